From an optimization exercise on the open Yosys and OpenROAD flow, aimed at small area, a short achievable clock period and few clock cycles per item; shortcuts taken in it are not production practice. Where RTL was checked, it was by simulation tests only, not by an equivalence proof against the original. The runs stand in the order in which they began. Some may have run side by side, so a run need not build on the results above it, and the first need not be the original design. Not every run is shown, and edits may drop behaviour that the tests do not exercise. Only the layout flow was run in runs 3 to 8; the RTL was not checked for function there. Power is estimated from default activity; no workload was simulated.

===== design.v =====
module b58_encode (
    input  wire         clk,
    input  wire         rst,
    input  wire         in_valid,
    output wire         in_ready,
    input  wire [5:0]   in_len,
    input  wire [255:0] in_data,
    output wire         out_valid,
    input  wire         out_ready,
    output wire [7:0]   out_char,
    output wire         out_last
);
    localparam integer SIZE = 45;    
    localparam [2:0] S_IDLE  = 3'd0;
    localparam [2:0] S_ZERO  = 3'd1;
    localparam [2:0] S_CONV  = 3'd2;
    localparam [2:0] S_STRIP = 3'd3;
    localparam [2:0] S_ONES  = 3'd4;
    localparam [2:0] S_DIGS  = 3'd5;
    localparam [2:0] S_TERM  = 3'd6;
    function [7:0] alphabet;
        input [5:0] d;
        begin
            if (d < 6'd9)       alphabet = 8'h31 + {2'b00, d};           
            else if (d < 6'd17) alphabet = 8'h41 + {2'b00, d} - 8'd9;    
            else if (d < 6'd22) alphabet = 8'h4A + {2'b00, d} - 8'd17;   
            else if (d < 6'd33) alphabet = 8'h50 + {2'b00, d} - 8'd22;   
            else if (d < 6'd44) alphabet = 8'h61 + {2'b00, d} - 8'd33;   
            else                alphabet = 8'h6D + {2'b00, d} - 8'd44;   
        end
    endfunction
    reg [2:0]   state;
    reg [255:0] data;
    reg [5:0]   len;
    reg [5:0]   i;           
    reg [5:0]   z;           
    reg [5:0]   dig [0:SIZE-1];
    reg [6:0]   j;           
    reg [6:0]   high;
    reg [7:0]   carry;
    reg [5:0]   k;           
    wire [7:0]  cur_byte = data[8 * i +: 8];
    wire [5:0]  jpos  = j[5:0] - 6'd1;
    wire [13:0] acc   = {dig[jpos], 8'd0} + {6'd0, carry};
    wire [7:0]  q     = acc / 14'd58;
    wire [5:0]  r     = acc % 14'd58;
    wire        more  = (j > high) || (carry != 8'd0);
    assign in_ready  = (state == S_IDLE);
    assign out_valid = (state == S_ONES) || (state == S_DIGS) || (state == S_TERM);
    assign out_char  = (state == S_ONES) ? 8'h31 :
                       (state == S_DIGS) ? alphabet(dig[k]) : 8'h00;
    assign out_last  = (state == S_TERM);
    integer n;
    always @(posedge clk) begin
        if (rst) begin
            state <= S_IDLE;
        end else begin
            case (state)
                S_IDLE: begin
                    if (in_valid) begin
                        data  <= in_data;
                        len   <= in_len;
                        i     <= 6'd0;
                        z     <= 6'd0;
                        for (n = 0; n < SIZE; n = n + 1)
                            dig[n] <= 6'd0;
                        state <= S_ZERO;
                    end
                end
                S_ZERO: begin
                    if (i < len && cur_byte == 8'd0) begin
                        i <= i + 6'd1;
                        z <= z + 6'd1;
                    end else begin
                        j     <= SIZE;       
                        high  <= SIZE;
                        carry <= cur_byte;
                        state <= (i < len) ? S_CONV : S_STRIP;
                        k     <= 6'd0;
                    end
                end
                S_CONV: begin
                    if (more) begin
                        dig[jpos] <= r;
                        carry <= q;
                        j     <= j - 7'd1;
                    end else begin
                        high <= j;
                        j    <= SIZE;
                        if (i + 6'd1 < len) begin
                            i     <= i + 6'd1;
                            carry <= data[8 * (i + 6'd1) +: 8];
                        end else begin
                            k     <= 6'd0;
                            state <= S_STRIP;
                        end
                    end
                end
                S_STRIP: begin
                    if (k < SIZE && dig[k] == 6'd0)
                        k <= k + 6'd1;
                    else begin
                        i     <= 6'd0;
                        state <= (z != 6'd0) ? S_ONES : (k < SIZE) ? S_DIGS : S_TERM;
                    end
                end
                S_ONES: begin
                    if (out_ready) begin
                        i <= i + 6'd1;
                        if (i + 6'd1 == z)
                            state <= (k < SIZE) ? S_DIGS : S_TERM;
                    end
                end
                S_DIGS: begin
                    if (out_ready) begin
                        k <= k + 6'd1;
                        if (k == SIZE - 1)
                            state <= S_TERM;
                    end
                end
                S_TERM: begin
                    if (out_ready)
                        state <= S_IDLE;
                end
                default: state <= S_IDLE;
            endcase
        end
    end
endmodule

===== run.sh =====
#!/bin/bash
# synth_recipe.tcl (not shown) runs the flow's synth.tcl, then flattens the netlist and writes it again
# the make line also repeats each setting of config.mk as NAME=value (left out here)
make -C /OpenROAD-flow-scripts/flow DESIGN_CONFIG=/design/flow/config.mk WORK_HOME=/design/flow/orfs CLKGATE_MAP_FILE= SYNTH_SCRIPT=/design/flow/synth_recipe.tcl finish

===== config.mk =====
export PLATFORM = sky130hd
export DESIGN_NAME = b58_encode
export DESIGN_NICKNAME = b58_encode
export VERILOG_FILES = /design/flow/design.v
export SDC_FILE = /design/flow/constraint.sdc
export NUM_CORES = 4
export LEC_CHECK = 0
export CAP_MARGIN = 20
export CORE_MARGIN = 2
export CORE_UTILIZATION = 40
export SLEW_MARGIN = 20

===== constraint.sdc =====
create_clock -name core_clock -period 12.0 [get_ports {clk}]
set_input_delay 2.4000 -clock core_clock [delete_from_list [all_inputs] [get_ports {clk}]]
set_output_delay 2.4000 -clock core_clock [all_outputs]
set_load 0.01 [all_outputs]

==> run notes, run 1 <==
Outcome:
- The flow ran to the end and the layout has no timing, DRC or antenna violations.

Worst setup path:
- The slowest stage of the critical path belongs to the cell o41ai_4.
- The critical path data arrival time is 11.56 ns.
- The biggest cell delay along the critical path is 0.83 ns.
- The category of the most critical setup path is reg2reg.
- The sort of element at the end of the critical path is a flip-flop.
- The type of origin of the critical path is a flip-flop.
- At the worst endpoint, the required time is 12.30 ns.
- The top fanout value on the critical path is 25.

Run:
- The total of max-cap violations is 0.

Die:
- The initial utilization of the core area, before any placement, comes to 40.3%.
- The top-level port count is 277.
- The height of the die is 311 um.
- The die covers 96400 sq um.
- The total area inside the core boundary comes to 93200 sq um.
- Row generation in the floorplan step produced 112 rows.
- The die is 311 um wide.

Cells and area:
- The library cells used most frequently in the layout, excluding fill and tap cells, are edfxtp_1 (686), nor2_1 (357), clkdlybuf4s50_1 (276), nand2_1 (275), mux4_2 (258).
- Of the cells placed in the final design, the portion with a size suffix greater than 1 is 17.5%.
- The library cell used most frequently in the layout, excluding fill and tap cells, is edfxtp_1.
- The final net count is 3293.
- Relative to the synthesized area, the layout overhead comes to 17.6%.

Timing:
- Of the available clock period, the critical path in the final layout requires 93.8%.
- The count of endpoints failing setup in the final report is 0.
- For this run, the top clock speed supported by timing is 88.8 MHz.
- The number of max-slew violations in the final report is 0.
- The worst pin sits at a relative slew slack of 27.9%.
- On the final layout, the worst clock skew is 0.0231 ns.
- The shortest period the worst path allows is 11.26 ns.
- The setup TNS after final layout is 0 ns.
- Setup repair after global routing left no endpoint under its margin.
- The pin slew with the least headroom to its limit is 1.07 ns.
- The number of hold violations in the final report is 0.

Yosys:
- The dominant synthesized flop cell is edfxtp_1.
- Summed over its instances, the top area cell type makes up 54.8% of the synthesized netlist area.
- Summing the areas of all compound-gate instances in the mapped netlist gives 8.38% of the synthesized area.
- The number of distinct library cell variants in the gate-level netlist after synthesis is 104.
- The multiplexer fraction of the synthesized cell area is 20.4%.
- Sorting the synthesized cells by area gives the leading types as edfxtp_1 (55%), mux4_2 (15%), mux2i_1 (4.0%).
- The cell type contributing the most total cell area after synthesis is edfxtp_1.
- After synthesis, the largest family of logic cells by area is multiplexers.
- The count of flip-flops with a built-in enable after synthesis is 686.
- The async set-or-reset flop fraction in the synthesized netlist is 0%.
- The fraction of the mapped netlist area in simple logic gates is 10.5%.
- In this run the mean area of a mapped cell was 13.5 sq um.
- The synthesized netlist devotes 1.22% of its cell area to XOR and XNOR gates.
- The post-synthesis cell area is 37600 sq um.
- The count of state elements after synthesis is 695.
- The share of the yosys chip area belonging to registers is 55.3%.
- The cell count after synthesis is 2782.
- After Yosys synthesis, full adders, half adders and majority gates account for 1.11% of the synthesized area.
- The count of yosys warnings during synthesis is 1.

Clock network:
- Counting along the longest clock path gives a buffer depth of 3.
- The buffer cell driving the clock tree root is clkbuf_16.
- Clock-pin slew was measured on the worst setup and hold paths at 0.06 ns.
- The post-CTS repair timing setup buffer count is 0.
- The deepest level of the CTS H-tree is 3.
- Hold repair after CTS inserted 0 buffers.
- The post-cts repair resize count is 0.
- The clock buffer count from CTS is 80.
- The clock sink count is 695.
- The later-pin clock latency in the skew report is 0.66 ns.
- The CTS tree is built.

Detailed routing:
- The number of antenna-violating nets in the routed design is 0.
- In this run, the number of DRC markers left after iteration 0 of detailed routing was 3450.
- After detailed routing, the average wire length per cell comes to 27.8 um.
- The count of vias placed by the detailed router is 26700.
- For this run, design rule violations remaining after detail routing come to 0.
- The mean number of vias per cell is 6.18.
- The first-pass iteration count of the detailed router is 8.
- The wire length after detailed routing is 120000 um.

Placed design:
- The count of input and output buffers is 276.
- The global placement routability congestion is 0.941.
- The detailed placer's ending HPWL is 85800 um.

GRT:
- The wire length of the first global-routing pass is 178000 um.
- The pin count of the biggest net entering global routing is 129.
- The number of antenna violations at the first check in global routing came to 18.
- The all-layer global routing usage is 24.7%.
- The aggregate global routing overflow is 0.
- The number of global-route vias before repair is 26800.

Worst hold path:
- In this run the worst hold path is classified as reg2reg.
cells in the mapped netlist, types with 6 or more instances:
cell / n
a31oi_1: 14
o31ai_1: 6
nand4_1: 15
a21o_1: 12
a21oi_1: 66
o221ai_1: 11
o21ai_0: 91
a221oi_1: 55
buf_4: 12
o211ai_1: 9
buf_1: 31
nand2b_1: 17
a32oi_1: 7
nor2b_1: 11
inv_1: 42
mux2_2: 30
nor3_1: 36
or3_1: 10
xnor2_1: 28
dfxtp_1: 9
a211oi_1: 7
and2_1: 9
nor4_1: 10
o21ai_1: 8
ha_1: 30
buf_2: 46
mux2i_1: 150
and3_1: 58
a22oi_1: 31
edfxtp_1: 686
a31o_2: 7
a311o_1: 7
xor2_1: 13
nand2_1: 275
clkbuf_1: 108
o22ai_1: 20
buf_6: 8
o2111ai_1: 9
o21a_1: 7
nand3_1: 44
nor2_1: 358
mux4_2: 258
logic make-up (layout without fill, tap and decap cells):
family,Yosys count,count (layout)
AND/OR/NAND/NOR,879,879
flip-flops,695,695
XOR/XNOR,47,47
adder cells (fa/ha/maj),34,34
other,0,16
multiplexers,438,438
AO/OA/AOI/OAI,430,430
buffers and inverters,259,537
final cells by class:
type	count	area (sq um)
diodes	16	40.0
clock buffers	96	2150
clock inverters	49	423
fillers	8076	49000
inverters	50	195
multi-input cells	1828	15700
flip-flops and latches	695	20800
well taps	1254	1570
repair buffers	342	3340
metal layers:
layer / vias up / global-route usage [%] / wire length, um
met1: 13600 / 31.9 / 46100
met5: - / 0 / 27
li1: 11400 / - / -
met4: 4 / 10.4 / 4800
met2: 1463 / 40.9 / 59500
met3: 261 / 4.60 / 9910
stage by stage:
stage | hold slack, ns | std cells | setup slack [ns] | instance area [sq um] | util [%]
2_1_floorplan | 0.548 | 2782 | 3.18 | 37600 | -
3_3_place_gp | 0.579 | 4169 | 1.18 | 41600 | 44.6
3_5_place_dp | 0.579 | 4169 | 1.06 | 41600 | 44.6
4_1_cts | 0.593 | 4314 | 0.984 | 44200 | 47.4
5_1_grt | 0.627 | 4330 | 0.0850 | 44200 | 47.4
6_report | 0.589 | 4330 | 0.738 | 44200 | 47.4
worst max-delay path, delay by kind of cell (launching register included):
family / cells / cell delay [ns]
AOI/OAI and AO/OA: 15 / 5.60
xor gates and xnor gates: 2 / 0.96
adders and majority gates: 1 / 0.32
buffers and inverters: 4 / 1.09
DFF: 1 / 0.40
and+or+nand+nor: 7 / 2.47
state kept, by name, summed over array words and instances, names as in the netlist, named ones only:
| signal | flops |
|---|---|
| data | 256 |
| i | 6 |
| z | 6 |
| state | 3 |
| j | 7 |
| k | 6 |
| dig | 384 |
| carry | 8 |
| high | 7 |
| len | 6 |
worst paths after layout:
path,start,end,slack [ns],cells after the start
hold / removal,k[5],flip-flop,0.59,1
setup / recovery,j[0],dig[52][4],0.74,29
hold reg to reg,k[5],flip-flop,0.59,1
setup reg to reg,j[0],dig[52][4],0.74,29
Testbench counts, summed over its fixed seeds: cycles 111,625, items 192.
Power of run 1 is left out: the tool's default activity adds up to more than one toggle a clock period on the data nets, which glitch-free logic cannot reach.
==> inputs of run 2 (changes only) <==
==> design.v (replaced) <==
module b58_encode (
    input  wire         clk,
    input  wire         rst,
    input  wire         in_valid,
    output wire         in_ready,
    input  wire [5:0]   in_len,
    input  wire [255:0] in_data,
    output wire         out_valid,
    input  wire         out_ready,
    output wire [7:0]   out_char,
    output wire         out_last
);
    localparam integer N  = 45;           
    localparam integer K  = 4;            
    localparam integer SB = 8 / K;        
    localparam integer SW = 7;               
    function [7:0] alphabet;
        input [5:0] d;
        begin
            if (d < 6'd9)       alphabet = 8'h31 + {2'b00, d};           
            else if (d < 6'd17) alphabet = 8'h41 + {2'b00, d} - 8'd9;    
            else if (d < 6'd22) alphabet = 8'h4A + {2'b00, d} - 8'd17;   
            else if (d < 6'd33) alphabet = 8'h50 + {2'b00, d} - 8'd22;   
            else if (d < 6'd44) alphabet = 8'h61 + {2'b00, d} - 8'd33;   
            else                alphabet = 8'h6D + {2'b00, d} - 8'd44;   
        end
    endfunction
    reg [6*N-1:0] d;
    reg [SW-1:0] s;          
    reg          bdone;      
    reg [5:0]    bz;         
    reg          bnz;        
    reg          rdy;        
    reg          a_act;
    reg [5:0]    bnd;        
    reg [5:0]    ones;       
    reg          started;    
    reg          ov, sv;
    reg [7:0]    oc, sc;
    reg          ol, sl;
    assign in_ready  = rdy;
    assign out_valid = ov;
    assign out_char  = oc;
    assign out_last  = ol;
    wire [SW-1:0] last = (in_len == 6'd0) ? {SW{1'b0}} : {in_len - 6'd1, {(SW-6){1'b1}}};
    wire          bfree = (bnd == N[5:0]);
    wire          en = !bdone && (bfree || ({1'b0, s} + 2 <= {1'b0, bnd}));
    wire [K-1:0]  chunk = (in_len == 6'd0) ? {K{1'b0}} :
                          in_data[K * (s ^ (SB - 1)) +: K];
    wire [5:0]    top = d[6*(N-1) +: 6];
    wire          space = !sv;
    wire          anyd  = (bnd != N[5:0]);
    wire          skip  = anyd && !started && (top == 6'd0);
    wire          emitd = anyd && (ones == 6'd0) && !skip && space;
    wire          shift = skip || emitd;
    wire          emit1 = a_act && (ones != 6'd0) && space;
    wire          emitt = a_act && !anyd && (ones == 6'd0) && space;
    wire          prod  = emit1 || emitd || emitt;
    wire [7:0]    pc    = emit1 ? 8'h31 : emitd ? alphabet(top) : 8'h00;
    wire          pl    = emitt;
    wire          xfer  = bdone && !a_act;
    reg [6*N-1:0] dab;
    reg [5:0]     cur;
    reg           cin, co;
    integer p, k;
    always @* begin
        dab = (s == {SW{1'b0}}) ? {6*N{1'b0}} : d;
        for (k = K - 1; k >= 0; k = k - 1) begin
            cin = chunk[k];
            for (p = 0; p < N; p = p + 1) begin
                cur = dab[6*p +: 6];
                co  = (cur >= 6'd29);
                cur = co ? cur - 6'd29 : cur;
                dab[6*p +: 6] = {cur[4:0], cin};
                cin = co;
            end
        end
    end
    reg [6*N-1:0] dn;
    always @* begin
        for (p = 0; p < N; p = p + 1) begin
            if (p >= bnd) begin
                if (shift)
                    dn[6*p +: 6] = (p == 0) ? 6'd0 : d[6*(p-1) +: 6];
                else
                    dn[6*p +: 6] = d[6*p +: 6];
            end else begin
                dn[6*p +: 6] = en ? dab[6*p +: 6] : d[6*p +: 6];
            end
        end
    end
    wire [SW-1:0] s_step = s + 1'b1;
    wire          fin    = rdy;                  
    reg  [SW-1:0] s_n;
    reg           bdone_n;
    reg  [5:0]    bnd_n;
    always @* begin
        if (!in_valid || fin)
            s_n = {SW{1'b0}};
        else if (en)
            s_n = s_step;
        else
            s_n = s;
        if (fin)
            bdone_n = 1'b1;
        else if (xfer)
            bdone_n = 1'b0;
        else
            bdone_n = bdone;
        if (xfer)
            bnd_n = 6'd0;
        else if (shift)
            bnd_n = bnd + 6'd1;
        else
            bnd_n = bnd;
    end
    wire en_n  = !bdone_n && ((bnd_n == N[5:0]) || ({1'b0, s_n} + 2 <= {1'b0, bnd_n}));
    wire rdy_n = in_valid && !fin && en_n && (s_n == last);
    wire          s0    = (s == {SW{1'b0}});
    wire          nz_n  = (s0 ? 1'b0 : bnz) || (chunk != {K{1'b0}});
    wire          bend  = (s[SW-7:0] == {(SW-6){1'b1}}) || (SB == 1);    
    wire [5:0]    bz_b  = s0 ? 6'd0 : bz;
    always @(posedge clk) begin
        d <= dn;
        if (rst) begin
            s <= {SW{1'b0}};
            bdone <= 1'b0;
            rdy <= 1'b0;
            bz <= 6'd0;
            bnz <= 1'b0;
            a_act <= 1'b0;
            bnd <= N[5:0];
            ones <= 6'd0;
            started <= 1'b0;
            ov <= 1'b0;
            sv <= 1'b0;
        end else begin
            s <= s_n;
            bdone <= bdone_n;
            rdy <= rdy_n;
            if (en && !(!in_valid)) begin
                bnz <= nz_n;
                bz  <= (bend && !nz_n && in_len != 6'd0) ? bz_b + 6'd1 : bz_b;
            end
            if (xfer) begin
                a_act <= 1'b1;
                ones <= bz;
                started <= 1'b0;
            end else begin
                if (emit1) ones <= ones - 6'd1;
                if (emitd) started <= 1'b1;
                if (emitt) a_act <= 1'b0;
            end
            bnd <= bnd_n;
            if (!ov || out_ready) begin
                if (sv) begin
                    ov <= 1'b1; oc <= sc; ol <= sl;
                    sv <= 1'b0;
                end else begin
                    ov <= prod; oc <= pc; ol <= pl;
                end
            end else if (prod) begin
                sv <= 1'b1; sc <= pc; sl <= pl;
            end
        end
    end
endmodule
==> run 2 against run 1 <==
Against the previous run:
- global-route usage shrank 2.6 points
- non-clock buffer count is 18 lower
- largest cell class is now multi-input gates
- final area is 27% higher
- die area grew 34%
- routed wire length is 24% higher
- count of clock-buffer cells in the layout down 47
- final cell count up 90%
- via count rose by 82%
- still clean on timing, DRC and antenna
- sequential share of layout area down 30 points
- worst setup slack improved by 2.4 ns
- critical path depth rose by 1
- first-iteration DRC count increased by 13%
==> run notes, run 2 <==
Detailed routing:
- The average wire per standard cell is 18.2 um (was 27.8 um).
- The first-pass iteration count of the detailed router is 6 (was 8).
- The number of antenna-violating nets in the routed design is 0 (unchanged).
- The wire length after detailed routing was 150000 um (was 120000 um).
- The mean number of vias per cell is 5.91 (was 6.18).
- The number of remaining DRC errors is 0 (unchanged).
- The count of vias placed by the detailed router is 48700 (was 26700).
- The number of DRC violations after detailed-routing iteration 0 was 3892 (was 3450).

Yosys:
- The number of distinct library cell variants in the gate-level netlist after synthesis is 130 (was 104).
- The multiplexer fraction of the synthesized cell area is 10.2% (was 20.4%).
- The synthesized-area fraction occupied by adder cells is 9.61% (was 1.11%).
- The dominant synthesized flop cell was edfxtp_1 (unchanged).
- The cell count after synthesis is 6439 (was 2782).
- Most area-consuming cells after synthesis: edfxtp_1 (17%), ha_1 (9.6%), mux2i_1 (5.1%) (was edfxtp_1 (55%), mux4_2 (15%), mux2i_1 (4.0%)).
- The synthesized-area fraction occupied by ao, oa, aoi and oai cells is 26.5% (was 8.38%).
- The share of the yosys chip area belonging to registers came to 18.4% (was 55.3%).
- The post-synthesis cell area is 50600 sq um (was 37600 sq um).
- The cell with the most instances after synthesis is nand2_1 (was edfxtp_1).
- The count of state elements after synthesis is 320 (was 695).
- The cell type contributing the most total cell area after synthesis was edfxtp_1 (unchanged).
- The async set-or-reset flop fraction in the synthesized netlist is 0% (unchanged).
- The proportion of netlist area held by the largest area contributor came to 17.1% (was 54.8%).
- The fraction of the mapped netlist area in simple logic gates is 23.8% (was 10.5%).
- The count of flip-flops with a built-in enable after synthesis came to 288 (was 686).
- The share of the synthesized netlist area taken by xor and xnor gates is 5.98% (was 1.22%).
- The count of yosys warnings during synthesis is 1 (unchanged).
- The main combinational cell family by area after synthesis was compound AO/OA/AOI/OAI gates (was multiplexers).
- Cell types with the highest counts after synthesis: nand2_1 (625), nor2_1 (561), a21oi_1 (411) (was edfxtp_1 (686), nor2_1 (358), nand2_1 (275)).
- The per-instance average area after synthesis was 7.86 sq um (was 13.5 sq um).

Worst setup path:
- The count of buffering cells on the critical path with inverters included is 6 (was 4).
- The capturing point of the worst reg2reg path is d[128] (was dig[52][4]).
- The reg-to-reg startpoint is s[1] (was j[0]).
- The dominant cell type by count on the critical path is ha_1.
- The biggest cell delay along the critical path came to 0.67 ns (was 0.83 ns).
- The cell family contributing the most delay on the critical path is simple AND/OR/NAND/NOR gates (was compound AO/OA/AOI/OAI gates).
- The worst setup path endpoint is d[128] (was dig[52][4]).
- The type of origin of the critical path is a flip-flop (unchanged).
- The standard cell with the maximum stage delay on the critical path is o41ai_2 (was o41ai_4).
- The minimum setup slack among reg-to-reg paths is 3.14 ns (was 0.74 ns).
- The category of the most critical setup path was reg2reg (unchanged).
- The number of gates on the worst path with buffers counted was 30 (was 29).
- The logic depth of the worst register-to-register path is 30 (was 29).
- The sort of element at the end of the critical path is a flip-flop (unchanged).
- The critical path data arrival time was 9.15 ns (was 11.56 ns).
- The required time at the endpoint of the critical path came to 12.29 ns (was 12.30 ns).
- The top fanout value on the critical path is 57 (was 25).
- The beginning of the critical path is s[1] (was j[0]).

Placed design:
- The global placement routability congestion was 0.912 (was 0.941).
- The placed instance area is 54600 sq um (was 41600 sq um).
- The detailed placer's ending HPWL was 115000 um (was 85800 um).
- The count of input and output buffers was 276 (unchanged).

GRT:
- The aggregate global routing overflow is 0 (unchanged).
- The all-layer global routing usage is 22.1% (was 24.7%).
- The pin count of the biggest net entering global routing was 81 (was 129).
- The number of global-route vias before repair is 45700 (was 26800).
- The wire length of the first global-routing pass came to 241000 um (was 178000 um).
- The number of antenna violations at the first check in global routing is 1 (was 18).

Die:
- The number of cell rows is 130 (was 112).
- The core region area came to 126000 sq um (was 93200 sq um).
- The die outline width was 360 um (was 311 um).
- The height of the die was 360 um (was 311 um).
- The die footprint came to 129000 sq um (was 96400 sq um).
- The starting density of the core is 40.3% (about the same).
- The top-level port count is 277 (unchanged).

Timing:
- The worst slew margin relative to its limit is 27.4% (was 27.9%).
- The share of the cycle needed by the critical path after routing was 73.8% (was 93.8%).
- The number of max-slew violations in the final report came to 0 (unchanged).
- The shortest period the worst path allows was 8.86 ns (was 11.26 ns).
- The maximum clock frequency is 113 MHz (was 88.8 MHz).
- The pin slew with the least headroom to its limit is 1.09 ns (was 1.07 ns).
- The clock skew after layout is 0.0193 ns (was 0.0231 ns).
- The number of hold violations in the final report was 0 (unchanged).
- The setup TNS after final layout was 0 ns (unchanged).
- RSZ-0062 raised after global routing: no (unchanged).
- The count of endpoints failing setup in the final report is 0 (unchanged).

Clock network:
- The CTS tree is built (unchanged).
- The buffer cell driving the clock tree root is clkbuf_16 (unchanged).
- The clock-pin transition on the worst setup and hold timing paths was 0.06 ns (about the same).
- The number of buffers inserted for hold repair after clock tree synthesis is 0 (unchanged).
- The deepest level of the CTS H-tree is 2 (was 3).
- The post-cts repair resize count is 0 (unchanged).
- The post-CTS repair timing setup buffer count is 0 (unchanged).
- The clock buffer count from CTS is 41 (was 80).
- The number of buffers between clock root and the deepest sink is 3 (unchanged).
- The later-pin clock latency in the skew report is 0.59 ns (was 0.66 ns).
- The clock sink count is 320 (was 695).

Cells and area:
- The commonest non-fill, non-tap cell in the layout is nand2_1 (was edfxtp_1).
- The area of all placed cells without fillers is 56000 sq um (was 44200 sq um).
- Regs by FF count: d (270), oc (8), sc (8) (was dig (384), data (256), carry (8)).
- The final net count came to 7205 (was 3293).
- The proportion of layout cells with a drive suffix above 1 is 7.89% (was 17.5%).
- The number of flip-flops in the largest register is 270 (was 384).
- Highest-count cells in the layout ignoring fill and taps: nand2_1 (624), nor2_1 (560), a21oi_1 (409), inv_1 (406), o21ai_0 (389) (was edfxtp_1 (686), nor2_1 (357), clkdlybuf4s50_1 (276), nand2_1 (275), mux4_2 (258)).
- The number of antenna repair diodes came to 0 (was 16).
- The register containing the most flip-flops in the final layout is d (was dig).
- The area overhead of the layout relative to synthesis came to 10.6% (was 17.6%).

Worst hold path:
- The type of the most critical hold path is reg2reg (unchanged).

Pwr:
- VDD sags by at most 0.174 mV.
- The power density over cell area is 123 nW/um^2.
- For this design the static power due to leakage is 21.6 nW.

Run:
- The total of max-cap violations was 0 (unchanged).

Outcome:
- Result of the run: complete, no violations (unchanged).
[run 2: layout make-up]
| class | count | area, sq um |
|---|---|---|
| inverters | 426 | 1600 |
| repair buffers | 324 | 3140 |
| fillers | 12500 | 69600 |
| multi-input cells | 5438 | 38500 |
| clock inverters | 25 | 260 |
| flip-flops and latches | 320 | 9300 |
| well taps | 1650 | 2060 |
| clock buffers | 49 | 1100 |
[run 2: per-stage QoR]
step,util (%),worst slack (ns),power [W],hold WS (ns),cells
2_1_floorplan,-,2.44,0.00452,0.466,6439
3_3_place_gp,43.5,3.43,0.00556,0.487,8158
3_5_place_dp,43.5,3.19,0.00558,0.495,8158
4_1_cts,44.6,3.16,0.00690,0.511,8232
5_1_grt,44.6,2.31,0.00741,0.543,8232
6_report,44.6,3.14,0.00691,0.506,8232
[run 2: logic make-up (layout without fill, tap and decap cells)]
logic type | Yosys count | in the layout
simple gates | 2377 | 2377
compound gates | 1894 | 1894
buf+inv | 681 | 824
mux | 434 | 434
fa+ha+maj | 389 | 389
xor+xnor | 344 | 344
flops | 320 | 320
[run 2: routing by layer]
metal	part of all wire (%)	global-route usage, %	wire length, um
met5	0	0	0
met4	1.9	5.03	2890
met3	4.6	1.95	6840
met2	46	37.3	69500
met1	47	30.4	70500
[run 2: worst reg2reg max path, delay by kind of cell (launching register included)]
family | cells | cell delay, ns
and+or+nand+nor | 9 | 2.43
buffers and inverters | 6 | 1.77
AOI/OAI and AO/OA | 6 | 1.64
adders and majority gates | 5 | 1.28
xor gates and xnor gates | 3 | 0.92
DFF | 1 | 0.31
muxes | 1 | 0.19
[run 2: power by group]
group          internal (W)  switching (W)
combinational       0.00136        0.00222
clock              0.000759       0.000523
sequential          0.00158       0.000471
[run 2: worst min-delay path by stage]
stage,start,end,slack (ns),depth (start not counted)
floorplan,bz[1],bz[1],0.47,2
global placement,started,started,0.49,2
detailed placement,bnz,bnz,0.49,2
CTS,started,started,0.51,2
global route,bnz,bnz,0.54,2
finish,started,started,0.51,2
Testbench counts for the RTL of run 2, summed over its fixed seeds: cycles 11,598, items 192.
==> inputs of run 3 (changes only) <==
--- a/design.v
+++ b/design.v
@@ -27,11 +27,13 @@
     endfunction
     reg [6*N-1:0] d;
     reg [SW-1:0] s;          
+    reg          vld;        
     reg          bdone;      
     reg [5:0]    bz;         
     reg          bnz;        
     reg          rdy;        
     reg          a_act;
+    reg [5:0]    fl;         
     reg [5:0]    bnd;        
     reg [5:0]    ones;       
     reg          started;    
@@ -44,35 +46,45 @@
     assign out_last  = ol;
     wire [SW-1:0] last = (in_len == 6'd0) ? {SW{1'b0}} : {in_len - 6'd1, {(SW-6){1'b1}}};
     wire          bfree = (bnd == N[5:0]);
-    wire          en = !bdone && (bfree || ({1'b0, s} + 2 <= {1'b0, bnd}));
+    wire          en = vld && !bdone && (bfree || ({1'b0, s} + 2 <= {1'b0, bnd}));
     wire [K-1:0]  chunk = (in_len == 6'd0) ? {K{1'b0}} :
                           in_data[K * (s ^ (SB - 1)) +: K];
     wire [5:0]    top = d[6*(N-1) +: 6];
     wire          space = !sv;
-    wire          anyd  = (bnd != N[5:0]);
-    wire          skip  = anyd && !started && (top == 6'd0);
-    wire          emitd = anyd && (ones == 6'd0) && !skip && space;
-    wire          shift = skip || emitd;
+    wire          anyd  = a_act && !bfree;
+    wire          flush = (fl != 6'd0);        
+    wire          skip  = anyd && !flush && !started && (top == 6'd0);
+    wire          emitd = anyd && !flush && (ones == 6'd0) && !skip && space;
+    wire          shift = flush || skip || emitd;
     wire          emit1 = a_act && (ones != 6'd0) && space;
-    wire          emitt = a_act && !anyd && (ones == 6'd0) && space;
+    wire          emitt = a_act && bfree && (ones == 6'd0) && space;
     wire          prod  = emit1 || emitd || emitt;
     wire [7:0]    pc    = emit1 ? 8'h31 : emitd ? alphabet(top) : 8'h00;
     wire          pl    = emitt;
     wire          xfer  = bdone && !a_act;
+    function [5:0] dbl;          
+        input [5:0] v;
+        reg c, k2, k3, k4;
+        begin
+            c  = v[5] | (v[4] & v[3] & v[2] & (v[1] | v[0]));
+            k2 = c & (v[1] | v[0]);
+            k3 = k2 & v[2];
+            k4 = k3 & v[3];
+            dbl = {c, v[4] ^ k4, v[3] ^ k3, v[2] ^ k2, v[1] ^ (c & ~v[0]), v[0] ^ c};
+        end
+    endfunction
     reg [6*N-1:0] dab;
-    reg [5:0]     cur;
-    reg           cin, co;
+    reg [5:0]     t;
+    reg           cin;
     integer p, k;
     always @* begin
-        dab = (s == {SW{1'b0}}) ? {6*N{1'b0}} : d;
+        dab = d;
         for (k = K - 1; k >= 0; k = k - 1) begin
             cin = chunk[k];
             for (p = 0; p < N; p = p + 1) begin
-                cur = dab[6*p +: 6];
-                co  = (cur >= 6'd29);
-                cur = co ? cur - 6'd29 : cur;
-                dab[6*p +: 6] = {cur[4:0], cin};
-                cin = co;
+                t = dbl(dab[6*p +: 6]);
+                dab[6*p +: 6] = {t[4:0], cin};
+                cin = t[5];
             end
         end
     end
@@ -89,59 +101,41 @@
             end
         end
     end
-    wire [SW-1:0] s_step = s + 1'b1;
-    wire          fin    = rdy;                  
-    reg  [SW-1:0] s_n;
-    reg           bdone_n;
-    reg  [5:0]    bnd_n;
-    always @* begin
-        if (!in_valid || fin)
-            s_n = {SW{1'b0}};
-        else if (en)
-            s_n = s_step;
-        else
-            s_n = s;
-        if (fin)
-            bdone_n = 1'b1;
-        else if (xfer)
-            bdone_n = 1'b0;
-        else
-            bdone_n = bdone;
-        if (xfer)
-            bnd_n = 6'd0;
-        else if (shift)
-            bnd_n = bnd + 6'd1;
-        else
-            bnd_n = bnd;
-    end
-    wire en_n  = !bdone_n && ((bnd_n == N[5:0]) || ({1'b0, s_n} + 2 <= {1'b0, bnd_n}));
-    wire rdy_n = in_valid && !fin && en_n && (s_n == last);
+    wire          fin = rdy;                     
+    wire [SW-1:0] s_n = fin ? {SW{1'b0}} : en ? s + 1'b1 : s;
+    wire          vld_n = in_valid && !fin;
+    wire          bdone_n = fin || (bdone && !xfer);
+    wire [5:0]    bnd_n = xfer ? 6'd0 : shift ? bnd + 6'd1 : bnd;
+    wire          en_n  = vld_n && !bdone_n &&
+                          ((bnd_n == N[5:0]) || ({1'b0, s_n} + 2 <= {1'b0, bnd_n}));
+    wire          rdy_n = en_n && (s_n == last);
     wire          s0    = (s == {SW{1'b0}});
     wire          nz_n  = (s0 ? 1'b0 : bnz) || (chunk != {K{1'b0}});
-    wire          bend  = (s[SW-7:0] == {(SW-6){1'b1}}) || (SB == 1);    
+    wire          bend  = (s[SW-7:0] == {(SW-6){1'b1}});    
     wire [5:0]    bz_b  = s0 ? 6'd0 : bz;
     always @(posedge clk) begin
         d <= dn;
         if (rst) begin
             s <= {SW{1'b0}};
+            vld <= 1'b0;
             bdone <= 1'b0;
             rdy <= 1'b0;
-            bz <= 6'd0;
-            bnz <= 1'b0;
             a_act <= 1'b0;
-            bnd <= N[5:0];
-            ones <= 6'd0;
-            started <= 1'b0;
+            fl <= N[5:0];
+            bnd <= 6'd0;
             ov <= 1'b0;
             sv <= 1'b0;
         end else begin
             s <= s_n;
+            vld <= vld_n;
             bdone <= bdone_n;
             rdy <= rdy_n;
-            if (en && !(!in_valid)) begin
+            if (en) begin
                 bnz <= nz_n;
                 bz  <= (bend && !nz_n && in_len != 6'd0) ? bz_b + 6'd1 : bz_b;
             end
+            if (flush)
+                fl <= fl - 6'd1;
             if (xfer) begin
                 a_act <= 1'b1;
                 ones <= bz;
==> run 3 against run 2 <==
Against the previous run:
- still clean on timing, DRC and antenna
- final area shrank 33%
- global-route usage shrank 2.4 points
- worst hold slack lost 0.013 ns
- die area shrank 36%
- via count shrank 49%
- core utilization grew 2.1 points
- routed wire length shrank 46%
- non-clock buffer count shrank 20
- worst setup slack gained 1.6 ns
- clock skew grew 0.023 ns
- maximum frequency grew 22%
- critical path depth shrank 8
==> run notes, run 3 <==
Yosys:
- The share of the yosys chip area belonging to registers is 29.7% (was 18.4%).
- The cell count after synthesis was 3248 (was 6439).
- The async set-or-reset flop fraction in the synthesized netlist is 0% (unchanged).
- The cell with the most instances after synthesis is ha_1 (was nand2_1).
- The cell type contributing the most total cell area after synthesis is edfxtp_1 (unchanged).
- The proportion of netlist area held by the largest area contributor was 28.2% (was 17.1%).
- The count of flip-flops with a built-in enable after synthesis was 302 (was 288).
- The main combinational cell family by area after synthesis is adder cells (was compound AO/OA/AOI/OAI gates).
- The count of state elements after synthesis came to 327 (was 320).
- The per-instance average area after synthesis is 9.91 sq um (was 7.86 sq um).
- Cell types with the highest counts after synthesis: ha_1 (571), nand2_1 (311), edfxtp_1 (302) (was nand2_1 (625), nor2_1 (561), a21oi_1 (411)).
- The dominant synthesized flop cell is edfxtp_1 (unchanged).
- The synthesized-area fraction occupied by ao, oa, aoi and oai cells is 13.1% (was 26.5%).
- The number of distinct library cell variants in the gate-level netlist after synthesis came to 71 (was 130).
- The multiplexer fraction of the synthesized cell area came to 9.63% (was 10.2%).
- The count of yosys warnings during synthesis is 1 (unchanged).
- The share of the synthesized netlist area taken by xor and xnor gates is 10.6% (was 5.98%).
- The post-synthesis cell area is 32200 sq um (was 50600 sq um).
- Most area-consuming cells after synthesis: edfxtp_1 (28%), ha_1 (22%), xor2_1 (6.8%) (was edfxtp_1 (17%), ha_1 (9.6%), mux2i_1 (5.1%)).
- The synthesized-area fraction occupied by adder cells came to 22.2% (was 9.61%).
- The fraction of the mapped netlist area in simple logic gates came to 10.5% (was 23.8%).

GRT:
- The pin count of the biggest net entering global routing is 41 (was 81).
- The number of global-route vias before repair is 24700 (was 45700).
- The number of antenna violations at the first check in global routing is 1 (unchanged).
- The wire length of the first global-routing pass is 132000 um (was 241000 um).
- The aggregate global routing overflow is 0 (unchanged).
- The all-layer global routing usage is 19.7% (was 22.1%).

Timing:
- The shortest period the worst path allows is 7.27 ns (was 8.86 ns).
- The pin slew with the least headroom to its limit was 1.05 ns (was 1.09 ns).
- The final hold slack is 0.493 ns (was 0.506 ns).
- The maximum clock frequency came to 138 MHz (was 113 MHz).
- The clock skew after layout is 0.0419 ns (was 0.0193 ns).
- The setup TNS after final layout is 0 ns (unchanged).
- The worst slew margin relative to its limit is 30.2% (was 27.4%).
- The post-route worst setup slack came to 4.73 ns (was 3.14 ns).
- The count of endpoints failing setup in the final report is 0 (unchanged).
- RSZ-0062 raised after global routing: no (unchanged).
- The share of the cycle needed by the critical path after routing came to 60.6% (was 73.8%).
- The number of max-slew violations in the final report is 0 (unchanged).
- The number of hold violations in the final report came to 0 (unchanged).

Clock network:
- The number of buffers between clock root and the deepest sink is 3 (unchanged).
- The buffer cell driving the clock tree root was clkbuf_16 (unchanged).
- The CTS tree is built (unchanged).
- The post-cts repair resize count is 0 (unchanged).
- The number of buffers inserted for hold repair after clock tree synthesis is 0 (unchanged).
- The later-pin clock latency in the skew report is 0.57 ns (was 0.59 ns).
- The post-CTS repair timing setup buffer count is 0 (unchanged).
- The clock sink count came to 327 (was 320).
- The clock buffer count from CTS is 40 (was 41).
- The deepest level of the CTS H-tree was 2 (unchanged).
- The clock-pin transition on the worst setup and hold timing paths was 0.06 ns (about the same).

Worst setup path:
- The type of origin of the critical path was an input port (was flip-flop).
- The required time at the endpoint of the critical path came to 12.31 ns (was 12.29 ns).
- The category of the most critical setup path is in2reg (was reg2reg).
- The signal on the critical path passes through clkdlybuf4s50_1 -> mux4_2 -> nor3b_1 -> o41ai_1 -> a41oi_1 -> nand2_1 -> a21oi_1 -> nor2b_1 -> a21oi_1 -> ha_1 -> ha_1 -> and3_1 -> o31a_1 -> nor2_1 -> a21oi_1 -> ha_1 -> ha_1 -> a41o_1 -> and2_1 -> ha_1 -> ha_1 -> nor2b_1.
- The dominant cell type by count on the critical path is ha_1 (unchanged).
- The standard cell with the maximum stage delay on the critical path was clkdlybuf4s50_1 (was o41ai_2).
- The critical path data arrival time was 7.57 ns (was 9.15 ns).
- The top fanout value on the critical path came to 5 (was 57).
- The biggest cell delay along the critical path is 0.53 ns (was 0.67 ns).
- The sort of element at the end of the critical path is a flip-flop (unchanged).

Cells and area:
- The number of antenna repair diodes is 0 (unchanged).
- The commonest non-fill, non-tap cell in the layout is ha_1 (was nand2_1).
- The number of flip-flops in the largest register is 270 (unchanged).
- Highest-count cells in the layout ignoring fill and taps: ha_1 (571), nand2_1 (310), edfxtp_1 (302), clkdlybuf4s50_1 (276), xor2_1 (251) (was nand2_1 (624), nor2_1 (560), a21oi_1 (409), inv_1 (406), o21ai_0 (389)).
- The proportion of layout cells with a drive suffix above 1 is 8.32% (was 7.89%).
- The area overhead of the layout relative to synthesis is 16.2% (was 10.6%).
- The final net count is 4335 (was 7205).
- Regs by FF count: d (270), oc (8), sc (8) (unchanged).
- The register containing the most flip-flops in the final layout is d (unchanged).

Detailed routing:
- The number of DRC violations after detailed-routing iteration 0 came to 1530 (was 3892).
- The detailed-routing wirelength on met1 is 38900 um (was 70500 um).
- The count of vias placed by the detailed router came to 24600 (was 48700).
- The met3 wirelength from detailed routing is 3300 um (was 6840 um).
- The number of antenna-violating nets in the routed design came to 0 (unchanged).
- The wire length after detailed routing is 80900 um (was 150000 um).
- The first-pass iteration count of the detailed router is 5 (was 6).
- The average wire per standard cell is 17.6 um (was 18.2 um).
- The mean number of vias per cell is 5.38 (was 5.91).
- The detailed route wirelength on metal2 was 37500 um (was 69500 um).
- The uppermost metal layer occupied by signal nets is met5 (was met4).
- The number of remaining DRC errors is 0 (unchanged).

Placed design:
- The post-placement setup slack was 4.13 ns (was 3.19 ns).
- The global placement routability congestion was 0.839 (was 0.912).
- The count of input and output buffers is 276 (unchanged).
- The detailed placer's ending HPWL came to 64300 um (was 115000 um).

Run:
- The total of max-cap violations is 0 (unchanged).

Worst hold path:
- The type of the most critical hold path is reg2reg (unchanged).

Die:
- The die footprint is 82800 sq um (was 129000 sq um).
- The height of the die is 288 um (was 360 um).
- The core region area is 80200 sq um (was 126000 sq um).
- The top-level port count is 277 (unchanged).
- The die outline width is 288 um (was 360 um).
- The number of cell rows is 104 (was 130).
- The starting density of the core is 40.2% (was 40.3%).

Outcome:
- Result of the run: complete, no violations (unchanged).
==> run 3: changes by cell type in the layout (fill, tap and decap cells not counted), sizes merged, moves of 86 or more <==
cell / previous run / this run
nor2: 565 / 214
nand2: 627 / 311
o21ai: 442 / 163
mux2i: 262 / 25
a21oi: 415 / 208
xor2: 56 / 251
ha: 388 / 571
inv: 426 / 251
nand2b: 183 / 13
xnor2: 288 / 140
nor3: 146 / 24
a31oi: 112 / 8
o31ai: 92 / 3
nor2b: 125 / 39
==> run 3: cell families (layout without fill, tap and decap cells) <==
group           count (synthesis)  in the layout
simple gates                  751            751
flops                         327            327
xor+xnor                      391            391
mux                           210            210
compound gates                651            651
fa+ha+maj                     571            571
buf+inv                       347            621
==> run 3: worst paths after layout <==
check / from / endpoint / slack, ns / cells after the start
worst min-delay path: fl[4] / fl[4] / 0.49 / 2
worst max-delay path: in_data[99] / d[4] / 4.73 / 22
worst max register to register: s[0] / d[4] / 5.40 / 22
worst min register to register: fl[4] / fl[4] / 0.49 / 2
==> run 3: critical path, delay by kind of cell <==
kind,cells,cell delay (ns)
buf+inv,1,0.53
mux,1,0.48
compound gates,7,1.37
simple gates,7,1.36
fa+ha+maj,6,1.43
==> run 3: metrics by stage <==
step	area (sq um)	utilization [%]	cells
2_1_floorplan	32200	-	3248
3_3_place_gp	36100	45.0	4515
3_5_place_dp	36100	45.0	4516
4_1_cts	37400	46.7	4582
5_1_grt	37400	46.7	4582
6_report	37400	46.7	4582
==> run 3: cell type report <==
type,count,area (sq um)
sequential,327,9580
timing repair buffer,304,2970
clock buffer,43,1010
multi-input combinational,2574,21300
clock inverter,23,282
fill,7542,42800
tap,1060,1330
inverter,251,942
==> run 3: per-layer routing <==
layer	GRT usage, %	up-vias
met5	0	-
li1	-	12500
met2	32.9	390
met4	3.51	2
met3	2.66	85
met1	27.4	11700
Power of run 3 is not shown: default switching activity piles up to over one toggle a cycle in this logic, so the estimate is an artifact.
==> inputs of run 4 (changes only) <==
--- a/design.v
+++ b/design.v
@@ -46,22 +46,25 @@
     assign out_last  = ol;
     wire [SW-1:0] last = (in_len == 6'd0) ? {SW{1'b0}} : {in_len - 6'd1, {(SW-6){1'b1}}};
     wire          bfree = (bnd == N[5:0]);
-    wire          en = vld && !bdone && (bfree || ({1'b0, s} + 2 <= {1'b0, bnd}));
-    wire [K-1:0]  chunk = (in_len == 6'd0) ? {K{1'b0}} :
-                          in_data[K * (s ^ (SB - 1)) +: K];
+    wire          shift;
+    reg           at_last;   
+    wire          en = vld && !bdone && (bfree || ({1'b0, s} + 2 - shift <= {1'b0, bnd})) &&
+                       (!at_last || rdy);
+    reg  [K-1:0]  chunk;     
     wire [5:0]    top = d[6*(N-1) +: 6];
     wire          space = !sv;
     wire          anyd  = a_act && !bfree;
     wire          flush = (fl != 6'd0);        
     wire          skip  = anyd && !flush && !started && (top == 6'd0);
     wire          emitd = anyd && !flush && (ones == 6'd0) && !skip && space;
-    wire          shift = flush || skip || emitd;
+    assign        shift = flush || skip || emitd;
     wire          emit1 = a_act && (ones != 6'd0) && space;
     wire          emitt = a_act && bfree && (ones == 6'd0) && space;
     wire          prod  = emit1 || emitd || emitt;
     wire [7:0]    pc    = emit1 ? 8'h31 : emitd ? alphabet(top) : 8'h00;
     wire          pl    = emitt;
-    wire          xfer  = bdone && !a_act;
+    wire          fin   = rdy;                   
+    wire          xfer  = (bdone || fin) && !a_act;
     function [5:0] dbl;          
         input [5:0] v;
         reg c, k2, k3, k4;
@@ -101,20 +104,24 @@
             end
         end
     end
-    wire          fin = rdy;                     
     wire [SW-1:0] s_n = fin ? {SW{1'b0}} : en ? s + 1'b1 : s;
     wire          vld_n = in_valid && !fin;
-    wire          bdone_n = fin || (bdone && !xfer);
+    wire          bdone_n = (fin || bdone) && !xfer;
     wire [5:0]    bnd_n = xfer ? 6'd0 : shift ? bnd + 6'd1 : bnd;
     wire          en_n  = vld_n && !bdone_n &&
                           ((bnd_n == N[5:0]) || ({1'b0, s_n} + 2 <= {1'b0, bnd_n}));
     wire          rdy_n = en_n && (s_n == last);
+    wire [K-1:0]  chunk_n = (in_len == 6'd0) ? {K{1'b0}} :
+                            in_data[K * (s_n ^ (SB - 1)) +: K];
     wire          s0    = (s == {SW{1'b0}});
     wire          nz_n  = (s0 ? 1'b0 : bnz) || (chunk != {K{1'b0}});
     wire          bend  = (s[SW-7:0] == {(SW-6){1'b1}});    
     wire [5:0]    bz_b  = s0 ? 6'd0 : bz;
+    wire [5:0]    bz_n  = (bend && !nz_n && in_len != 6'd0) ? bz_b + 6'd1 : bz_b;
     always @(posedge clk) begin
         d <= dn;
+        chunk <= chunk_n;
+        at_last <= (s_n == last);
         if (rst) begin
             s <= {SW{1'b0}};
             vld <= 1'b0;
@@ -132,13 +139,13 @@
             rdy <= rdy_n;
             if (en) begin
                 bnz <= nz_n;
-                bz  <= (bend && !nz_n && in_len != 6'd0) ? bz_b + 6'd1 : bz_b;
+                bz  <= bz_n;
             end
             if (flush)
                 fl <= fl - 6'd1;
             if (xfer) begin
                 a_act <= 1'b1;
-                ones <= bz;
+                ones <= fin ? bz_n : bz;
                 started <= 1'b0;
             end else begin
                 if (emit1) ones <= ones - 6'd1;
==> run 4 against run 3 <==
Against the previous run:
- highest routed layer is now met4
- routed wire length rose by 4.9%
- maximum frequency fell by 21%
- final cell count rose by 5.6%
- die area rose by 1.8%
- via count rose by 6.1%
- non-clock buffer count fell by 2
- flip-flop and latch count rose by 5
==> run notes, run 4 <==
Worst setup path:
- The category of the most critical setup path is reg2reg (was in2reg).
- The logic depth of the worst register-to-register path is 33 (was 22).
- The type of origin of the critical path was a flip-flop (was input port).
- The biggest cell delay along the critical path is 0.73 ns (was 0.53 ns).
- The sort of element at the end of the critical path was a flip-flop (unchanged).
- The cell family contributing the most delay on the critical path is compound AO/OA/AOI/OAI gates (was adder cells).
- The required time at the endpoint of the critical path was 12.53 ns (was 12.31 ns).
- The reg-to-reg startpoint is d[267] (was s[0]).
- The count of buffering cells on the critical path with inverters included is 6 (was 1).
- The critical path data arrival time is 9.70 ns (was 7.57 ns).
- The minimum setup slack among reg-to-reg paths came to 2.83 ns (was 5.40 ns).
- The top fanout value on the critical path is 43 (was 5).
- The standard cell with the maximum stage delay on the critical path is a31oi_2 (was clkdlybuf4s50_1).
- The dominant cell type by count on the critical path is ha_1 (unchanged).
- The capturing point of the worst reg2reg path is rdy (was d[4]).

Clock network:
- The buffer cell driving the clock tree root is clkbuf_16 (unchanged).
- The post-cts repair resize count is 0 (unchanged).
- The clock buffer count from CTS is 41 (was 40).
- The clock-pin transition on the worst setup and hold timing paths is 0.06 ns (about the same).
- The post-CTS repair timing setup buffer count is 0 (unchanged).
- The later-pin clock latency in the skew report was 0.59 ns (was 0.57 ns).
- The deepest level of the CTS H-tree was 2 (unchanged).
- The number of buffers inserted for hold repair after clock tree synthesis is 0 (unchanged).
- The clock sink count is 332 (was 327).
- The number of buffers between clock root and the deepest sink is 3 (unchanged).
- The CTS tree is built (unchanged).

Run:
- The total of max-cap violations is 0 (unchanged).

Worst hold path:
- The launch instance of the worst min-delay path is fl[5] (was fl[4]).
- The worst min-delay path endpoint is fl[5] (was fl[4]).
- The type of the most critical hold path is reg2reg (unchanged).
- The number of instances on the worst hold path was 1 (was 2).

Placed design:
- The count of input and output buffers is 276 (unchanged).
- The global placement routability congestion came to 0.957 (was 0.839).
- The detailed placer's ending HPWL is 69000 um (was 64300 um).

Die:
- The starting density of the core is 40.6% (was 40.2%).
- The die footprint came to 84300 sq um (was 82800 sq um).
- The core region area is 80800 sq um (was 80200 sq um).
- The number of cell rows is 104 (unchanged).
- The top-level port count was 277 (unchanged).
- The height of the die came to 290 um (was 288 um).
- The die outline width is 290 um (was 288 um).

GRT:
- The wire length of the first global-routing pass came to 138000 um (was 132000 um).
- The all-layer global routing usage came to 20.0% (was 19.7%).
- The pin count of the biggest net entering global routing was 59 (was 41).
- The number of antenna violations at the first check in global routing was 1 (unchanged).
- The number of global-route vias before repair is 26200 (was 24700).
- The aggregate global routing overflow is 0 (unchanged).

Yosys:
- The cell with the most instances after synthesis is ha_1 (unchanged).
- The cell type contributing the most total cell area after synthesis is edfxtp_1 (unchanged).
- The count of flip-flops with a built-in enable after synthesis is 302 (unchanged).
- The count of yosys warnings during synthesis was 1 (unchanged).
- The number of distinct library cell variants in the gate-level netlist after synthesis came to 88 (was 71).
- The share of the yosys chip area belonging to registers came to 29.5% (was 29.7%).
- Most area-consuming cells after synthesis: edfxtp_1 (28%), ha_1 (22%), xor2_1 (6.3%) (was edfxtp_1 (28%), ha_1 (22%), xor2_1 (6.8%)).
- The async set-or-reset flop fraction in the synthesized netlist was 0% (unchanged).
- The count of state elements after synthesis is 332 (was 327).
- The post-synthesis cell area is 32800 sq um (was 32200 sq um).
- The per-instance average area after synthesis is 9.33 sq um (was 9.91 sq um).
- The proportion of netlist area held by the largest area contributor is 27.7% (was 28.2%).
- The dominant synthesized flop cell is edfxtp_1 (unchanged).
- The cell count after synthesis is 3514 (was 3248).
- Cell types with the highest counts after synthesis: ha_1 (586), nand2_1 (475), edfxtp_1 (302) (was ha_1 (571), nand2_1 (311), edfxtp_1 (302)).

Cells and area:
- Regs by FF count: d (270), oc (8), sc (8) (unchanged).
- Highest-count cells in the layout ignoring fill and taps: ha_1 (586), nand2_1 (474), edfxtp_1 (302), a21oi_1 (278), clkdlybuf4s50_1 (276) (was ha_1 (571), nand2_1 (310), edfxtp_1 (302), clkdlybuf4s50_1 (276), xor2_1 (251)).
- The commonest non-fill, non-tap cell in the layout is ha_1 (unchanged).
- The proportion of layout cells with a drive suffix above 1 came to 6.75% (was 8.32%).
- The number of flip-flops in the largest register came to 270 (unchanged).
- The fill cell instance count of the final layout came to 7673 (was 7542).
- The final net count came to 4597 (was 4335).
- The register containing the most flip-flops in the final layout is d (unchanged).
- The area overhead of the layout relative to synthesis is 15.6% (was 16.2%).

Detailed routing:
- The average wire per standard cell was 17.5 um (was 17.6 um).
- The number of DRC violations after detailed-routing iteration 0 came to 1113 (was 1530).
- The first-pass iteration count of the detailed router was 5 (unchanged).
- The number of antenna-violating nets in the routed design is 0 (unchanged).
- The wire length after detailed routing is 84800 um (was 80900 um).
- The mean number of vias per cell is 5.41 (was 5.38).
- The number of remaining DRC errors was 0 (unchanged).
- The count of vias placed by the detailed router is 26100 (was 24600).

Timing:
- The clock skew after layout is 0.0376 ns (was 0.0419 ns).
- The maximum clock frequency is 109 MHz (was 138 MHz).
- The shortest period the worst path allows came to 9.17 ns (was 7.27 ns).
- The number of max-slew violations in the final report is 0 (unchanged).
- The share of the cycle needed by the critical path after routing is 76.5% (was 60.6%).
- The worst slew margin relative to its limit is 27.1% (was 30.2%).
- The pin slew with the least headroom to its limit is 1.09 ns (was 1.05 ns).
- RSZ-0062 raised after global routing: no (unchanged).
- The number of hold violations in the final report is 0 (unchanged).
- The setup TNS after final layout is 0 ns (unchanged).
- The count of endpoints failing setup in the final report came to 0 (unchanged).

Outcome:
- Result of the run: complete, no violations (unchanged).
run 4: changes by cell type in the layout (fill, tap and decap cells not counted), sizes merged, moves of 24 or more:
| cell | change |
|---|---|
| mux2i | +34 |
| nor2 | -65 |
| nand2 | +168 |
| nor2b | -24 |
| mux4 | -68 |
| or2 | +32 |
| and2 | +38 |
| a21oi | +73 |
| mux2 | -24 |
| o2111ai | -24 |
| a41oi | +37 |
run 4: final cells by class:
| type | instances | area (sq um) | share of cell area (%) |
|---|---|---|---|
| flip-flops and latches | 332 | 9670 | 25.5 |
| inverters | 244 | 917 | 2.42 |
| multi-input cells | 2824 | 21700 | 57.2 |
| diodes | 1 | 2.50 | 0.00661 |
| repair buffers | 302 | 2960 | 7.81 |
| clock inverters | 25 | 275 | 0.727 |
| clock buffers | 49 | 1060 | 2.79 |
| well taps | 1060 | 1330 | 3.50 |
run 4: through the flow:
step	setup slack, ns	area, sq um	hold slack (ns)	std cells	utilization [%]
after global placement	2.95	36500	0.471	4762	45.2
after CTS	2.79	37900	0.488	4836	46.9
after detailed placement	2.82	36500	0.475	4762	45.2
after floorplan	5.11	32800	0.451	3514	-
after global routing	1.94	37900	0.502	4837	46.9
final	2.83	37900	0.492	4837	46.9
run 4: cell families after synthesis:
| family | Yosys count | synth area share (%) |
|---|---|---|
| flip-flops | 332 | 29.5 |
| AO/OA/AOI/OAI | 785 | 15.6 |
| buffers and inverters | 358 | 4.43 |
| adder cells (fa/ha/maj) | 586 | 22.4 |
| AND/OR/NAND/NOR | 904 | 12.5 |
| multiplexers | 152 | 5.06 |
| XOR/XNOR | 397 | 10.6 |
run 4: how the worst max path moves through the flow:
stage	from	end	slack (ns)	depth (start not counted)
after floorplan	d[265]	rdy	5.11	38
after global placement	d[265]	rdy	2.95	35
after detailed placement	d[265]	rdy	2.82	35
after CTS	d[265]	rdy	2.79	35
after global routing	d[267]	rdy	1.94	33
final	d[267]	rdy	2.83	33
run 4: layer usage:
layer | GRT usage [%] | part of all wire [%]
met3 | 2.75 | 4.2
met5 | 0 | 0
met4 | 6.89 | 3.5
met2 | 36.0 | 49
met1 | 24.2 | 43
Power of run 4 is left out for the same reason.
==> inputs of run 5 (changes only) <==
--- a/config.mk
+++ b/config.mk
@@ -5,6 +5,7 @@
 export SDC_FILE = /design/flow/constraint.sdc
 export NUM_CORES = 4
 export LEC_CHECK = 0
+export ABC_CLOCK_PERIOD_IN_PS = 3000
 export CAP_MARGIN = 20
 export CORE_MARGIN = 2
 export CORE_UTILIZATION = 40
==> run 5 against run 4 <==
Against the previous run:
- still clean
- flip-flop and latch count did not move
- area after synthesis did not move
- final area stayed put
- non-clock buffer count unchanged
- critical path type unchanged
- largest cell class unchanged
==> run notes, run 5 <==
Die:
- The number of cell rows is 104 (unchanged).
- The height of the die is 290 um (unchanged).
- The core region area is 80800 sq um (unchanged).
- The top-level port count is 277 (unchanged).
- The die footprint is 84300 sq um (unchanged).
- The die outline width is 290 um (unchanged).
- The starting density of the core is 40.6% (unchanged).

Clock network:
- The number of buffers inserted for hold repair after clock tree synthesis is 0 (unchanged).
- The clock-pin transition on the worst setup and hold timing paths is 0.06 ns (about the same).
- The clock sink count was 332 (unchanged).
- The CTS tree is built (unchanged).
- The deepest level of the CTS H-tree is 2 (unchanged).
- The number of buffers between clock root and the deepest sink is 3 (unchanged).
- The later-pin clock latency in the skew report is 0.59 ns (about the same).
- The buffer cell driving the clock tree root is clkbuf_16 (unchanged).
- The post-cts repair resize count is 0 (unchanged).
- The clock buffer count from CTS was 41 (unchanged).
- The post-CTS repair timing setup buffer count was 0 (unchanged).

Cells and area:
- The register containing the most flip-flops in the final layout is d (unchanged).
- Highest-count cells in the layout ignoring fill and taps: ha_1 (586), nand2_1 (474), edfxtp_1 (302), a21oi_1 (278), clkdlybuf4s50_1 (276) (unchanged).
- Regs by FF count: d (270), oc (8), sc (8) (unchanged).
- The final net count is 4597 (unchanged).
- The number of flip-flops in the largest register is 270 (unchanged).
- The commonest non-fill, non-tap cell in the layout is ha_1 (unchanged).
- The proportion of layout cells with a drive suffix above 1 is 6.75% (unchanged).
- The area overhead of the layout relative to synthesis was 15.6% (unchanged).

Yosys:
- The share of the yosys chip area belonging to registers is 29.5% (unchanged).
- The count of flip-flops with a built-in enable after synthesis is 302 (unchanged).
- The cell with the most instances after synthesis is ha_1 (unchanged).
- The per-instance average area after synthesis was 9.33 sq um (unchanged).
- The cell type contributing the most total cell area after synthesis is edfxtp_1 (unchanged).
- The count of yosys warnings during synthesis is 1 (unchanged).
- The fraction of the mapped netlist area in simple logic gates came to 12.5% (unchanged).
- Cell types with the highest counts after synthesis: ha_1 (586), nand2_1 (475), edfxtp_1 (302) (unchanged).
- Most area-consuming cells after synthesis: edfxtp_1 (28%), ha_1 (22%), xor2_1 (6.3%) (unchanged).
- The post-synthesis cell area is 32800 sq um (unchanged).
- The synthesized-area fraction occupied by ao, oa, aoi and oai cells is 15.6% (unchanged).
- The number of distinct library cell variants in the gate-level netlist after synthesis is 88 (unchanged).
- The share of the synthesized netlist area taken by xor and xnor gates is 10.6% (unchanged).
- The synthesized-area fraction occupied by adder cells is 22.4% (unchanged).
- The main combinational cell family by area after synthesis is adder cells (unchanged).
- The proportion of netlist area held by the largest area contributor came to 27.7% (unchanged).
- The cell count after synthesis is 3514 (unchanged).
- The count of state elements after synthesis was 332 (unchanged).
- The multiplexer fraction of the synthesized cell area is 5.06% (unchanged).
- The async set-or-reset flop fraction in the synthesized netlist is 0% (unchanged).
- The dominant synthesized flop cell is edfxtp_1 (unchanged).

Placed design:
- The detailed placer's ending HPWL is 69000 um (unchanged).
- The post-placement setup slack is 2.82 ns (unchanged).
- The count of input and output buffers is 276 (unchanged).
- The global placement routability congestion is 0.957 (unchanged).

Worst setup path:
- The critical path data arrival time is 9.70 ns (about the same).
- The standard cell with the maximum stage delay on the critical path is a31oi_2 (unchanged).
- The biggest cell delay along the critical path is 0.73 ns (about the same).
- The sort of element at the end of the critical path is a flip-flop (unchanged).
- The logic depth of the worst register-to-register path is 33 (unchanged).
- The dominant cell type by count on the critical path is ha_1 (unchanged).
- The required time at the endpoint of the critical path was 12.53 ns (about the same).
- The top fanout value on the critical path came to 43 (unchanged).
- The worst setup path endpoint is rdy (unchanged).
- The minimum setup slack among reg-to-reg paths was 2.83 ns (about the same).
- The category of the most critical setup path is reg2reg (unchanged).
- The capturing point of the worst reg2reg path was rdy (unchanged).
- The type of origin of the critical path was a flip-flop (unchanged).
- The reg-to-reg startpoint was d[267] (unchanged).
- The beginning of the critical path is d[267] (unchanged).

Worst hold path:
- The type of the most critical hold path is reg2reg (unchanged).

Outcome:
- Result of the run: complete, no violations (unchanged).

GRT:
- The number of antenna violations at the first check in global routing is 1 (unchanged).
- The aggregate global routing overflow is 0 (unchanged).
- The pin count of the biggest net entering global routing was 59 (unchanged).
- The wire length of the first global-routing pass was 138000 um (unchanged).
- The all-layer global routing usage is 20.0% (unchanged).
- The number of global-route vias before repair is 26200 (unchanged).

Detailed routing:
- The first-pass iteration count of the detailed router is 5 (unchanged).
- The number of DRC violations after detailed-routing iteration 0 was 1113 (unchanged).
- The number of remaining DRC errors is 0 (unchanged).
- The mean number of vias per cell is 5.41 (unchanged).
- The count of vias placed by the detailed router is 26100 (unchanged).
- The average wire per standard cell came to 17.5 um (unchanged).
- The number of antenna-violating nets in the routed design is 0 (unchanged).
- The wire length after detailed routing is 84800 um (unchanged).

Timing:
- The number of hold violations in the final report is 0 (unchanged).
- The shortest period the worst path allows is 9.17 ns (unchanged).
- The count of endpoints failing setup in the final report was 0 (unchanged).
- The number of max-slew violations in the final report was 0 (unchanged).
- The setup TNS after final layout came to 0 ns (unchanged).
- The pin slew with the least headroom to its limit is 1.09 ns (unchanged).
- The clock skew after layout was 0.0376 ns (unchanged).
- The share of the cycle needed by the critical path after routing came to 76.5% (unchanged).
- The post-route worst setup slack came to 2.83 ns (unchanged).
- RSZ-0062 raised after global routing: no (unchanged).
- The maximum clock frequency was 109 MHz (unchanged).
- The worst slew margin relative to its limit is 27.1% (unchanged).

Run:
- The total of max-cap violations was 0 (unchanged).
## run 5: cell counts after synthesis
Identical to the previous run, type by type.
## run 5: logic make-up after synthesis
family                   count (synthesis)
AO/OA/AOI/OAI                          785
XOR/XNOR                               397
adder cells (fa/ha/maj)                586
buffers and inverters                  358
flip-flops                             332
multiplexers                           152
AND/OR/NAND/NOR                        904
## run 5: how the worst min path moves through the flow
stage                      from  endpoint  slack [ns]  cells past startpoint
after floorplan           fl[5]     fl[5]        0.45                      1
after global placement    fl[5]     fl[5]        0.47                      1
after detailed placement  fl[5]     fl[5]        0.47                      1
after CTS                 fl[5]     fl[5]        0.49                      1
after global routing      fl[5]     fl[5]        0.50                      1
final                     fl[5]     fl[5]        0.49                      1
## run 5: cell type report
class	count	area [sq um]
antenna	1	2.50
sequential	332	9670
fill	7673	42900
timing repair buffer	302	2960
clock buffer	49	1060
inverter	244	917
clock inverter	25	275
tap	1060	1330
multi-input combinational	2824	21700
## run 5: worst max-delay path: cells and delay by family (launching register included)
family,cells,cell delay (ns)
AOI/OAI and AO/OA,15,3.17
xor gates and xnor gates,1,0.15
adders and majority gates,6,1.89
buffers and inverters,6,2.10
DFF,1,0.70
and+or+nand+nor,5,1.06
## run 5: through the flow
stage / instance area, sq um / hold slack [ns] / utilization, % / cells
2_1_floorplan: 32800 / 0.451 / - / 3514
3_3_place_gp: 36500 / 0.471 / 45.2 / 4762
3_5_place_dp: 36500 / 0.475 / 45.2 / 4762
4_1_cts: 37900 / 0.488 / 46.9 / 4836
5_1_grt: 37900 / 0.502 / 46.9 / 4837
6_report: 37900 / 0.492 / 46.9 / 4837
## run 5: per-layer routing
metal	GRT usage, %	wire length [um]	vias to the layer above	part of all wire [%]
met4	6.89	2960	0	3.5
met2	36.0	41600	543	49
li1	-	-	13300	-
met3	2.75	3550	122	4.2
met5	0	0	-	0
met1	24.2	36700	12200	43
Power of run 5 is left out for the same reason.
==> inputs of run 6 (changes only) <==
==> design.v (replaced) <==
module b58_encode (
    input  wire         clk,
    input  wire         rst,
    input  wire         in_valid,
    output wire         in_ready,
    input  wire [5:0]   in_len,
    input  wire [255:0] in_data,
    output wire         out_valid,
    input  wire         out_ready,
    output wire [7:0]   out_char,
    output wire         out_last
);
    localparam integer N = 45;           
    localparam integer K = 4;            
    function [7:0] alphabet;
        input [5:0] d;
        begin
            if (d < 6'd9)       alphabet = 8'h31 + {2'b00, d};           
            else if (d < 6'd17) alphabet = 8'h41 + {2'b00, d} - 8'd9;    
            else if (d < 6'd22) alphabet = 8'h4A + {2'b00, d} - 8'd17;   
            else if (d < 6'd33) alphabet = 8'h50 + {2'b00, d} - 8'd22;   
            else if (d < 6'd44) alphabet = 8'h61 + {2'b00, d} - 8'd33;   
            else                alphabet = 8'h6D + {2'b00, d} - 8'd44;   
        end
    endfunction
    function [6:0] dbl;
        input [5:0] v;
        input       ci;
        reg c, x;
        begin
            c = v[5] | (v[4] & v[3] & v[2] & (v[1] | v[0]));
            x = v[1] | v[0];
            dbl = {c,
                   v[4] ^ (c & x & v[2] & v[3]),
                   v[3] ^ (c & x & v[2]),
                   v[2] ^ (c & x),
                   v[1] ^ (c & ~v[0]),
                   v[0] ^ c,
                   ci};
        end
    endfunction
    reg [6*N-1:0] d;
    reg           tz;        
    reg [6:0]    s;          
    reg [K-1:0]  chunk;      
    reg          vld;        
    reg          bdone;      
    reg [5:0]    bz;         
    reg          bnz;        
    reg          at_last;    
    reg          rdy;        
    reg [6:0]    diff;       
    reg          r1, r2;     
    reg          a_act;
    reg [5:0]    fl;         
    reg          flush;      
    reg [5:0]    bnd;        
    reg          bf;         
    reg [5:0]    ones;       
    reg          started;    
    reg          ov, sv;
    reg [7:0]    oc, sc;
    reg          ol, sl;
    assign in_ready  = rdy;
    assign out_valid = ov;
    assign out_char  = oc;
    assign out_last  = ol;
    wire [5:0]   top   = d[6*(N-1) +: 6];
    wire         space = !sv;
    wire         anyd  = a_act && !bf;
    wire         onesz = (ones == 6'd0);
    wire         skip  = anyd && !flush && !started && tz;
    wire         emitd = anyd && !flush && onesz && !skip && space;
    wire         shift = flush || skip || emitd;
    wire         emit1 = a_act && !onesz && space;
    wire         emitt = a_act && bf && onesz && space;
    wire         prod  = emit1 || emitd || emitt;
    wire [7:0]   pc    = emit1 ? 8'h31 : emitd ? alphabet(top) : 8'h00;
    wire         pl    = emitt;
    wire         fin  = rdy;                     
    wire         xfer = (bdone || fin) && !a_act;
    wire         en   = vld && !bdone && (bf || r2 || (r1 && shift)) &&
                        (!at_last || rdy);
    reg [6*N-1:0] dab;
    reg [6:0]     t;
    reg           cin;
    integer p, k;
    always @* begin
        dab = d;
        for (k = K - 1; k >= 0; k = k - 1) begin
            cin = chunk[k];
            for (p = 0; p < N; p = p + 1) begin
                t = dbl(dab[6*p +: 6], cin);
                dab[6*p +: 6] = t[5:0];
                cin = t[6];
            end
        end
    end
    reg [6*N-1:0] dn;
    always @* begin
        for (p = 0; p < N; p = p + 1) begin
            if (p >= bnd) begin
                if (shift)
                    dn[6*p +: 6] = (p == 0) ? 6'd0 : d[6*(p-1) +: 6];
                else
                    dn[6*p +: 6] = d[6*p +: 6];
            end else begin
                dn[6*p +: 6] = en ? dab[6*p +: 6] : d[6*p +: 6];
            end
        end
    end
    wire [6:0]   last    = (in_len == 6'd0) ? 7'd0 : {in_len - 6'd1, 1'b1};
    wire [6:0]   s_n     = fin ? 7'd0 : en ? s + 7'd1 : s;
    wire         vld_n   = in_valid && !fin;
    wire         bdone_n = (fin || bdone) && !xfer;
    wire         bf_n    = !xfer && (bf || (shift && bnd == N[5:0] - 6'd1));
    wire [6:0]   diff_n  = xfer ? 7'd0 : diff + {6'd0, shift} - {6'd0, en};
    wire         r1_n    = !diff_n[6] && (diff_n != 7'd0);
    wire         r2_n    = !diff_n[6] && (diff_n[5:1] != 5'd0);
    wire         rdy_n   = vld_n && !bdone_n && (bf_n || r2_n) && (s_n == last);
    wire [K-1:0] chunk_n = (in_len == 6'd0) ? {K{1'b0}} : in_data[K * {s_n[5:1], ~s_n[0]} +: K];
    wire         s0    = (s == 7'd0);
    wire         nz_n  = (s0 ? 1'b0 : bnz) || (chunk != {K{1'b0}});
    wire [5:0]   bz_b  = s0 ? 6'd0 : bz;
    wire [5:0]   bz_n  = (s[0] && !nz_n && in_len != 6'd0) ? bz_b + 6'd1 : bz_b;
    always @(posedge clk) begin
        d       <= dn;
        tz      <= (dn[6*(N-1) +: 6] == 6'd0);
        chunk   <= chunk_n;
        at_last <= (s_n == last);
        if (rst) begin
            s     <= 7'd0;
            vld   <= 1'b0;
            bdone <= 1'b0;
            rdy   <= 1'b0;
            diff  <= 7'd0;
            r1    <= 1'b0;
            r2    <= 1'b0;
            a_act <= 1'b0;
            fl    <= N[5:0];
            flush <= 1'b1;
            bnd   <= 6'd0;
            bf    <= 1'b0;
            ov    <= 1'b0;
            sv    <= 1'b0;
        end else begin
            s     <= s_n;
            vld   <= vld_n;
            bdone <= bdone_n;
            rdy   <= rdy_n;
            diff  <= diff_n;
            r1    <= r1_n;
            r2    <= r2_n;
            if (en) begin
                bnz <= nz_n;
                bz  <= bz_n;
            end
            if (flush) begin
                fl    <= fl - 6'd1;
                flush <= (fl != 6'd1);
            end
            if (xfer) begin
                a_act   <= 1'b1;
                ones    <= fin ? bz_n : bz;
                started <= 1'b0;
            end else begin
                if (emit1) ones <= ones - 6'd1;
                if (emitd) started <= 1'b1;
                if (emitt) a_act <= 1'b0;
            end
            bnd <= xfer ? 6'd0 : shift ? bnd + 6'd1 : bnd;
            bf  <= bf_n;
            if (!ov || out_ready) begin
                if (sv) begin
                    ov <= 1'b1; oc <= sc; ol <= sl;
                    sv <= 1'b0;
                end else begin
                    ov <= prod; oc <= pc; ol <= pl;
                end
            end else if (prod) begin
                sv <= 1'b1; sc <= pc; sl <= pl;
            end
        end
    end
endmodule
--- a/config.mk
+++ b/config.mk
@@ -5,7 +5,6 @@
 export SDC_FILE = /design/flow/constraint.sdc
 export NUM_CORES = 4
 export LEC_CHECK = 0
-export ABC_CLOCK_PERIOD_IN_PS = 3000
 export CAP_MARGIN = 20
 export CORE_MARGIN = 2
 export CORE_UTILIZATION = 40
==> run 6 against run 5 <==
Against the previous run:
- still clean on timing, DRC and antenna
- critical path depth shrank 12
- final cell count shrank 0.25%
- non-clock buffer count is the same
- worst setup slack gained 3.8 ns
- sequential share of layout area grew 0.15 points
- die area grew 1.4%
- core utilization shrank 0.15 points
- register-to-register slack gained 3.8 ns
- first-iteration DRC count grew 13%
- via count shrank 0.64%
- clock skew shrank 0.018 ns
- area after synthesis grew 1.4%
- highest routed layer is now met5
==> run notes, run 6 <==
Outcome:
- Result of the run: complete, no violations (unchanged).

GRT:
- The number of global-route vias before repair came to 25700 (was 26200).
- The wire length of the first global-routing pass is 134000 um (was 138000 um).
- The number of antenna violations at the first check in global routing is 6 (was 1).
- The aggregate global routing overflow is 0 (unchanged).
- The all-layer global routing usage came to 19.1% (was 20.0%).
- The pin count of the biggest net entering global routing was 52 (was 59).

Yosys:
- The cell type contributing the most total cell area after synthesis is edfxtp_1 (unchanged).
- The cell with the most instances after synthesis is ha_1 (unchanged).
- The count of yosys warnings during synthesis came to 1 (unchanged).
- The dominant synthesized flop cell is edfxtp_1 (unchanged).
- The per-instance average area after synthesis was 9.51 sq um (was 9.33 sq um).
- The count of flip-flops with a built-in enable after synthesis was 296 (was 302).
- Cell types with the highest counts after synthesis: ha_1 (565), nand2_1 (422), edfxtp_1 (296) (was ha_1 (586), nand2_1 (475), edfxtp_1 (302)).
- The proportion of netlist area held by the largest area contributor is 26.8% (was 27.7%).
- The cell count after synthesis is 3493 (was 3514).
- Most area-consuming cells after synthesis: edfxtp_1 (27%), ha_1 (21%), xor2_1 (6.1%) (was edfxtp_1 (28%), ha_1 (22%), xor2_1 (6.3%)).
- The share of the yosys chip area belonging to registers was 29.6% (was 29.5%).
- The async set-or-reset flop fraction in the synthesized netlist was 0% (unchanged).
- The count of state elements after synthesis was 344 (was 332).
- The post-synthesis cell area was 33200 sq um (was 32800 sq um).
- The number of distinct library cell variants in the gate-level netlist after synthesis came to 96 (was 88).

Clock network:
- The number of buffers inserted for hold repair after clock tree synthesis was 0 (unchanged).
- The later-pin clock latency in the skew report was 0.56 ns (was 0.59 ns).
- The clock buffer count from CTS is 41 (unchanged).
- The post-cts repair resize count is 0 (unchanged).
- The number of buffers between clock root and the deepest sink was 3 (unchanged).
- The CTS tree is built (unchanged).
- The deepest level of the CTS H-tree is 2 (unchanged).
- The buffer cell driving the clock tree root was clkbuf_16 (unchanged).
- The clock sink count is 344 (was 332).
- The clock-pin transition on the worst setup and hold timing paths is 0.07 ns (was 0.06 ns).
- The post-CTS repair timing setup buffer count is 0 (unchanged).

Timing:
- The count of endpoints failing setup in the final report is 0 (unchanged).
- RSZ-0062 raised after global routing: no (unchanged).
- The shortest period the worst path allows came to 5.42 ns (was 9.17 ns).
- The number of max-slew violations in the final report was 0 (unchanged).
- The maximum clock frequency is 184 MHz (was 109 MHz).
- The worst slew margin relative to its limit came to 27.1% (about the same).
- The pin slew with the least headroom to its limit is 1.09 ns (about the same).
- The clock skew after layout is 0.0194 ns (was 0.0376 ns).
- The number of hold violations in the final report was 0 (unchanged).
- The share of the cycle needed by the critical path after routing was 45.2% (was 76.5%).
- The setup TNS after final layout is 0 ns (unchanged).

Cells and area:
- Regs by FF count: d (270), oc (8), sc (8) (unchanged).
- The final net count is 4555 (was 4597).
- The register containing the most flip-flops in the final layout is d (unchanged).
- The proportion of layout cells with a drive suffix above 1 is 8.48% (was 6.75%).
- The commonest non-fill, non-tap cell in the layout is ha_1 (unchanged).
- Highest-count cells in the layout ignoring fill and taps: ha_1 (565), nand2_1 (421), edfxtp_1 (296), clkdlybuf4s50_1 (276), inv_1 (235) (was ha_1 (586), nand2_1 (474), edfxtp_1 (302), a21oi_1 (278), clkdlybuf4s50_1 (276)).
- The number of flip-flops in the largest register is 270 (unchanged).
- The area overhead of the layout relative to synthesis is 15.5% (was 15.6%).
- The fill cell instance count of the final layout is 7727 (was 7673).

Worst setup path:
- The cell family contributing the most delay on the critical path was compound AO/OA/AOI/OAI gates (unchanged).
- The type of origin of the critical path is a flip-flop (unchanged).
- The dominant cell type by count on the critical path is ha_1 (unchanged).
- The category of the most critical setup path was reg2reg (unchanged).
- The count of buffering cells on the critical path with inverters included is 1 (was 6).
- The minimum setup slack among reg-to-reg paths came to 6.58 ns (was 2.83 ns).
- The standard cell with the maximum stage delay on the critical path is a41oi_1 (was a31oi_2).
- The required time at the endpoint of the critical path is 12.30 ns (was 12.53 ns).
- The capturing point of the worst reg2reg path is d[10] (was rdy).
- The biggest cell delay along the critical path is 0.53 ns (was 0.73 ns).
- The critical path data arrival time is 5.72 ns (was 9.70 ns).
- The reg-to-reg startpoint is d[6] (was d[267]).
- The signal on the critical path passes through or2_2 -> a41oi_1 -> inv_1 -> and2_1 -> ha_1 -> ha_1 -> xor2_1 -> a41oi_1 -> a21oi_1 -> ha_1 -> ha_1 -> a41oi_1 -> a21oi_1 -> ha_1 -> ha_1 -> xor2_1 -> a41oi_1 -> a21oi_1 -> ha_1 -> ha_1 -> mux2_2.
- The top fanout value on the critical path is 5 (was 43).
- The sort of element at the end of the critical path was a flip-flop (unchanged).
- The logic depth of the worst register-to-register path is 21 (was 33).

Placed design:
- The global placement routability congestion came to 0.867 (was 0.957).
- The count of input and output buffers is 276 (unchanged).
- The detailed placer's ending HPWL came to 66000 um (was 69000 um).

Worst hold path:
- The launch instance of the worst min-delay path was fl[1] (was fl[5]).
- The worst min-delay path endpoint is fl[1] (was fl[5]).
- The number of instances on the worst hold path is 2 (was 1).
- The type of the most critical hold path is reg2reg (unchanged).

Die:
- The starting density of the core is 40.5% (was 40.6%).
- The die outline width is 292 um (was 290 um).
- The top-level port count is 277 (unchanged).
- The height of the die is 292 um (was 290 um).
- The core region area is 82100 sq um (was 80800 sq um).
- The number of cell rows is 105 (was 104).
- The die footprint was 85400 sq um (was 84300 sq um).

Detailed routing:
- The wire length after detailed routing is 82800 um (was 84800 um).
- The mean number of vias per cell was 5.38 (was 5.41).
- The number of antenna-violating nets in the routed design came to 0 (unchanged).
- The number of DRC violations after detailed-routing iteration 0 was 1254 (was 1113).
- The average wire per standard cell is 17.2 um (was 17.5 um).
- The count of vias placed by the detailed router is 26000 (was 26100).
- The number of remaining DRC errors is 0 (unchanged).
- The first-pass iteration count of the detailed router was 6 (was 5).

Run:
- The total of max-cap violations is 0 (unchanged).
[run 6: changes by cell type after synthesis, moves of 18 or more]
cell,delta
o22ai_1,+22
nand2_1,-53
a21oi_1,-50
ha_1,-21
mux2_2,+58
dfxtp_1,+18
[run 6: cell families after synthesis]
logic type               after synthesis  synth area share (%)
XOR/XNOR                             396                  10.5
adder cells (fa/ha/maj)              566                  21.3
AND/OR/NAND/NOR                      914                  13.0
buffers and inverters                353                  4.27
multiplexers                         209                  7.01
AO/OA/AOI/OAI                        711                  14.3
flip-flops                           344                  29.6
[run 6: worst max path at each step]
| stage | start | end | depth (start not counted) |
|---|---|---|---|
| 2_1_floorplan | d[253] | d[256] | 21 |
| 3_3_place_gp | d[37] | d[40] | 21 |
| 3_5_place_dp | d[216] | d[220] | 22 |
| 4_1_cts | d[78] | d[82] | 21 |
| 5_1_grt | d[168] | d[172] | 22 |
| 6_report | d[6] | d[10] | 21 |
[run 6: stage by stage]
stage               utilization [%]  instances  hold WS, ns  area, sq um  worst slack, ns
floorplan                         -       3493        0.469        33200             7.19
global placement               45.1       4750        0.486        37000             6.59
detailed placement             45.1       4750        0.490        37000             6.57
CTS                            46.7       4821        0.503        38400             6.54
global route                   46.7       4824        0.542        38400             6.14
finish                         46.7       4825        0.502        38400             6.58
[run 6: final cells by class]
class / count / area [sq um] / share of cell area [%]
timing repair buffer: 302 / 2960 / 7.71
inverter: 238 / 893 / 2.33
sequential: 344 / 9850 / 25.7
multi-input combinational: 2796 / 22000 / 57.3
clock inverter: 20 / 221 / 0.577
tap: 1070 / 1340 / 3.49
clock buffer: 51 / 1100 / 2.88
antenna: 4 / 10.0 / 0.0261
[run 6: tightest hold or removal path, cell delays in order (launching register included)]
cell	delay (ns)
dfxtp_1	0.33
nor2_1	0.08
a211oi_1	0.04
[run 6: layer usage]
metal | wire length, um | GRT usage (%) | share of wire, %
met5 | 39 | 0 | 0.047
met4 | 2020 | 5.17 | 2.4
met2 | 38900 | 32.6 | 47
met3 | 3690 | 3.04 | 4.5
met1 | 38100 | 24.9 | 46
Power of run 6 is left out for the same reason.
==> inputs of run 7 (changes only) <==
--- a/design.v
+++ b/design.v
@@ -26,16 +26,15 @@
     function [6:0] dbl;
         input [5:0] v;
         input       ci;
-        reg c, x;
+        reg x;
         begin
-            c = v[5] | (v[4] & v[3] & v[2] & (v[1] | v[0]));
             x = v[1] | v[0];
-            dbl = {c,
-                   v[4] ^ (c & x & v[2] & v[3]),
-                   v[3] ^ (c & x & v[2]),
-                   v[2] ^ (c & x),
-                   v[1] ^ (c & ~v[0]),
-                   v[0] ^ c,
+            dbl = {v[5] | (v[4] & v[3] & v[2] & x),
+                   v[4] ^ (x & v[2] & v[3] & (v[5] | v[4])),
+                   v[3] ^ (x & v[2] & (v[5] | (v[4] & v[3]))),
+                   v[2] ^ (x & (v[5] | (v[4] & v[3] & v[2]))),
+                   v[1] ^ (~v[0] & (v[5] | (v[4] & v[3] & v[2] & v[1]))),
+                   v[0] ^ (v[5] | (v[4] & v[3] & v[2] & x)),
                    ci};
         end
     endfunction
==> run 7 against run 6 <==
Against the previous run:
- core utilization is 2.4 points lower
- routed wire length increased by 73%
- synthesized cell count up 90%
- area after synthesis increased by 46%
- worst hold slack improved by 0.014 ns
- via count rose by 96%
- global-route usage increased by 2.9 points
- first-iteration DRC count grew to 3.2 times the previous value
==> run notes, run 7 <==
Cells and area:
- The final net count is 6840 (was 4555).
- The fill cell instance count of the final layout was 12100 (was 7727).
- Highest-count cells in the layout ignoring fill and taps: nand2_1 (659), o21ai_0 (623), nor2_1 (593), a21oi_1 (565), edfxtp_1 (296) (was ha_1 (565), nand2_1 (421), edfxtp_1 (296), clkdlybuf4s50_1 (276), inv_1 (235)).
- The area of the multi-input gates is 36100 sq um (was 22000 sq um).
- The sequential cell area is 9850 sq um (about the same).
- The register containing the most flip-flops in the final layout was d (unchanged).
- The area overhead of the layout relative to synthesis is 9.77% (was 15.5%).
- Regs by FF count: d (270), oc (8), sc (8) (unchanged).
- The commonest non-fill, non-tap cell in the layout was nand2_1 (was ha_1).
- The proportion of layout cells with a drive suffix above 1 was 7.16% (was 8.48%).
- The number of flip-flops in the largest register was 270 (unchanged).

Worst setup path:
- The sort of element at the end of the critical path was a flip-flop (unchanged).
- The category of the most critical setup path is reg2reg (unchanged).
- The reg-to-reg startpoint is rdy (was d[6]).
- The critical path data arrival time is 5.73 ns (was 5.72 ns).
- The top fanout value on the critical path is 42 (was 5).
- The type of origin of the critical path is a flip-flop (unchanged).
- The beginning of the critical path is rdy (was d[6]).
- The required time at the endpoint of the critical path came to 12.49 ns (was 12.30 ns).

Yosys:
- The proportion of netlist area held by the largest area contributor is 18.4% (was 26.8%).
- The per-instance average area after synthesis is 7.29 sq um (was 9.51 sq um).
- The post-synthesis cell area is 48400 sq um (was 33200 sq um).
- The share of the yosys chip area belonging to registers came to 20.4% (was 29.6%).
- The count of state elements after synthesis was 344 (unchanged).
- The async set-or-reset flop fraction in the synthesized netlist is 0% (unchanged).
- The number of distinct library cell variants in the gate-level netlist after synthesis is 121 (was 96).
- The dominant synthesized flop cell is edfxtp_1 (unchanged).
- The cell type contributing the most total cell area after synthesis is edfxtp_1 (unchanged).
- The cell with the most instances after synthesis is nand2_1 (was ha_1).
- The count of flip-flops with a built-in enable after synthesis is 296 (unchanged).
- Most area-consuming cells after synthesis: edfxtp_1 (18%), o21ai_0 (6.5%), a21oi_1 (5.9%) (was edfxtp_1 (27%), ha_1 (21%), xor2_1 (6.1%)).
- The count of yosys warnings during synthesis was 1 (unchanged).
- Cell types with the highest counts after synthesis: nand2_1 (659), o21ai_0 (628), nor2_1 (593) (was ha_1 (565), nand2_1 (422), edfxtp_1 (296)).
- The cell count after synthesis is 6636 (was 3493).

Clock network:
- The clock sink count was 344 (unchanged).
- The later-pin clock latency in the skew report is 0.59 ns (was 0.56 ns).
- The buffer cell driving the clock tree root is clkbuf_16 (unchanged).
- The post-CTS repair timing setup buffer count is 0 (unchanged).
- The number of buffers between clock root and the deepest sink is 3 (unchanged).
- The clock buffer count from CTS is 44 (was 41).
- The CTS tree is built (unchanged).
- The deepest level of the CTS H-tree was 2 (unchanged).
- The clock-pin transition on the worst setup and hold timing paths is 0.06 ns (was 0.07 ns).
- The number of buffers inserted for hold repair after clock tree synthesis was 0 (unchanged).
- The post-cts repair resize count was 0 (unchanged).

Die:
- The top-level port count was 277 (unchanged).
- The die footprint came to 124000 sq um (was 85400 sq um).
- The number of cell rows is 127 (was 105).
- The core region area is 120000 sq um (was 82100 sq um).
- The die outline width was 352 um (was 292 um).
- The height of the die is 352 um (was 292 um).
- The starting density of the core is 40.3% (was 40.5%).

Timing:
- RSZ-0062 raised after global routing: no (unchanged).
- The setup TNS after final layout was 0 ns (unchanged).
- The shortest period the worst path allows is 5.24 ns (was 5.42 ns).
- The clock skew after layout was 0.0338 ns (was 0.0194 ns).
- The maximum clock frequency came to 191 MHz (was 184 MHz).
- The worst slew margin relative to its limit is 23.9% (was 27.1%).
- The number of max-slew violations in the final report is 0 (unchanged).
- The count of endpoints failing setup in the final report is 0 (unchanged).
- The number of hold violations in the final report is 0 (unchanged).
- The final hold slack is 0.516 ns (was 0.502 ns).
- The share of the cycle needed by the critical path after routing is 43.7% (was 45.2%).
- The pin slew with the least headroom to its limit is 1.14 ns (was 1.09 ns).

GRT:
- The number of global-route vias before repair was 45400 (was 25700).
- The number of antenna violations at the first check in global routing was 1 (was 6).
- The aggregate global routing overflow is 0 (unchanged).
- The pin count of the biggest net entering global routing is 70 (was 52).
- The all-layer global routing usage is 22.0% (was 19.1%).
- The wire length of the first global-routing pass is 233000 um (was 134000 um).

Detailed routing:
- The number of antenna-violating nets in the routed design is 0 (unchanged).
- The mean number of vias per cell is 6.22 (was 5.38).
- The number of remaining DRC errors is 0 (unchanged).
- The number of DRC violations after detailed-routing iteration 0 is 4000 (was 1254).
- The count of vias placed by the detailed router is 51000 (was 26000).
- The average wire per standard cell is 17.5 um (was 17.2 um).
- The wire length after detailed routing was 143000 um (was 82800 um).
- The first-pass iteration count of the detailed router is 6 (unchanged).

Worst hold path:
- The launch instance of the worst min-delay path is fl[1] (unchanged).
- The type of the most critical hold path is reg2reg (unchanged).

Run:
- The total of max-cap violations is 0 (unchanged).

Placed design:
- The detailed placer's ending HPWL is 106000 um (was 66000 um).
- The count of input and output buffers is 276 (unchanged).
- The global placement routability congestion is 0.891 (was 0.867).

Outcome:
- Result of the run: complete, no violations (unchanged).
[run 7: cell types whose count changed in the layout (fill, tap and decap cells not counted), moves of 101 or more]
cell	delta
nand3_1	+147
o211ai_1	+101
o21a_1	+140
nor3_1	+108
xor2_1	-177
a31oi_1	+216
o21ai_0	+457
nand2_1	+238
nor2_1	+442
a21oi_1	+337
a41oi_1	-126
ha_1	-539
[run 7: area by class of cell]
class	count	area share (%)
clock inverters	28	0.624
diodes	2	0.00942
well taps	1612	3.80
inverters	152	1.08
flip-flops and latches	344	18.5
repair buffers	309	5.66
multi-input cells	5696	68.0
clock buffers	51	2.26
[run 7: worst max-delay path, cell delays in order (launching register included)]
cell and delay (ns):
dfxtp_1 0.31, buf_4 0.38, inv_2 0.19, a2111oi_4 0.51, nand2_1 0.51, clkinv_2 0.23, buf_4 0.66, ha_1 0.22
inv_1 0.04, ha_1 0.20, fa_1 0.41, a21o_1 0.17, a21oi_1 0.24, xnor2_1 0.18, nand2_1 0.07, o311ai_0 0.45
nand2_1 0.14, and4_1 0.21
[run 7: metrics by stage]
step	worst slack, ns	instance area [sq um]	cells	util (%)
after global placement	6.84	51600	8112	43.0
final	6.76	53100	8194	44.3
after floorplan	7.58	48400	6636	-
after detailed placement	6.73	51600	8112	43.0
after global routing	6.30	53100	8193	44.3
after CTS	6.70	53100	8191	44.3
[run 7: cell families after synthesis]
kind of cell    Yosys count  share of synthesized area [%]
mux                     276                           7.13
compound gates         2860                           39.7
buf+inv                 596                           5.00
fa+ha+maj                47                           1.13
simple gates           2388                           24.4
xor+xnor                125                           2.30
flops                   344                           20.4
[run 7: path summary, 6_finish.rpt]
path,to,slack (ns),cells after the start
worst max-delay path,rdy,6.76,17
worst max register to register,rdy,6.76,17
worst min register to register,fl[1],0.52,2
worst min-delay path,fl[1],0.52,2
[run 7: layer usage]
| metal | GRT usage (%) | vias to the layer above | wire, um |
|---|---|---|---|
| li1 | - | 25500 | - |
| met1 | 30.8 | 24100 | 67800 |
| met2 | 36.3 | 1282 | 66200 |
| met3 | 2.10 | 165 | 6520 |
| met4 | 4.98 | 0 | 2670 |
| met5 | 0 | - | 0 |
Power of run 7 is left out for the same reason.
==> inputs of run 8 (changes only) <==
--- a/design.v
+++ b/design.v
@@ -11,7 +11,7 @@
     output wire         out_last
 );
     localparam integer N = 45;           
-    localparam integer K = 4;            
+    localparam integer K = 2;            
     function [7:0] alphabet;
         input [5:0] d;
         begin
@@ -26,15 +26,16 @@
     function [6:0] dbl;
         input [5:0] v;
         input       ci;
-        reg x;
+        reg c, x;
         begin
+            c = v[5] | (v[4] & v[3] & v[2] & (v[1] | v[0]));
             x = v[1] | v[0];
-            dbl = {v[5] | (v[4] & v[3] & v[2] & x),
-                   v[4] ^ (x & v[2] & v[3] & (v[5] | v[4])),
-                   v[3] ^ (x & v[2] & (v[5] | (v[4] & v[3]))),
-                   v[2] ^ (x & (v[5] | (v[4] & v[3] & v[2]))),
-                   v[1] ^ (~v[0] & (v[5] | (v[4] & v[3] & v[2] & v[1]))),
-                   v[0] ^ (v[5] | (v[4] & v[3] & v[2] & x)),
+            dbl = {c,
+                   v[4] ^ (c & x & v[2] & v[3]),
+                   v[3] ^ (c & x & v[2]),
+                   v[2] ^ (c & x),
+                   v[1] ^ (c & ~v[0]),
+                   v[0] ^ c,
                    ci};
         end
     endfunction
@@ -108,7 +109,8 @@
             end
         end
     end
-    wire [6:0]   last    = (in_len == 6'd0) ? 7'd0 : {in_len - 6'd1, 1'b1};
+    wire [4:0]   lenm1   = in_len[4:0] - 5'd1;
+    wire [6:0]   last    = (in_len == 6'd0) ? 7'd0 : {lenm1, 2'b11};
     wire [6:0]   s_n     = fin ? 7'd0 : en ? s + 7'd1 : s;
     wire         vld_n   = in_valid && !fin;
     wire         bdone_n = (fin || bdone) && !xfer;
@@ -117,11 +119,11 @@
     wire         r1_n    = !diff_n[6] && (diff_n != 7'd0);
     wire         r2_n    = !diff_n[6] && (diff_n[5:1] != 5'd0);
     wire         rdy_n   = vld_n && !bdone_n && (bf_n || r2_n) && (s_n == last);
-    wire [K-1:0] chunk_n = (in_len == 6'd0) ? {K{1'b0}} : in_data[K * {s_n[5:1], ~s_n[0]} +: K];
+    wire [K-1:0] chunk_n = (in_len == 6'd0) ? {K{1'b0}} : in_data[K * {s_n[6:2], ~s_n[1:0]} +: K];
     wire         s0    = (s == 7'd0);
     wire         nz_n  = (s0 ? 1'b0 : bnz) || (chunk != {K{1'b0}});
     wire [5:0]   bz_b  = s0 ? 6'd0 : bz;
-    wire [5:0]   bz_n  = (s[0] && !nz_n && in_len != 6'd0) ? bz_b + 6'd1 : bz_b;
+    wire [5:0]   bz_n  = (s[1:0] == 2'b11 && !nz_n && in_len != 6'd0) ? bz_b + 6'd1 : bz_b;
     always @(posedge clk) begin
         d       <= dn;
         tz      <= (dn[6*(N-1) +: 6] == 6'd0);
==> run 8 against run 7 <==
Against the previous run:
- flip-flop and latch count decreased by 2
- die area down 46%
- clock skew shrank 0.021 ns
- via count fell by 59%
- final cell count shrank 53%
- largest cell class unchanged
- highest routed layer is now met5
==> run notes, run 8 <==
Worst setup path:
- The biggest cell delay along the critical path is 0.56 ns (was 0.66 ns).
- The sort of element at the end of the critical path is a flip-flop (unchanged).
- Critical Path, Cell by Cell: inv_1 -> ha_1 -> nor3b_2 -> and4_1 -> or3_2 -> buf_4 -> inv_1 -> ha_1 -> inv_1 -> ha_1 -> fa_1 -> a21o_1 -> a21oi_1 -> o21bai_1 -> a21oi_1 -> xnor2_1 -> nand2_1 -> o311ai_0 -> nand2_1 -> and4_1 (was buf_4 -> inv_2 -> a2111oi_4 -> nand2_1 -> clkinv_2 -> buf_4 -> ha_1 -> inv_1 -> ha_1 -> fa_1 -> a21o_1 -> a21oi_1 -> xnor2_1 -> nand2_1 -> o311ai_0 -> nand2_1 -> and4_1).
- The count of buffering cells on the critical path with inverters included is 4 (was 5).
- The category of the most critical setup path was reg2reg (unchanged).
- The standard cell with the maximum stage delay on the critical path is and4_1 (was buf_4).
- The cell family contributing the most delay on the critical path was simple AND/OR/NAND/NOR gates (was buffers and inverters).
- The number of gates on the worst path with buffers counted is 20 (was 17).
- The critical path data arrival time came to 5.67 ns (was 5.73 ns).
- The type of origin of the critical path is a flip-flop (unchanged).
- The logic depth of the worst register-to-register path is 20 (was 17).
- The beginning of the critical path is ones[0] (was rdy).
- The reg-to-reg startpoint is ones[0] (was rdy).
- The minimum setup slack among reg-to-reg paths came to 6.77 ns (was 6.76 ns).
- The top fanout value on the critical path is 40 (was 42).
- The required time at the endpoint of the critical path is 12.44 ns (was 12.49 ns).

Cells and area:
- The number of flip-flops in the largest register is 270 (unchanged).
- The number of antenna repair diodes is 0 (was 2).
- The register containing the most flip-flops in the final layout is d (unchanged).
- The area overhead of the layout relative to synthesis is 18.1% (was 9.77%).
- Regs by FF count: d (270), oc (8), sc (8) (unchanged).
- The final net count is 3524 (was 6840).
- The proportion of layout cells with a drive suffix above 1 came to 7.83% (was 7.16%).
- The commonest non-fill, non-tap cell in the layout is nand2_1 (unchanged).
- The post-layout instance count excluding filler cells came to 3844 (was 8194).
- Highest-count cells in the layout ignoring fill and taps: nand2_1 (400), edfxtp_1 (296), ha_1 (295), clkdlybuf4s50_1 (276), a21oi_1 (204) (was nand2_1 (659), o21ai_0 (623), nor2_1 (593), a21oi_1 (565), edfxtp_1 (296)).
- The end-of-flow core utilization is 47.7% (was 44.3%).

Die:
- The core region area is 64200 sq um (was 120000 sq um).
- The starting density of the core is 40.4% (was 40.3%).
- The die footprint is 66900 sq um (was 124000 sq um).
- The number of cell rows came to 93 (was 127).
- The height of the die came to 259 um (was 352 um).
- The top-level port count is 277 (unchanged).
- The die outline width was 259 um (was 352 um).

Clock network:
- The deepest level of the CTS H-tree is 2 (unchanged).
- The clock sink count was 342 (was 344).
- The number of buffers between clock root and the deepest sink is 3 (unchanged).
- The clock-pin transition on the worst setup and hold timing paths is 0.06 ns (about the same).
- The post-CTS repair timing setup buffer count is 0 (unchanged).
- The number of buffers inserted for hold repair after clock tree synthesis was 0 (unchanged).
- The post-cts repair resize count is 0 (unchanged).
- The later-pin clock latency in the skew report is 0.55 ns (was 0.59 ns).
- The buffer cell driving the clock tree root was clkbuf_16 (unchanged).
- The CTS tree is built (unchanged).
- The clock buffer count from CTS came to 40 (was 44).

Timing:
- The count of endpoints failing setup in the final report is 0 (unchanged).
- The pin slew with the least headroom to its limit is 1.03 ns (was 1.14 ns).
- The number of hold violations in the final report is 0 (unchanged).
- The clock skew after layout came to 0.0124 ns (was 0.0338 ns).
- The maximum clock frequency is 191 MHz (about the same).
- The final hold slack is 0.513 ns (was 0.516 ns).
- The shortest period the worst path allows came to 5.23 ns (was 5.24 ns).
- The worst slew margin relative to its limit came to 30.5% (was 23.9%).
- RSZ-0062 raised after global routing: no (unchanged).
- The setup TNS after final layout is 0 ns (unchanged).
- The number of max-slew violations in the final report is 0 (unchanged).
- The share of the cycle needed by the critical path after routing is 43.6% (was 43.7%).

Outcome:
- Result of the run: complete, no violations (unchanged).

Detailed routing:
- The number of remaining DRC errors is 0 (unchanged).
- The count of vias placed by the detailed router is 20700 (was 51000).
- The average wire per standard cell is 18.0 um (was 17.5 um).
- The wire length after detailed routing is 69100 um (was 143000 um).
- The number of antenna-violating nets in the routed design was 0 (unchanged).
- The mean number of vias per cell came to 5.39 (was 6.22).
- The first-pass iteration count of the detailed router came to 5 (was 6).
- The number of DRC violations after detailed-routing iteration 0 was 1307 (was 4000).

Yosys:
- The cell type contributing the most total cell area after synthesis was edfxtp_1 (unchanged).
- The cell count after synthesis is 2741 (was 6636).
- The post-synthesis cell area was 25900 sq um (was 48400 sq um).
- The proportion of netlist area held by the largest area contributor came to 34.3% (was 18.4%).
- The per-instance average area after synthesis is 9.46 sq um (was 7.29 sq um).
- Cell types with the highest counts after synthesis: nand2_1 (400), edfxtp_1 (296), ha_1 (295) (was nand2_1 (659), o21ai_0 (628), nor2_1 (593)).
- The cell with the most instances after synthesis is nand2_1 (unchanged).
- The count of state elements after synthesis is 342 (was 344).
- The count of yosys warnings during synthesis is 1 (unchanged).
- The dominant synthesized flop cell is edfxtp_1 (unchanged).
- The share of the yosys chip area belonging to registers is 37.8% (was 20.4%).
- The async set-or-reset flop fraction in the synthesized netlist came to 0% (unchanged).
- Most area-consuming cells after synthesis: edfxtp_1 (34%), ha_1 (14%), nand2_1 (5.8%) (was edfxtp_1 (18%), o21ai_0 (6.5%), a21oi_1 (5.9%)).
- The number of distinct library cell variants in the gate-level netlist after synthesis is 83 (was 121).
- The count of flip-flops with a built-in enable after synthesis was 296 (unchanged).

GRT:
- The pin count of the biggest net entering global routing was 70 (unchanged).
- The wire length of the first global-routing pass was 110000 um (was 233000 um).
- The number of antenna violations at the first check in global routing is 3 (was 1).
- The all-layer global routing usage is 20.2% (was 22.0%).
- The aggregate global routing overflow came to 0 (unchanged).
- The number of global-route vias before repair is 20500 (was 45400).

Pwr:
- The combinational group share of total power is 54.6%.
- The part of the power in the clock network is 14.5%.
- The worst-case IR drop observed on VDD is 0.0895 mV.
- The switching part of the total power is 40.8%.
- Sequential cells account for 30.9% of the total power.
- The internal power contribution is 0.00463 W.
- Summed over all cells, the static leakage comes to 13.4 nW.
- The switching power total is 0.00320 W.
- For this design the ratio of total power to cell area is 256 nW/um^2.

Placed design:
- The placed instance count is 3775 (was 8112).
- The count of input and output buffers is 276 (unchanged).
- The detailed placer's ending HPWL is 52500 um (was 106000 um).
- The global placement routability congestion is 0.917 (was 0.891).

Run:
- The total of max-cap violations is 0 (unchanged).

Worst hold path:
- The launch instance of the worst min-delay path is fl[1] (unchanged).
- The number of instances on the worst hold path is 2 (unchanged).
- The type of the most critical hold path is reg2reg (unchanged).
## run 8: logic make-up (layout without fill, tap and decap cells)
| logic type | after synthesis | after routing | share of synthesized area (%) |
|---|---|---|---|
| and+or+nand+nor | 841 | 841 | 14.7 |
| AOI/OAI and AO/OA | 588 | 588 | 14.5 |
| DFF | 342 | 342 | 37.8 |
| buffers and inverters | 301 | 549 | 4.83 |
| adders and majority gates | 296 | 296 | 14.3 |
| xor gates and xnor gates | 216 | 216 | 7.30 |
| muxes | 157 | 157 | 6.46 |
## run 8: worst paths after layout
| check | endpoint |
|---|---|
| max reg2reg | rdy |
| min reg2reg | fl[1] |
| max | rdy |
| min | fl[1] |
## run 8: power groups by stage
| stage | sequential (W) | clock [W] | combinational [W] |
|---|---|---|---|
| floorplan | 0.00225 | 0 | 0.00338 |
| global placement | 0.00243 | 0 | 0.00411 |
| detailed placement | 0.00243 | 0 | 0.00427 |
| CTS | 0.00242 | 0.00117 | 0.00433 |
| global route | 0.00249 | 0.00121 | 0.00500 |
| finish | 0.00242 | 0.00113 | 0.00428 |
## run 8: layout make-up
class / count / area [sq um]
clock buffers: 50 / 1100
repair buffers: 307 / 3000
multi-input cells: 2098 / 14900
inverters: 173 / 649
fillers: 6043 / 33600
flip-flops and latches: 342 / 9810
well taps: 855 / 1070
clock inverters: 19 / 90.1
## run 8: metrics by stage
stage | worst slack (ns) | instance area [sq um] | total power (W)
4_1_cts | 6.76 | 30600 | 0.00791
2_1_floorplan | 7.41 | 25900 | 0.00563
3_3_place_gp | 6.86 | 29400 | 0.00654
6_report | 6.77 | 30600 | 0.00783
5_1_grt | 6.35 | 30600 | 0.00870
3_5_place_dp | 6.78 | 29400 | 0.00671
## run 8: layer usage
metal | wire [um] | vias to the layer above | global-route usage [%]
met5 | 27 | - | 0
met2 | 31800 | 488 | 32.8
met3 | 4090 | 90 | 3.84
met1 | 31900 | 9842 | 27.9
met4 | 1260 | 4 | 4.82
li1 | - | 10300 | -
## run 8: worst min-delay path, stage by stage, from the launching register on
cell and delay (ns):
dfxtp_1 0.33, nor2_1 0.09, a211oi_1 0.05
==> inputs of run 9 (changes only) <==
--- a/design.v
+++ b/design.v
@@ -11,7 +11,7 @@
     output wire         out_last
 );
     localparam integer N = 45;           
-    localparam integer K = 2;            
+    localparam integer K = 4;            
     function [7:0] alphabet;
         input [5:0] d;
         begin
@@ -44,20 +44,23 @@
     reg [6:0]    s;          
     reg [K-1:0]  chunk;      
     reg          vld;        
-    reg          bdone;      
     reg [5:0]    bz;         
     reg          bnz;        
     reg          at_last;    
     reg          rdy;        
     reg [6:0]    diff;       
     reg          r1, r2;     
-    reg          a_act;
     reg [5:0]    fl;         
     reg          flush;      
     reg [5:0]    bnd;        
     reg          bf;         
+    reg          a_act;      
     reg [5:0]    ones;       
+    reg [5:0]    cnt;        
     reg          started;    
+    reg          pend;       
+    reg [5:0]    pz;         
+    reg [5:0]    pcnt;       
     reg          ov, sv;
     reg [7:0]    oc, sc;
     reg          ol, sl;
@@ -67,20 +70,21 @@
     assign out_last  = ol;
     wire [5:0]   top   = d[6*(N-1) +: 6];
     wire         space = !sv;
-    wire         anyd  = a_act && !bf;
+    wire         cntz  = (cnt == 6'd0);
+    wire         anyd  = a_act && !cntz;
     wire         onesz = (ones == 6'd0);
     wire         skip  = anyd && !flush && !started && tz;
     wire         emitd = anyd && !flush && onesz && !skip && space;
-    wire         shift = flush || skip || emitd;
+    wire         shift = (flush && (!a_act || !cntz)) || skip || emitd;
     wire         emit1 = a_act && !onesz && space;
-    wire         emitt = a_act && bf && onesz && space;
+    wire         emitt = a_act && cntz && onesz && space;
     wire         prod  = emit1 || emitd || emitt;
     wire [7:0]   pc    = emit1 ? 8'h31 : emitd ? alphabet(top) : 8'h00;
     wire         pl    = emitt;
-    wire         fin  = rdy;                     
-    wire         xfer = (bdone || fin) && !a_act;
-    wire         en   = vld && !bdone && (bf || r2 || (r1 && shift)) &&
-                        (!at_last || rdy);
+    wire         fin   = rdy;                    
+    wire         xfer  = fin && (!a_act || (emitt && !pend));    
+    wire         merge = fin && !xfer;           
+    wire         en    = vld && (bf || r2 || (r1 && shift)) && (!at_last || rdy);
     reg [6*N-1:0] dab;
     reg [6:0]     t;
     reg           cin;
@@ -109,21 +113,21 @@
             end
         end
     end
-    wire [4:0]   lenm1   = in_len[4:0] - 5'd1;
-    wire [6:0]   last    = (in_len == 6'd0) ? 7'd0 : {lenm1, 2'b11};
+    wire [6:0]   last    = (in_len == 6'd0) ? 7'd0 : {in_len - 6'd1, 1'b1};
     wire [6:0]   s_n     = fin ? 7'd0 : en ? s + 7'd1 : s;
     wire         vld_n   = in_valid && !fin;
-    wire         bdone_n = (fin || bdone) && !xfer;
-    wire         bf_n    = !xfer && (bf || (shift && bnd == N[5:0] - 6'd1));
-    wire [6:0]   diff_n  = xfer ? 7'd0 : diff + {6'd0, shift} - {6'd0, en};
+    wire [5:0]   bnd_s   = shift ? bnd + 6'd1 : bnd;
+    wire         bf_n    = !fin && (bf || (shift && bnd == N[5:0] - 6'd1));
+    wire         pend_n  = merge || (pend && !emitt);
+    wire [6:0]   diff_n  = fin ? 7'd0 : diff + {6'd0, shift} - {6'd0, en};
     wire         r1_n    = !diff_n[6] && (diff_n != 7'd0);
     wire         r2_n    = !diff_n[6] && (diff_n[5:1] != 5'd0);
-    wire         rdy_n   = vld_n && !bdone_n && (bf_n || r2_n) && (s_n == last);
-    wire [K-1:0] chunk_n = (in_len == 6'd0) ? {K{1'b0}} : in_data[K * {s_n[6:2], ~s_n[1:0]} +: K];
+    wire         rdy_n   = vld_n && !pend_n && (bf_n || r2_n) && (s_n == last);
+    wire [K-1:0] chunk_n = (in_len == 6'd0) ? {K{1'b0}} : in_data[K * {s_n[5:1], ~s_n[0]} +: K];
     wire         s0    = (s == 7'd0);
     wire         nz_n  = (s0 ? 1'b0 : bnz) || (chunk != {K{1'b0}});
     wire [5:0]   bz_b  = s0 ? 6'd0 : bz;
-    wire [5:0]   bz_n  = (s[1:0] == 2'b11 && !nz_n && in_len != 6'd0) ? bz_b + 6'd1 : bz_b;
+    wire [5:0]   bz_n  = (s[0] && !nz_n && in_len != 6'd0) ? bz_b + 6'd1 : bz_b;
     always @(posedge clk) begin
         d       <= dn;
         tz      <= (dn[6*(N-1) +: 6] == 6'd0);
@@ -132,22 +136,21 @@
         if (rst) begin
             s     <= 7'd0;
             vld   <= 1'b0;
-            bdone <= 1'b0;
             rdy   <= 1'b0;
             diff  <= 7'd0;
             r1    <= 1'b0;
             r2    <= 1'b0;
-            a_act <= 1'b0;
             fl    <= N[5:0];
             flush <= 1'b1;
             bnd   <= 6'd0;
             bf    <= 1'b0;
+            a_act <= 1'b0;
+            pend  <= 1'b0;
             ov    <= 1'b0;
             sv    <= 1'b0;
         end else begin
             s     <= s_n;
             vld   <= vld_n;
-            bdone <= bdone_n;
             rdy   <= rdy_n;
             diff  <= diff_n;
             r1    <= r1_n;
@@ -156,21 +159,32 @@
                 bnz <= nz_n;
                 bz  <= bz_n;
             end
-            if (flush) begin
+            if (flush && shift) begin
                 fl    <= fl - 6'd1;
                 flush <= (fl != 6'd1);
             end
+            bnd <= fin ? 6'd0 : bnd_s;
+            bf  <= bf_n;
             if (xfer) begin
                 a_act   <= 1'b1;
-                ones    <= fin ? bz_n : bz;
+                ones    <= bz_n;
+                cnt     <= N[5:0];
+                started <= 1'b0;
+            end else if (emitt && pend) begin
+                ones    <= pz;
+                cnt     <= pcnt;
                 started <= 1'b0;
             end else begin
+                if (emitt) a_act <= 1'b0;
                 if (emit1) ones <= ones - 6'd1;
                 if (emitd) started <= 1'b1;
-                if (emitt) a_act <= 1'b0;
-            end
-            bnd <= xfer ? 6'd0 : shift ? bnd + 6'd1 : bnd;
-            bf  <= bf_n;
+                if (shift && a_act && !cntz) cnt <= cnt - 6'd1;
+            end
+            if (merge) begin
+                pz   <= bz_n;
+                pcnt <= bnd_s;
+            end
+            pend <= pend_n;
             if (!ov || out_ready) begin
                 if (sv) begin
                     ov <= 1'b1; oc <= sc; ol <= sl;
==> run 9 against run 8 <==
Against the previous run:
- worst setup slack worse by 0.28 ns
- non-clock buffer count rose by 1
- first-iteration DRC count is 20% higher
- routed wire length is 23% higher
- maximum frequency down 5.1%
- global-route usage down 0.53 points
- critical path type unchanged
==> run notes, run 9 <==
Outcome:
- Result of the run: complete, no violations (unchanged).

Timing:
- The share of the cycle needed by the critical path after routing is 45.9% (was 43.6%).
- The worst slew margin relative to its limit was 30.0% (was 30.5%).
- The maximum clock frequency is 182 MHz (was 191 MHz).
- The shortest period the worst path allows was 5.51 ns (was 5.23 ns).
- The number of hold violations in the final report came to 0 (unchanged).
- RSZ-0062 raised after global routing: no (unchanged).
- The clock skew after layout is 0.0199 ns (was 0.0124 ns).
- The setup TNS after final layout is 0 ns (unchanged).
- The number of max-slew violations in the final report is 0 (unchanged).
- The pin slew with the least headroom to its limit came to 1.04 ns (was 1.03 ns).
- The count of endpoints failing setup in the final report is 0 (unchanged).

Detailed routing:
- The first-pass iteration count of the detailed router came to 5 (unchanged).
- The number of antenna-violating nets in the routed design is 0 (unchanged).
- The count of vias placed by the detailed router is 26500 (was 20700).
- The average wire per standard cell came to 17.2 um (was 18.0 um).
- The wire length after detailed routing is 84900 um (was 69100 um).
- The number of remaining DRC errors is 0 (unchanged).
- The number of DRC violations after detailed-routing iteration 0 is 1574 (was 1307).
- The mean number of vias per cell was 5.36 (was 5.39).

Cells and area:
- The area overhead of the layout relative to synthesis is 15.7% (was 18.1%).
- Highest-count cells in the layout ignoring fill and taps: ha_1 (567), nand2_1 (531), edfxtp_1 (314), clkdlybuf4s50_1 (276), a21oi_1 (261) (was nand2_1 (400), edfxtp_1 (296), ha_1 (295), clkdlybuf4s50_1 (276), a21oi_1 (204)).
- Regs by FF count: d (270), oc (8), sc (8) (unchanged).
- The number of antenna repair diodes came to 0 (unchanged).
- The area of all placed cells without fillers is 38800 sq um (was 30600 sq um).
- The number of flip-flops in the largest register is 270 (unchanged).
- The commonest non-fill, non-tap cell in the layout was ha_1 (was nand2_1).
- The final net count is 4668 (was 3524).
- The fill cell instance count of the final layout is 7938 (was 6043).
- The register containing the most flip-flops in the final layout is d (unchanged).
- The proportion of layout cells with a drive suffix above 1 is 6.70% (was 7.83%).

Placed design:
- The count of input and output buffers was 276 (unchanged).
- The global placement routability congestion is 0.840 (was 0.917).
- The detailed placer's ending HPWL is 66500 um (was 52500 um).
- The placed instance area was 37400 sq um (was 29400 sq um).

Yosys:
- The count of flip-flops with a built-in enable after synthesis came to 314 (was 296).
- The count of state elements after synthesis was 362 (was 342).
- The post-synthesis cell area was 33600 sq um (was 25900 sq um).
- Cell types with the highest counts after synthesis: ha_1 (567), nand2_1 (531), edfxtp_1 (314) (was nand2_1 (400), edfxtp_1 (296), ha_1 (295)).
- The dominant synthesized flop cell was edfxtp_1 (unchanged).
- The per-instance average area after synthesis is 9.29 sq um (was 9.46 sq um).
- The cell type contributing the most total cell area after synthesis is edfxtp_1 (unchanged).
- The cell with the most instances after synthesis was ha_1 (was nand2_1).
- The share of the yosys chip area belonging to registers was 31.0% (was 37.8%).
- Most area-consuming cells after synthesis: edfxtp_1 (28%), ha_1 (21%), xor2_1 (6.1%) (was edfxtp_1 (34%), ha_1 (14%), nand2_1 (5.8%)).
- The count of yosys warnings during synthesis came to 1 (unchanged).
- The proportion of netlist area held by the largest area contributor was 28.1% (was 34.3%).
- The number of distinct library cell variants in the gate-level netlist after synthesis is 90 (was 83).
- The cell count after synthesis is 3610 (was 2741).
- The async set-or-reset flop fraction in the synthesized netlist is 0% (unchanged).

GRT:
- The number of global-route vias before repair is 26400 (was 20500).
- The all-layer global routing usage is 19.7% (was 20.2%).
- The pin count of the biggest net entering global routing is 79 (was 70).
- The number of antenna violations at the first check in global routing came to 1 (was 3).
- The wire length of the first global-routing pass is 140000 um (was 110000 um).
- The aggregate global routing overflow is 0 (unchanged).

Worst setup path:
- The sort of element at the end of the critical path is a flip-flop (unchanged).
- The worst setup path endpoint is d[130] (was rdy).
- The standard cell with the maximum stage delay on the critical path was a41oi_1 (was and4_1).
- The cell family contributing the most delay on the critical path is compound AO/OA/AOI/OAI gates (was simple AND/OR/NAND/NOR gates).
- The dominant cell type by count on the critical path is ha_1.
- The biggest cell delay along the critical path is 0.48 ns (was 0.56 ns).
- The number of gates on the worst path with buffers counted is 22 (was 20).
- The minimum setup slack among reg-to-reg paths is 6.49 ns (was 6.77 ns).
- The reg-to-reg startpoint is d[127] (was ones[0]).
- The count of buffering cells on the critical path with inverters included was 1 (was 4).
- Critical Path, Cell by Cell: or2_2 -> a41oi_1 -> inv_1 -> and2_1 -> ha_1 -> ha_1 -> xor2_1 -> a41oi_1 -> a21oi_1 -> ha_1 -> ha_1 -> xor2_1 -> a41oi_1 -> a21oi_1 -> ha_1 -> ha_1 -> xor2_1 -> a41o_1 -> and2_1 -> ha_1 -> ha_1 -> mux2_2 (was inv_1 -> ha_1 -> nor3b_2 -> and4_1 -> or3_2 -> buf_4 -> inv_1 -> ha_1 -> inv_1 -> ha_1 -> fa_1 -> a21o_1 -> a21oi_1 -> o21bai_1 -> a21oi_1 -> xnor2_1 -> nand2_1 -> o311ai_0 -> nand2_1 -> and4_1).
- The capturing point of the worst reg2reg path was d[130] (was rdy).
- The required time at the endpoint of the critical path is 12.32 ns (was 12.44 ns).
- The critical path data arrival time is 5.83 ns (was 5.67 ns).
- The type of origin of the critical path was a flip-flop (unchanged).
- The beginning of the critical path is d[127] (was ones[0]).
- The top fanout value on the critical path is 5 (was 40).
- The category of the most critical setup path is reg2reg (unchanged).
- The logic depth of the worst register-to-register path is 22 (was 20).

Worst hold path:
- The type of the most critical hold path is reg2reg (unchanged).

Die:
- The die footprint is 86200 sq um (was 66900 sq um).
- The core region area came to 83300 sq um (was 64200 sq um).
- The starting density of the core is 40.3% (was 40.4%).
- The die outline width was 294 um (was 259 um).
- The top-level port count was 277 (unchanged).
- The height of the die is 294 um (was 259 um).
- The number of cell rows came to 106 (was 93).

Clock network:
- The buffer cell driving the clock tree root is clkbuf_16 (unchanged).
- The post-CTS repair timing setup buffer count is 0 (unchanged).
- The CTS tree is built (unchanged).
- The clock-pin transition on the worst setup and hold timing paths is 0.06 ns (about the same).
- The clock buffer count from CTS was 41 (was 40).
- The deepest level of the CTS H-tree is 2 (unchanged).
- The number of buffers inserted for hold repair after clock tree synthesis came to 0 (unchanged).
- The post-cts repair resize count is 0 (unchanged).
- The later-pin clock latency in the skew report is 0.57 ns (was 0.55 ns).
- The clock sink count is 362 (was 342).
- The number of buffers between clock root and the deepest sink is 3 (unchanged).

Run:
- The total of max-cap violations is 0 (unchanged).
==> run 9: cell types whose count changed after synthesis, moves of 72 or more <==
cell	before	now
ha_1	295	567
nand2_1	400	531
xnor2_1	73	167
xor2_1	143	235
a41oi_1	66	148
inv_1	171	243
==> run 9: worst min path at each step <==
| stage | startpoint | endpoint | slack (ns) | cells past startpoint |
|---|---|---|---|---|
| 2_1_floorplan | fl[5] | fl[5] | 0.46 | 2 |
| 3_3_place_gp | fl[5] | fl[5] | 0.48 | 2 |
| 3_5_place_dp | fl[5] | fl[5] | 0.49 | 2 |
| 4_1_cts | fl[5] | fl[5] | 0.50 | 2 |
| 5_1_grt | fl[5] | fl[5] | 0.53 | 2 |
| 6_report | fl[5] | fl[5] | 0.50 | 2 |
==> run 9: stage by stage <==
stage               utilization (%)  instances  hold WS, ns  setup WS [ns]
floorplan                         -       3610        0.461           7.18
global placement               44.9       4871        0.485           6.51
detailed placement             44.9       4871        0.488           6.43
CTS                            46.6       4947        0.503           6.42
global route                   46.6       4947        0.529           6.15
finish                         46.6       4947        0.499           6.49
==> run 9: kinds of logic after synthesis <==
logic type | after synthesis | synth area share, %
AOI/OAI and AO/OA | 749 | 14.6
muxes | 132 | 4.52
and+or+nand+nor | 1021 | 13.7
buffers and inverters | 375 | 4.40
adders and majority gates | 568 | 21.2
DFF | 362 | 31.0
xor gates and xnor gates | 403 | 10.5
==> run 9: area by class of cell <==
class                      instances  area, sq um  area share (%)
multi-input combinational       2873        21700            56.0
sequential                       362        10400            26.8
timing repair buffer             308         3000            7.74
tap                             1080         1350            3.48
clock buffer                      57         1170            3.01
inverter                         248          933            2.40
clock inverter                    19          250           0.645
==> run 9: worst register-to-register path, stage by stage, from the launching register on <==
cell and delay [ns]:
edfxtp_1 0.43, or2_2 0.31, a41oi_1 0.41, inv_1 0.12
and2_1 0.18, ha_1 0.17, ha_1 0.18, xor2_1 0.16
a41oi_1 0.45, a21oi_1 0.10, ha_1 0.21, ha_1 0.18
xor2_1 0.14, a41oi_1 0.48, a21oi_1 0.10, ha_1 0.21
ha_1 0.18, xor2_1 0.14, a41o_1 0.25, and2_1 0.17
ha_1 0.18, ha_1 0.26, mux2_2 0.26
==> run 9: metal layers <==
layer / wire length (um) / share of wire (%) / vias up / global-route usage (%)
met3: 3120 / 3.7 / 83 / 2.27
met1: 40700 / 48 / 12500 / 27.2
li1: - / - / 13600 / -
met2: 39800 / 47 / 430 / 33.5
met5: 13 / 0.015 / - / 0
met4: 1300 / 1.5 / 2 / 3.47
Testbench counts for the RTL of run 9, summed over its fixed seeds: cycles 10,639, items 192.
Power of run 9 is left out: the tool's default activity adds up to more than one toggle a clock period on the data nets, which glitch-free logic cannot reach.
==> inputs of run 10 (changes only) <==
--- a/design.v
+++ b/design.v
@@ -26,37 +26,36 @@
     function [6:0] dbl;
         input [5:0] v;
         input       ci;
-        reg c, x;
+        reg c, x, k2, k3, k4;
         begin
-            c = v[5] | (v[4] & v[3] & v[2] & (v[1] | v[0]));
-            x = v[1] | v[0];
-            dbl = {c,
-                   v[4] ^ (c & x & v[2] & v[3]),
-                   v[3] ^ (c & x & v[2]),
-                   v[2] ^ (c & x),
-                   v[1] ^ (c & ~v[0]),
-                   v[0] ^ c,
-                   ci};
+            x  = v[1] | v[0];
+            c  = v[5] | (v[4] & v[3] & v[2] & x);
+            k2 = x & (v[5] | (v[4] & v[3] & v[2]));
+            k3 = k2 & v[2];
+            k4 = k3 & v[3];
+            dbl = {c, v[4] ^ k4, v[3] ^ k3, v[2] ^ k2, v[1] ^ (c & ~v[0]), v[0] ^ c, ci};
         end
     endfunction
     reg [6*N-1:0] d;
-    reg           tz;        
     reg [6:0]    s;          
     reg [K-1:0]  chunk;      
     reg          vld;        
     reg [5:0]    bz;         
+    reg          bzz;        
     reg          bnz;        
     reg          at_last;    
     reg          rdy;        
     reg [6:0]    diff;       
-    reg          r1, r2;     
+    reg          r1, r2, r3;     
     reg [5:0]    fl;         
     reg          flush;      
     reg [5:0]    bnd;        
     reg          bf;         
     reg          a_act;      
     reg [5:0]    ones;       
+    reg          onesz;      
     reg [5:0]    cnt;        
+    reg          cntz;       
     reg          started;    
     reg          pend;       
     reg [5:0]    pz;         
@@ -70,10 +69,8 @@
     assign out_last  = ol;
     wire [5:0]   top   = d[6*(N-1) +: 6];
     wire         space = !sv;
-    wire         cntz  = (cnt == 6'd0);
     wire         anyd  = a_act && !cntz;
-    wire         onesz = (ones == 6'd0);
-    wire         skip  = anyd && !flush && !started && tz;
+    wire         skip  = anyd && !flush && !started && (top == 6'd0);
     wire         emitd = anyd && !flush && onesz && !skip && space;
     wire         shift = (flush && (!a_act || !cntz)) || skip || emitd;
     wire         emit1 = a_act && !onesz && space;
@@ -113,26 +110,37 @@
             end
         end
     end
-    wire [6:0]   last    = (in_len == 6'd0) ? 7'd0 : {in_len - 6'd1, 1'b1};
+    wire         lz    = (in_len == 6'd0);
+    wire         s0    = (s == 7'd0);
+    wire         nz_n  = (s0 ? 1'b0 : bnz) || (chunk != {K{1'b0}});
+    wire [5:0]   bz_b  = s0 ? 6'd0 : bz;
+    wire         bz_i  = s[0] && !nz_n && !lz;
+    wire [5:0]   bz_n  = bz_i ? bz_b + 6'd1 : bz_b;
+    wire         onesz_n = xfer ? (!bz_i && (s0 || bzz)) : (emitt && pend) ? (pz == 6'd0) :
+                           emit1 ? (ones == 6'd1) : onesz;
     wire [6:0]   s_n     = fin ? 7'd0 : en ? s + 7'd1 : s;
     wire         vld_n   = in_valid && !fin;
     wire [5:0]   bnd_s   = shift ? bnd + 6'd1 : bnd;
     wire         bf_n    = !fin && (bf || (shift && bnd == N[5:0] - 6'd1));
     wire         pend_n  = merge || (pend && !emitt);
     wire [6:0]   diff_n  = fin ? 7'd0 : diff + {6'd0, shift} - {6'd0, en};
-    wire         r1_n    = !diff_n[6] && (diff_n != 7'd0);
-    wire         r2_n    = !diff_n[6] && (diff_n[5:1] != 5'd0);
-    wire         rdy_n   = vld_n && !pend_n && (bf_n || r2_n) && (s_n == last);
+    wire         up      = shift && !en;
+    wire         down    = en && !shift;
+    wire         r1_n    = !fin && (up ? !diff[6] : down ? r2 : r1);
+    wire         r2_n    = !fin && (up ? r1 : down ? r3 : r2);
+    wire         r3_n    = !diff_n[6] && (diff_n[5:2] != 4'd0 || diff_n[1:0] == 2'd3);
+    wire [5:0]   hs1     = s[6:1] + 6'd1;
+    wire         m       = (hs1 == in_len);
+    wire         at_last_n = fin ? lz : en ? (!s[0] && m) : ((s[0] && m) || (lz && s0));
+    wire         rdy_n   = vld_n && !pend_n && (bf_n || r2_n) && at_last_n;
     wire [K-1:0] chunk_n = (in_len == 6'd0) ? {K{1'b0}} : in_data[K * {s_n[5:1], ~s_n[0]} +: K];
-    wire         s0    = (s == 7'd0);
-    wire         nz_n  = (s0 ? 1'b0 : bnz) || (chunk != {K{1'b0}});
-    wire [5:0]   bz_b  = s0 ? 6'd0 : bz;
-    wire [5:0]   bz_n  = (s[0] && !nz_n && in_len != 6'd0) ? bz_b + 6'd1 : bz_b;
+    wire [5:0]   ones_n  = xfer ? bz_n : (emitt && pend) ? pz : emit1 ? ones - 6'd1 : ones;
+    wire [5:0]   cnt_n   = xfer ? N[5:0] : (emitt && pend) ? pcnt :
+                           (shift && a_act && !cntz) ? cnt - 6'd1 : cnt;
     always @(posedge clk) begin
         d       <= dn;
-        tz      <= (dn[6*(N-1) +: 6] == 6'd0);
         chunk   <= chunk_n;
-        at_last <= (s_n == last);
+        at_last <= at_last_n;
         if (rst) begin
             s     <= 7'd0;
             vld   <= 1'b0;
@@ -140,6 +148,7 @@
             diff  <= 7'd0;
             r1    <= 1'b0;
             r2    <= 1'b0;
+            r3    <= 1'b0;
             fl    <= N[5:0];
             flush <= 1'b1;
             bnd   <= 6'd0;
@@ -155,9 +164,11 @@
             diff  <= diff_n;
             r1    <= r1_n;
             r2    <= r2_n;
+            r3    <= r3_n;
             if (en) begin
                 bnz <= nz_n;
                 bz  <= bz_n;
+                bzz <= (bz_n == 6'd0);
             end
             if (flush && shift) begin
                 fl    <= fl - 6'd1;
@@ -167,19 +178,17 @@
             bf  <= bf_n;
             if (xfer) begin
                 a_act   <= 1'b1;
-                ones    <= bz_n;
-                cnt     <= N[5:0];
                 started <= 1'b0;
             end else if (emitt && pend) begin
-                ones    <= pz;
-                cnt     <= pcnt;
                 started <= 1'b0;
             end else begin
                 if (emitt) a_act <= 1'b0;
-                if (emit1) ones <= ones - 6'd1;
                 if (emitd) started <= 1'b1;
-                if (shift && a_act && !cntz) cnt <= cnt - 6'd1;
-            end
+            end
+            ones  <= ones_n;
+            onesz <= onesz_n;
+            cnt   <= cnt_n;
+            cntz  <= (cnt_n == 6'd0);
             if (merge) begin
                 pz   <= bz_n;
                 pcnt <= bnd_s;
==> flow/run.sh (new file) <==
#!/bin/bash
# Layout flow: the standard flow (standard.sh: the standard synthesis
# and the ORFS steps to the final layout), with two changes in how the
# layout is made:
#  - the port buffers that ORFS inserts at placement are buf_1 cells
#    (every port still gets its own buffer);
#  - timing repair aims for extra setup slack (SETUP_SLACK_MARGIN), so that
#    the resizer works on the design's critical paths beyond the period.
# The clock, its period and the I/O constraints are the standard flow's, unchanged.
# Each tool's full output goes to its log under orfs/logs/ (ORFS), and
# make's own output to flow_make.log in this folder.
set -euo pipefail
cd "$(dirname "$0")/.."
bash standard.sh \
  'BUFFER_PORTS_ARGS=-buffer_cell sky130_fd_sc_hd__buf_1' \
  'SETUP_SLACK_MARGIN=7.3' \
  finish > flow_make.log 2>&1
==> standard.sh (new file) <==
#!/bin/bash
# synth_recipe.tcl (not shown) runs the flow's synth.tcl, then flattens the netlist and writes it again
# the make line also repeats each setting of config.mk as NAME=value (left out here)
make -C /OpenROAD-flow-scripts/flow DESIGN_CONFIG=/design/flow/config.mk WORK_HOME=/design/flow/orfs CLKGATE_MAP_FILE= SYNTH_SCRIPT=/design/flow/synth_recipe.tcl "${@:-finish}"
removed: run.sh
==> run 10 against run 9 <==
Against the previous run:
- still clean
- routed wire length fell by 1.1%
- maximum frequency is 22% higher
- final cell count grew 1.8%
- final area shrank 2.1%
- die area up 1.2%
- via count rose by 0.32%
- critical path depth unchanged
- worst hold slack better by 0.0027 ns
- critical path type unchanged
- critical endpoint is now d[262]
- highest routed layer unchanged
==> run notes, run 10 <==
Detailed routing:
- The count of vias placed by the detailed router is 26600 (was 26500).
- The average wire per standard cell was 16.7 um (was 17.2 um).
- The number of DRC violations after detailed-routing iteration 0 was 1498 (was 1574).
- The number of antenna-violating nets in the routed design is 0 (unchanged).
- The number of remaining DRC errors is 0 (unchanged).
- The first-pass iteration count of the detailed router is 5 (unchanged).
- The wire length after detailed routing is 84000 um (was 84900 um).
- The mean number of vias per cell was 5.29 (was 5.36).

Yosys:
- The cell type contributing the most total cell area after synthesis is edfxtp_1 (unchanged).
- The synthesized-area fraction occupied by ao, oa, aoi and oai cells is 12.8% (was 14.6%).
- The post-synthesis cell area came to 33900 sq um (was 33600 sq um).
- The synthesized-area fraction occupied by adder cells was 21.0% (was 21.2%).
- The async set-or-reset flop fraction in the synthesized netlist is 0% (unchanged).
- The cell with the most instances after synthesis is ha_1 (unchanged).
- The count of state elements after synthesis is 365 (was 362).
- Cell types with the highest counts after synthesis: ha_1 (568), nor2_1 (330), edfxtp_1 (323) (was ha_1 (567), nand2_1 (531), edfxtp_1 (314)).
- The count of yosys warnings during synthesis was 1 (unchanged).
- The main combinational cell family by area after synthesis is adder cells (unchanged).
- The proportion of netlist area held by the largest area contributor is 28.6% (was 28.1%).
- The cell count after synthesis was 3611 (was 3610).
- Most area-consuming cells after synthesis: edfxtp_1 (29%), ha_1 (21%), xor2_1 (6.8%) (was edfxtp_1 (28%), ha_1 (21%), xor2_1 (6.1%)).
- The share of the yosys chip area belonging to registers is 31.1% (was 31.0%).
- The share of the synthesized netlist area taken by xor and xnor gates is 10.4% (was 10.5%).
- The dominant synthesized flop cell was edfxtp_1 (unchanged).
- The number of distinct library cell variants in the gate-level netlist after synthesis is 83 (was 90).
- The count of flip-flops with a built-in enable after synthesis came to 323 (was 314).
- The multiplexer fraction of the synthesized cell area came to 7.31% (was 4.52%).
- The fraction of the mapped netlist area in simple logic gates is 13.1% (was 13.7%).
- The per-instance average area after synthesis came to 9.40 sq um (was 9.29 sq um).

Timing:
- The number of max-slew violations in the final report came to 0 (unchanged).
- The pin slew with the least headroom to its limit is 1.04 ns (about the same).
- The shortest period the worst path allows is 4.50 ns (was 5.51 ns).
- The count of endpoints failing setup in the final report is 0 (unchanged).
- The share of the cycle needed by the critical path after routing is 37.5% (was 45.9%).
- The worst slew margin relative to its limit is 30.1% (was 30.0%).
- The maximum clock frequency came to 222 MHz (was 182 MHz).
- The clock skew after layout is 0.0304 ns (was 0.0199 ns).
- RSZ-0062 raised after global routing: yes (was no).
- The number of hold violations in the final report came to 0 (unchanged).
- The setup TNS after final layout is 0 ns (unchanged).

Cells and area:
- Regs by FF count: d (270), oc (8), sc (8) (unchanged).
- The commonest non-fill, non-tap cell in the layout is ha_1 (unchanged).
- The number of flip-flops in the largest register came to 270 (unchanged).
- The final net count is 4702 (was 4668).
- The fill cell instance count of the final layout is 8210 (was 7938).
- The register containing the most flip-flops in the final layout is d (unchanged).
- The proportion of layout cells with a drive suffix above 1 is 9.20% (was 6.70%).
- Highest-count cells in the layout ignoring fill and taps: ha_1 (568), edfxtp_1 (323), nand2_1 (298), nor2_1 (297), buf_1 (276) (was ha_1 (567), nand2_1 (531), edfxtp_1 (314), clkdlybuf4s50_1 (276), a21oi_1 (261)).
- The area overhead of the layout relative to synthesis is 12.0% (was 15.7%).
- The number of antenna repair diodes came to 0 (unchanged).
- The area of all placed cells without fillers is 38000 sq um (was 38800 sq um).

Clock network:
- The clock-pin transition on the worst setup and hold timing paths is 0.07 ns (was 0.06 ns).
- The later-pin clock latency in the skew report is 0.59 ns (was 0.57 ns).
- The number of buffers between clock root and the deepest sink is 3 (unchanged).
- The clock sink count was 365 (was 362).
- The CTS tree is built (unchanged).
- The clock buffer count from CTS is 43 (was 41).
- The buffer cell driving the clock tree root is clkbuf_16 (unchanged).
- The deepest level of the CTS H-tree was 2 (unchanged).

Placed design:
- The count of input and output buffers is 276 (unchanged).
- The global placement routability congestion came to 0.905 (was 0.840).
- The detailed placer's ending HPWL is 66500 um (about the same).
- The placed instance area is 36100 sq um (was 37400 sq um).

Worst setup path:
- The type of origin of the critical path is a flip-flop (unchanged).
- The dominant cell type by count on the critical path is ha_1 (unchanged).
- The number of gates on the worst path with buffers counted is 22 (unchanged).
- The top fanout value on the critical path came to 3 (was 5).
- The minimum setup slack among reg-to-reg paths is 7.50 ns (was 6.49 ns).
- The standard cell with the maximum stage delay on the critical path is edfxtp_1 (was a41oi_1).
- The category of the most critical setup path was reg2reg (unchanged).
- The required time at the endpoint of the critical path is 12.35 ns (was 12.32 ns).
- The count of buffering cells on the critical path with inverters included is 2 (was 1).
- The critical path data arrival time is 4.85 ns (was 5.83 ns).
- The biggest cell delay along the critical path was 0.43 ns (was 0.48 ns).
- The sort of element at the end of the critical path is a flip-flop (unchanged).
- The capturing point of the worst reg2reg path is d[262] (was d[130]).
- The beginning of the critical path is d[259] (was d[127]).
- The logic depth of the worst register-to-register path is 22 (unchanged).
- Critical Path, Cell by Cell: or2_2 -> a41oi_2 -> inv_1 -> and2_1 -> ha_1 -> ha_1 -> and3_1 -> o21a_1 -> ha_1 -> ha_1 -> xor2_1 -> a31oi_1 -> a21oi_1 -> nor2_2 -> inv_1 -> ha_1 -> xnor2_2 -> nand3_1 -> a21oi_1 -> ha_1 -> ha_1 -> mux2_2 (was or2_2 -> a41oi_1 -> inv_1 -> and2_1 -> ha_1 -> ha_1 -> xor2_1 -> a41oi_1 -> a21oi_1 -> ha_1 -> ha_1 -> xor2_1 -> a41oi_1 -> a21oi_1 -> ha_1 -> ha_1 -> xor2_1 -> a41o_1 -> and2_1 -> ha_1 -> ha_1 -> mux2_2).
- The reg-to-reg startpoint is d[259] (was d[127]).
- The cell family contributing the most delay on the critical path is adder cells (was compound AO/OA/AOI/OAI gates).

GRT:
- The pin count of the biggest net entering global routing came to 77 (was 79).
- The aggregate global routing overflow is 0 (unchanged).
- The wire length of the first global-routing pass came to 136000 um (was 140000 um).
- The number of antenna violations at the first check in global routing is 1 (unchanged).
- The number of global-route vias before repair was 26100 (was 26400).
- The all-layer global routing usage came to 19.1% (was 19.7%).

Worst hold path:
- The worst min-delay path endpoint is fl[5] (unchanged).
- The launch instance of the worst min-delay path is fl[5] (unchanged).
- The type of the most critical hold path is reg2reg (unchanged).
- The number of instances on the worst hold path is 2 (unchanged).

Outcome:
- Result of the run: complete, no violations (unchanged).

Die:
- The top-level port count is 277 (unchanged).
- The number of cell rows is 106 (unchanged).
- The height of the die is 295 um (was 294 um).
- The starting density of the core is 40.5% (was 40.3%).
- The core region area was 83800 sq um (was 83300 sq um).
- The die footprint is 87200 sq um (was 86200 sq um).
- The die outline width is 295 um (was 294 um).

Run:
- The total of max-cap violations is 0 (unchanged).
==> run 10: cell types whose count changed after synthesis, sizes merged, moves of 45 or more <==
cell / previous run / this run
nand2: 531 / 299
nor2: 153 / 330
a41oi: 149 / 6
o21a: 2 / 79
and3: 18 / 87
o21ai: 177 / 116
and2: 86 / 33
a21oi: 261 / 308
a31oi: 19 / 64
mux2i: 32 / 77
==> run 10: logic make-up (layout without fill, tap and decap cells) <==
logic type	Yosys count	count (layout)
muxes	213	213
adders and majority gates	569	569
AOI/OAI and AO/OA	714	714
xor gates and xnor gates	402	402
buffers and inverters	373	663
DFF	365	365
and+or+nand+nor	975	975
==> run 10: metrics by stage <==
stage | cells | hold slack (ns) | util (%) | setup slack [ns]
floorplan | 3611 | 0.434 | - | 7.67
detailed placement | 4946 | 0.484 | 43.1 | 6.98
global placement | 4946 | 0.485 | 43.1 | 7.09
CTS | 5025 | 0.503 | 44.9 | 7.31
finish | 5035 | 0.502 | 45.3 | 7.50
global route | 5035 | 0.535 | 45.3 | 7.19
==> run 10: worst max path at each step <==
stage               endpoint  slack [ns]
floorplan                 r3        7.67
global route          d[263]        7.19
global placement          r3        7.09
detailed placement        r3        6.98
finish                d[262]        7.50
CTS                   d[262]        7.31
==> run 10: repair_timing <==
item,4_1_cts,5_1_grt
setup endpoints to repair,2,113
cloned,0,0
pin swaps,0,3
hold buffers,0,0
setup buffers,0,10
resized for setup,2,86
==> run 10: routing by layer <==
layer  routed length (um)  track usage (%)  share of wire (%)
met3                 4320             3.34                5.1
met2                38100             31.1                 45
met5                   13                0              0.015
met1                40400             26.8                 48
met4                 1110             3.34                1.3
==> run 10: worst min-delay path: stages (launching register included) <==
cell,delay [ns]
dfxtp_1,0.34
xnor2_1,0.08
nand2_1,0.05
==> run 10: layout make-up <==
type	count	area [sq um]	share of cell area, %
well taps	1134	1420	3.73
inverters	270	1030	2.71
multi-input cells	2873	22200	58.4
flip-flops and latches	365	10500	27.7
clock inverters	34	373	0.981
clock buffers	45	1100	2.91
repair buffers	314	1330	3.50
Testbench counts for the RTL of run 10, summed over its fixed seeds: cycles 10,639, items 192.
Power of run 10 is left out for the same reason.
==> inputs of run 11 (changes only) <==
--- a/design.v
+++ b/design.v
@@ -10,7 +10,7 @@
     output wire [7:0]   out_char,
     output wire         out_last
 );
-    localparam integer N = 45;           
+    localparam integer N = 44;           
     localparam integer K = 4;            
     function [7:0] alphabet;
         input [5:0] d;
==> run 11 against run 10 <==
Against the previous run:
- register-to-register slack got worse by 0.13 ns
- critical path type unchanged
- via count fell by 3.1%
- routed wire length fell by 3.6%
- global-route usage fell by 0.47 points
- count of clock-buffer cells in the layout rose by 12
- sequential share of layout area rose by 0.13 points
- flip-flop and latch count fell by 6
- final area fell by 2.2%
- still clean on timing, DRC and antenna
- die area fell by 2.0%
- critical path depth did not move
- final cell count fell by 4.0%
==> run notes, run 11 <==
Die:
- The die outline width is 292 um (was 295 um).
- The height of the die is 292 um (was 295 um).
- The die footprint is 85500 sq um (was 87200 sq um).
- The core region area is 82200 sq um (was 83800 sq um).
- The number of cell rows is 105 (was 106).
- The top-level port count is 277 (unchanged).
- The starting density of the core is 40.4% (was 40.5%).

Worst setup path:
- The required time at the endpoint of the critical path is 12.32 ns (was 12.35 ns).
- The count of buffering cells on the critical path with inverters included is 1 (was 2).
- The biggest cell delay along the critical path is 0.37 ns (was 0.43 ns).
- Critical Path, Cell by Cell: or2_2 -> a41oi_2 -> inv_1 -> and2_1 -> ha_1 -> ha_1 -> xor2_1 -> a31oi_1 -> a21oi_2 -> ha_1 -> ha_4 -> and3_1 -> o21a_1 -> ha_1 -> ha_1 -> xor2_1 -> a31oi_1 -> a21oi_2 -> or2_2 -> ha_1 -> xnor2_1 -> mux2_2 (was or2_2 -> a41oi_2 -> inv_1 -> and2_1 -> ha_1 -> ha_1 -> and3_1 -> o21a_1 -> ha_1 -> ha_1 -> xor2_1 -> a31oi_1 -> a21oi_1 -> nor2_2 -> inv_1 -> ha_1 -> xnor2_2 -> nand3_1 -> a21oi_1 -> ha_1 -> ha_1 -> mux2_2).
- The sort of element at the end of the critical path is a flip-flop (unchanged).
- The top fanout value on the critical path was 3 (unchanged).
- The critical path data arrival time was 4.95 ns (was 4.85 ns).
- The dominant cell type by count on the critical path is ha_1 (unchanged).
- The type of origin of the critical path is a flip-flop (unchanged).
- The standard cell with the maximum stage delay on the critical path is edfxtp_1 (unchanged).
- The cell family contributing the most delay on the critical path is adder cells (unchanged).
- The category of the most critical setup path is reg2reg (unchanged).

Yosys:
- The cell with the most instances after synthesis is ha_1 (unchanged).
- The count of flip-flops with a built-in enable after synthesis is 317 (was 323).
- The async set-or-reset flop fraction in the synthesized netlist is 0% (unchanged).
- The post-synthesis cell area was 33300 sq um (was 33900 sq um).
- The cell type contributing the most total cell area after synthesis is edfxtp_1 (unchanged).
- Most area-consuming cells after synthesis: edfxtp_1 (29%), ha_1 (21%), xor2_1 (6.0%) (was edfxtp_1 (29%), ha_1 (21%), xor2_1 (6.8%)).
- The proportion of netlist area held by the largest area contributor came to 28.6% (about the same).
- The per-instance average area after synthesis came to 9.57 sq um (was 9.40 sq um).
- The count of yosys warnings during synthesis is 1 (unchanged).
- The dominant synthesized flop cell is edfxtp_1 (unchanged).
- The number of distinct library cell variants in the gate-level netlist after synthesis is 68 (was 83).
- Cell types with the highest counts after synthesis: ha_1 (556), edfxtp_1 (317), nor2_1 (301) (was ha_1 (568), nor2_1 (330), edfxtp_1 (323)).
- The cell count after synthesis is 3476 (was 3611).
- The count of state elements after synthesis came to 359 (was 365).
- The share of the yosys chip area belonging to registers came to 31.2% (was 31.1%).

Clock network:
- The clock buffer count from CTS is 43 (unchanged).
- The clock sink count is 359 (was 365).
- The clock-pin transition on the worst setup and hold timing paths is 0.06 ns (was 0.07 ns).
- The deepest level of the CTS H-tree came to 2 (unchanged).
- The number of buffers between clock root and the deepest sink was 3 (unchanged).
- The buffer cell driving the clock tree root is clkbuf_16 (unchanged).
- The CTS tree is built (unchanged).
- The later-pin clock latency in the skew report is 0.58 ns (was 0.59 ns).

GRT:
- The aggregate global routing overflow is 0 (unchanged).
- The all-layer global routing usage is 18.6% (was 19.1%).
- The number of global-route vias before repair is 25100 (was 26100).
- The number of antenna violations at the first check in global routing is 4 (was 1).
- The pin count of the biggest net entering global routing is 63 (was 77).
- The wire length of the first global-routing pass is 130000 um (was 136000 um).

Cells and area:
- The area overhead of the layout relative to synthesis is 11.8% (was 12.0%).
- The number of flip-flops in the largest register came to 264 (was 270).
- The proportion of layout cells with a drive suffix above 1 is 9.08% (was 9.20%).
- The final net count is 4554 (was 4702).
- The register containing the most flip-flops in the final layout is d (unchanged).
- The commonest non-fill, non-tap cell in the layout was ha_1 (unchanged).
- Highest-count cells in the layout ignoring fill and taps: ha_1 (555), edfxtp_1 (317), nand2_1 (276), buf_1 (276), nor2_1 (261) (was ha_1 (568), edfxtp_1 (323), nand2_1 (298), nor2_1 (297), buf_1 (276)).
- Regs by FF count: d (264), oc (8), sc (8) (was d (270), oc (8), sc (8)).
- The fill cell instance count of the final layout is 7960 (was 8210).

Timing:
- The number of max-slew violations in the final report is 0 (unchanged).
- RSZ-0062 raised after global routing: yes (unchanged).
- The post-route worst setup slack is 7.37 ns (was 7.50 ns).
- The pin slew with the least headroom to its limit was 1.04 ns (about the same).
- The clock skew after layout is 0.0225 ns (was 0.0304 ns).
- The number of hold violations in the final report came to 0 (unchanged).
- The setup TNS after final layout was 0 ns (unchanged).
- The count of endpoints failing setup in the final report is 0 (unchanged).
- The shortest period the worst path allows was 4.63 ns (was 4.50 ns).
- The share of the cycle needed by the critical path after routing is 38.6% (was 37.5%).
- The maximum clock frequency came to 216 MHz (was 222 MHz).
- The worst slew margin relative to its limit is 30.8% (was 30.1%).

Detailed routing:
- The number of DRC violations after detailed-routing iteration 0 came to 1537 (was 1498).
- The count of vias placed by the detailed router is 25800 (was 26600).
- The mean number of vias per cell is 5.33 (was 5.29).
- The number of remaining DRC errors was 0 (unchanged).
- The number of antenna-violating nets in the routed design is 0 (unchanged).
- The first-pass iteration count of the detailed router is 5 (unchanged).
- The wire length after detailed routing is 81000 um (was 84000 um).
- The average wire per standard cell is 16.7 um (about the same).

Worst hold path:
- The type of the most critical hold path is reg2reg (unchanged).

Placed design:
- The global placement routability congestion was 0.900 (was 0.905).
- The detailed placer's ending HPWL came to 63600 um (was 66500 um).
- The post-placement setup slack is 7.12 ns (was 6.98 ns).
- The count of input and output buffers is 276 (unchanged).

Run:
- The total of max-cap violations came to 0 (unchanged).

Outcome:
- Result of the run: complete, no violations (unchanged).
==> run 11: worst paths after layout <==
check                             start     end  slack [ns]  cells past startpoint
worst min-delay path            diff[6]      r1        0.50                      1
worst max-delay path             d[252]  d[254]        7.37                     22
worst min register to register  diff[6]      r1        0.50                      1
worst max register to register   d[252]  d[254]        7.37                     22
==> run 11: through the flow <==
stage                     hold WS (ns)  instances  util, %  instance area (sq um)
after detailed placement         0.472       4738     43.0                  35400
after global placement           0.469       4738     43.0                  35400
after floorplan                  0.433       3476        -                  33300
after global routing             0.507       4836     45.2                  37200
after CTS                        0.502       4820     44.7                  36800
final                            0.503       4836     45.2                  37200
==> run 11: routing by layer <==
layer | vias to the layer above | wire [um] | track usage, %
met3 | 89 | 3520 | 3.00
li1 | 13100 | - | -
met5 | - | 34 | 0
met2 | 416 | 36300 | 30.3
met1 | 12100 | 39700 | 26.1
met4 | 4 | 1380 | 3.68
==> run 11: area by class of cell <==
type / count / area [sq um] / share of cell area [%]
clock buffer: 57 / 1170 / 3.15
antenna: 1 / 2.50 / 0.00673
tap: 1070 / 1340 / 3.60
sequential: 359 / 10400 / 27.9
timing repair buffer: 315 / 1340 / 3.60
multi-input combinational: 2780 / 21900 / 58.9
inverter: 232 / 881 / 2.37
clock inverter: 22 / 188 / 0.505
==> run 11: kinds of logic after synthesis <==
family	share of synthesized area [%]
simple gates	11.4
mux	7.86
fa+ha+maj	21.0
buf+inv	3.97
flops	31.2
xor+xnor	10.5
compound gates	14.2
==> run 11: repair_timing <==
action / CTS / global route
setup endpoints to repair: 7 / 122
cloned: 1 / 0
pin swaps: 2 / 4
resized for setup: 6 / 85
setup buffers: 2 / 15
hold buffers: 0 / 0
hold endpoints to repair: 0 / 0
Testbench counts for the RTL of run 11, summed over its fixed seeds: cycles 10,627, items 192.
Power of run 11 is left out for the same reason.
==> inputs of run 12 (changes only) <==
--- a/design.v
+++ b/design.v
@@ -47,11 +47,10 @@
     reg          rdy;        
     reg [6:0]    diff;       
     reg          r1, r2, r3;     
-    reg [5:0]    fl;         
-    reg          flush;      
     reg [5:0]    bnd;        
     reg          bf;         
     reg          a_act;      
+    reg          silent;     
     reg [5:0]    ones;       
     reg          onesz;      
     reg [5:0]    cnt;        
@@ -70,16 +69,17 @@
     wire [5:0]   top   = d[6*(N-1) +: 6];
     wire         space = !sv;
     wire         anyd  = a_act && !cntz;
-    wire         skip  = anyd && !flush && !started && (top == 6'd0);
-    wire         emitd = anyd && !flush && onesz && !skip && space;
-    wire         shift = (flush && (!a_act || !cntz)) || skip || emitd;
+    wire         skip  = anyd && !silent && !started && (top == 6'd0);
+    wire         emitd = anyd && !silent && onesz && !skip && space;
+    wire         shift = (silent && !cntz) || skip || emitd;
     wire         emit1 = a_act && !onesz && space;
-    wire         emitt = a_act && cntz && onesz && space;
+    wire         emitt = a_act && !silent && cntz && onesz && space;
+    wire         pop   = emitt || (silent && cntz);      
     wire         prod  = emit1 || emitd || emitt;
     wire [7:0]   pc    = emit1 ? 8'h31 : emitd ? alphabet(top) : 8'h00;
     wire         pl    = emitt;
     wire         fin   = rdy;                    
-    wire         xfer  = fin && (!a_act || (emitt && !pend));    
+    wire         xfer  = fin && (!a_act || (pop && !pend));      
     wire         merge = fin && !xfer;           
     wire         en    = vld && (bf || r2 || (r1 && shift)) && (!at_last || rdy);
     reg [6*N-1:0] dab;
@@ -116,13 +116,13 @@
     wire [5:0]   bz_b  = s0 ? 6'd0 : bz;
     wire         bz_i  = s[0] && !nz_n && !lz;
     wire [5:0]   bz_n  = bz_i ? bz_b + 6'd1 : bz_b;
-    wire         onesz_n = xfer ? (!bz_i && (s0 || bzz)) : (emitt && pend) ? (pz == 6'd0) :
+    wire         onesz_n = xfer ? (!bz_i && (s0 || bzz)) : (pop && pend) ? (pz == 6'd0) :
                            emit1 ? (ones == 6'd1) : onesz;
     wire [6:0]   s_n     = fin ? 7'd0 : en ? s + 7'd1 : s;
     wire         vld_n   = in_valid && !fin;
     wire [5:0]   bnd_s   = shift ? bnd + 6'd1 : bnd;
     wire         bf_n    = !fin && (bf || (shift && bnd == N[5:0] - 6'd1));
-    wire         pend_n  = merge || (pend && !emitt);
+    wire         pend_n  = merge || (pend && !pop);
     wire [6:0]   diff_n  = fin ? 7'd0 : diff + {6'd0, shift} - {6'd0, en};
     wire         up      = shift && !en;
     wire         down    = en && !shift;
@@ -134,8 +134,8 @@
     wire         at_last_n = fin ? lz : en ? (!s[0] && m) : ((s[0] && m) || (lz && s0));
     wire         rdy_n   = vld_n && !pend_n && (bf_n || r2_n) && at_last_n;
     wire [K-1:0] chunk_n = (in_len == 6'd0) ? {K{1'b0}} : in_data[K * {s_n[5:1], ~s_n[0]} +: K];
-    wire [5:0]   ones_n  = xfer ? bz_n : (emitt && pend) ? pz : emit1 ? ones - 6'd1 : ones;
-    wire [5:0]   cnt_n   = xfer ? N[5:0] : (emitt && pend) ? pcnt :
+    wire [5:0]   ones_n  = xfer ? bz_n : (pop && pend) ? pz : emit1 ? ones - 6'd1 : ones;
+    wire [5:0]   cnt_n   = xfer ? N[5:0] : (pop && pend) ? pcnt :
                            (shift && a_act && !cntz) ? cnt - 6'd1 : cnt;
     always @(posedge clk) begin
         d       <= dn;
@@ -149,11 +149,14 @@
             r1    <= 1'b0;
             r2    <= 1'b0;
             r3    <= 1'b0;
-            fl    <= N[5:0];
-            flush <= 1'b1;
             bnd   <= 6'd0;
             bf    <= 1'b0;
-            a_act <= 1'b0;
+            a_act <= 1'b1;
+            silent <= 1'b1;
+            ones  <= 6'd0;
+            onesz <= 1'b1;
+            cnt   <= N[5:0];
+            cntz  <= 1'b0;
             pend  <= 1'b0;
             ov    <= 1'b0;
             sv    <= 1'b0;
@@ -170,19 +173,20 @@
                 bz  <= bz_n;
                 bzz <= (bz_n == 6'd0);
             end
-            if (flush && shift) begin
-                fl    <= fl - 6'd1;
-                flush <= (fl != 6'd1);
-            end
             bnd <= fin ? 6'd0 : bnd_s;
             bf  <= bf_n;
             if (xfer) begin
                 a_act   <= 1'b1;
+                silent  <= 1'b0;
                 started <= 1'b0;
-            end else if (emitt && pend) begin
+            end else if (pop && pend) begin
+                silent  <= 1'b0;
                 started <= 1'b0;
             end else begin
-                if (emitt) a_act <= 1'b0;
+                if (pop) begin
+                    a_act  <= 1'b0;
+                    silent <= 1'b0;
+                end
                 if (emitd) started <= 1'b1;
             end
             ones  <= ones_n;
--- a/config.mk
+++ b/config.mk
@@ -8,4 +8,5 @@
 export CAP_MARGIN = 20
 export CORE_MARGIN = 2
 export CORE_UTILIZATION = 40
+export CTS_BUF_LIST = sky130_fd_sc_hd__clkbuf_4
 export SLEW_MARGIN = 20
==> run 12 against run 11 <==
Against the previous run:
- still clean on timing, DRC and antenna
- clock skew is 0.045 ns higher
- non-clock buffer count is 10 higher
- core utilization rose by 0.080 points
- worst hold slack lost 0.032 ns
- maximum frequency up 0.51%
- final area is 0.34% higher
- flip-flop and latch count is 6 lower
- count of clock-buffer cells in the layout grew 81
- critical path type unchanged
==> run notes, run 12 <==
Yosys:
- The count of yosys warnings during synthesis is 1 (unchanged).
- Most area-consuming cells after synthesis: edfxtp_1 (27%), ha_1 (21%), xor2_1 (6.7%) (was edfxtp_1 (29%), ha_1 (21%), xor2_1 (6.0%)).
- The cell with the most instances after synthesis is ha_1 (unchanged).
- The cell type contributing the most total cell area after synthesis was edfxtp_1 (unchanged).
- The number of distinct library cell variants in the gate-level netlist after synthesis is 104 (was 68).
- Cell types with the highest counts after synthesis: ha_1 (554), nand2_1 (335), nor2_1 (317) (was ha_1 (556), edfxtp_1 (317), nor2_1 (301)).
- The count of state elements after synthesis is 353 (was 359).
- The dominant synthesized flop cell is edfxtp_1 (unchanged).
- The share of the yosys chip area belonging to registers is 30.2% (was 31.2%).
- The async set-or-reset flop fraction in the synthesized netlist is 0% (unchanged).
- The per-instance average area after synthesis is 9.26 sq um (was 9.57 sq um).
- The post-synthesis cell area is 33400 sq um (was 33300 sq um).
- The count of flip-flops with a built-in enable after synthesis came to 303 (was 317).
- The cell count after synthesis is 3605 (was 3476).
- The proportion of netlist area held by the largest area contributor is 27.3% (was 28.6%).

Placed design:
- The placed instance area is 35500 sq um (was 35400 sq um).
- The post-placement setup slack is 7.06 ns (was 7.12 ns).
- The global placement routability congestion is 0.944 (was 0.900).
- The count of input and output buffers is 276 (unchanged).
- The detailed placer's ending HPWL came to 67000 um (was 63600 um).

Detailed routing:
- The number of remaining DRC errors is 0 (unchanged).
- The first-pass iteration count of the detailed router is 5 (unchanged).
- The mean number of vias per cell came to 5.33 (about the same).
- The wire length after detailed routing came to 85900 um (was 81000 um).
- The number of antenna-violating nets in the routed design is 0 (unchanged).
- The count of vias placed by the detailed router came to 27000 (was 25800).
- The average wire per standard cell is 17.0 um (was 16.7 um).
- The number of DRC violations after detailed-routing iteration 0 is 1434 (was 1537).

Worst setup path:
- The critical path data arrival time is 5.23 ns (was 4.95 ns).
- The type of origin of the critical path is a flip-flop (unchanged).
- The top fanout value on the critical path was 3 (unchanged).
- The required time at the endpoint of the critical path came to 12.62 ns (was 12.32 ns).
- The count of buffering cells on the critical path with inverters included is 2 (was 1).
- The biggest cell delay along the critical path came to 0.38 ns (was 0.37 ns).
- The cell family contributing the most delay on the critical path is adder cells (unchanged).
- Critical Path, Cell by Cell: or2_4 -> a41oi_4 -> inv_2 -> and2_1 -> ha_1 -> ha_1 -> xor2_2 -> a31oi_1 -> a21oi_2 -> nor2_2 -> inv_1 -> ha_2 -> xnor2_2 -> and3_1 -> o21a_1 -> ha_1 -> ha_2 -> xor2_2 -> a31oi_1 -> a21oi_2 -> or2_2 -> ha_2 -> xnor2_1 -> mux2_2 (was or2_2 -> a41oi_2 -> inv_1 -> and2_1 -> ha_1 -> ha_1 -> xor2_1 -> a31oi_1 -> a21oi_2 -> ha_1 -> ha_4 -> and3_1 -> o21a_1 -> ha_1 -> ha_1 -> xor2_1 -> a31oi_1 -> a21oi_2 -> or2_2 -> ha_1 -> xnor2_1 -> mux2_2).
- The category of the most critical setup path is reg2reg (unchanged).
- The standard cell with the maximum stage delay on the critical path is edfxtp_1 (unchanged).
- The sort of element at the end of the critical path is a flip-flop (unchanged).

Timing:
- The count of endpoints failing setup in the final report came to 0 (unchanged).
- The worst slew margin relative to its limit came to 33.2% (was 30.8%).
- The maximum clock frequency is 217 MHz (was 216 MHz).
- The shortest period the worst path allows is 4.61 ns (was 4.63 ns).
- The number of max-slew violations in the final report was 0 (unchanged).
- The clock skew after layout is 0.0674 ns (was 0.0225 ns).
- The number of hold violations in the final report was 0 (unchanged).
- The setup TNS after final layout is 0 ns (unchanged).
- The share of the cycle needed by the critical path after routing is 38.4% (was 38.6%).
- RSZ-0062 raised after global routing: yes (unchanged).
- The post-route worst setup slack came to 7.39 ns (was 7.37 ns).
- The pin slew with the least headroom to its limit is 1.00 ns (was 1.04 ns).

Cells and area:
- The commonest non-fill, non-tap cell in the layout is ha_1 (unchanged).
- The final net count came to 4735 (was 4554).
- The proportion of layout cells with a drive suffix above 1 is 12.3% (was 9.08%).
- Regs by FF count: d (264), oc (8), sc (8) (unchanged).
- The fill cell instance count of the final layout is 7918 (was 7960).
- The number of flip-flops in the largest register is 264 (unchanged).
- The register containing the most flip-flops in the final layout is d (unchanged).
- The sequential cell area is 10100 sq um (was 10400 sq um).
- The area of all placed cells without fillers was 37300 sq um (was 37200 sq um).
- The area overhead of the layout relative to synthesis came to 11.8% (about the same).
- The area of the multi-input gates was 22200 sq um (was 21900 sq um).
- Highest-count cells in the layout ignoring fill and taps: ha_1 (547), nand2_1 (335), edfxtp_1 (303), nor2_1 (290), buf_1 (276) (was ha_1 (555), edfxtp_1 (317), nand2_1 (276), buf_1 (276), nor2_1 (261)).

Clock network:
- The CTS tree is built (unchanged).
- The number of buffers inserted for hold repair after clock tree synthesis is 0 (unchanged).
- The later-pin clock latency in the skew report is 0.88 ns (was 0.58 ns).
- The clock sink count is 353 (was 359).
- The number of buffers between clock root and the deepest sink is 3 (unchanged).
- The clock buffer count from CTS came to 97 (was 43).
- The buffer cell driving the clock tree root is clkbuf_4 (was clkbuf_16).
- The clock-pin transition on the worst setup and hold timing paths is 0.06 ns (about the same).
- The deepest level of the CTS H-tree came to 3 (was 2).

Die:
- The number of cell rows is 105 (unchanged).
- The top-level port count was 277 (unchanged).
- The die outline width is 293 um (was 292 um).
- The starting density of the core is 40.5% (was 40.4%).
- The core region area was 82400 sq um (was 82200 sq um).
- The die footprint is 85800 sq um (was 85500 sq um).
- The height of the die is 293 um (was 292 um).

GRT:
- The met2 layer usage reported by global route is 31.4% (was 30.3%).
- The all-layer global routing usage is 19.8% (was 18.6%).
- The met1 layer usage reported by global route is 27.2% (was 26.1%).
- The pin count of the biggest net entering global routing is 75 (was 63).
- The most used routing layer in global routing is met2 (unchanged).
- The aggregate global routing overflow was 0 (unchanged).
- The number of antenna violations at the first check in global routing is 2 (was 4).
- The met3 usage in global routing was 4.70% (was 3.00%).
- The number of global-route vias before repair is 26600 (was 25100).
- The wire length of the first global-routing pass is 138000 um (was 130000 um).

Outcome:
- Result of the run: complete, no violations (unchanged).

Run:
- The total of max-cap violations is 0 (unchanged).

Worst hold path:
- The type of the most critical hold path was reg2reg (unchanged).
## run 12: metal layers
layer | share of wire, % | routed length (um)
met1 | 47 | 40000
met2 | 45 | 38700
met3 | 6.7 | 5760
met4 | 1.7 | 1470
met5 | 0 | 0
## run 12: kinds of logic (layout without fill, tap and decap cells)
family,after synthesis,in the layout,synth area share [%]
other cells,0,4,0
fa+ha+maj,556,556,20.8
buf+inv,379,764,4.61
mux,197,197,6.69
xor+xnor,397,397,10.5
simple gates,1024,1024,14.2
flops,353,353,30.2
compound gates,699,699,12.9
## run 12: area by class of cell
cell class              count  area share [%]
diodes                      4          0.0268
clock buffers             138            2.78
clock inverters            37           0.691
inverters                 264            2.66
multi-input cells        2873            59.4
flip-flops and latches    353            27.1
well taps                1070            3.59
repair buffers            325            3.77
## run 12: worst reg2reg max path, cell delays in order, from the launching register on
cell	delay [ns]
edfxtp_1	0.38
or2_4	0.28
a41oi_4	0.23
inv_2	0.05
and2_1	0.15
ha_1	0.17
ha_1	0.20
xor2_2	0.16
a31oi_1	0.20
a21oi_2	0.07
nor2_2	0.11
inv_1	0.06
ha_2	0.18
xnor2_2	0.14
and3_1	0.18
o21a_1	0.18
ha_1	0.18
ha_2	0.18
xor2_2	0.15
a31oi_1	0.19
a21oi_2	0.07
or2_2	0.28
ha_2	0.18
xnor2_1	0.12
mux2_2	0.26
## run 12: path summary, 6_finish.rpt
kind                 from     end  slack [ns]  depth (start not counted)
setup / recovery   d[253]  d[254]        7.39                         24
hold / removal    diff[6]      r1        0.47                          1
setup reg to reg   d[253]  d[254]        7.39                         24
hold reg to reg   diff[6]      r1        0.47                          1
## run 12: timing repair
action | in CTS | in global routing
endpoints found under the setup margin | 9 | 113
pin swaps | 3 | 9
gates resized for setup | 5 | 95
cloned | 0 | 0
setup buffers | 2 | 15
## run 12: per-stage QoR
stage	hold slack [ns]	cells	util (%)
4_1_cts	0.473	5045	44.7
6_report	0.471	5064	45.3
3_3_place_gp	0.456	4868	43.1
5_1_grt	0.508	5064	45.3
3_5_place_dp	0.459	4868	43.1
2_1_floorplan	0.431	3605	-
Testbench counts for the RTL of run 12, summed over its fixed seeds: cycles 10,629, items 192.
Power of run 12 is left out for the same reason.
==> inputs of run 13 (changes only) <==
--- a/design.v
+++ b/design.v
@@ -21,19 +21,6 @@
             else if (d < 6'd33) alphabet = 8'h50 + {2'b00, d} - 8'd22;   
             else if (d < 6'd44) alphabet = 8'h61 + {2'b00, d} - 8'd33;   
             else                alphabet = 8'h6D + {2'b00, d} - 8'd44;   
-        end
-    endfunction
-    function [6:0] dbl;
-        input [5:0] v;
-        input       ci;
-        reg c, x, k2, k3, k4;
-        begin
-            x  = v[1] | v[0];
-            c  = v[5] | (v[4] & v[3] & v[2] & x);
-            k2 = x & (v[5] | (v[4] & v[3] & v[2]));
-            k3 = k2 & v[2];
-            k4 = k3 & v[3];
-            dbl = {c, v[4] ^ k4, v[3] ^ k3, v[2] ^ k2, v[1] ^ (c & ~v[0]), v[0] ^ c, ci};
         end
     endfunction
     reg [6*N-1:0] d;
@@ -82,22 +69,17 @@
     wire         xfer  = fin && (!a_act || (pop && !pend));      
     wire         merge = fin && !xfer;           
     wire         en    = vld && (bf || r2 || (r1 && shift)) && (!at_last || rdy);
-    reg [6*N-1:0] dab;
-    reg [6:0]     t;
-    reg           cin;
-    integer p, k;
-    always @* begin
-        dab = d;
-        for (k = K - 1; k >= 0; k = k - 1) begin
-            cin = chunk[k];
-            for (p = 0; p < N; p = p + 1) begin
-                t = dbl(dab[6*p +: 6], cin);
-                dab[6*p +: 6] = t[5:0];
-                cin = t[6];
-            end
-        end
-    end
+    wire [6*N-1:0] dab;
+    wire [K-1:0]   dc [0:N];
+    assign dc[0] = chunk;
+    genvar gp;
+    generate
+        for (gp = 0; gp < N; gp = gp + 1) begin : digit
+            b58_col u (.v(d[6*gp +: 6]), .ci(dc[gp]), .n(dab[6*gp +: 6]), .co(dc[gp+1]));
+        end
+    endgenerate
     reg [6*N-1:0] dn;
+    integer p;
     always @* begin
         for (p = 0; p < N; p = p + 1) begin
             if (p >= bnd) begin
@@ -211,3 +193,29 @@
         end
     end
 endmodule
+module b58_col (
+    input  wire [5:0] v,
+    input  wire [3:0] ci,
+    output wire [5:0] n,
+    output wire [3:0] co
+);
+    function [6:0] dbl;
+        input [5:0] v;
+        input       ci;
+        reg c, x, k2, k3, k4;
+        begin
+            x  = v[1] | v[0];
+            c  = v[5] | (v[4] & v[3] & v[2] & x);
+            k2 = x & (v[5] | (v[4] & v[3] & v[2]));
+            k3 = k2 & v[2];
+            k4 = k3 & v[3];
+            dbl = {c, v[4] ^ k4, v[3] ^ k3, v[2] ^ k2, v[1] ^ (c & ~v[0]), v[0] ^ c, ci};
+        end
+    endfunction
+    wire [6:0] t3 = dbl(v, ci[3]);
+    wire [6:0] t2 = dbl(t3[5:0], ci[2]);
+    wire [6:0] t1 = dbl(t2[5:0], ci[1]);
+    wire [6:0] t0 = dbl(t1[5:0], ci[0]);
+    assign n  = t0[5:0];
+    assign co = {t3[6], t2[6], t1[6], t0[6]};
+endmodule
--- a/config.mk
+++ b/config.mk
@@ -10,3 +10,5 @@
 export CORE_UTILIZATION = 40
 export CTS_BUF_LIST = sky130_fd_sc_hd__clkbuf_4
 export SLEW_MARGIN = 20
+export SYNTH_HIERARCHICAL = 1
+export SYNTH_MINIMUM_KEEP_SIZE = 0
==> run 13 against run 12 <==
Against the previous run:
- critical path depth is 13 lower
- sequential share of layout area is 0.14 points lower
- routed wire length is 0.27% higher
- critical path type unchanged
==> run notes, run 13 <==
Detailed routing:
- The first-pass iteration count of the detailed router came to 7 (was 5).
- The mean number of vias per cell is 5.29 (was 5.33).
- The average wire per standard cell was 17.1 um (was 17.0 um).
- The count of vias placed by the detailed router is 26600 (was 27000).
- The number of DRC violations after detailed-routing iteration 0 came to 1769 (was 1434).
- The number of remaining DRC errors was 0 (unchanged).
- The wire length after detailed routing is 86200 um (was 85900 um).
- The number of antenna-violating nets in the routed design is 0 (unchanged).

Yosys:
- The per-instance average area after synthesis is 9.69 sq um (was 9.26 sq um).
- The post-synthesis cell area is 34300 sq um (was 33400 sq um).
- The cell with the most instances after synthesis is ha_1 (unchanged).
- The count of state elements after synthesis is 353 (unchanged).
- The cell type contributing the most total cell area after synthesis is edfxtp_1 (unchanged).
- The share of the yosys chip area belonging to registers is 29.5% (was 30.2%).
- The number of distinct library cell variants in the gate-level netlist after synthesis is 90 (was 104).
- The count of yosys warnings during synthesis was 8 (was 1).
- The dominant synthesized flop cell was edfxtp_1 (unchanged).
- Most area-consuming cells after synthesis: edfxtp_1 (27%), ha_1 (20%), mux2_2 (8.7%) (was edfxtp_1 (27%), ha_1 (21%), xor2_1 (6.7%)).
- The count of flip-flops with a built-in enable after synthesis is 303 (unchanged).
- The async set-or-reset flop fraction in the synthesized netlist came to 0% (unchanged).
- Cell types with the highest counts after synthesis: ha_1 (554), nand2_1 (341), edfxtp_1 (303) (was ha_1 (554), nand2_1 (335), nor2_1 (317)).
- The cell count after synthesis is 3540 (was 3605).
- The proportion of netlist area held by the largest area contributor is 26.5% (was 27.3%).

Die:
- The die footprint came to 88100 sq um (was 85800 sq um).
- The number of cell rows is 107 (was 105).
- The core region area is 85000 sq um (was 82400 sq um).
- The top-level port count is 277 (unchanged).
- The die outline width is 297 um (was 293 um).
- The height of the die is 297 um (was 293 um).
- The starting density of the core is 40.3% (was 40.5%).

Outcome:
- Result of the run: complete, no violations (unchanged).

Clock network:
- The later-pin clock latency in the skew report was 0.88 ns (about the same).
- The clock sink count is 353 (unchanged).
- The number of buffers between clock root and the deepest sink is 3 (unchanged).
- The clock-pin transition on the worst setup and hold timing paths is 0.06 ns (about the same).
- The deepest level of the CTS H-tree is 3 (unchanged).
- The clock buffer count from CTS is 96 (was 97).
- The CTS tree is built (unchanged).
- The buffer cell driving the clock tree root is clkbuf_4 (unchanged).

Timing:
- The share of the cycle needed by the critical path after routing came to 36.6% (was 38.4%).
- The count of endpoints failing setup in the final report is 0 (unchanged).
- The worst slew margin relative to its limit is 28.9% (was 33.2%).
- The number of hold violations in the final report is 0 (unchanged).
- RSZ-0062 raised after global routing: no (was yes).
- The clock skew after layout is 0.0957 ns (was 0.0674 ns).
- The shortest period the worst path allows is 4.40 ns (was 4.61 ns).
- The setup TNS after final layout was 0 ns (unchanged).
- The number of max-slew violations in the final report is 0 (unchanged).
- The pin slew with the least headroom to its limit is 1.06 ns (was 1.00 ns).
- The maximum clock frequency is 228 MHz (was 217 MHz).

Cells and area:
- Regs by FF count: d (264), oc (8), sc (8) (unchanged).
- The final net count is 4629 (was 4735).
- The commonest non-fill, non-tap cell in the layout was ha_1 (unchanged).
- The proportion of layout cells with a drive suffix above 1 is 12.3% (about the same).
- The area overhead of the layout relative to synthesis is 9.40% (was 11.8%).
- The number of flip-flops in the largest register is 264 (unchanged).
- The fill cell instance count of the final layout was 8249 (was 7918).
- The register containing the most flip-flops in the final layout is d (unchanged).
- Highest-count cells in the layout ignoring fill and taps: ha_1 (554), nand2_1 (341), edfxtp_1 (303), inv_1 (292), xnor2_1 (287) (was ha_1 (547), nand2_1 (335), edfxtp_1 (303), nor2_1 (290), buf_1 (276)).

Worst setup path:
- The minimum setup slack among reg-to-reg paths was 7.60 ns (was 7.39 ns).
- The capturing point of the worst reg2reg path is chunk[3] (was d[254]).
- The sort of element at the end of the critical path is a flip-flop (unchanged).
- The beginning of the critical path is d[259] (was d[253]).
- The category of the most critical setup path is reg2reg (unchanged).
- The reg-to-reg startpoint is d[259] (was d[253]).
- The type of origin of the critical path was a flip-flop (unchanged).
- The logic depth of the worst register-to-register path is 11 (was 24).
- The required time at the endpoint of the critical path is 12.67 ns (was 12.62 ns).
- The critical path data arrival time was 5.07 ns (was 5.23 ns).
- The top fanout value on the critical path came to 26 (was 3).

Worst hold path:
- The launch instance of the worst min-delay path is diff[6] (unchanged).
- The worst min-delay path endpoint is r1 (unchanged).
- The number of instances on the worst hold path is 1 (unchanged).
- The type of the most critical hold path is reg2reg (unchanged).

Placed design:
- The detailed placer's ending HPWL came to 69000 um (was 67000 um).
- The count of input and output buffers came to 276 (unchanged).
- The global placement routability congestion is 0.976 (was 0.944).

GRT:
- The wire length of the first global-routing pass was 138000 um (about the same).
- The number of global-route vias before repair is 26300 (was 26600).
- The number of antenna violations at the first check in global routing was 5 (was 2).
- The aggregate global routing overflow is 0 (unchanged).
- The all-layer global routing usage came to 19.3% (was 19.8%).
- The pin count of the biggest net entering global routing is 69 (was 75).

Run:
- The total of max-cap violations is 0 (unchanged).
[run 13: cell count changes after synthesis, moves of 42 or more]
cell / previous run / this run
a21oi_1: 304 / 116
a31oi_1: 60 / 13
and3_1: 97 / 14
buf_4: 10 / 52
mux2_2: 120 / 266
nand4b_1: 0 / 132
nor2_1: 317 / 131
nor2b_1: 11 / 138
o21a_1: 83 / 2
o21ai_0: 104 / 247
xnor2_1: 136 / 288
xor2_1: 257 / 106
[run 13: modules after synthesis (local to each module, per instance)]
module | area [sq um] | cells
b58_encode | 19300 | 1648
b58_col | 340 | 43
[run 13: kinds of logic after synthesis]
kind of cell             count (synthesis)  synth area share, %
multiplexers                           326                 10.7
AO/OA/AOI/OAI                          516                 8.99
buffers and inverters                  429                 5.45
XOR/XNOR                               395                 10.1
AND/OR/NAND/NOR                        966                 15.0
adder cells (fa/ha/maj)                555                 20.3
flip-flops                             353                 29.5
[run 13: worst max-delay path: stages (launching register included)]
cell	delay [ns]
edfxtp_1	0.49
inv_1	0.16
ha_1	0.27
nor3b_4	0.36
nand3_4	0.21
a21oi_2	0.28
nand3_2	0.72
nand2_1	0.64
a221oi_1	0.16
o21ai_0	0.46
and4_1	0.33
o32ai_1	0.11
[run 13: final cells by class]
cell class | count | area, sq um | share of cell area, %
multi-input combinational | 2758 | 22400 | 59.6
sequential | 353 | 10100 | 26.9
tap | 1144 | 1430 | 3.82
timing repair buffer | 302 | 1230 | 3.29
inverter | 297 | 1110 | 2.97
clock buffer | 130 | 976 | 2.60
clock inverter | 43 | 304 | 0.810
antenna | 1 | 2.50 | 0.00667
[run 13: per-layer routing]
layer	wire length (um)	GRT usage (%)	share of wire [%]	vias to the layer above
li1	-	-	-	13300
met1	40400	26.3	47	12600
met2	37700	29.8	44	615
met3	5980	5.02	6.9	139
met4	2070	6.06	2.4	0
met5	0	0	0	-
[run 13: repair_timing]
action / in CTS / in global routing
setup buffers: 0 / 3
setup endpoints to repair: 0 / 5
hold buffers: 0 / 0
gates resized for setup: 0 / 2
[run 13: worst max-delay path by stage]
stage | end | slack [ns]
finish | chunk[3] | 7.60
global route | r3 | 7.37
CTS | r3 | 7.40
detailed placement | bzz | 7.01
global placement | bzz | 7.12
floorplan | pcnt[0] | 7.90
[run 13: metrics by stage]
stage | hold WS (ns) | setup slack, ns | utilization (%) | std cells | instance area (sq um)
2_1_floorplan | 0.436 | 7.90 | - | 3540 | 34300
3_3_place_gp | 0.463 | 7.12 | 42.6 | 4851 | 36200
3_5_place_dp | 0.463 | 7.01 | 42.6 | 4851 | 36200
4_1_cts | 0.474 | 7.40 | 44.1 | 5024 | 37500
5_1_grt | 0.499 | 7.37 | 44.1 | 5028 | 37500
6_report | 0.474 | 7.60 | 44.1 | 5028 | 37500
Testbench counts for the RTL of run 13, summed over its fixed seeds: cycles 10,629, items 192.
Power of run 13 is left out for the same reason.
==> inputs of run 14 (changes only) <==
--- a/design.v
+++ b/design.v
@@ -26,6 +26,7 @@
     reg [6*N-1:0] d;
     reg [6:0]    s;          
     reg [K-1:0]  chunk;      
+    reg [K-1:0]  chunk1;     
     reg          vld;        
     reg [5:0]    bz;         
     reg          bzz;        
@@ -71,25 +72,23 @@
     wire         en    = vld && (bf || r2 || (r1 && shift)) && (!at_last || rdy);
     wire [6*N-1:0] dab;
     wire [K-1:0]   dc [0:N];
+    wire [6*N-1:0] dlow = {d[6*N-7:0], 6'd0};
     assign dc[0] = chunk;
     genvar gp;
     generate
         for (gp = 0; gp < N; gp = gp + 1) begin : digit
-            b58_col u (.v(d[6*gp +: 6]), .ci(dc[gp]), .n(dab[6*gp +: 6]), .co(dc[gp+1]));
+            b58_col u (.v(d[6*gp +: 6]), .ci(dc[gp]), .vp(dlow[6*gp +: 6]), .sel(gp >= bnd),
+                       .n(dab[6*gp +: 6]), .co(dc[gp+1]));
         end
     endgenerate
     reg [6*N-1:0] dn;
     integer p;
     always @* begin
         for (p = 0; p < N; p = p + 1) begin
-            if (p >= bnd) begin
-                if (shift)
-                    dn[6*p +: 6] = (p == 0) ? 6'd0 : d[6*(p-1) +: 6];
-                else
-                    dn[6*p +: 6] = d[6*p +: 6];
-            end else begin
-                dn[6*p +: 6] = en ? dab[6*p +: 6] : d[6*p +: 6];
-            end
+            if ((p >= bnd) ? shift : en)
+                dn[6*p +: 6] = dab[6*p +: 6];
+            else
+                dn[6*p +: 6] = d[6*p +: 6];
         end
     end
     wire         lz    = (in_len == 6'd0);
@@ -105,23 +104,30 @@
     wire [5:0]   bnd_s   = shift ? bnd + 6'd1 : bnd;
     wire         bf_n    = !fin && (bf || (shift && bnd == N[5:0] - 6'd1));
     wire         pend_n  = merge || (pend && !pop);
-    wire [6:0]   diff_n  = fin ? 7'd0 : diff + {6'd0, shift} - {6'd0, en};
     wire         up      = shift && !en;
     wire         down    = en && !shift;
+    wire [6:0]   diff_n  = fin ? 7'd0 : up ? diff + 7'd1 : down ? diff - 7'd1 : diff;
+    wire         r4      = !diff[6] && (diff[5:2] != 4'd0);
     wire         r1_n    = !fin && (up ? !diff[6] : down ? r2 : r1);
     wire         r2_n    = !fin && (up ? r1 : down ? r3 : r2);
-    wire         r3_n    = !diff_n[6] && (diff_n[5:2] != 4'd0 || diff_n[1:0] == 2'd3);
+    wire         r3_n    = !fin && (up ? r2 : down ? r4 : r3);
     wire [5:0]   hs1     = s[6:1] + 6'd1;
     wire         m       = (hs1 == in_len);
     wire         at_last_n = fin ? lz : en ? (!s[0] && m) : ((s[0] && m) || (lz && s0));
     wire         rdy_n   = vld_n && !pend_n && (bf_n || r2_n) && at_last_n;
-    wire [K-1:0] chunk_n = (in_len == 6'd0) ? {K{1'b0}} : in_data[K * {s_n[5:1], ~s_n[0]} +: K];
+    wire [6:0]   s2      = s + 7'd2;
+    wire [K-1:0] fetch2  = in_data[K * {s2[5:1], ~s2[0]} +: K];
+    wire [K-1:0] chunk_n = en ? chunk1 : s0 ? (lz ? {K{1'b0}} : in_data[7:4]) : chunk;
+    wire [K-1:0] chunk1_n = en ? fetch2 : s0 ? in_data[3:0] : chunk1;
     wire [5:0]   ones_n  = xfer ? bz_n : (pop && pend) ? pz : emit1 ? ones - 6'd1 : ones;
+    wire         cntz_n  = xfer ? 1'b0 : (pop && pend) ? (pcnt == 6'd0) :
+                           (shift && a_act && !cntz) ? (cnt == 6'd1) : cntz;
     wire [5:0]   cnt_n   = xfer ? N[5:0] : (pop && pend) ? pcnt :
                            (shift && a_act && !cntz) ? cnt - 6'd1 : cnt;
     always @(posedge clk) begin
         d       <= dn;
         chunk   <= chunk_n;
+        chunk1  <= chunk1_n;
         at_last <= at_last_n;
         if (rst) begin
             s     <= 7'd0;
@@ -153,7 +159,7 @@
             if (en) begin
                 bnz <= nz_n;
                 bz  <= bz_n;
-                bzz <= (bz_n == 6'd0);
+                bzz <= (s0 || bzz) && !bz_i;
             end
             bnd <= fin ? 6'd0 : bnd_s;
             bf  <= bf_n;
@@ -174,7 +180,7 @@
             ones  <= ones_n;
             onesz <= onesz_n;
             cnt   <= cnt_n;
-            cntz  <= (cnt_n == 6'd0);
+            cntz  <= cntz_n;
             if (merge) begin
                 pz   <= bz_n;
                 pcnt <= bnd_s;
@@ -196,26 +202,28 @@
 module b58_col (
     input  wire [5:0] v,
     input  wire [3:0] ci,
+    input  wire [5:0] vp,
+    input  wire       sel,
     output wire [5:0] n,
     output wire [3:0] co
 );
     function [6:0] dbl;
-        input [5:0] v;
-        input       ci;
+        input [5:0] a;
+        input       b;
         reg c, x, k2, k3, k4;
         begin
-            x  = v[1] | v[0];
-            c  = v[5] | (v[4] & v[3] & v[2] & x);
-            k2 = x & (v[5] | (v[4] & v[3] & v[2]));
-            k3 = k2 & v[2];
-            k4 = k3 & v[3];
-            dbl = {c, v[4] ^ k4, v[3] ^ k3, v[2] ^ k2, v[1] ^ (c & ~v[0]), v[0] ^ c, ci};
+            x  = a[1] | a[0];
+            c  = a[5] | (a[4] & a[3] & a[2] & x);
+            k2 = x & (a[5] | (a[4] & a[3] & a[2]));
+            k3 = k2 & a[2];
+            k4 = k3 & a[3];
+            dbl = {c, a[4] ^ k4, a[3] ^ k3, a[2] ^ k2, a[1] ^ (c & ~a[0]), a[0] ^ c, b};
         end
     endfunction
     wire [6:0] t3 = dbl(v, ci[3]);
     wire [6:0] t2 = dbl(t3[5:0], ci[2]);
     wire [6:0] t1 = dbl(t2[5:0], ci[1]);
     wire [6:0] t0 = dbl(t1[5:0], ci[0]);
-    assign n  = t0[5:0];
+    assign n  = sel ? vp : t0[5:0];
     assign co = {t3[6], t2[6], t1[6], t0[6]};
 endmodule
--- a/flow/run.sh
+++ b/flow/run.sh
@@ -13,5 +13,5 @@
 cd "$(dirname "$0")/.."
 bash standard.sh \
   'BUFFER_PORTS_ARGS=-buffer_cell sky130_fd_sc_hd__buf_1' \
-  'SETUP_SLACK_MARGIN=7.3' \
+  'SETUP_SLACK_MARGIN=7.6' \
   finish > flow_make.log 2>&1
==> run 14 against run 13 <==
Against the previous run:
- critical path type unchanged
- still clean on timing, DRC and antenna
- final cell count fell by 3.8%
- routed wire length is 9.1% lower
- maximum frequency grew 3.4%
- critical endpoint is now diff[6]
- die area decreased by 3.3%
==> run notes, run 14 <==
Worst setup path:
- The top fanout value on the critical path was 13 (was 26).
- The type of origin of the critical path is a flip-flop (unchanged).
- The cell family contributing the most delay on the critical path is simple AND/OR/NAND/NOR gates (unchanged).
- The category of the most critical setup path is reg2reg (unchanged).
- The sort of element at the end of the critical path is a flip-flop (unchanged).
- The biggest cell delay along the critical path is 0.54 ns (was 0.72 ns).
- The required time at the endpoint of the critical path is 12.80 ns (was 12.67 ns).
- Counting stages on the worst path, the most repeated cell is ha_1.
- The standard cell with the maximum stage delay on the critical path is or3b_2 (was nand3_2).
- Critical Path, Cell by Cell: inv_1 -> ha_1 -> or3b_2 -> nor3_4 -> nor2_2 -> inv_4 -> buf_12 -> ha_4 -> clkinvlp_4 -> ha_1 -> nor2b_1 -> o21ai_1 -> a21boi_0 -> o21a_1 -> or4_1 -> a211oi_1 -> a31o_2 (was inv_1 -> ha_1 -> nor3b_4 -> nand3_4 -> a21oi_2 -> nand3_2 -> nand2_1 -> a221oi_1 -> o21ai_0 -> and4_1 -> o32ai_1).
- The critical path data arrival time is 5.05 ns (was 5.07 ns).
- The count of buffering cells on the critical path with inverters included is 4 (was 1).

Cells and area:
- Regs by FF count: d (264), oc (8), sc (8) (unchanged).
- The proportion of layout cells with a drive suffix above 1 was 11.1% (was 12.3%).
- The number of flip-flops in the largest register is 264 (unchanged).
- The commonest non-fill, non-tap cell in the layout is ha_1 (unchanged).
- The final net count was 4502 (was 4629).
- The area overhead of the layout relative to synthesis is 10.6% (was 9.40%).
- The register containing the most flip-flops in the final layout is d (unchanged).
- Highest-count cells in the layout ignoring fill and taps: ha_1 (553), nand2_1 (374), o21ai_0 (360), edfxtp_1 (311), xnor2_1 (287) (was ha_1 (554), nand2_1 (341), edfxtp_1 (303), inv_1 (292), xnor2_1 (287)).

Die:
- The die footprint is 85200 sq um (was 88100 sq um).
- The starting density of the core is 40.4% (was 40.3%).
- The core region area is 82100 sq um (was 85000 sq um).
- The number of cell rows is 105 (was 107).
- The top-level port count is 277 (unchanged).
- The die outline width is 292 um (was 297 um).
- The height of the die is 292 um (was 297 um).

Yosys:
- The share of the yosys chip area belonging to registers came to 30.9% (was 29.5%).
- The async set-or-reset flop fraction in the synthesized netlist is 0% (unchanged).
- The proportion of netlist area held by the largest area contributor is 28.2% (was 26.5%).
- The count of yosys warnings during synthesis is 8 (unchanged).
- The cell type contributing the most total cell area after synthesis is edfxtp_1 (unchanged).
- The cell with the most instances after synthesis is ha_1 (unchanged).
- The post-synthesis cell area came to 33200 sq um (was 34300 sq um).
- The dominant synthesized flop cell is edfxtp_1 (unchanged).
- The cell count after synthesis is 3374 (was 3540).
- The per-instance average area after synthesis is 9.83 sq um (was 9.69 sq um).
- Most area-consuming cells after synthesis: edfxtp_1 (28%), ha_1 (21%), xnor2_1 (7.6%) (was edfxtp_1 (27%), ha_1 (20%), mux2_2 (8.7%)).
- Cell types with the highest counts after synthesis: ha_1 (554), o21ai_0 (388), nand2_1 (374) (was ha_1 (554), nand2_1 (341), edfxtp_1 (303)).
- The number of distinct library cell variants in the gate-level netlist after synthesis was 71 (was 90).
- The count of state elements after synthesis is 357 (was 353).
- The count of flip-flops with a built-in enable after synthesis was 311 (was 303).

Clock network:
- The later-pin clock latency in the skew report is 0.86 ns (was 0.88 ns).
- The clock-pin transition on the worst setup and hold timing paths is 0.06 ns (about the same).
- The clock sink count is 357 (was 353).
- The number of buffers inserted for hold repair after clock tree synthesis is 0 (unchanged).
- The buffer cell driving the clock tree root is clkbuf_4 (unchanged).
- The CTS tree is built (unchanged).
- The clock buffer count from CTS is 97 (was 96).
- The deepest level of the CTS H-tree is 3 (unchanged).
- The number of buffers between clock root and the deepest sink is 3 (unchanged).

Detailed routing:
- The first-pass iteration count of the detailed router is 5 (was 7).
- The mean number of vias per cell is 5.27 (was 5.29).
- The number of remaining DRC errors is 0 (unchanged).
- The count of vias placed by the detailed router was 25500 (was 26600).
- The number of DRC violations after detailed-routing iteration 0 is 1431 (was 1769).
- The number of antenna-violating nets in the routed design is 0 (unchanged).
- The average wire per standard cell is 16.2 um (was 17.1 um).
- The wire length after detailed routing is 78300 um (was 86200 um).

Timing:
- RSZ-0062 raised after global routing: yes (was no).
- The number of hold violations in the final report came to 0 (unchanged).
- The pin slew with the least headroom to its limit is 1.07 ns (was 1.06 ns).
- The setup TNS after final layout is 0 ns (unchanged).
- The maximum clock frequency is 235 MHz (was 228 MHz).
- The count of endpoints failing setup in the final report was 0 (unchanged).
- The clock skew after layout was 0.0728 ns (was 0.0957 ns).
- The worst slew margin relative to its limit is 28.0% (was 28.9%).
- The share of the cycle needed by the critical path after routing was 35.4% (was 36.6%).
- The number of max-slew violations in the final report is 0 (unchanged).
- The final hold slack is 0.485 ns (was 0.474 ns).
- The shortest period the worst path allows is 4.25 ns (was 4.40 ns).

GRT:
- The number of global-route vias before repair is 25000 (was 26300).
- The wire length of the first global-routing pass is 127000 um (was 138000 um).
- The aggregate global routing overflow was 0 (unchanged).
- The all-layer global routing usage was 18.0% (was 19.3%).
- The pin count of the biggest net entering global routing is 72 (was 69).
- The number of antenna violations at the first check in global routing is 8 (was 5).

Placed design:
- The global placement routability congestion came to 0.912 (was 0.976).
- The count of input and output buffers came to 276 (unchanged).
- The detailed placer's ending HPWL is 61500 um (was 69000 um).

Outcome:
- Result of the run: complete, no violations (unchanged).

Run:
- The total of max-cap violations is 0 (unchanged).

Worst hold path:
- The type of the most critical hold path is reg2reg (unchanged).
-- run 14: cell types whose count changed after synthesis, moves of 31 or more --
cell and delta:
mux2_2 -133, mux2i_1 -48, mux4_2 +57, buf_2 +31
o21ai_0 +141, buf_4 -51, nand2_1 +33, nand3_1 -32
inv_1 -46
-- run 14: what timing repair did --
action                                  CTS  global route
gates cloned                              0             3
pin swaps                                 0             1
endpoints found under the setup margin    3            50
setup buffers                             1            16
gates resized for setup                   5            29
-- run 14: final cells by class --
class,count,area [sq um]
fillers,7913,45400
multi-input cells,2662,21500
flip-flops and latches,357,10300
repair buffers,315,1380
well taps,1070,1340
clock buffers,138,1040
inverters,248,937
clock inverters,35,159
diodes,10,25.0
-- run 14: through the flow --
stage / cells / setup slack, ns / utilization, % / area, sq um
4_1_cts: 4806 / 7.63 / 44.4 / 36400
2_1_floorplan: 3379 / 7.60 / - / 33200
3_3_place_gp: 4632 / 7.04 / 42.9 / 35200
6_report: 4835 / 7.75 / 44.7 / 36700
5_1_grt: 4830 / 7.47 / 44.6 / 36700
3_5_place_dp: 4632 / 7.00 / 42.9 / 35200
-- run 14: kinds of logic (layout without fill, tap and decap cells) --
group	Yosys count	in the layout	share of synthesized area (%)
other cells	1	16	0.0113
mux	202	202	9.02
compound gates	582	583	9.72
xor+xnor	396	396	10.5
buf+inv	361	736	4.32
fa+ha+maj	555	555	21.0
simple gates	920	920	14.6
flops	357	357	30.9
-- run 14: Yosys stat by module, one instance, submodules excluded --
module      flops+latches  cell area [sq um]  copies in the design
b58_col                 0                394                    44
b58_encode            357              15800                     1
-- run 14: final timing paths --
check	from	endpoint	slack, ns	cells past startpoint
max reg2reg	d[258]	diff[6]	7.75	17
min	diff[4]	diff[4]	0.48	2
min reg2reg	diff[4]	diff[4]	0.48	2
max	d[258]	diff[6]	7.75	17
-- run 14: per-layer routing --
metal	routed length [um]	GRT usage, %	vias up
met5	132	0	-
met4	1170	3.95	10
met3	5160	4.43	132
met2	34600	28.2	561
li1	-	-	12800
met1	37200	25.2	11900
-- run 14: worst reg2reg max path: stages (launching register included) --
cell	delay, ns
edfxtp_1	0.46
inv_1	0.09
ha_1	0.20
or3b_2	0.54
nor3_4	0.27
nor2_2	0.15
inv_4	0.16
buf_12	0.20
ha_4	0.22
clkinvlp_4	0.17
ha_1	0.32
nor2b_1	0.13
o21ai_1	0.15
a21boi_0	0.13
o21a_1	0.20
or4_1	0.42
a211oi_1	0.24
a31o_2	0.14
Testbench counts for the RTL of run 14, summed over its fixed seeds: cycles 10,629, items 192.
Power of run 14 is left out for the same reason.
==> inputs of run 15 (changes only) <==
--- a/design.v
+++ b/design.v
@@ -106,7 +106,9 @@
     wire         pend_n  = merge || (pend && !pop);
     wire         up      = shift && !en;
     wire         down    = en && !shift;
-    wire [6:0]   diff_n  = fin ? 7'd0 : up ? diff + 7'd1 : down ? diff - 7'd1 : diff;
+    wire [6:0]   diff_p, diff_m;
+    b58_pm1 u_diff (.x(diff), .p(diff_p), .m(diff_m));
+    wire [6:0]   diff_n  = fin ? 7'd0 : up ? diff_p : down ? diff_m : diff;
     wire         r4      = !diff[6] && (diff[5:2] != 4'd0);
     wire         r1_n    = !fin && (up ? !diff[6] : down ? r2 : r1);
     wire         r2_n    = !fin && (up ? r1 : down ? r3 : r2);
@@ -227,3 +229,11 @@
     assign n  = sel ? vp : t0[5:0];
     assign co = {t3[6], t2[6], t1[6], t0[6]};
 endmodule
+module b58_pm1 (
+    input  wire [6:0] x,
+    output wire [6:0] p,
+    output wire [6:0] m
+);
+    assign p = x + 7'd1;
+    assign m = x - 7'd1;
+endmodule
==> run 15 against run 14 <==
Against the previous run:
- still clean
- worst setup slack improved by 0.12 ns
- global-route usage up 0.27 points
- area after synthesis is 0.31% higher
- critical path depth unchanged
- worst hold slack better by 0.022 ns
- critical path type unchanged
- final cell count is 0.54% higher
- clock skew up 0.024 ns
- register-to-register slack better by 0.12 ns
- flip-flop and latch count is the same
==> run notes, run 15 <==
Yosys:
- The main combinational cell family by area after synthesis is adder cells (unchanged).
- The count of yosys warnings during synthesis is 8 (unchanged).
- The proportion of netlist area held by the largest area contributor was 28.1% (was 28.2%).
- The cell with the most instances after synthesis is ha_1 (unchanged).
- The fraction of the mapped netlist area in simple logic gates was 14.8% (was 14.6%).
- The synthesized-area fraction occupied by ao, oa, aoi and oai cells is 9.74% (was 9.72%).
- The per-instance average area after synthesis is 9.78 sq um (was 9.83 sq um).
- The share of the synthesized netlist area taken by xor and xnor gates is 10.5% (about the same).
- The synthesized-area fraction occupied by adder cells is 20.7% (was 21.0%).
- Most area-consuming cells after synthesis: edfxtp_1 (28%), ha_1 (21%), xnor2_1 (7.8%) (was edfxtp_1 (28%), ha_1 (21%), xnor2_1 (7.6%)).
- The post-synthesis cell area is 33300 sq um (was 33200 sq um).
- The share of the yosys chip area belonging to registers is 30.9% (about the same).
- The cell type contributing the most total cell area after synthesis is edfxtp_1 (unchanged).
- The count of flip-flops with a built-in enable after synthesis was 311 (unchanged).
- The multiplexer fraction of the synthesized cell area is 9.17% (was 9.02%).
- The async set-or-reset flop fraction in the synthesized netlist is 0% (unchanged).
- The count of state elements after synthesis is 357 (unchanged).
- The number of distinct library cell variants in the gate-level netlist after synthesis came to 66 (was 71).
- The dominant synthesized flop cell is edfxtp_1 (unchanged).
- The cell count after synthesis is 3400 (was 3374).
- Cell types with the highest counts after synthesis: ha_1 (550), o21ai_0 (389), nand2_1 (365) (was ha_1 (554), o21ai_0 (388), nand2_1 (374)).

GRT:
- The number of global-route vias before repair is 25700 (was 25000).
- The all-layer global routing usage is 18.3% (was 18.0%).
- The wire length of the first global-routing pass is 128000 um (was 127000 um).
- The number of antenna violations at the first check in global routing is 3 (was 8).
- The pin count of the biggest net entering global routing came to 69 (was 72).
- The aggregate global routing overflow is 0 (unchanged).

Worst setup path:
- The type of origin of the critical path is a flip-flop (unchanged).
- The standard cell with the maximum stage delay on the critical path was edfxtp_1 (was or3b_2).
- The reg-to-reg startpoint is d[194] (was d[258]).
- The sort of element at the end of the critical path is a flip-flop (unchanged).
- The critical path data arrival time is 4.72 ns (was 5.05 ns).
- The worst setup path endpoint is d[196] (was diff[6]).
- Critical Path, Cell by Cell: nand3_1 -> o21ai_0 -> ha_1 -> nor2b_1 -> nand4b_1 -> nand2_1 -> ha_1 -> nor2b_1 -> nand4b_1 -> nand2_1 -> ha_1 -> nor2b_1 -> nand4b_1 -> o21ai_0 -> ha_1 -> ha_1 -> mux2_2 (was inv_1 -> ha_1 -> or3b_2 -> nor3_4 -> nor2_2 -> inv_4 -> buf_12 -> ha_4 -> clkinvlp_4 -> ha_1 -> nor2b_1 -> o21ai_1 -> a21boi_0 -> o21a_1 -> or4_1 -> a211oi_1 -> a31o_2).
- The dominant cell type by count on the critical path is ha_1 (unchanged).
- The logic depth of the worst register-to-register path is 17 (unchanged).
- The minimum setup slack among reg-to-reg paths came to 7.87 ns (was 7.75 ns).
- The biggest cell delay along the critical path is 0.39 ns (was 0.54 ns).
- The required time at the endpoint of the critical path is 12.60 ns (was 12.80 ns).
- The category of the most critical setup path was reg2reg (unchanged).
- The capturing point of the worst reg2reg path is d[196] (was diff[6]).
- The beginning of the critical path is d[194] (was d[258]).
- The top fanout value on the critical path is 3 (was 13).

Timing:
- RSZ-0062 raised after global routing: no (was yes).
- The pin slew with the least headroom to its limit is 1.09 ns (was 1.07 ns).
- The number of hold violations in the final report came to 0 (unchanged).
- The maximum clock frequency is 242 MHz (was 235 MHz).
- The count of endpoints failing setup in the final report is 0 (unchanged).
- The worst slew margin relative to its limit is 26.9% (was 28.0%).
- The shortest period the worst path allows is 4.13 ns (was 4.25 ns).
- The number of max-slew violations in the final report is 0 (unchanged).
- The post-route worst setup slack is 7.87 ns (was 7.75 ns).
- The final hold slack came to 0.506 ns (was 0.485 ns).
- The share of the cycle needed by the critical path after routing was 34.4% (was 35.4%).
- The clock skew after layout is 0.0972 ns (was 0.0728 ns).
- The setup TNS after final layout was 0 ns (unchanged).

Detailed routing:
- The average wire per standard cell is 16.0 um (was 16.2 um).
- The number of antenna-violating nets in the routed design is 0 (unchanged).
- The count of vias placed by the detailed router is 25500 (about the same).
- The number of DRC violations after detailed-routing iteration 0 was 1125 (was 1431).
- The first-pass iteration count of the detailed router is 5 (unchanged).
- The wire length after detailed routing is 77700 um (was 78300 um).
- The mean number of vias per cell came to 5.24 (was 5.27).
- The number of remaining DRC errors was 0 (unchanged).

Clock network:
- The CTS tree is built (unchanged).
- The clock buffer count from CTS came to 102 (was 97).
- The deepest level of the CTS H-tree was 3 (unchanged).
- The clock-pin transition on the worst setup and hold timing paths is 0.07 ns (was 0.06 ns).
- The buffer cell driving the clock tree root is clkbuf_4 (unchanged).
- The number of buffers between clock root and the deepest sink is 3 (unchanged).
- The clock sink count is 357 (unchanged).
- The later-pin clock latency in the skew report is 0.89 ns (was 0.86 ns).

Cells and area:
- The area overhead of the layout relative to synthesis was 10.9% (was 10.6%).
- The final net count was 4522 (was 4502).
- Highest-count cells in the layout ignoring fill and taps: ha_1 (550), nand2_1 (365), o21ai_0 (363), edfxtp_1 (311), xnor2_1 (294) (was ha_1 (553), nand2_1 (374), o21ai_0 (360), edfxtp_1 (311), xnor2_1 (287)).
- The commonest non-fill, non-tap cell in the layout is ha_1 (unchanged).
- Regs by FF count: d (264), oc (8), sc (8) (unchanged).
- The fill cell instance count of the final layout is 7986 (was 7913).
- The register containing the most flip-flops in the final layout is d (unchanged).
- The proportion of layout cells with a drive suffix above 1 was 11.1% (about the same).
- The end-of-flow core utilization is 44.9% (was 44.7%).
- The number of flip-flops in the largest register was 264 (unchanged).

Outcome:
- Result of the run: complete, no violations (unchanged).

Worst hold path:
- The number of instances on the worst hold path is 2 (unchanged).
- The type of the most critical hold path is reg2reg (unchanged).

Die:
- The die footprint was 85500 sq um (was 85200 sq um).
- The core region area is 82200 sq um (was 82100 sq um).
- The starting density of the core was 40.4% (about the same).
- The height of the die is 292 um (about the same).
- The die outline width came to 292 um (about the same).
- The top-level port count is 277 (unchanged).
- The number of cell rows was 105 (unchanged).

Placed design:
- The detailed placer's ending HPWL came to 62500 um (was 61500 um).
- The global placement routability congestion came to 0.861 (was 0.912).
- The count of input and output buffers is 276 (unchanged).
- The post-placement setup slack is 7.56 ns (was 7.00 ns).

Run:
- The total of max-cap violations is 0 (unchanged).
==> run 15: how the worst min path moves through the flow <==
stage	from	to	slack, ns
6_report	s[6]	s[6]	0.51
5_1_grt	s[6]	s[6]	0.54
3_5_place_dp	s[6]	s[6]	0.49
3_3_place_gp	bf	bf	0.49
4_1_cts	s[6]	s[6]	0.50
2_1_floorplan	bf	bf	0.45
==> run 15: Yosys stat by module (local to each module, per instance) <==
module      copies in the design  flops+latches
b58_encode                     1            357
b58_pm1                        1              0
b58_col                       44              0
==> run 15: layout make-up <==
type	count	area [sq um]	share of cell area, %
multi-input combinational	2686	21600	58.6
sequential	357	10300	27.8
tap	1070	1340	3.63
timing repair buffer	310	1290	3.50
clock buffer	145	1090	2.95
inverter	249	935	2.53
clock inverter	39	355	0.963
antenna	5	12.5	0.0339
==> run 15: routing by layer <==
metal / GRT usage [%] / vias to the layer above / part of all wire (%)
li1: - / 12900 / -
met1: 22.5 / 11800 / 44
met2: 32.2 / 607 / 48
met3: 2.63 / 152 / 4.1
met4: 7.42 / 0 / 3.6
met5: 0 / - / 0
==> run 15: stage by stage <==
step	cells	instance area (sq um)
finish	4861	36900
global route	4861	36900
CTS	4846	36800
detailed placement	4662	35300
global placement	4662	35300
floorplan	3405	33300
==> run 15: cells by family (layout without fill, tap and decap cells) <==
| kind of cell | Yosys count | in the layout |
|---|---|---|
| AOI/OAI and AO/OA | 587 | 587 |
| xor gates and xnor gates | 397 | 397 |
| adders and majority gates | 550 | 550 |
| buffers and inverters | 362 | 743 |
| DFF | 357 | 357 |
| muxes | 208 | 208 |
| other | 1 | 11 |
| and+or+nand+nor | 938 | 938 |
==> run 15: critical path: cells and delay by family, from the launching register on <==
| family | cells | cell delay (ns) |
|---|---|---|
| AND/OR/NAND/NOR | 9 | 1.43 |
| multiplexers | 1 | 0.27 |
| AO/OA/AOI/OAI | 2 | 0.46 |
| flip-flops | 1 | 0.39 |
| adder cells (fa/ha/maj) | 5 | 1.29 |
==> run 15: timing repair <==
item                                   in CTS  in global routing
setup endpoints to repair                   0                 44
endpoints found under the hold margin       0                  0
hold buffers                                0                  0
gates resized for setup                     0                 26
setup buffers                               0                 10
Testbench counts for the RTL of run 15, summed over its fixed seeds: cycles 10,629, items 192.
Power of run 15 is left out for the same reason.
==> inputs of run 16 (changes only) <==
--- a/design.v
+++ b/design.v
@@ -50,7 +50,8 @@
     reg          ov, sv;
     reg [7:0]    oc, sc;
     reg          ol, sl;
-    assign in_ready  = rdy;
+    reg          rdy_o;      
+    assign in_ready  = rdy_o;
     assign out_valid = ov;
     assign out_char  = oc;
     assign out_last  = ol;
@@ -78,6 +79,7 @@
     generate
         for (gp = 0; gp < N; gp = gp + 1) begin : digit
             b58_col u (.v(d[6*gp +: 6]), .ci(dc[gp]), .vp(dlow[6*gp +: 6]), .sel(gp >= bnd),
+                       .hold((gp >= bnd) ? !shift : !en),
                        .n(dab[6*gp +: 6]), .co(dc[gp+1]));
         end
     endgenerate
@@ -85,10 +87,7 @@
     integer p;
     always @* begin
         for (p = 0; p < N; p = p + 1) begin
-            if ((p >= bnd) ? shift : en)
-                dn[6*p +: 6] = dab[6*p +: 6];
-            else
-                dn[6*p +: 6] = d[6*p +: 6];
+            dn[6*p +: 6] = dab[6*p +: 6];
         end
     end
     wire         lz    = (in_len == 6'd0);
@@ -135,6 +134,7 @@
             s     <= 7'd0;
             vld   <= 1'b0;
             rdy   <= 1'b0;
+            rdy_o <= 1'b0;
             diff  <= 7'd0;
             r1    <= 1'b0;
             r2    <= 1'b0;
@@ -154,6 +154,7 @@
             s     <= s_n;
             vld   <= vld_n;
             rdy   <= rdy_n;
+            rdy_o <= at_last_n && (bf_n || r2_n) && (vld_n && !pend_n);   
             diff  <= diff_n;
             r1    <= r1_n;
             r2    <= r2_n;
@@ -206,6 +207,7 @@
     input  wire [3:0] ci,
     input  wire [5:0] vp,
     input  wire       sel,
+    input  wire       hold,
     output wire [5:0] n,
     output wire [3:0] co
 );
@@ -226,7 +228,7 @@
     wire [6:0] t2 = dbl(t3[5:0], ci[2]);
     wire [6:0] t1 = dbl(t2[5:0], ci[1]);
     wire [6:0] t0 = dbl(t1[5:0], ci[0]);
-    assign n  = sel ? vp : t0[5:0];
+    assign n  = hold ? v : sel ? vp : t0[5:0];
     assign co = {t3[6], t2[6], t1[6], t0[6]};
 endmodule
 module b58_pm1 (
--- a/flow/run.sh
+++ b/flow/run.sh
@@ -13,5 +13,5 @@
 cd "$(dirname "$0")/.."
 bash standard.sh \
   'BUFFER_PORTS_ARGS=-buffer_cell sky130_fd_sc_hd__buf_1' \
-  'SETUP_SLACK_MARGIN=7.6' \
+  'SETUP_SLACK_MARGIN=7.9' \
   finish > flow_make.log 2>&1
==> run 16 against run 15 <==
Against the previous run:
- still clean on timing, DRC and antenna
- register-to-register slack better by 0.27 ns
- area after synthesis grew 0.44%
- worst hold slack got worse by 0.035 ns
- non-clock buffer count rose by 23
- flip-flop and latch count up 1
- synthesized cell count grew 13%
- core utilization grew 0.29 points
- via count up 8.9%
- routed wire length up 7.9%
- final area increased by 0.82%
- largest cell class unchanged
==> run notes, run 16 <==
Clock network:
- The clock buffer count from CTS came to 103 (was 102).
- The number of buffers inserted for hold repair after clock tree synthesis is 0 (unchanged).
- The deepest level of the CTS H-tree is 3 (unchanged).
- The clock sink count came to 358 (was 357).
- The number of buffers between clock root and the deepest sink was 3 (unchanged).
- The CTS tree is built (unchanged).
- The later-pin clock latency in the skew report was 0.91 ns (was 0.89 ns).
- The buffer cell driving the clock tree root is clkbuf_4 (unchanged).
- The clock-pin transition on the worst setup and hold timing paths was 0.06 ns (was 0.07 ns).

Detailed routing:
- The mean number of vias per cell is 5.27 (was 5.24).
- The count of vias placed by the detailed router was 27800 (was 25500).
- The number of remaining DRC errors came to 0 (unchanged).
- The first-pass iteration count of the detailed router is 5 (unchanged).
- The number of DRC violations after detailed-routing iteration 0 is 1328 (was 1125).
- The wire length after detailed routing is 83800 um (was 77700 um).
- The number of antenna-violating nets in the routed design is 0 (unchanged).
- The average wire per standard cell is 15.9 um (was 16.0 um).

Timing:
- The pin slew with the least headroom to its limit is 1.23 ns (was 1.09 ns).
- The worst slew margin relative to its limit is 17.5% (was 26.9%).
- The setup TNS after final layout is 0 ns (unchanged).
- The shortest period the worst path allows was 3.87 ns (was 4.13 ns).
- The number of hold violations in the final report is 0 (unchanged).
- The number of max-slew violations in the final report is 0 (unchanged).
- The count of endpoints failing setup in the final report was 0 (unchanged).
- RSZ-0062 raised after global routing: yes (was no).
- The share of the cycle needed by the critical path after routing is 32.3% (was 34.4%).
- The clock skew after layout is 0.0996 ns (was 0.0972 ns).
- The final hold slack is 0.471 ns (was 0.506 ns).
- The maximum clock frequency is 258 MHz (was 242 MHz).

Yosys:
- The dominant synthesized flop cell is dfxtp_1 (was edfxtp_1).
- The share of the yosys chip area belonging to registers came to 22.9% (was 30.9%).
- The count of flip-flops with a built-in enable after synthesis came to 47 (was 311).
- Cell types with the highest counts after synthesis: ha_1 (550), o21ai_0 (488), nand2_1 (459) (was ha_1 (550), o21ai_0 (389), nand2_1 (365)).
- The async set-or-reset flop fraction in the synthesized netlist is 0% (unchanged).
- The proportion of netlist area held by the largest area contributor was 20.6% (was 28.1%).
- The count of yosys warnings during synthesis is 8 (unchanged).
- The number of distinct library cell variants in the gate-level netlist after synthesis is 70 (was 66).
- The cell count after synthesis is 3833 (was 3400).
- The cell type contributing the most total cell area after synthesis is ha_1 (was edfxtp_1).
- The count of state elements after synthesis is 358 (was 357).
- The cell with the most instances after synthesis is ha_1 (unchanged).
- The post-synthesis cell area is 33400 sq um (was 33300 sq um).
- Most area-consuming cells after synthesis: ha_1 (21%), dfxtp_1 (19%), o21ai_0 (7.3%) (was edfxtp_1 (28%), ha_1 (21%), xnor2_1 (7.8%)).
- The per-instance average area after synthesis is 8.71 sq um (was 9.78 sq um).

Worst setup path:
- The category of the most critical setup path is reg2out (was reg2reg).
- The biggest cell delay along the critical path is 0.41 ns (was 0.39 ns).
- The type of origin of the critical path is a flip-flop (unchanged).
- The standard cell with the maximum stage delay on the critical path is edfxtp_1 (unchanged).
- The top fanout value on the critical path is 1 (was 3).
- The count of buffering cells on the critical path with inverters included is 1 (was 0).
- Critical Path, Cell by Cell: buf_1 (was nand3_1 -> o21ai_0 -> ha_1 -> nor2b_1 -> nand4b_1 -> nand2_1 -> ha_1 -> nor2b_1 -> nand4b_1 -> nand2_1 -> ha_1 -> nor2b_1 -> nand4b_1 -> o21ai_0 -> ha_1 -> ha_1 -> mux2_2).
- The cell family contributing the most delay on the critical path is flip-flops (was simple AND/OR/NAND/NOR gates).
- The sort of element at the end of the critical path is a primary output (was flip-flop).
- The critical path data arrival time is 1.47 ns (was 4.72 ns).
- The required time at the endpoint of the critical path is 9.60 ns (was 12.60 ns).

Die:
- The starting density of the core is 40.5% (was 40.4%).
- The die outline width is 293 um (was 292 um).
- The number of cell rows is 105 (unchanged).
- The height of the die was 293 um (was 292 um).
- The core region area is 82400 sq um (was 82200 sq um).
- The die footprint is 85800 sq um (was 85500 sq um).
- The top-level port count is 277 (unchanged).

GRT:
- The wire length of the first global-routing pass is 137000 um (was 128000 um).
- The number of antenna violations at the first check in global routing came to 7 (was 3).
- The aggregate global routing overflow was 0 (unchanged).
- The all-layer global routing usage came to 19.4% (was 18.3%).
- The pin count of the biggest net entering global routing was 70 (was 69).
- The number of global-route vias before repair came to 26900 (was 25700).

Cells and area:
- The area overhead of the layout relative to synthesis was 11.3% (was 10.9%).
- The post-layout instance count excluding filler cells is 5267 (was 4861).
- The commonest non-fill, non-tap cell in the layout is ha_1 (unchanged).
- The number of flip-flops in the largest register is 264 (unchanged).
- The final net count is 4930 (was 4522).
- The proportion of layout cells with a drive suffix above 1 is 13.2% (was 11.1%).
- The fill cell instance count of the final layout came to 8170 (was 7986).
- The register containing the most flip-flops in the final layout is d (unchanged).
- Highest-count cells in the layout ignoring fill and taps: ha_1 (546), o21ai_0 (439), nand2_1 (438), buf_1 (276), inv_1 (257) (was ha_1 (550), nand2_1 (365), o21ai_0 (363), edfxtp_1 (311), xnor2_1 (294)).
- The area of all placed cells without fillers is 37200 sq um (was 36900 sq um).
- Regs by FF count: d (264), oc (8), sc (8) (unchanged).

Placed design:
- The placed instance area came to 35200 sq um (was 35300 sq um).
- The global placement routability congestion is 0.938 (was 0.861).
- The count of input and output buffers is 276 (unchanged).
- The placed instance count is 5052 (was 4662).
- The detailed placer's ending HPWL is 66200 um (was 62500 um).

Worst hold path:
- The type of the most critical hold path is reg2reg (unchanged).

Run:
- The total of max-cap violations came to 0 (unchanged).

Outcome:
- Result of the run: complete, no violations (unchanged).
-- run 16: cell count changes in the layout (fill, tap and decap cells not counted), sizes merged, moves of 9 or more --
cell | before | now
dfxtp | 46 | 311
edfxtp | 311 | 47
mux2i | 11 | 187
o21ai | 391 | 489
nand2 | 365 | 459
xnor2 | 295 | 250
mux2 | 133 | 91
xor2 | 102 | 144
a21oi | 94 | 130
buf | 309 | 333
inv | 251 | 260
-- run 16: cell type report --
class | count | area (sq um) | area share (%)
tap | 1070 | 1340 | 3.60
clock inverter | 31 | 216 | 0.582
clock buffer | 152 | 1140 | 3.07
inverter | 259 | 972 | 2.61
antenna | 5 | 12.5 | 0.0336
multi-input combinational | 3059 | 24300 | 65.4
sequential | 358 | 7710 | 20.7
timing repair buffer | 333 | 1470 | 3.95
-- run 16: metrics by stage --
stage	setup WS, ns	utilization, %
after floorplan	8.08	-
after global placement	7.62	42.7
after detailed placement	7.62	42.7
after CTS	7.90	44.4
after global routing	7.86	45.1
final	8.13	45.1
-- run 16: per-module statistics from Yosys (local to each module, per instance) --
module	area [sq um]	flops+latches
b58_pm1	206	0
b58_encode	13100	358
b58_col	457	0
-- run 16: path summary, 6_finish.rpt --
check / slack (ns) / startpoint / cells after the start / endpoint
setup / recovery: 8.13 / oc[0] / 1 / out_char[0]
hold / removal: 0.47 / d[35] / 2 / d[35]
setup reg to reg: 8.14 / d[238] / 19 / d[239]
hold reg to reg: 0.47 / d[35] / 2 / d[35]
-- run 16: logic make-up (layout without fill, tap and decap cells) --
group | Yosys count | in the layout | share of synthesized area, %
AOI/OAI and AO/OA | 728 | 728 | 11.9
muxes | 342 | 342 | 13.0
xor gates and xnor gates | 394 | 394 | 10.3
adders and majority gates | 550 | 550 | 20.6
buffers and inverters | 421 | 775 | 5.48
DFF | 358 | 358 | 22.9
other | 1 | 11 | 0.0112
and+or+nand+nor | 1039 | 1039 | 15.8
-- run 16: timing repair --
action / in CTS / in global routing
endpoints found under the setup margin: 8 / 212
setup buffers: 0 / 27
pin swaps: 0 / 26
resized for setup: 5 / 191
endpoints found under the hold margin: 0 / 0
-- run 16: metal layers --
metal | track usage, % | part of all wire [%]
met1 | 27.0 | 49
met2 | 30.3 | 44
met3 | 4.53 | 5.8
met4 | 4.17 | 1.5
met5 | 0 | 0.061
Testbench counts for the RTL of run 16, summed over its fixed seeds: cycles 10,629, items 192.
Power of run 16 is left out for the same reason.

==> re-timing with driven ports <==
Ports are ideal in the flow. The routed layouts listed here were re-timed in OpenROAD.
Step 1 assumes that a clkbuf_16 drives the clock port and a buf_2 every other input.
Step 2, shift: input delay + t, output delay - t, t = (earliest + latest rising clock arrival at the registers) / 2. This alone moves slack from input paths to output paths.
a / b / c = ideal / step 1 / step 2; a / b = the first two.
run | t, ns | setup WS [ns] | worst slew at a driven data input, ns
run 1 | 0.705 | 0.738 / 0.738 / 0.738 | 0.13
run 2 | 0.661 | 3.142 / 3.142 / 3.142 | 0.21
run 3 | 0.612 | 4.734 / 4.770 / 4.158 | 0.18
run 4 | 0.627 | 2.826 / 2.826 / 2.826 | 0.12
run 5 | 0.627 | 2.826 / 2.826 / 2.826 | 0.12
run 6 | 0.606 | 6.578 / 6.578 / 6.578 | 0.15
run 7 | 0.649 | 6.757 / 6.757 / 6.757 | 0.15
run 8 | 0.607 | 6.771 / 6.771 / 6.706 | 0.10
run 9 | 0.615 | 6.491 / 6.491 / 6.491 | 0.10
run 10 | 0.629 | 7.497 / 7.497 / 7.344 | 0.11
run 11 | 0.633 | 7.369 / 7.369 / 7.369 | 0.09
run 12 | 0.912 | 7.392 / 7.392 / 7.146 | 0.07
run 13 | 0.889 | 7.605 / 7.605 / 7.092 | 0.12
run 14 | 0.873 | 7.751 / 7.751 / 7.570 | 0.23
run 15 | 0.904 | 7.870 / 7.846 / 7.531 | 0.09
run 16 | 0.924 | 8.128 / 8.071 / 7.515 | 0.20
After both steps every run listed still meets setup and hold. For run 16, which loses most, drivers alone change the setup slack by -0.057 ns; drivers and shift together by -0.613 ns.
